Context: an optimization exercise on an open-source flow, tuned for small area and a short achievable clock period. The choices shown serve that exercise and are no tape-out recipe.
RTL that was checked went through simulation tests only; none was proved equivalent to the original.
Order is by start time. A run may have started before the one above it ended, and the first run may already hold edits.
Not every run is shown, and edits may drop behaviour that the tests do not exercise.
For runs 2 to 6, 12 to 14, 24 and 25, only the layout was checked, not whether the RTL still works.
No activity file was given, so power comes from the tool's default toggle rates.

==> config.mk <==
export PLATFORM = sky130hd
export DESIGN_NAME = ovarint_core
export DESIGN_NICKNAME = ovarint_core
export VERILOG_FILES = /design/flow/design.v
export SDC_FILE = /design/flow/constraint.sdc
export NUM_CORES = 4
export LEC_CHECK = 0
export CAP_MARGIN = 20
export CORE_MARGIN = 2
export CORE_UTILIZATION = 30
export PLACE_DENSITY = 0.35
export SLEW_MARGIN = 20
==> constraint.sdc <==
create_clock -name core_clock -period 8.0 [get_ports {clk}]
set_input_delay 1.6000 -clock core_clock [delete_from_list [all_inputs] [get_ports {clk}]]
set_output_delay 1.6000 -clock core_clock [all_outputs]
set_load 0.01 [all_outputs]
==> design.v <==
module ovarint_core (
    input  wire         clk,
    input  wire         rst,
    input  wire         in_valid,
    input  wire [4:0]   cmd,         
    input  wire [127:0] val_in,
    input  wire [127:0] bytes_in,    
    input  wire [4:0]   len_in,
    output reg          out_valid,
    output reg  [2:0]   status,
    output reg  [4:0]   len_out,
    output reg  [127:0] bytes_out,   
    output reg  [127:0] val_out
);
    localparam [2:0] ST_OK        = 3'd0;
    localparam [2:0] ST_OUTRANGE  = 3'd1;
    localparam [2:0] ST_TRUNCATED = 3'd2;
    localparam [2:0] ST_ILLEGAL   = 3'd4;
    wire       dir  = cmd[4];
    wire       sgn  = cmd[3];
    wire [2:0] wsel = cmd[2:0];
    wire       illegal = (wsel > 3'd4);
    integer i, k, m;
    reg msb;
    always @* begin
        case (wsel)
            3'd0:    msb = val_in[7];
            3'd1:    msb = val_in[15];
            3'd2:    msb = val_in[31];
            3'd3:    msb = val_in[63];
            default: msb = val_in[127];
        endcase
    end
    wire s = sgn & msb;
    reg [127:0] wide;
    always @* begin
        wide = val_in;
        if (wsel < 3'd4) wide[127:64] = {64{s}};
        if (wsel < 3'd3) wide[63:32]  = {32{s}};
        if (wsel < 3'd2) wide[31:16]  = {16{s}};
        if (wsel < 3'd1) wide[15:8]   = {8{s}};
    end
    wire [127:0] u = wide ^ {128{s}};
    wire [128:0] t = sgn ? {u, 1'b0} : {1'b0, wide};
    reg [3:0] n_e;
    always @* begin
        n_e = 4'd0;
        for (k = 1; k < 16; k = k + 1)
            if (|t[8 * k - 4 +: 8]) n_e = k;
    end
    wire oor_e = |t[128:124];
    wire [7:0] hdr  = bytes_in[7:0];
    wire       negd = sgn & ~hdr[7];
    wire [3:0] n_d  = sgn ? (hdr[6:3] ^ {4{~hdr[7]}}) : hdr[7:4];
    wire [7:0] hdr_v = sgn ? {{5{negd}}, hdr[2:0]} : {4'd0, hdr[3:0]};
    wire trunc = ~len_in[4] & (len_in[3:0] <= n_d);
    reg [15:0] zb, eb;
    always @* begin
        for (m = 0; m < 16; m = m + 1) begin
            zb[m] = (m == 0) ? (hdr_v == 8'd0)       : (bytes_in[8 * m +: 8] == 8'd0);
            eb[m] = (m == 0) ? (hdr_v == {8{negd}})  : (bytes_in[8 * m +: 8] == {8{negd}});
        end
    end
    function automatic fits_w(input [3:0] n, input [15:0] zb, input [15:0] eb,
                              input [127:0] b, input [7:0] hv, input neg,
                              input sg, input integer w);
        integer j;
        reg ok;
        begin
            ok = 1'b1;
            for (j = 0; j < 16; j = j + 1) begin
                if (j + w <= n)
                    ok = ok & (sg ? eb[j] : zb[j]);
                if (sg && j + w - 1 == n && j > 0)
                    ok = ok & (b[8 * j + 7] == neg);
            end
            fits_w = ok;
        end
    endfunction
    reg fits;
    always @* begin
        case (wsel)
            3'd0:    fits = fits_w(n_d, zb, eb, bytes_in, hdr_v, negd, sgn, 1);
            3'd1:    fits = fits_w(n_d, zb, eb, bytes_in, hdr_v, negd, sgn, 2);
            3'd2:    fits = fits_w(n_d, zb, eb, bytes_in, hdr_v, negd, sgn, 4);
            3'd3:    fits = fits_w(n_d, zb, eb, bytes_in, hdr_v, negd, sgn, 8);
            default: fits = 1'b1;
        endcase
    end
    reg [2:0]   st_n;
    always @* begin
        if (illegal)      st_n = ST_ILLEGAL;
        else if (!dir)    st_n = oor_e ? ST_OUTRANGE : ST_OK;
        else if (trunc)   st_n = ST_TRUNCATED;
        else if (!fits)   st_n = ST_OUTRANGE;
        else              st_n = ST_OK;
    end
    wire [127:0] src = dir ? {bytes_in[127:8], hdr_v} : wide;
    wire [3:0]   n_n = dir ? n_d : n_e;
    reg [127:0] x_r;
    reg [3:0]   n_r;
    reg [2:0]   st_r;
    reg         eu_r, es_r;
    always @(posedge clk) begin
        if (rst)
            out_valid <= 1'b0;
        else
            out_valid <= in_valid;
        x_r  <= src;
        n_r  <= n_n;
        st_r <= st_n;
        eu_r <= ~dir & ~sgn;
        es_r <= ~dir & sgn;
    end
    wire       fill = x_r[7];
    wire [3:0] sh   = ~n_r;
    reg [127:0] r, y;
    always @* begin
        for (i = 0; i < 16; i = i + 1)
            r[8 * i +: 8] = x_r[8 * (15 - i) +: 8];
        y = r;
        if (sh[3]) y = {{64{fill}}, y[127:64]};
        if (sh[2]) y = {{32{fill}}, y[127:32]};
        if (sh[1]) y = {{16{fill}}, y[127:16]};
        if (sh[0]) y = {{8{fill}},  y[127:8]};
    end
    wire [7:0] hx = eu_r ? {n_r, 4'd0} : es_r ? {1'b1, n_r, 3'd0} : 8'd0;
    wire [127:0] res = {y[127:8], y[7:0] ^ hx};
    always @* begin
        status    = st_r;
        len_out   = (st_r == ST_OK) ? ({1'b0, n_r} + 5'd1) : 5'd0;
        bytes_out = res;
        val_out   = res;
    end
endmodule
==> run.sh <==
#!/bin/bash
# synth_recipe.tcl (not shown) runs the flow's synth.tcl, then flattens the netlist and writes it again
# the make line also repeats each setting of config.mk as NAME=value (left out here)
make -C /OpenROAD-flow-scripts/flow DESIGN_CONFIG=/design/flow/config.mk WORK_HOME=/design/flow/orfs CLKGATE_MAP_FILE= SYNTH_SCRIPT=/design/flow/synth_recipe.tcl finish
==> results of run 1 <==
[area by class of cell]
type	instances	share of cell area, %
multi-input cells	1562	51.3
well taps	664	4.12
repair buffers	558	27.3
inverters	21	0.391
clock buffers	19	2.25
clock inverters	13	0.769
flip-flops and latches	138	13.8
diodes	8	0.0993
[cells by family after synthesis]
group / count (synthesis)
XOR/XNOR: 17
buffers and inverters: 337
multiplexers: 256
adder cells (fa/ha/maj): 5
AO/OA/AOI/OAI: 703
AND/OR/NAND/NOR: 581
flip-flops: 138
[cell usage after synthesis (8+ instances only)]
cell type / instances / area, um^2
a311oi_1: 11 / 96.3
dfxtp_1: 138 / 2760
inv_1: 17 / 63.8
mux2i_1: 185 / 1850
nand4_1: 45 / 282
nor2b_1: 30 / 188
a21o_1: 18 / 135
o22a_1: 11 / 96.3
buf_1: 22 / 82.6
clkbuf_1: 117 / 439
nor3_1: 38 / 190
a31o_2: 9 / 78.8
buf_4: 135 / 1010
nand2b_1: 20 / 125
o21ai_0: 205 / 1030
a31oi_1: 18 / 113
nand3_1: 40 / 200
o31ai_1: 8 / 60.1
nor2_1: 111 / 417
mux2_2: 37 / 417
or3_1: 13 / 81.3
nand2_1: 197 / 739
a21oi_1: 276 / 1380
xnor2_1: 15 / 131
mux4_2: 33 / 743
or4_1: 14 / 105
buf_2: 39 / 195
o22ai_1: 16 / 100
a211oi_1: 30 / 225
nor4_1: 30 / 188
[sequential cells by signal, indices dropped and copies added (netlist names)]
signal	cells
es_r	1
eu_r	1
n_r	4
out_valid	1
st_r	3
x_r	128
[placed cells by master (no fill, tap or decap), drive strengths merged, types with 21 or more instances in the layout]
| cell | count |
|---|---|
| nand3 | 40 |
| mux4 | 33 |
| a211oi | 32 |
| mux2 | 37 |
| nand2 | 198 |
| mux2i | 186 |
| nor4 | 30 |
| dfxtp | 138 |
| inv | 27 |
| a21oi | 278 |
| o21ai | 212 |
| nand4 | 45 |
| clkdlybuf4s50 | 529 |
| nor2b | 30 |
| nand2b | 21 |
| buf | 29 |
| nor2 | 112 |
| nor3 | 38 |
[worst max-delay path, stage by stage (launching register included)]
cell and delay [ns]:
dfxtp_4 0.79, buf_4 0.83, mux2_2 0.43, nor2_1 0.09, a21oi_1 0.05, mux2i_1 0.33, mux2i_1 0.17, xnor2_1 0.33
clkdlybuf4s50_1 0.61
[layer usage]
metal  wire (um)  GRT usage (%)  vias up  part of all wire (%)
li1            -              -     7976                     -
met2       43100           56.5     1004                    48
met1       38300           44.6     8658                    42
met5          42              0        -                 0.046
met3        6630           4.88      121                   7.3
met4        2580           11.7        6                   2.8
[worst paths after layout]
check	cells after the start	startpoint	endpoint
max	8	n_r[3]$_DFF_P_	bytes_out[5]
min	2	cmd[2]	st_r[2]$_SDFF_PP1_
[metrics by stage]
step                instances  power (mW)  hold slack, ns  utilization (%)  area, um^2
floorplan                2037        2.01            1.67                -       14900
detailed placement       2943        3.03            2.05             39.8       19500
global route             2983        4.03            1.61             41.1       20200
finish                   2983        3.88            1.60             41.1       20200
global placement         2943        3.03            2.05             39.8       19500
CTS                      2975        3.87            1.58             41.1       20100
[power by group]
| group | total (mW) | switching [mW] | internal, mW | leakage, nW |
|---|---|---|---|---|
| registers | 0.912 | 0.160 | 0.751 | 1.16 |
| clock network | 0.843 | 0.357 | 0.486 | 0.289 |
| logic | 2.13 | 1.09 | 1.04 | 6.21 |
| total | 3.88 | 1.61 | 2.28 | 7.66 |
==> flow_metrics.tcl, run 1 <==
set metrics [dict create \
    synthesis.nets 2311 \
    max_cap_violations 0 \
    grt_pass1_wl_mm 124 \
    antenna_found_initial 15 \
    fp-row-count 81 \
    cts_setup_buffers 0 \
    ys.warnings.count 1 \
    worstMarginPinSlew_ns 1.07 \
    drt_iter0_markers 1946 \
    worst_slack_ns 2.31 \
    place_ws_ns 2.74 \
    relSlewSlack_pct 29.0 \
    hold_viol 0 \
    routed_wl_mm 90.7 \
    crit_type "register to primary output" \
    remaining_drc_errors 0 \
    layout-drive-gt1-share_pct 7.31 \
    nFillCells 5113 \
    slew_violations 0 \
    die_w_um 227 \
    cts_buffers 17 \
    setup-violations-final 0 \
    syn_inst 2037 \
    ys.flop_type "dfxtp_1" \
    crit_required_ns 6.40 \
    hold_buffers 0 \
    grt.total_usage_pct 33.8 \
    dr.pass1.iters 7 \
    fin_crit_ns 5.69 \
    yosysUniqueCellTypes 91 \
    nets 2572 \
    synth_comb_area_leader "compound AO/OA/AOI/OAI gates" \
    start_kind "register" \
    place_congestion 0.961 \
    power_density_nw_per_um2 192 \
    ys_seq_area_share_pct 18.5 \
    ys_ff_latch 138 \
    wl_per_cell_um 30.4 \
    clock-sinks 138 \
    cts-resized-gates 0 \
    synth_area_um2 14900 \
    status "finished clean" \
    post-route-period-util_pct 71.1 \
    start_util_pct 30.4 \
    synth_xor_xnor_area_share_pct 0.997 \
    place_hpwl_mm 73.4 \
    async_reset_ff_share_pct 0 \
    max_freq_mhz 176 \
    vias 17765 \
    crit_path_end_kind "primary output" \
    cts_tree "done" \
    min_path_type "input port to register" \
    ios 534 \
    htreeDepth 4 \
    grt_overflow_total 0 \
    grt_max_degree 147 \
    portBuffers 533 \
    grt_pass1_vias 16589 \
    rsz0062_at_grt "no" \
    dieArea_um2 51600 \
    multiInputGateArea_um2 10300 \
    syn_avg_cell_area_um2 7.33 \
    viasPerCell 5.96 \
    synth_mux_area_share_pct 20.3 \
    yosys.area_share.simple_pct 19.1 \
    setup_tns_ns 0 \
    max-clock-path-buffers 2 \
    regArea_um2 2780 \
    synth_fa_ha_area_share_pct 0.419 \
    synth-edff-count 0 \
    core-area_um2 49100 \
    cts_root_buf "clkbuf_16" \
    clk_pin_slew_ns 0.07 \
    leakage_nw 7.66 \
    die_y_um 227 \
    synth_compound_area_share_pct 28.3 \
    drtAntennaViolNets 0 \
    area_growth_pct 35.1 \
    crit_arrival_ns 4.09 \
    vdd_ir_drop_max_v 0.000143 \
    path_max_fanout 72 \
]
==> run 2, diff against run 1 <==
==> design.v (replaced) <==
module ovarint_core (
    input  wire         clk,
    input  wire         rst,
    input  wire         in_valid,
    input  wire [4:0]   cmd,         
    input  wire [127:0] val_in,
    input  wire [127:0] bytes_in,    
    input  wire [4:0]   len_in,
    output reg          out_valid,
    output reg  [2:0]   status,
    output reg  [4:0]   len_out,
    output reg  [127:0] bytes_out,   
    output reg  [127:0] val_out
);
    localparam [2:0] ST_OK        = 3'd0;
    localparam [2:0] ST_OUTRANGE  = 3'd1;
    localparam [2:0] ST_TRUNCATED = 3'd2;
    localparam [2:0] ST_ILLEGAL   = 3'd4;
    wire       dir  = cmd[4];
    wire       sgn  = cmd[3];
    wire [2:0] wsel = cmd[2:0];
    wire       illegal = (wsel > 3'd4);
    integer i, k, m;
    reg msb;
    always @* begin
        case (wsel)
            3'd0:    msb = val_in[7];
            3'd1:    msb = val_in[15];
            3'd2:    msb = val_in[31];
            3'd3:    msb = val_in[63];
            default: msb = val_in[127];
        endcase
    end
    wire s = sgn & msb;
    wire w8 = (wsel == 3'd0), w16 = (wsel == 3'd1), w32 = (wsel == 3'd2),
         w64 = (wsel == 3'd3), w128 = wsel[2];
    reg [127:0] wide;
    always @* begin
        wide = val_in;
        if (w8)  wide[15:8]  = {8{s}};
        if (w16) wide[23:16] = {8{s}};
        if (w32) wide[39:32] = {8{s}};
        if (w64) wide[71:64] = {8{s}};
    end
    reg [15:1] f;
    reg [7:0]  g;
    always @* begin
        for (k = 1; k < 16; k = k + 1) begin
            if (sgn) g = val_in[8 * k - 5 +: 8];
            else     g = val_in[8 * k - 4 +: 8];
            f[k] = s ? ~&g : |g;
        end
        if (sgn) begin
            f[1] = w8  ? (val_in[7:3]   != {5{s}}) : f[1];
            f[2] = w16 ? (val_in[15:11] != {5{s}}) : f[2];
            f[4] = w32 ? (val_in[31:27] != {5{s}}) : f[4];
            f[8] = w64 ? (val_in[63:59] != {5{s}}) : f[8];
        end else begin
            f[1] = w8  ? (|val_in[7:4])   : f[1];
            f[2] = w16 ? (|val_in[15:12]) : f[2];
            f[4] = w32 ? (|val_in[31:28]) : f[4];
            f[8] = w64 ? (|val_in[63:60]) : f[8];
        end
        if (w8)  f[15:2] = 14'd0;
        if (w16) f[15:3] = 13'd0;
        if (w32) f[15:5] = 11'd0;
        if (w64) f[15:9] = 7'd0;
    end
    reg [3:0] n_e;
    always @* begin
        n_e = 4'd0;
        for (k = 1; k < 16; k = k + 1)
            if (f[k]) n_e = k;
    end
    wire oor_e = w128 & (sgn ? (val_in[127:123] != {5{s}}) : (|val_in[127:124]));
    wire [7:0] hdr  = bytes_in[7:0];
    wire       negd = sgn & ~hdr[7];
    wire [3:0] n_d  = sgn ? (hdr[6:3] ^ {4{~hdr[7]}}) : hdr[7:4];
    wire [7:0] hdr_v = sgn ? {{5{negd}}, hdr[2:0]} : {4'd0, hdr[3:0]};
    wire trunc = ~len_in[4] & (len_in[3:0] <= n_d);
    reg [15:0] c, p, q;
    always @* begin
        c[0] = (hdr_v == {8{negd}});
        for (m = 1; m < 16; m = m + 1)
            c[m] = negd ? (&bytes_in[8 * m +: 8]) : ~(|bytes_in[8 * m +: 8]);
        p[0] = c[0];
        for (m = 1; m < 16; m = m + 1)
            p[m] = p[m - 1] & c[m];
        for (m = 0; m < 15; m = m + 1)
            q[m] = p[m] & (~sgn | (bytes_in[8 * m + 15] == negd));
        q[15] = p[15];
    end
    reg  [3:0] wb;        
    always @* begin
        case (wsel)
            3'd0:    wb = 4'd1;
            3'd1:    wb = 4'd2;
            3'd2:    wb = 4'd4;
            default: wb = 4'd8;
        endcase
    end
    wire [4:0] dw   = {1'b0, n_d} - {1'b0, wb};
    wire       fits = w128 | dw[4] | q[dw[3:0]];
    reg [2:0]   st_n;
    always @* begin
        if (illegal)      st_n = ST_ILLEGAL;
        else if (!dir)    st_n = oor_e ? ST_OUTRANGE : ST_OK;
        else if (trunc)   st_n = ST_TRUNCATED;
        else if (!fits)   st_n = ST_OUTRANGE;
        else              st_n = ST_OK;
    end
    wire [127:0] src = dir ? {bytes_in[127:8], hdr_v} : wide;
    wire [3:0]   n_n = dir ? n_d : n_e;
    wire         fill_n = negd;     
    reg [127:0] r;
    always @* begin
        for (i = 0; i < 16; i = i + 1)
            r[8 * i +: 8] = src[8 * (15 - i) +: 8];
        if (!n_n[3]) r = {{64{fill_n}}, r[127:64]};
    end
    reg [127:0] x_r;
    reg [3:0]   n_r;
    reg [2:0]   st_r;
    reg         eu_r, es_r;
    always @(posedge clk) begin
        if (rst)
            out_valid <= 1'b0;
        else
            out_valid <= in_valid;
        x_r  <= r;
        n_r  <= n_n;
        st_r <= st_n;
        eu_r <= ~dir & ~sgn;
        es_r <= ~dir & sgn;
    end
    wire       fill = x_r[127];
    wire [3:0] sh   = ~n_r;
    reg [127:0] y;
    always @* begin
        y = x_r;
        if (sh[2]) y = {{32{fill}}, y[127:32]};
        if (sh[1]) y = {{16{fill}}, y[127:16]};
        if (sh[0]) y = {{8{fill}},  y[127:8]};
    end
    wire [7:0] hx = eu_r ? {n_r, 4'd0} : es_r ? {1'b1, n_r, 3'd0} : 8'd0;
    wire [127:0] res = {y[127:8], y[7:0] ^ hx};
    always @* begin
        status    = st_r;
        len_out   = (st_r == ST_OK) ? ({1'b0, n_r} + 5'd1) : 5'd0;
        bytes_out = res;
        val_out   = res;
    end
endmodule
==> flow/run.sh (new file) <==
#!/bin/bash
set -euo pipefail
export BUFFER_PORTS_ARGS="-buffer_cell sky130_fd_sc_hd__buf_1"
bash standard.sh > standard.log 2>&1
==> standard.sh (new file) <==
#!/bin/bash
# synth_recipe.tcl (not shown) runs the flow's synth.tcl, then flattens the netlist and writes it again
# the make line also repeats each setting of config.mk as NAME=value (left out here)
make -C /OpenROAD-flow-scripts/flow DESIGN_CONFIG=/design/flow/config.mk WORK_HOME=/design/flow/orfs CLKGATE_MAP_FILE= SYNTH_SCRIPT=/design/flow/synth_recipe.tcl "${@:-finish}"
--- a/config.mk
+++ b/config.mk
@@ -7,6 +7,7 @@
 export LEC_CHECK = 0
 export CAP_MARGIN = 20
 export CORE_MARGIN = 2
-export CORE_UTILIZATION = 30
-export PLACE_DENSITY = 0.35
+export CORE_UTILIZATION = 35
+export PLACE_DENSITY = 0.45
+export SETUP_SLACK_MARGIN = 4.5
 export SLEW_MARGIN = 20
removed: run.sh
==> flow_metrics.tcl, run 2 <==
set metrics [dict create \
    grt.total_usage_pct 40.8 \
    vdd_ir_drop_max_v 0.000148 \
    wl_per_cell_um 31.3 \
    rsz0062_at_grt "yes" \
    drt-met1-wl_mm 35.6 \
    synth_mux_area_share_pct 24.0 \
    routed.top_layer "met5" \
    max-clock-path-buffers 2 \
    yosysUniqueCellTypes 74 \
    crit_path_end_kind "primary output" \
    synth_top_area_cell "dfxtp_1" \
    clk_pin_slew_ns 0.08 \
    ios 534 \
    fin_crit_ns 3.89 \
    portBuffers 533 \
    htreeDepth 4 \
    die_y_um 201 \
    power_density_nw_per_um2 184 \
    synth_area_um2 13600 \
    ys.flop_type "dfxtp_1" \
    grt_max_degree 78 \
    nFillCells 3386 \
    synth_top_area_share_pct 20.4 \
    async_reset_ff_share_pct 0 \
    cts_tree "done" \
    path_max_fanout 6 \
    max_freq_mhz 257 \
    clock-sinks 138 \
    synth_compound_area_share_pct 21.2 \
    remaining_drc_errors 0 \
    syn_inst 1784 \
    ys.warnings.count 1 \
    place_congestion 1.01 \
    worst_slack_ns 4.11 \
    crit_type "register to primary output" \
    layout-drive-gt1-share_pct 45.7 \
    synth_comb_area_leader "multiplexers" \
    wl_met2_mm 39.5 \
    ys_top_cells_by_count "mux2i_1 (263), nand2_1 (212), a21oi_1 (145)" \
    worstMarginPinSlew_ns 1.05 \
    grt_pass1_vias 16248 \
    status "finished clean" \
    place_hpwl_mm 63.2 \
    setup-violations-final 0 \
    setup_tns_ns 0 \
    crit_required_ns 6.40 \
    drtAntennaViolNets 0 \
    yosys.area_share.simple_pct 19.2 \
    largest_reg_flops 128 \
    layout_common_cells "buf_1 (305), nand2_1 (163), mux2i_1 (161)" \
    post-route-period-util_pct 48.6 \
    area_growth_pct 70.8 \
    holdWs_ns 1.31 \
    cts_buffers 17 \
    hold_viol 0 \
    yosysMostFrequentCell "mux2i_1" \
    antenna_found_initial 3 \
    final_common_cell "buf_1" \
    vias 17691 \
    crit_arrival_ns 2.29 \
    routed_wl_mm 89.6 \
    slew_violations 0 \
    start_kind "register" \
    max_cap_violations 0 \
    relSlewSlack_pct 29.8 \
    synth-edff-count 0 \
    ys_seq_area_share_pct 20.4 \
    synth_xor_xnor_area_share_pct 1.36 \
    yosys-top-cells-area "dfxtp_1 (20%), mux2i_1 (19%), buf_4 (7.4%)" \
    core-area_um2 38500 \
    die_w_um 201 \
    grt_overflow_total 0 \
    leakage_nw 9.17 \
    syn_avg_cell_area_um2 7.61 \
    synthesis.nets 2063 \
    reg_top3 "x_r: 128 flops, n_r: 4 flops, st_r: 3 flops" \
    ys_ff_latch 138 \
    dieArea_um2 40400 \
    nets 2612 \
    dr.pass1.iters 6 \
    hold_buffers 0 \
    place_ws_ns 2.26 \
    dr_wl_met3_mm 8.00 \
    grt_pass1_wl_mm 119 \
    fp-row-count 72 \
    cts_root_buf "clkbuf_16" \
    start_util_pct 35.3 \
    drt_iter0_markers 1786 \
    regMostFlops "x_r" \
    synth_fa_ha_area_share_pct 0.977 \
    viasPerCell 6.17 \
    min_path_type "input port to register" \
]
## run 2: cells by family (layout without fill, tap and decap cells)
group / Yosys count / after routing
and+or+nand+nor: 550 / 556
AOI/OAI and AO/OA: 448 / 448
muxes: 317 / 317
buffers and inverters: 300 / 856
DFF: 138 / 138
xor gates and xnor gates: 21 / 21
adders and majority gates: 10 / 10
other: 0 / 1
## run 2: repair_timing
| item | in CTS | in global routing |
|---|---|---|
| hold endpoints to repair | 0 | 0 |
| pin swaps | 57 | 96 |
| cloned | 42 | 20 |
| setup buffers | 123 | 61 |
| gates resized for setup | 607 | 528 |
| setup endpoints to repair | 391 | 390 |
## run 2: worst max-delay path, stage by stage, from the launching register on
cell       delay, ns
dfxtp_4         0.36
buf_12          0.15
buf_4           0.15
clkbuf_16       0.15
buf_4           0.13
mux2_4          0.33
o21ai_4         0.25
mux2i_1         0.16
buf_2           0.17
## run 2: path summary, 6_finish.rpt
kind / startpoint / to / slack [ns] / cells past startpoint
worst max-delay path: n_r[1]$_DFF_P_ / val_out[52] / 4.11 / 8
worst min-delay path: rst / out_valid$_SDFF_PP0_ / 1.31 / 2
## run 2: final cells by class
type                            count  area [um^2]  area share (%)
Antenna cell                        1         2.50          0.0108
Clock buffer                       18          450            1.94
Clock inverter                     14          153           0.658
Inverter                           34          168           0.723
Multi-Input combinational cell   1352        12400            53.5
Sequential cell                   138         2780            12.0
Tap cell                          518          648            2.80
Timing Repair Buffer              780         6460            27.9
Timing Repair inverter             10          118           0.507
## run 2: per-layer routing
| metal | track usage (%) | vias to the layer above |
|---|---|---|
| met5 | 0 | - |
| li1 | - | 7561 |
| met1 | 53.4 | 8603 |
| met3 | 6.70 | 257 |
| met4 | 22.5 | 2 |
| met2 | 64.0 | 1268 |
## run 2: per-stage QoR
step	instance area, um^2	cells	utilization [%]	power (mW)
floorplan	14300	1784	-	1.96
global placement	15200	2586	39.6	2.42
detailed placement	15200	2586	39.6	2.41
CTS	20200	2783	52.6	3.78
global route	23200	2864	60.3	4.38
finish	23200	2865	60.3	4.27
## run 2: power breakdown
part	total, mW	switching, mW	leakage, nW	internal [mW]
logic	2.53	1.40	7.71	1.13
clock network	0.827	0.365	0.298	0.462
registers	0.912	0.143	1.16	0.769
==> run 3, diff against run 2 <==
--- a/design.v
+++ b/design.v
@@ -111,13 +111,6 @@
     end
     wire [127:0] src = dir ? {bytes_in[127:8], hdr_v} : wide;
     wire [3:0]   n_n = dir ? n_d : n_e;
-    wire         fill_n = negd;     
-    reg [127:0] r;
-    always @* begin
-        for (i = 0; i < 16; i = i + 1)
-            r[8 * i +: 8] = src[8 * (15 - i) +: 8];
-        if (!n_n[3]) r = {{64{fill_n}}, r[127:64]};
-    end
     reg [127:0] x_r;
     reg [3:0]   n_r;
     reg [2:0]   st_r;
@@ -127,17 +120,20 @@
             out_valid <= 1'b0;
         else
             out_valid <= in_valid;
-        x_r  <= r;
+        x_r  <= src;
         n_r  <= n_n;
         st_r <= st_n;
         eu_r <= ~dir & ~sgn;
         es_r <= ~dir & sgn;
     end
-    wire       fill = x_r[127];
+    wire       fill = x_r[7];
     wire [3:0] sh   = ~n_r;
-    reg [127:0] y;
+    reg [127:0] r, y;
     always @* begin
-        y = x_r;
+        for (i = 0; i < 16; i = i + 1)
+            r[8 * i +: 8] = x_r[8 * (15 - i) +: 8];
+        y = r;
+        if (sh[3]) y = {{64{fill}}, y[127:64]};
         if (sh[2]) y = {{32{fill}}, y[127:32]};
         if (sh[1]) y = {{16{fill}}, y[127:16]};
         if (sh[0]) y = {{8{fill}},  y[127:8]};
--- a/config.mk
+++ b/config.mk
@@ -9,5 +9,5 @@
 export CORE_MARGIN = 2
 export CORE_UTILIZATION = 35
 export PLACE_DENSITY = 0.45
-export SETUP_SLACK_MARGIN = 4.5
+export SETUP_SLACK_MARGIN = 0
 export SLEW_MARGIN = 20
==> flow_metrics.tcl, run 3 <==
set metrics [dict create \
    p_sw_mw 1.39 \
    crit_family "flip-flops" \
    portBuffers 533 \
    slew_violations 0 \
    ys.flop_type "dfxtp_1" \
    grt_max_degree 104 \
    grt_pass1_vias 13088 \
    vias 14376 \
    dieArea_um2 39300 \
    clock-sinks 138 \
    p_comb_share_pct 45.7 \
    path_max_fanout 85 \
    worstMarginPinSlew_ns 1.12 \
    critPathMaxStageDelay_ns 1.03 \
    grt_overflow_total 0 \
    crit_arrival_ns 3.68 \
    async_reset_ff_share_pct 0 \
    synth_comb_area_leader "multiplexers" \
    start_util_pct 35.3 \
    rsz0062_at_grt "no" \
    grt_pass1_wl_mm 95.7 \
    crit_path_end_kind "primary output" \
    cts_tree "done" \
    crit_required_ns 6.40 \
    power_frac_seq_pct 28.4 \
    yosys-top-cells-area "dfxtp_1 (21%), mux2i_1 (15%), mux2_2 (10%)" \
    nets 2201 \
    viasPerCell 5.86 \
    synth_top_area_share_pct 20.9 \
    die_w_um 198 \
    min_path_type "input port to register" \
    holdWs_ns 1.33 \
    ys.warnings.count 1 \
    power.internal_mw 1.73 \
    layout_common_cells "buf_1 (531), mux2i_1 (197), a21oi_1 (156)" \
    hold_buffers 0 \
    regMostFlops "x_r" \
    cts_buffers 17 \
    sw_frac_of_total_pct 44.6 \
    cp_num_buf_inv 2 \
    place_hpwl_mm 57.9 \
    cts_setup_buffers 0 \
    status "finished clean" \
    yosys.area_share.simple_pct 16.7 \
    slowest_stage "dfxtp_4" \
    cts_root_buf "clkbuf_16" \
    clk_pin_slew_ns 0.07 \
    relSlewSlack_pct 25.6 \
    core-area_um2 37400 \
    reg_top3 "x_r: 128 flops, n_r: 4 flops, st_r: 3 flops" \
    synth_compound_area_share_pct 17.2 \
    largest_reg_flops 128 \
    ios 534 \
    p_clk_share_pct 25.9 \
    hold_viol 0 \
    ys_ff_latch 138 \
    path_cells "buf_4 -> nand2_1 -> and2_1 -> a31oi_1 -> nor2_1 -> a21oi_1 -> mux2i_1 -> buf_1" \
    vdd_ir_drop_max_v 0.000170 \
    place_congestion 0.998 \
    crit_type "register to primary output" \
    setup_tns_ns 0 \
    fp-row-count 71 \
    max_freq_mhz 189 \
    routed_wl_mm 70.2 \
    ys_seq_area_share_pct 20.9 \
    synth_mux_area_share_pct 31.1 \
    max-clock-path-buffers 2 \
    drt_iter0_markers 1568 \
    synth_top_area_cell "dfxtp_1" \
    remaining_drc_errors 0 \
    synthesis.nets 1891 \
    wl_per_cell_um 28.6 \
    grt.total_usage_pct 34.5 \
    max_cap_violations 0 \
    yosysUniqueCellTypes 69 \
    setup-violations-final 0 \
    post-route-period-util_pct 66.0 \
    power_density_nw_per_um2 206 \
    synth_area_um2 13200 \
    dr.pass1.iters 5 \
    leakage_nw 5.85 \
    antenna_found_initial 8 \
    cts-resized-gates 0 \
    htreeDepth 4 \
    drtAntennaViolNets 0 \
    final_common_cell "buf_1" \
    yosysMostFrequentCell "mux2i_1" \
    synth_xor_xnor_area_share_pct 1.33 \
    synth_fa_ha_area_share_pct 1.00 \
    syn_inst 1612 \
    area_growth_pct 14.5 \
    ys_top_cells_by_count "mux2i_1 (197), a21oi_1 (156), dfxtp_1 (138)" \
    syn_avg_cell_area_um2 8.20 \
    fin_crit_ns 5.28 \
    die_y_um 198 \
    layout-drive-gt1-share_pct 11.5 \
    synth-edff-count 0 \
    start_kind "register" \
]
-- run 3: cell types whose count changed after synthesis, moves of 12 or more --
cell,change
mux4_2,+34
o21ai_0,+12
a21oi_2,-29
nor2_1,-26
o221ai_1,-34
o21ai_1,-19
a211oi_1,-20
nor3_1,+15
nand2_1,-115
mux2i_1,-66
mux2_2,+69
-- run 3: worst paths after layout --
kind      startpoint                   end  slack, ns  cells past startpoint
max   n_r[3]$_DFF_P_         bytes_out[88]       2.72                      8
min              rst  out_valid$_SDFF_PP0_       1.33                      2
-- run 3: through the flow --
stage                     instance area, um^2  utilization [%]  total power, mW  std cells  setup WS (ns)
final                                   15100             40.5             3.12       2454           2.72
after global placement                  14500             38.8             2.31       2414           3.24
after floorplan                         13200                -             1.88       1612           3.57
after detailed placement                14500             38.8             2.30       2414           3.25
after CTS                               15100             40.4             3.11       2446           2.80
after global routing                    15100             40.5             3.28       2452           2.48
-- run 3: cell type report --
| class | instances | area, um^2 |
|---|---|---|
| inverters | 21 | 78.8 |
| flip-flops and latches | 138 | 2780 |
| clock buffers | 18 | 439 |
| diodes | 8 | 20.0 |
| multi-input cells | 1197 | 8900 |
| clock inverters | 14 | 159 |
| repair buffers | 547 | 2120 |
| fillers | 3964 | 22300 |
| well taps | 511 | 639 |
-- run 3: cell families (layout without fill, tap and decap cells) --
group                    count (synthesis)  count (layout)
XOR/XNOR                                20              20
AND/OR/NAND/NOR                        429             429
AO/OA/AOI/OAI                          385             385
adder cells (fa/ha/maj)                 10              10
other                                    0               8
flip-flops                             138             138
multiplexers                           353             353
buffers and inverters                  277             600
-- run 3: layer usage --
metal  GRT usage (%)  share of wire, %  vias to the layer above
met4            11.1               3.0                        0
met3            4.63               7.5                      101
met2            55.9                46                      841
met1            47.4                44                     6898
li1                -                 -                     6536
met5               0                 0                        -
-- run 3: power by group through the flow --
stage | Sequential, mW | Clock (mW) | Combinational (mW)
finish | 0.884 | 0.808 | 1.43
global route | 0.885 | 0.840 | 1.55
CTS | 0.878 | 0.812 | 1.42
detailed placement | 0.894 | 0 | 1.41
global placement | 0.891 | 0 | 1.42
floorplan | 0.785 | 0 | 1.10
==> run 4, diff against run 3 <==
--- a/config.mk
+++ b/config.mk
@@ -9,5 +9,5 @@
 export CORE_MARGIN = 2
 export CORE_UTILIZATION = 35
 export PLACE_DENSITY = 0.45
-export SETUP_SLACK_MARGIN = 0
+export SETUP_SLACK_MARGIN = 3.5
 export SLEW_MARGIN = 20
==> flow_metrics.tcl, run 4 <==
set metrics [dict create \
    status "finished clean" \
    hold_path_end "out_valid$_SDFF_PP0_" \
    remaining_drc_errors 0 \
    hold_viol 0 \
    fin_cells 2462 \
    synth-edff-count 0 \
    relSlewSlack_pct 30.0 \
    dp.cells 2414 \
    ys_ff_latch 138 \
    slew_violations 0 \
    crit_path_end_kind "register" \
    core-area_um2 37400 \
    regMostFlops "x_r" \
    synth_area_um2 13200 \
    dieArea_um2 39300 \
    area_growth_pct 16.0 \
    nets 2210 \
    min_path_type "input port to register" \
    async_reset_ff_share_pct 0 \
    start_kind "input port" \
    placed_area_um2 14500 \
    grt_overflow_total 0 \
    yosysUniqueCellTypes 69 \
    grt_max_degree 95 \
    die_y_um 198 \
    crit_arrival_ns 4.80 \
    yosys-top-cells-area "dfxtp_1 (21%), mux2i_1 (15%), mux2_2 (10%)" \
    post-route-period-util_pct 56.5 \
    synth_top_area_share_pct 20.9 \
    die_w_um 198 \
    syn_avg_cell_area_um2 8.20 \
    holdWs_ns 1.33 \
    worstMarginPinSlew_ns 1.05 \
    hold_buffers 0 \
    hold_start "rst" \
    grt.total_usage_pct 35.0 \
    fp-row-count 71 \
    syn_inst 1612 \
    cts_buffers 17 \
    rsz0062_at_grt "no" \
    max-clock-path-buffers 2 \
    place_hpwl_mm 57.9 \
    start_util_pct 35.3 \
    leakage_nw 5.96 \
    layout-drive-gt1-share_pct 12.1 \
    wl_per_cell_um 29.2 \
    max_cap_violations 0 \
    synthesis.nets 1891 \
    grt_pass1_vias 13226 \
    path_max_fanout 55 \
    whs_path_depth 2 \
    portBuffers 533 \
    vias 14486 \
    power_density_nw_per_um2 205 \
    p_total_mw 3.15 \
    ios 534 \
    drt_iter0_markers 1455 \
    synth_top_area_cell "dfxtp_1" \
    max_freq_mhz 221 \
    layout_common_cells "buf_1 (531), mux2i_1 (197), a21oi_1 (156)" \
    ys_seq_area_share_pct 20.9 \
    design_area_um2 15300 \
    htreeDepth 4 \
    ys.flop_type "dfxtp_1" \
    setup_tns_ns 0 \
    fin_crit_ns 4.52 \
    clk_pin_slew_ns 0.07 \
    cts_root_buf "clkbuf_16" \
    largest_reg_flops 128 \
    ys_top_cells_by_count "mux2i_1 (197), a21oi_1 (156), dfxtp_1 (138)" \
    yosysMostFrequentCell "mux2i_1" \
    drtAntennaViolNets 0 \
    vdd_ir_drop_max_v 0.000164 \
    final_common_cell "buf_1" \
    ys.warnings.count 1 \
    cts_tree "done" \
    grt_pass1_wl_mm 97.0 \
    clock-sinks 138 \
    crit_required_ns 8.28 \
    antenna_found_initial 7 \
    crit_type "input port to register" \
    setup-violations-final 0 \
    dr.pass1.iters 5 \
    reg_top3 "x_r: 128 flops, n_r: 4 flops, st_r: 3 flops" \
    viasPerCell 5.88 \
    routed_wl_mm 71.9 \
    place_congestion 0.998 \
]
[run 4: cells by family after synthesis]
| family | Yosys count | synth area share, % |
|---|---|---|
| AND/OR/NAND/NOR | 429 | 16.7 |
| AO/OA/AOI/OAI | 385 | 17.2 |
| multiplexers | 353 | 31.1 |
| buffers and inverters | 277 | 11.8 |
| flip-flops | 138 | 20.9 |
| XOR/XNOR | 20 | 1.32 |
| adder cells (fa/ha/maj) | 10 | 1.00 |
[run 4: layer usage]
layer | global-route usage, % | vias up | routed length [um]
met5 | 0 | - | 0
met4 | 11.5 | 0 | 2190
met3 | 4.96 | 101 | 5480
met2 | 56.8 | 885 | 32800
met1 | 47.7 | 6954 | 31400
li1 | - | 6546 | -
[run 4: final cells by class]
class,count,area [um^2]
fill,3946,22100
clock inverter,14,159
timing repair buffer,556,2320
inverter,21,78.8
multi-input combinational,1197,8910
sequential,138,2780
tap,511,639
antenna,7,17.5
clock buffer,18,439
[run 4: where the power goes]
part	switching, mW	internal (mW)	leakage (nW)	total [mW]
clock	0.334	0.474	0.290	0.808
combinational	0.956	0.524	4.50	1.48
sequential	0.116	0.746	1.16	0.861
total	1.41	1.74	5.96	3.15
[run 4: worst max-delay path, cell delays in order]
cell	delay, ns
clkbuf_2	0.10
buf_4	0.56
nand2_1	0.48
o31ai_1	0.63
o22ai_1	0.22
nor4_1	0.57
nand2_1	0.19
a22oi_1	0.41
[run 4: repair_timing]
action,4_1_cts,5_1_grt
setup buffers,3,4
gates cloned,2,0
gates resized for setup,4,2
endpoints found under the setup margin,234,104
[run 4: worst max path at each step]
stage / start / end / slack [ns] / depth (start not counted)
after floorplan: cmd[3] / st_r[0]$_SDFF_PP0_ / 3.57 / 14
after global placement: cmd[3] / n_r[2]$_DFF_P_ / 3.24 / 8
after detailed placement: cmd[3] / n_r[2]$_DFF_P_ / 3.25 / 8
after CTS: n_r[3]$_DFF_P_ / val_out[81] / 3.51 / 8
after global routing: n_r[3]$_DFF_P_ / val_out[86] / 3.50 / 8
final: cmd[3] / n_r[2]$_DFF_P_ / 3.48 / 8
[run 4: stage by stage]
stage	utilization, %	setup slack, ns
floorplan	-	3.57
global placement	38.8	3.24
detailed placement	38.8	3.25
CTS	40.8	3.51
global route	41.0	3.50
finish	41.0	3.48
==> run 5, diff against run 4 <==
--- a/design.v
+++ b/design.v
@@ -43,23 +43,22 @@
         if (w64) wide[71:64] = {8{s}};
     end
     reg [15:1] f;
-    reg [7:0]  g;
+    reg [8:0]  g;
     always @* begin
         for (k = 1; k < 16; k = k + 1) begin
-            if (sgn) g = val_in[8 * k - 5 +: 8];
-            else     g = val_in[8 * k - 4 +: 8];
-            f[k] = s ? ~&g : |g;
+            g = val_in[8 * k - 5 +: 9];
+            f[k] = sgn ? (|g & ~&g) : |g[8:1];
         end
         if (sgn) begin
-            f[1] = w8  ? (val_in[7:3]   != {5{s}}) : f[1];
-            f[2] = w16 ? (val_in[15:11] != {5{s}}) : f[2];
-            f[4] = w32 ? (val_in[31:27] != {5{s}}) : f[4];
-            f[8] = w64 ? (val_in[63:59] != {5{s}}) : f[8];
+            if (w8)  f[1] = |val_in[7:3]   & ~&val_in[7:3];
+            if (w16) f[2] = |val_in[15:11] & ~&val_in[15:11];
+            if (w32) f[4] = |val_in[31:27] & ~&val_in[31:27];
+            if (w64) f[8] = |val_in[63:59] & ~&val_in[63:59];
         end else begin
-            f[1] = w8  ? (|val_in[7:4])   : f[1];
-            f[2] = w16 ? (|val_in[15:12]) : f[2];
-            f[4] = w32 ? (|val_in[31:28]) : f[4];
-            f[8] = w64 ? (|val_in[63:60]) : f[8];
+            if (w8)  f[1] = |val_in[7:4];
+            if (w16) f[2] = |val_in[15:12];
+            if (w32) f[4] = |val_in[31:28];
+            if (w64) f[8] = |val_in[63:60];
         end
         if (w8)  f[15:2] = 14'd0;
         if (w16) f[15:3] = 13'd0;
@@ -72,7 +71,7 @@
         for (k = 1; k < 16; k = k + 1)
             if (f[k]) n_e = k;
     end
-    wire oor_e = w128 & (sgn ? (val_in[127:123] != {5{s}}) : (|val_in[127:124]));
+    wire oor_e = w128 & (sgn ? (|val_in[127:123] & ~&val_in[127:123]) : (|val_in[127:124]));
     wire [7:0] hdr  = bytes_in[7:0];
     wire       negd = sgn & ~hdr[7];
     wire [3:0] n_d  = sgn ? (hdr[6:3] ^ {4{~hdr[7]}}) : hdr[7:4];
--- a/config.mk
+++ b/config.mk
@@ -9,5 +9,5 @@
 export CORE_MARGIN = 2
 export CORE_UTILIZATION = 35
 export PLACE_DENSITY = 0.45
-export SETUP_SLACK_MARGIN = 3.5
+export SETUP_SLACK_MARGIN = 4.0
 export SLEW_MARGIN = 20
==> flow_metrics.tcl, run 5 <==
set metrics [dict create \
    drt_iter0_markers 1385 \
    area_growth_pct 22.1 \
    status "finished clean" \
    fin_cells 2380 \
    syn_inst 1545 \
    start_kind "register" \
    path_cells "buf_4 -> bufbuf_16 -> mux2i_1 -> a21oi_2 -> mux2i_1 -> mux2i_1 -> buf_1" \
    power_frac_seq_pct 26.9 \
    crit_arrival_ns 2.42 \
    remaining_drc_errors 0 \
    cts_tree "done" \
    die_y_um 196 \
    die_w_um 196 \
    clk_pin_slew_ns 0.06 \
    layout-drive-gt1-share_pct 18.6 \
    hold_buffers 0 \
    syn_avg_cell_area_um2 8.34 \
    max-clock-path-buffers 2 \
    placed_area_um2 14100 \
    wl_per_cell_um 29.4 \
    power.internal_mw 1.76 \
    nets 2176 \
    path_max_fanout 23 \
    yosysMostFrequentCell "mux2i_1" \
    p_sw_mw 1.43 \
    dp.cells 2309 \
    routed_wl_mm 70.0 \
    sw_frac_of_total_pct 44.8 \
    yosysUniqueCellTypes 69 \
    dieArea_um2 38400 \
    hold_viol 0 \
    fin_crit_ns 4.02 \
    multiInputGateArea_um2 8900 \
    grt_pass1_wl_mm 95.3 \
    grt_pass1_vias 13214 \
    regMostFlops "x_r" \
    ys.warnings.count 1 \
    cts_buffers 17 \
    antenna_found_initial 5 \
    ys_top_cells_by_count "mux2i_1 (189), a21oi_1 (154), dfxtp_1 (138)" \
    nFillCells 3757 \
    place_congestion 0.972 \
    synth_area_um2 12900 \
    post-route-period-util_pct 50.3 \
    synth_top_area_cell "dfxtp_1" \
    hold_start "rst" \
    setup-violations-final 0 \
    clock-sinks 138 \
    layout_common_cells "buf_1 (500), mux2i_1 (167), dfxtp_1 (133)" \
    synth-edff-count 0 \
    p_comb_share_pct 49.5 \
    relSlewSlack_pct 27.1 \
    design_area_um2 15700 \
    portBuffers 533 \
    finish.utilization_pct 43.2 \
    final_common_cell "buf_1" \
    reg_top3 "x_r: 128 flops, n_r: 4 flops, st_r: 3 flops" \
    min_path_type "input port to register" \
    rsz0062_at_grt "yes" \
    vias 14085 \
    power_density_nw_per_um2 202 \
    vdd_ir_drop_max_v 0.000138 \
    crit_path_frequent_cell "mux2i_1" \
    fp-row-count 70 \
    async_reset_ff_share_pct 0 \
    critPathMaxStageDelay_ns 0.44 \
    viasPerCell 5.92 \
    cp_num_buf_inv 3 \
    slew_violations 0 \
    slowest_stage "dfxtp_4" \
    critical_path.startpoint "n_r[2]$_DFF_P_" \
    htreeDepth 4 \
    dr.pass1.iters 5 \
    ys_seq_area_share_pct 21.4 \
    yosys-top-cells-area "dfxtp_1 (21%), mux2i_1 (15%), mux2_2 (11%)" \
    crit_path_end_kind "primary output" \
    cts_root_buf "clkbuf_16" \
    synth_top_area_share_pct 21.4 \
    drtAntennaViolNets 0 \
    p_clk_share_pct 23.7 \
    crit_required_ns 6.40 \
    ys.flop_type "dfxtp_1" \
    place_hpwl_mm 55.9 \
    core-area_um2 36400 \
    crit_type "register to primary output" \
    synthesis.nets 1824 \
    leakage_nw 6.12 \
    ys_ff_latch 138 \
    regArea_um2 2780 \
    worstMarginPinSlew_ns 1.08 \
    crit_family "buffers and inverters" \
    ios 534 \
    grt.total_usage_pct 34.7 \
    grt_max_degree 94 \
    setup_tns_ns 0 \
    largest_reg_flops 128 \
    start_util_pct 35.4 \
    max_cap_violations 0 \
    max_freq_mhz 249 \
    grt_overflow_total 0 \
]
==> run 5: changes by cell type after synthesis, moves of 8 or more <==
cell      change
clkbuf_1     -20
nor3_1       -20
mux2i_1       -8
a21o_1       +10
nand3_1       -9
buf_2        +13
nor4_1       +13
==> run 5: timing repair <==
action,4_1_cts,5_1_grt
setup endpoints to repair,260,193
cloned,6,2
pin swaps,4,5
setup buffers,25,4
resized for setup,81,85
==> run 5: per-layer routing <==
layer | track usage, % | up-vias | wire length (um)
met2 | 55.3 | 819 | 31400
li1 | - | 6377 | -
met1 | 45.6 | 6748 | 29700
met4 | 15.1 | 0 | 3070
met5 | 0 | - | 0
met3 | 6.86 | 141 | 5740
==> run 5: area by class of cell <==
cell class / instances / share of cell area [%]
clock buffer: 18 / 2.79
timing repair buffer: 583 / 18.1
clock inverter: 14 / 0.803
sequential: 138 / 17.7
antenna: 2 / 0.0318
tap: 468 / 3.72
inverter: 16 / 0.381
multi-input combinational: 1141 / 56.5
==> run 5: through the flow <==
step	total power, mW	hold WS, ns	setup WS (ns)
floorplan	1.86	1.67	4.00
global placement	2.28	1.75	3.33
detailed placement	2.27	1.77	3.26
CTS	3.12	1.33	3.97
global route	3.32	1.33	3.89
finish	3.19	1.34	3.98
==> run 5: power groups by stage <==
stage	clock network, mW	logic [mW]	registers [mW]
after floorplan	0	1.08	0.785
after global placement	0	1.39	0.889
after detailed placement	0	1.38	0.890
after CTS	0.762	1.51	0.850
after global routing	0.794	1.67	0.853
final	0.755	1.58	0.856
==> run 5: path summary, 6_finish.rpt <==
path,to,slack (ns),cells past startpoint
hold / removal,out_valid$_SDFF_PP0_,1.34,2
setup / recovery,val_out[66],3.98,7
==> run 5: kinds of logic (layout without fill, tap and decap cells) <==
| family | count (synthesis) | in the layout | share of synthesized area (%) |
|---|---|---|---|
| xor+xnor | 20 | 20 | 1.36 |
| mux | 346 | 346 | 31.4 |
| other cells | 0 | 2 | 0 |
| flops | 138 | 138 | 21.4 |
| fa+ha+maj | 10 | 10 | 1.03 |
| simple gates | 391 | 391 | 15.6 |
| compound gates | 374 | 374 | 17.2 |
| buf+inv | 266 | 631 | 12.0 |
==> run 6, diff against run 5 <==
--- a/design.v
+++ b/design.v
@@ -42,35 +42,37 @@
         if (w32) wide[39:32] = {8{s}};
         if (w64) wide[71:64] = {8{s}};
     end
-    reg [15:1] f;
+    reg [15:1] fu, fs;
     reg [8:0]  g;
     always @* begin
         for (k = 1; k < 16; k = k + 1) begin
             g = val_in[8 * k - 5 +: 9];
-            f[k] = sgn ? (|g & ~&g) : |g[8:1];
+            fs[k] = |g & ~&g;
+            fu[k] = |g[8:1];
         end
-        if (sgn) begin
-            if (w8)  f[1] = |val_in[7:3]   & ~&val_in[7:3];
-            if (w16) f[2] = |val_in[15:11] & ~&val_in[15:11];
-            if (w32) f[4] = |val_in[31:27] & ~&val_in[31:27];
-            if (w64) f[8] = |val_in[63:59] & ~&val_in[63:59];
-        end else begin
-            if (w8)  f[1] = |val_in[7:4];
-            if (w16) f[2] = |val_in[15:12];
-            if (w32) f[4] = |val_in[31:28];
-            if (w64) f[8] = |val_in[63:60];
+        if (w8)  fs[1] = |val_in[7:3]   & ~&val_in[7:3];
+        if (w16) fs[2] = |val_in[15:11] & ~&val_in[15:11];
+        if (w32) fs[4] = |val_in[31:27] & ~&val_in[31:27];
+        if (w64) fs[8] = |val_in[63:59] & ~&val_in[63:59];
+        if (w8)  fu[1] = |val_in[7:4];
+        if (w16) fu[2] = |val_in[15:12];
+        if (w32) fu[4] = |val_in[31:28];
+        if (w64) fu[8] = |val_in[63:60];
+        if (w8)  begin fu[15:2] = 14'd0; fs[15:2] = 14'd0; end
+        if (w16) begin fu[15:3] = 13'd0; fs[15:3] = 13'd0; end
+        if (w32) begin fu[15:5] = 11'd0; fs[15:5] = 11'd0; end
+        if (w64) begin fu[15:9] = 7'd0;  fs[15:9] = 7'd0;  end
+    end
+    reg [3:0] n_u, n_s;
+    always @* begin
+        n_u = 4'd0;
+        n_s = 4'd0;
+        for (k = 1; k < 16; k = k + 1) begin
+            if (fu[k]) n_u = k;
+            if (fs[k]) n_s = k;
         end
-        if (w8)  f[15:2] = 14'd0;
-        if (w16) f[15:3] = 13'd0;
-        if (w32) f[15:5] = 11'd0;
-        if (w64) f[15:9] = 7'd0;
     end
-    reg [3:0] n_e;
-    always @* begin
-        n_e = 4'd0;
-        for (k = 1; k < 16; k = k + 1)
-            if (f[k]) n_e = k;
-    end
+    wire [3:0] n_e = sgn ? n_s : n_u;
     wire oor_e = w128 & (sgn ? (|val_in[127:123] & ~&val_in[127:123]) : (|val_in[127:124]));
     wire [7:0] hdr  = bytes_in[7:0];
     wire       negd = sgn & ~hdr[7];
@@ -111,7 +113,7 @@
     wire [127:0] src = dir ? {bytes_in[127:8], hdr_v} : wide;
     wire [3:0]   n_n = dir ? n_d : n_e;
     reg [127:0] x_r;
-    reg [3:0]   n_r;
+    reg [3:0]   n_r, sh_r;
     reg [2:0]   st_r;
     reg         eu_r, es_r;
     always @(posedge clk) begin
@@ -121,21 +123,22 @@
             out_valid <= in_valid;
         x_r  <= src;
         n_r  <= n_n;
+        sh_r <= ~n_n;
         st_r <= st_n;
         eu_r <= ~dir & ~sgn;
         es_r <= ~dir & sgn;
     end
     wire       fill = x_r[7];
-    wire [3:0] sh   = ~n_r;
     reg [127:0] r, y;
+    integer b;
     always @* begin
         for (i = 0; i < 16; i = i + 1)
             r[8 * i +: 8] = x_r[8 * (15 - i) +: 8];
         y = r;
-        if (sh[3]) y = {{64{fill}}, y[127:64]};
-        if (sh[2]) y = {{32{fill}}, y[127:32]};
-        if (sh[1]) y = {{16{fill}}, y[127:16]};
-        if (sh[0]) y = {{8{fill}},  y[127:8]};
+        for (b = 3; b >= 0; b = b - 1)
+            for (i = 0; i < 16; i = i + 1)
+                if (i < 8 ? sh_r[b] : !n_r[b])
+                    y[8 * i +: 8] = (i + (1 << b) < 16) ? y[8 * (i + (1 << b)) +: 8] : {8{fill}};
     end
     wire [7:0] hx = eu_r ? {n_r, 4'd0} : es_r ? {1'b1, n_r, 3'd0} : 8'd0;
     wire [127:0] res = {y[127:8], y[7:0] ^ hx};
==> flow_metrics.tcl, run 6 <==
set metrics [dict create \
    status "finished clean" \
    ys.flop_type "dfxtp_1" \
    start_util_pct 35.4 \
    yosys-top-cells-area "dfxtp_1 (21%), mux2i_1 (14%), mux2_2 (11%)" \
    clk_pin_slew_ns 0.08 \
    portBuffers 533 \
    min_path_type "input port to register" \
    async_reset_ff_share_pct 0 \
    drt_iter0_markers 1338 \
    fp-row-count 71 \
    critical_path.startpoint "sh_r[3]$_DFF_P_" \
    yosysMostFrequentCell "mux2i_1" \
    dr.pass1.iters 5 \
    synth_top_area_cell "dfxtp_1" \
    layout_common_cells "buf_1 (498), mux2i_1 (171), nand2_1 (146)" \
    place_hpwl_mm 57.9 \
    vias 15181 \
    worstMarginPinSlew_ns 1.02 \
    setup-violations-final 0 \
    nets 2316 \
    syn_avg_cell_area_um2 8.03 \
    ios 534 \
    ys_top_cells_by_count "mux2i_1 (186), nand2_1 (150), dfxtp_1 (142)" \
    crit_path_end_kind "primary output" \
    p_total_mw 3.40 \
    fin_crit_ns 4.03 \
    slew_violations 0 \
    hold_start "rst" \
    hold_path_end "out_valid$_SDFF_PP0_" \
    grt_pass1_wl_mm 97.7 \
    leakage_nw 6.42 \
    cts_buffers 17 \
    path_max_fanout 5 \
    htreeDepth 4 \
    crit_path_frequent_cell "a21oi_2" \
    synth_top_area_share_pct 21.4 \
    vdd_ir_drop_max_v 0.000144 \
    area_growth_pct 25.7 \
    syn_inst 1654 \
    max_cap_violations 0 \
    wl_per_cell_um 29.1 \
    hold_viol 0 \
    path_cells "buf_12 -> clkbuf_16 -> mux4_2 -> nand2_2 -> a21oi_2 -> a21oi_2 -> xnor2_2 -> buf_2" \
    largest_reg_flops 128 \
    setup_tns_ns 0 \
    yosysUniqueCellTypes 76 \
    cp_num_buf_inv 3 \
    die_y_um 199 \
    design_area_um2 16700 \
    antenna_found_initial 8 \
    synthesis.nets 1933 \
    routed_wl_mm 74.7 \
    ys_seq_area_share_pct 21.4 \
    remaining_drc_errors 0 \
    crit_family "multiplexers" \
    cts_tree "done" \
    drtAntennaViolNets 0 \
    rsz0062_at_grt "yes" \
    crit_required_ns 6.40 \
    critPathMaxStageDelay_ns 0.53 \
    start_kind "register" \
    clock-sinks 142 \
    cts_root_buf "clkbuf_16" \
    layout-drive-gt1-share_pct 20.3 \
    placed_area_um2 14500 \
    grt_max_degree 86 \
    crit_type "register to primary output" \
    synth-edff-count 0 \
    max-clock-path-buffers 2 \
    die_w_um 199 \
    post-route-period-util_pct 50.4 \
    crit_arrival_ns 2.43 \
    max_freq_mhz 248 \
    final_common_cell "buf_1" \
    dp.cells 2458 \
    whs_path_depth 2 \
    fin_cells 2568 \
    ys_ff_latch 142 \
    viasPerCell 5.91 \
    grt_pass1_vias 13550 \
    slowest_stage "mux4_2" \
    place_congestion 1.02 \
    grt_overflow_total 0 \
    reg_top3 "x_r: 128 flops, n_r: 4 flops, sh_r: 4 flops" \
    synth_area_um2 13300 \
    grt.total_usage_pct 35.1 \
    worst_slack_ns 3.97 \
    regMostFlops "x_r" \
    dieArea_um2 39500 \
    power_density_nw_per_um2 204 \
    place_ws_ns 2.62 \
    ys.warnings.count 1 \
    relSlewSlack_pct 32.1 \
    core-area_um2 37500 \
]
[run 6: kinds of logic after synthesis]
| kind of cell | Yosys count | share of synthesized area (%) |
|---|---|---|
| AND/OR/NAND/NOR | 447 | 16.8 |
| multiplexers | 326 | 27.2 |
| XOR/XNOR | 20 | 1.32 |
| AO/OA/AOI/OAI | 428 | 20.0 |
| flip-flops | 142 | 21.4 |
| adder cells (fa/ha/maj) | 10 | 0.998 |
| buffers and inverters | 281 | 12.2 |
[run 6: how the worst max path moves through the flow]
stage	to	slack, ns	depth (start not counted)
floorplan	st_r[0]$_SDFF_PP0_	4.00	13
global placement	st_r[0]$_SDFF_PP0_	2.63	11
global route	val_out[5]	3.92	8
detailed placement	st_r[0]$_SDFF_PP0_	2.62	11
finish	val_out[5]	3.97	8
CTS	bytes_out[3]	3.94	7
[run 6: cell type report]
| class | count | area (um^2) |
|---|---|---|
| Fill cell | 3915 | 20800 |
| Multi-Input combinational cell | 1231 | 9300 |
| Timing Repair Buffer | 615 | 3140 |
| Sequential cell | 142 | 2870 |
| Tap cell | 511 | 639 |
| Clock buffer | 18 | 450 |
| Clock inverter | 14 | 169 |
| Inverter | 30 | 118 |
| Antenna cell | 7 | 17.5 |
[run 6: metal layers]
layer / vias to the layer above / track usage [%] / wire [um]
li1: 6838 / - / -
met3: 160 / 4.66 / 5440
met2: 874 / 55.5 / 33200
met1: 7307 / 48.0 / 32300
met4: 2 / 14.6 / 3780
met5: - / 0 / 7
[run 6: power by group]
part	switching (mW)	internal (mW)	total, mW
registers	0.143	0.768	0.911
clock network	0.354	0.465	0.819
logic	1.03	0.638	1.67
total	1.53	1.87	3.40
[run 6: repair_timing]
item | 4_1_cts | 5_1_grt
hold buffers | 0 | 0
hold endpoints to repair | 0 | 0
pin swaps | 11 | 18
setup buffers | 21 | 37
gates cloned | 3 | 10
resized for setup | 91 | 135
setup endpoints to repair | 259 | 202
[run 6: per-stage QoR]
step | util, % | hold slack [ns]
finish | 44.5 | 1.31
detailed placement | 38.8 | 1.78
CTS | 42.2 | 1.29
floorplan | - | 1.67
global route | 44.5 | 1.31
global placement | 38.8 | 1.76
==> run 7, diff against run 6 <==
--- a/design.v
+++ b/design.v
@@ -42,37 +42,35 @@
         if (w32) wide[39:32] = {8{s}};
         if (w64) wide[71:64] = {8{s}};
     end
-    reg [15:1] fu, fs;
+    reg [15:1] f;
     reg [8:0]  g;
     always @* begin
         for (k = 1; k < 16; k = k + 1) begin
             g = val_in[8 * k - 5 +: 9];
-            fs[k] = |g & ~&g;
-            fu[k] = |g[8:1];
+            f[k] = sgn ? (|g & ~&g) : |g[8:1];
         end
-        if (w8)  fs[1] = |val_in[7:3]   & ~&val_in[7:3];
-        if (w16) fs[2] = |val_in[15:11] & ~&val_in[15:11];
-        if (w32) fs[4] = |val_in[31:27] & ~&val_in[31:27];
-        if (w64) fs[8] = |val_in[63:59] & ~&val_in[63:59];
-        if (w8)  fu[1] = |val_in[7:4];
-        if (w16) fu[2] = |val_in[15:12];
-        if (w32) fu[4] = |val_in[31:28];
-        if (w64) fu[8] = |val_in[63:60];
-        if (w8)  begin fu[15:2] = 14'd0; fs[15:2] = 14'd0; end
-        if (w16) begin fu[15:3] = 13'd0; fs[15:3] = 13'd0; end
-        if (w32) begin fu[15:5] = 11'd0; fs[15:5] = 11'd0; end
-        if (w64) begin fu[15:9] = 7'd0;  fs[15:9] = 7'd0;  end
+        if (sgn) begin
+            if (w8)  f[1] = |val_in[7:3]   & ~&val_in[7:3];
+            if (w16) f[2] = |val_in[15:11] & ~&val_in[15:11];
+            if (w32) f[4] = |val_in[31:27] & ~&val_in[31:27];
+            if (w64) f[8] = |val_in[63:59] & ~&val_in[63:59];
+        end else begin
+            if (w8)  f[1] = |val_in[7:4];
+            if (w16) f[2] = |val_in[15:12];
+            if (w32) f[4] = |val_in[31:28];
+            if (w64) f[8] = |val_in[63:60];
+        end
+        if (w8)  f[15:2] = 14'd0;
+        if (w16) f[15:3] = 13'd0;
+        if (w32) f[15:5] = 11'd0;
+        if (w64) f[15:9] = 7'd0;
     end
-    reg [3:0] n_u, n_s;
+    reg [3:0] n_e;
     always @* begin
-        n_u = 4'd0;
-        n_s = 4'd0;
-        for (k = 1; k < 16; k = k + 1) begin
-            if (fu[k]) n_u = k;
-            if (fs[k]) n_s = k;
-        end
+        n_e = 4'd0;
+        for (k = 1; k < 16; k = k + 1)
+            if (f[k]) n_e = k;
     end
-    wire [3:0] n_e = sgn ? n_s : n_u;
     wire oor_e = w128 & (sgn ? (|val_in[127:123] & ~&val_in[127:123]) : (|val_in[127:124]));
     wire [7:0] hdr  = bytes_in[7:0];
     wire       negd = sgn & ~hdr[7];
@@ -112,8 +110,15 @@
     end
     wire [127:0] src = dir ? {bytes_in[127:8], hdr_v} : wide;
     wire [3:0]   n_n = dir ? n_d : n_e;
+    wire         fill_n = negd;     
+    reg [127:0] r;
+    always @* begin
+        for (i = 0; i < 16; i = i + 1)
+            r[8 * i +: 8] = src[8 * (15 - i) +: 8];
+        if (!n_n[3]) r = {{64{fill_n}}, r[127:64]};
+    end
     reg [127:0] x_r;
-    reg [3:0]   n_r, sh_r;
+    reg [3:0]   n_r;
     reg [2:0]   st_r;
     reg         eu_r, es_r;
     always @(posedge clk) begin
@@ -121,24 +126,20 @@
             out_valid <= 1'b0;
         else
             out_valid <= in_valid;
-        x_r  <= src;
+        x_r  <= r;
         n_r  <= n_n;
-        sh_r <= ~n_n;
         st_r <= st_n;
         eu_r <= ~dir & ~sgn;
         es_r <= ~dir & sgn;
     end
-    wire       fill = x_r[7];
-    reg [127:0] r, y;
-    integer b;
+    wire       fill = x_r[127];
+    wire [3:0] sh   = ~n_r;
+    reg [127:0] y;
     always @* begin
-        for (i = 0; i < 16; i = i + 1)
-            r[8 * i +: 8] = x_r[8 * (15 - i) +: 8];
-        y = r;
-        for (b = 3; b >= 0; b = b - 1)
-            for (i = 0; i < 16; i = i + 1)
-                if (i < 8 ? sh_r[b] : !n_r[b])
-                    y[8 * i +: 8] = (i + (1 << b) < 16) ? y[8 * (i + (1 << b)) +: 8] : {8{fill}};
+        y = x_r;
+        if (sh[2]) y = {{32{fill}}, y[127:32]};
+        if (sh[1]) y = {{16{fill}}, y[127:16]};
+        if (sh[0]) y = {{8{fill}},  y[127:8]};
     end
     wire [7:0] hx = eu_r ? {n_r, 4'd0} : es_r ? {1'b1, n_r, 3'd0} : 8'd0;
     wire [127:0] res = {y[127:8], y[7:0] ^ hx};
--- a/config.mk
+++ b/config.mk
@@ -9,5 +9,5 @@
 export CORE_MARGIN = 2
 export CORE_UTILIZATION = 35
 export PLACE_DENSITY = 0.45
-export SETUP_SLACK_MARGIN = 4.0
+export SETUP_SLACK_MARGIN = 4.25
 export SLEW_MARGIN = 20
==> flow_metrics.tcl, run 7 <==
set metrics [dict create \
    status "finished clean" \
    synth_top_area_cell "dfxtp_1" \
    grt_overflow_total 0 \
    fin_crit_ns 3.82 \
    reg_top3 "x_r: 128 flops, n_r: 4 flops, st_r: 3 flops" \
    cts_root_buf "clkbuf_16" \
    crit_required_ns 6.40 \
    drt_iter0_markers 1594 \
    ys.flop_type "dfxtp_1" \
    whs_path_depth 2 \
    leakage_nw 7.05 \
    relSlewSlack_pct 33.8 \
    finish.utilization_pct 49.3 \
    hold_path_end "out_valid$_SDFF_PP0_" \
    cp_num_buf_inv 3 \
    max_freq_mhz 262 \
    max_cap_violations 0 \
    crit_path_end_kind "primary output" \
    ios 534 \
    crit_path_frequent_cell "mux2i_4" \
    core-area_um2 36600 \
    min_path_type "input port to register" \
    yosys.area_share.simple_pct 18.0 \
    grt_max_degree 83 \
    synth_area_um2 13000 \
    slew_violations 0 \
    rsz0062_at_grt "yes" \
    synth-edff-count 0 \
    vdd_ir_drop_max_v 0.000157 \
    synth_mux_area_share_pct 29.9 \
    area_growth_pct 39.0 \
    start_kind "register" \
    ys_top_cells_by_count "mux2i_1 (228), nand2_1 (180), a21oi_1 (147)" \
    worstMarginPinSlew_ns 0.986 \
    place_ws_ns 2.41 \
    largest_reg_flops 128 \
    cts_buffers 17 \
    synthesis.nets 1918 \
    syn_inst 1639 \
    drtAntennaViolNets 0 \
    yosysMostFrequentCell "mux2i_1" \
    remaining_drc_errors 0 \
    critPathMaxStageDelay_ns 0.47 \
    wl_per_cell_um 30.5 \
    routed_wl_mm 77.6 \
    hold_viol 0 \
    clock-sinks 138 \
    dieArea_um2 38600 \
    fp-row-count 70 \
    crit_type "register to primary output" \
    post-route-period-util_pct 47.7 \
    path_max_fanout 7 \
    syn_avg_cell_area_um2 7.92 \
    crit_family "multiplexers" \
    synth_xor_xnor_area_share_pct 1.35 \
    async_reset_ff_share_pct 0 \
    layout-drive-gt1-share_pct 27.4 \
    setup-violations-final 0 \
    grt_pass1_vias 14257 \
    htreeDepth 4 \
    viasPerCell 6.08 \
    vias 15467 \
    final_common_cell "buf_1" \
    ys_ff_latch 138 \
    clk_pin_slew_ns 0.06 \
    crit_arrival_ns 2.22 \
    grt_pass1_wl_mm 104 \
    synth_compound_area_share_pct 16.3 \
    dr.pass1.iters 5 \
    nFillCells 3649 \
    layout_common_cells "buf_1 (469), nand2_1 (173), mux2i_1 (146)" \
    antenna_found_initial 4 \
    portBuffers 533 \
    regMostFlops "x_r" \
    synth_top_area_share_pct 21.3 \
    die_w_um 197 \
    slowest_stage "dfxtp_4" \
    synth_fa_ha_area_share_pct 1.02 \
    place_hpwl_mm 60.6 \
    worst_slack_ns 4.18 \
    path_cells "buf_4 -> buf_8 -> mux2i_4 -> mux2i_4 -> mux2i_2 -> xnor2_2 -> buf_2" \
    hold_start "rst" \
    ys_seq_area_share_pct 21.3 \
    max-clock-path-buffers 2 \
    yosysUniqueCellTypes 71 \
    yosys-top-cells-area "dfxtp_1 (21%), mux2i_1 (18%), buf_4 (7.5%)" \
    place_congestion 0.976 \
    setup_tns_ns 0 \
    die_y_um 197 \
    nets 2342 \
    grt.total_usage_pct 37.7 \
    power_density_nw_per_um2 205 \
    cts_tree "done" \
    hold_buffers 0 \
    ys.warnings.count 1 \
    start_util_pct 35.5 \
    synth_comb_area_leader "multiplexers" \
]
-- run 7: cell types whose count changed in the layout (fill, tap and decap cells not counted), sizes merged, moves of 17 or more --
cell | previous run | this run
mux2 | 124 | 75
mux2i | 186 | 228
a211oi | 27 | 1
o21ai | 111 | 140
mux4 | 16 | 33
a31oi | 40 | 21
a21o | 38 | 1
nand2 | 150 | 180
-- run 7: how the worst max path moves through the flow --
stage / start / endpoint / slack [ns] / cells after the start
floorplan: cmd[3] / st_r[0]$_SDFF_PP0_ / 3.98 / 15
finish: n_r[1]$_DFF_P_ / bytes_out[6] / 4.18 / 7
detailed placement: cmd[4] / x_r[2]$_DFF_P_ / 2.41 / 9
global placement: cmd[4] / x_r[16]$_DFF_P_ / 2.47 / 9
global route: n_r[1]$_DFF_P_ / bytes_out[6] / 4.13 / 7
CTS: n_r[1]$_DFF_P_ / bytes_out[3] / 4.15 / 8
-- run 7: area by class of cell --
| type | count | area (um^2) | share of cell area [%] |
|---|---|---|---|
| diodes | 1 | 2.50 | 0.0139 |
| clock inverters | 13 | 144 | 0.798 |
| flip-flops and latches | 138 | 2780 | 15.4 |
| clock buffers | 19 | 443 | 2.46 |
| well taps | 468 | 586 | 3.25 |
| multi-input cells | 1224 | 9990 | 55.4 |
| inverters | 30 | 150 | 0.832 |
| repair inverters | 4 | 33.8 | 0.187 |
| repair buffers | 648 | 3920 | 21.7 |
-- run 7: logic make-up after synthesis --
| family | count (synthesis) |
|---|---|
| simple gates | 486 |
| mux | 336 |
| buf+inv | 278 |
| compound gates | 371 |
| flops | 138 |
| xor+xnor | 20 |
| fa+ha+maj | 10 |
-- run 7: routing by layer --
layer  GRT usage [%]  wire, um  part of all wire [%]  vias to the layer above
met4            15.0      3950                   5.1                        4
met5               0        27                 0.035                        -
met2            60.7     35100                    45                     1005
met3            5.51      6310                   8.1                      202
met1            51.0     32200                    42                     7453
li1                -         -                     -                     6803
-- run 7: where the power goes --
group | leakage, nW | switching (mW) | internal (mW)
sequential | 1.16 | 0.134 | 0.772
clock | 0.282 | 0.319 | 0.470
combinational | 5.60 | 1.22 | 0.795
total | 7.05 | 1.67 | 2.04
-- run 7: repair_timing --
| item | in CTS | in global routing |
|---|---|---|
| gates cloned | 18 | 13 |
| pin swaps | 11 | 23 |
| endpoints found under the setup margin | 392 | 308 |
| hold endpoints to repair | 0 | 0 |
| setup buffers | 49 | 25 |
| resized for setup | 261 | 203 |
-- run 7: through the flow --
step | power [mW] | std cells | hold WS, ns | cell area [um^2]
after floorplan | 1.94 | 1639 | 1.67 | 13300
after global placement | 2.44 | 2407 | 1.75 | 14400
after detailed placement | 2.44 | 2407 | 1.76 | 14400
after CTS | 3.48 | 2506 | 1.31 | 16800
after global routing | 3.84 | 2544 | 1.31 | 18000
final | 3.71 | 2545 | 1.32 | 18000
==> run 8, diff against run 7 <==
--- a/config.mk
+++ b/config.mk
@@ -9,5 +9,5 @@
 export CORE_MARGIN = 2
 export CORE_UTILIZATION = 35
 export PLACE_DENSITY = 0.45
-export SETUP_SLACK_MARGIN = 4.25
+export SETUP_SLACK_MARGIN = 4.0
 export SLEW_MARGIN = 20
==> flow_metrics.tcl, run 8 <==
set metrics [dict create \
    cts_root_buf "clkbuf_16" \
    dieArea_um2 38600 \
    layout-drive-gt1-share_pct 11.9 \
    crit_path_end_kind "register" \
    syn_avg_cell_area_um2 7.92 \
    syn_inst 1639 \
    ys.warnings.count 1 \
    largest_reg_flops 128 \
    antenna_found_initial 11 \
    synth_top_area_cell "dfxtp_1" \
    portBuffers 533 \
    clk_pin_slew_ns 0.06 \
    drtAntennaViolNets 0 \
    start_kind "input port" \
    remaining_drc_errors 0 \
    path_max_fanout 35 \
    htreeDepth 4 \
    relSlewSlack_pct 26.0 \
    ys_ff_latch 138 \
    grt_overflow_total 0 \
    cts_tree "done" \
    reg_top3 "x_r: 128 flops, n_r: 4 flops, st_r: 3 flops" \
    grt_max_degree 76 \
    power_density_nw_per_um2 212 \
    place_congestion 1.04 \
    drt_iter0_markers 1485 \
    async_reset_ff_share_pct 0 \
    ios 534 \
    max-clock-path-buffers 2 \
    area_growth_pct 19.3 \
    dr.pass1.iters 6 \
    cts_buffers 17 \
    grt_pass1_wl_mm 102 \
    whs_path_depth 2 \
    synthesis.nets 1918 \
    min_path_type "input port to register" \
    leakage_nw 6.19 \
    synth_area_um2 13000 \
    start_util_pct 35.5 \
    grt_pass1_vias 13993 \
    crit_type "input port to register" \
    ys.flop_type "dfxtp_1" \
    ys_top_cells_by_count "mux2i_1 (228), nand2_1 (180), a21oi_1 (147)" \
    nets 2266 \
    viasPerCell 6.00 \
    hold_viol 0 \
    grt.total_usage_pct 37.3 \
    holdWs_ns 1.32 \
    regMostFlops "x_r" \
    yosysUniqueCellTypes 71 \
    final_common_cell "buf_1" \
    fp-row-count 70 \
    setup_tns_ns 0 \
    clock-sinks 138 \
    worstMarginPinSlew_ns 1.10 \
    max_cap_violations 0 \
    layout_common_cells "buf_1 (529), mux2i_1 (218), nand2_1 (178)" \
    yosysMostFrequentCell "mux2i_1" \
    rsz0062_at_grt "yes" \
    fin_crit_ns 4.02 \
    vias 14828 \
    slew_violations 0 \
    status "finished clean" \
    max_freq_mhz 249 \
    core-area_um2 36600 \
    vdd_ir_drop_max_v 0.000173 \
    crit_arrival_ns 4.28 \
    ys_seq_area_share_pct 21.3 \
    wl_per_cell_um 30.4 \
    die_w_um 197 \
    setup-violations-final 0 \
    place_hpwl_mm 62.1 \
    yosys-top-cells-area "dfxtp_1 (21%), mux2i_1 (18%), buf_4 (7.5%)" \
    crit_required_ns 8.27 \
    die_y_um 197 \
    post-route-period-util_pct 50.2 \
    synth-edff-count 0 \
    synth_top_area_share_pct 21.3 \
    routed_wl_mm 75.1 \
]
[run 8: where the power goes]
part           leakage, nW  switching, mW  total, mW  internal, mW
Sequential            1.16          0.107      0.879         0.772
Combinational         4.74           1.05       1.60         0.546
Clock                0.280          0.339      0.806         0.467
[run 8: area by class of cell]
type | count | area [um^2]
diodes | 3 | 7.51
flip-flops and latches | 138 | 2770
inverters | 30 | 131
multi-input cells | 1224 | 8840
well taps | 468 | 586
clock buffers | 18 | 429
fillers | 3858 | 21100
repair buffers | 574 | 2550
clock inverters | 14 | 164
repair inverters | 2 | 12.5
[run 8: metrics by stage]
step / util (%) / instance area (um^2) / power, mW / cells / worst slack [ns]
final: 42.3 / 15500 / 3.28 / 2471 / 3.98
after global routing: 42.3 / 15500 / 3.42 / 2470 / 3.89
after CTS: 41.5 / 15200 / 3.22 / 2455 / 4.00
after detailed placement: 39.0 / 14300 / 2.38 / 2412 / 2.92
after global placement: 39.0 / 14300 / 2.38 / 2412 / 2.87
after floorplan: - / 13000 / 1.91 / 1639 / 3.85
[run 8: critical path, cell delays in order]
cell,delay (ns)
buf_1,0.21
or4_1,0.53
a221oi_2,0.20
a311o_2,0.19
or3b_4,0.42
o21ai_4,0.21
buf_4,0.43
mux4_2,0.47
[run 8: cells by family (layout without fill, tap and decap cells)]
kind of cell,Yosys count,in the layout,share of synthesized area (%)
other,0,3,0
multiplexers,336,336,29.9
XOR/XNOR,20,20,1.35
adder cells (fa/ha/maj),10,10,1.02
AND/OR/NAND/NOR,486,487,18.0
buffers and inverters,278,638,12.2
AO/OA/AOI/OAI,371,371,16.3
flip-flops,138,138,21.3
[run 8: per-layer routing]
| metal | vias up | share of wire [%] | track usage, % |
|---|---|---|---|
| met2 | 882 | 45 | 60.3 |
| met1 | 7136 | 42 | 48.3 |
| met3 | 161 | 8.4 | 6.83 |
| li1 | 6647 | - | - |
| met4 | 2 | 5.3 | 17.4 |
| met5 | - | 0.017 | 0 |
[run 8: path summary, 6_finish.rpt]
check	from	endpoint	slack [ns]
setup / recovery	val_in[63]	x_r[4]$_DFF_P_	3.98
hold / removal	rst	out_valid$_SDFF_PP0_	1.32
[run 8: repair_timing]
item,in CTS,in global routing
gates cloned,2,4
setup buffers,9,9
hold buffers,0,0
setup endpoints to repair,371,169
resized for setup,70,34
pin swaps,2,1
==> run 9, diff against run 8 <==
==> design.v (replaced) <==
module ovarint_core (
    input  wire         clk,
    input  wire         rst,
    input  wire         in_valid,
    input  wire [4:0]   cmd,         
    input  wire [127:0] val_in,
    input  wire [127:0] bytes_in,    
    input  wire [4:0]   len_in,
    output reg          out_valid,
    output reg  [2:0]   status,
    output reg  [4:0]   len_out,
    output reg  [127:0] bytes_out,   
    output reg  [127:0] val_out
);
    localparam [2:0] ST_OK        = 3'd0;
    localparam [2:0] ST_OUTRANGE  = 3'd1;
    localparam [2:0] ST_TRUNCATED = 3'd2;
    localparam [2:0] ST_ILLEGAL   = 3'd4;
    integer i, k, m;
    wire       dir  = cmd[4];
    wire       sgn  = cmd[3];
    wire [2:0] wsel = cmd[2:0];
    wire w8 = (wsel == 3'd0), w16 = (wsel == 3'd1), w32 = (wsel == 3'd2),
         w64 = (wsel == 3'd3), w128 = wsel[2];
    reg msb;
    always @* begin
        case (wsel)
            3'd0:    msb = val_in[7];
            3'd1:    msb = val_in[15];
            3'd2:    msb = val_in[31];
            3'd3:    msb = val_in[63];
            default: msb = val_in[127];
        endcase
    end
    wire s = sgn & msb;
    reg [127:0] wide;
    always @* begin
        wide = val_in;
        if (w8)  wide[15:8]  = {8{s}};
        if (w16) wide[23:16] = {8{s}};
        if (w32) wide[39:32] = {8{s}};
        if (w64) wide[71:64] = {8{s}};
    end
    reg [15:1] f;
    reg [8:0]  g;
    always @* begin
        for (k = 1; k < 16; k = k + 1) begin
            g = val_in[8 * k - 5 +: 9];
            f[k] = sgn ? (|g & ~&g) : |g[8:1];
        end
        if (sgn) begin
            if (w8)  f[1] = |val_in[7:3]   & ~&val_in[7:3];
            if (w16) f[2] = |val_in[15:11] & ~&val_in[15:11];
            if (w32) f[4] = |val_in[31:27] & ~&val_in[31:27];
            if (w64) f[8] = |val_in[63:59] & ~&val_in[63:59];
        end else begin
            if (w8)  f[1] = |val_in[7:4];
            if (w16) f[2] = |val_in[15:12];
            if (w32) f[4] = |val_in[31:28];
            if (w64) f[8] = |val_in[63:60];
        end
        if (w8)  f[15:2] = 14'd0;
        if (w16) f[15:3] = 13'd0;
        if (w32) f[15:5] = 11'd0;
        if (w64) f[15:9] = 7'd0;
    end
    wire oor_e = w128 & (sgn ? (|val_in[127:123] & ~&val_in[127:123]) : (|val_in[127:124]));
    wire [7:0] hdr  = bytes_in[7:0];
    wire       negd = sgn & ~hdr[7];
    wire [3:0] n_d  = sgn ? (hdr[6:3] ^ {4{~hdr[7]}}) : hdr[7:4];
    wire [7:0] hdr_v = sgn ? {{5{negd}}, hdr[2:0]} : {4'd0, hdr[3:0]};
    wire       trunc = ~len_in[4] & (len_in[3:0] <= n_d);
    reg [127:0] x_a;         
    reg [15:1]  f_a;         
    reg [3:0]   nd_a;        
    reg         dir_a, sgn_a;
    reg [2:0]   wsel_a;
    reg         e_a;         
    reg         v_a;
    always @(posedge clk) begin
        if (rst)
            v_a <= 1'b0;
        else
            v_a <= in_valid;
        x_a    <= dir ? {bytes_in[127:8], hdr_v} : wide;
        f_a    <= f;
        nd_a   <= n_d;
        dir_a  <= dir;
        sgn_a  <= sgn;
        wsel_a <= wsel;
        e_a    <= dir ? trunc : oor_e;
    end
    reg [3:0] n_e;
    always @* begin
        n_e = 4'd0;
        for (k = 1; k < 16; k = k + 1)
            if (f_a[k]) n_e = k;
    end
    wire [3:0] n = dir_a ? nd_a : n_e;
    wire       fill = x_a[7];
    wire [3:0] sh   = ~n;
    reg [127:0] r, y;
    always @* begin
        for (i = 0; i < 16; i = i + 1)
            r[8 * i +: 8] = x_a[8 * (15 - i) +: 8];
        y = r;
        if (sh[3]) y = {{64{fill}}, y[127:64]};
        if (sh[2]) y = {{32{fill}}, y[127:32]};
        if (sh[1]) y = {{16{fill}}, y[127:16]};
        if (sh[0]) y = {{8{fill}},  y[127:8]};
    end
    wire [7:0] hx = dir_a ? 8'd0 : sgn_a ? {1'b1, n, 3'd0} : {n, 4'd0};
    wire [127:0] res = {y[127:8], y[7:0] ^ hx};
    wire negd_a = x_a[7];
    reg [15:0] c, p, q;
    always @* begin
        for (m = 0; m < 16; m = m + 1)
            c[m] = negd_a ? (&x_a[8 * m +: 8]) : ~(|x_a[8 * m +: 8]);
        p[0] = c[0];
        for (m = 1; m < 16; m = m + 1)
            p[m] = p[m - 1] & c[m];
        for (m = 0; m < 15; m = m + 1)
            q[m] = p[m] & (~sgn_a | (x_a[8 * m + 15] == negd_a));
        q[15] = p[15];
    end
    reg  [3:0] wb;        
    always @* begin
        case (wsel_a)
            3'd0:    wb = 4'd1;
            3'd1:    wb = 4'd2;
            3'd2:    wb = 4'd4;
            default: wb = 4'd8;
        endcase
    end
    wire [4:0] dw   = {1'b0, nd_a} - {1'b0, wb};
    wire       fits = wsel_a[2] | dw[4] | q[dw[3:0]];
    reg [2:0] st;
    always @* begin
        if (wsel_a > 3'd4) st = ST_ILLEGAL;
        else if (!dir_a)   st = e_a ? ST_OUTRANGE : ST_OK;
        else if (e_a)      st = ST_TRUNCATED;
        else if (!fits)    st = ST_OUTRANGE;
        else               st = ST_OK;
    end
    always @(posedge clk) begin
        if (rst)
            out_valid <= 1'b0;
        else
            out_valid <= v_a;
        status    <= st;
        len_out   <= (st == ST_OK) ? ({1'b0, n} + 5'd1) : 5'd0;
        y_b       <= res;
    end
    reg [127:0] y_b;
    always @* begin
        bytes_out = y_b;
        val_out   = y_b;
    end
endmodule
==> flow/run.sh (replaced) <==
#!/bin/bash
set -euo pipefail
export BUFFER_PORTS_ARGS="-buffer_cell sky130_fd_sc_hd__buf_1"
export SETUP_SLACK_MARGIN=5.4
bash standard.sh > standard.log 2>&1
--- a/config.mk
+++ b/config.mk
@@ -9,5 +9,4 @@
 export CORE_MARGIN = 2
 export CORE_UTILIZATION = 35
 export PLACE_DENSITY = 0.45
-export SETUP_SLACK_MARGIN = 4.0
 export SLEW_MARGIN = 20
==> flow_metrics.tcl, run 9 <==
set metrics [dict create \
    reg_top3 "x_a: 128 flops, y_b: 128 flops, f_a: 15 flops" \
    syn_avg_cell_area_um2 9.57 \
    htreeDepth 2 \
    setup_tns_ns 0 \
    clk_pin_slew_ns 0.06 \
    grt_overflow_total 0 \
    yosysMostFrequentCell "dfxtp_1" \
    dr.pass1.iters 7 \
    use_met3_pct 6.15 \
    start_kind "register" \
    power_density_nw_per_um2 241 \
    start_util_pct 35.3 \
    slew_violations 0 \
    ys.flop_type "dfxtp_1" \
    vdd_ir_drop_max_v 0.000176 \
    placed_area_um2 17400 \
    viasPerCell 5.71 \
    grt_pass1_wl_mm 107 \
    synth_top_area_cell "dfxtp_1" \
    hold_viol 0 \
    leakage_nw 9.83 \
    p_total_mw 5.98 \
    place_hpwl_mm 55.5 \
    crit_path_end_kind "register" \
    ys.warnings.count 1 \
    post-route-period-util_pct 35.6 \
    final_common_cell "buf_6" \
    fp-row-count 78 \
    busiest_layer "met2" \
    status "finished clean" \
    synth-edff-count 0 \
    fin_crit_ns 2.85 \
    ys_top_cells_by_count "dfxtp_1 (291), mux2i_1 (222), nand2_1 (138)" \
    synth_area_um2 16000 \
    grt_max_degree 92 \
    die_y_um 218 \
    layout_common_cells "buf_6 (290), buf_1 (259), dfxtp_1 (142)" \
    min_path_type "register to register" \
    yosys-top-cells-area "dfxtp_1 (37%), mux2i_1 (14%), mux2_2 (8.3%)" \
    vias 15829 \
    die_w_um 218 \
    core-area_um2 45200 \
    grt.total_usage_pct 31.0 \
    max_cap_violations 0 \
    dieArea_um2 47300 \
    relSlewSlack_pct 25.1 \
    clock-sinks 291 \
    crit_arrival_ns 3.31 \
    hold_buffers 0 \
    drt_iter0_markers 1399 \
    met1_usage_pct 41.1 \
    cts_root_buf "clkbuf_16" \
    portBuffers 533 \
    routed_wl_mm 78.0 \
    clock_latency_ns 0.55 \
    yosysUniqueCellTypes 66 \
    remaining_drc_errors 0 \
    ys_ff_latch 291 \
    drtAntennaViolNets 0 \
    place_congestion 0.963 \
    crit_required_ns 8.47 \
    wl_per_cell_um 28.1 \
    async_reset_ff_share_pct 0 \
    area_growth_pct 55.6 \
    setup-violations-final 0 \
    ios 534 \
    grt_pass1_vias 15341 \
    layout-drive-gt1-share_pct 48.7 \
    design_area_um2 24800 \
    syn_inst 1668 \
    max_freq_mhz 351 \
    cts_buffers 34 \
    crit_type "register to register" \
    finish.utilization_pct 55.0 \
    met2_usage_pct 49.6 \
    synthesis.nets 1947 \
    antenna_found_initial 3 \
    rsz0062_at_grt "yes" \
    cts_tree "done" \
    nFillCells 3891 \
    ys_seq_area_share_pct 36.5 \
    ff2ff_path_depth 10 \
    whs_path_depth 1 \
    nets 2425 \
    path_max_fanout 8 \
    max-clock-path-buffers 3 \
    synth_top_area_share_pct 36.5 \
    worstMarginPinSlew_ns 1.11 \
    finClkSkew_ns 0.0285 \
]
## run 9: what timing repair did
action                                  4_1_cts  5_1_grt
endpoints found under the setup margin      513      437
gates resized for setup                     974      281
setup buffers                                50       42
gates cloned                                 32       11
pin swaps                                    46       70
## run 9: final timing paths
check             slack [ns]               start              endpoint
setup / recovery        5.15  f_a[14]$_SDFF_PN0_        y_b[4]$_DFF_P_
hold / removal          0.44      v_a$_SDFF_PP0_  out_valid$_SDFF_PP0_
setup reg to reg        5.15  f_a[14]$_SDFF_PN0_        y_b[4]$_DFF_P_
hold reg to reg         0.44      v_a$_SDFF_PP0_  out_valid$_SDFF_PP0_
## run 9: power by group
part	leakage [nW]	internal (mW)	total, mW	switching, mW
clock	0.567	0.975	1.61	0.633
sequential	2.47	1.73	2.07	0.340
combinational	6.80	1.25	2.31	1.06
## run 9: worst max-delay path, cell delays in order (launching register included)
cell	delay [ns]
dfxtp_1	0.38
or4_4	0.53
a211oi_4	0.29
a21oi_4	0.06
buf_12	0.17
clkbuf_16	0.18
mux2i_2	0.38
mux2i_1	0.17
mux2_4	0.29
mux2i_1	0.16
xor2_1	0.16
## run 9: layout make-up
type,instances,area [um^2],share of cell area [%]
diodes,3,7.51,0.0302
multi-input cells,1122,10700,42.9
repair buffers,666,5990,24.1
well taps,600,751,3.02
repair inverters,3,28.8,0.116
inverters,28,155,0.625
clock buffers,50,1040,4.21
flip-flops and latches,291,6080,24.5
clock inverters,11,124,0.499
## run 9: logic make-up (layout without fill, tap and decap cells)
kind of cell               Yosys count  after routing  share of synthesized area (%)
buffers and inverters              265            758                           9.72
other                                0              3                              0
xor gates and xnor gates            23             23                           1.26
muxes                              374            374                           27.0
and+or+nand+nor                    399            404                           12.3
DFF                                291            291                           36.5
adders and majority gates           10             10                          0.831
AOI/OAI and AO/OA                  306            311                           12.4
## run 9: routing by layer
metal,wire length (um),part of all wire (%),vias up
met3,6350,8.1,186
li1,-,-,7020
met2,36100,46,933
met1,32300,41,7690
met5,0,0,-
met4,3210,4.1,0
## run 9: stage by stage
step	hold WS, ns	cells	setup slack, ns
2_1_floorplan	0.342	1668	4.92
3_3_place_gp	0.419	2575	4.05
3_5_place_dp	0.431	2575	4.08
4_1_cts	0.446	2718	5.22
5_1_grt	0.459	2774	5.10
6_report	0.442	2774	5.15
==> run 10, diff against run 9 <==
==> flow/run.sh (replaced) <==
#!/bin/bash
set -euo pipefail
export BUFFER_PORTS_ARGS="-buffer_cell sky130_fd_sc_hd__buf_1"
bash standard.sh > standard.log 2>&1
--- a/config.mk
+++ b/config.mk
@@ -9,4 +9,5 @@
 export CORE_MARGIN = 2
 export CORE_UTILIZATION = 35
 export PLACE_DENSITY = 0.45
+export SETUP_SLACK_MARGIN = 5
 export SLEW_MARGIN = 20
==> flow_metrics.tcl, run 10 <==
set metrics [dict create \
    ys_top_cells_by_count "dfxtp_1 (291), mux2i_1 (222), nand2_1 (138)" \
    place_ws_ns 4.01 \
    grt_max_degree 94 \
    crit_required_ns 8.49 \
    layout-drive-gt1-share_pct 14.6 \
    crit_type "register to register" \
    worst_slack_ns 5.01 \
    crit_end "y_b[4]$_DFF_P_" \
    critical_path.startpoint "f_a[12]$_SDFF_PN0_" \
    design_area_um2 19200 \
    grt_pass1_wl_mm 102 \
    holdWs_ns 0.451 \
    yosysUniqueCellTypes 66 \
    rrSetupSlack_ns 5.01 \
    grt_pass1_vias 14607 \
    async_reset_ff_share_pct 0 \
    cts_root_buf "clkbuf_16" \
    synth-edff-count 0 \
    ff2ff_path_depth 9 \
    slew_violations 0 \
    drt_iter0_markers 1215 \
    antenna_found_initial 1 \
    ys.warnings.count 1 \
    max_freq_mhz 335 \
    grt_overflow_total 0 \
    hold_buffers 0 \
    slowest_stage "or4_4" \
    syn_inst 1668 \
    ys_ff_latch 291 \
    core-area_um2 45200 \
    synth_area_um2 16000 \
    remaining_drc_errors 0 \
    cts_tree "done" \
    final_common_cell "buf_1" \
    routed_wl_mm 73.4 \
    rsz0062_at_grt "yes" \
    nets 2306 \
    vias 14971 \
    placed_area_um2 17400 \
    clock-sinks 291 \
    dieArea_um2 47300 \
    clk_pin_slew_ns 0.07 \
    p_total_mw 5.07 \
    reg_top3 "x_a: 128 flops, y_b: 128 flops, f_a: 15 flops" \
    die_y_um 218 \
    crit-reg2reg-launch "f_a[12]$_SDFF_PN0_" \
    fin_crit_ns 2.99 \
    htreeDepth 2 \
    start_util_pct 35.3 \
    start_kind "register" \
    cts_buffers 35 \
    n_antenna_cell 0 \
    path_max_fanout 36 \
    nFillCells 4531 \
    worstMarginPinSlew_ns 1.02 \
    ys.flop_type "dfxtp_1" \
    place_congestion 0.967 \
    critPathMaxStageDelay_ns 0.54 \
    portBuffers 533 \
    drtAntennaViolNets 0 \
    max-clock-path-buffers 3 \
    leakage_nw 7.72 \
    area_growth_pct 20.1 \
    status "finished clean" \
    die_w_um 218 \
    multiInputGateArea_um2 8800 \
    dr.pass1.iters 5 \
    hold_viol 0 \
    ys_seq_area_share_pct 36.5 \
    setup-violations-final 0 \
    clock_latency_ns 0.57 \
    yosysMostFrequentCell "dfxtp_1" \
    regArea_um2 5830 \
    power_density_nw_per_um2 264 \
    ios 534 \
    syn_avg_cell_area_um2 9.57 \
    synthesis.nets 1947 \
    grt.total_usage_pct 29.9 \
    layout_common_cells "buf_1 (528), dfxtp_1 (287), mux2i_1 (214)" \
    crit_path_end_kind "register" \
    finClkSkew_ns 0.0397 \
    max_cap_violations 0 \
    path_cells "or4_4 -> or3b_4 -> o21a_4 -> buf_4 -> bufbuf_16 -> mux2i_1 -> mux2_2 -> mux2i_2 -> xor2_1" \
    min_path_type "register to register" \
    wl_per_cell_um 27.6 \
    post-route-period-util_pct 37.3 \
    rr_endpoint "y_b[4]$_DFF_P_" \
    fp-row-count 78 \
    synth_top_area_share_pct 36.5 \
    setup_tns_ns 0 \
    crit_arrival_ns 3.48 \
    yosys-top-cells-area "dfxtp_1 (37%), mux2i_1 (14%), mux2_2 (8.3%)" \
    relSlewSlack_pct 31.4 \
    vdd_ir_drop_max_v 0.000142 \
    synth_top_area_cell "dfxtp_1" \
    place_hpwl_mm 56.0 \
    viasPerCell 5.64 \
]
## run 10: cell counts after synthesis
Identical to the previous run, type by type.
## run 10: routing by layer
metal  global-route usage [%]  wire [um]  share of wire (%)  vias to the layer above
met5                        0         13              0.018                        -
met1                     39.0      31300                 43                     7225
met3                     6.57       5980                8.2                      143
met4                     11.6       2780                3.8                        2
met2                     48.0      33200                 45                      837
li1                         -          -                  -                     6764
## run 10: worst min-delay path by stage
stage,from,endpoint,cells after the start
after floorplan,x_a[7]$_DFF_P_,y_b[127]$_DFF_P_,0
final,v_a$_SDFF_PP0_,out_valid$_SDFF_PP0_,1
after detailed placement,v_a$_SDFF_PP0_,out_valid$_SDFF_PP0_,1
after global placement,v_a$_SDFF_PP0_,out_valid$_SDFF_PP0_,1
after global routing,v_a$_SDFF_PP0_,out_valid$_SDFF_PP0_,1
after CTS,v_a$_SDFF_PP0_,out_valid$_SDFF_PP0_,1
## run 10: kinds of logic (layout without fill, tap and decap cells)
group	count (synthesis)	count (layout)	synth area share (%)
buffers and inverters	265	648	9.72
xor gates and xnor gates	23	23	1.26
AOI/OAI and AO/OA	306	307	12.4
adders and majority gates	10	10	0.831
DFF	291	291	36.5
and+or+nand+nor	399	400	12.3
muxes	374	374	27.0
## run 10: power by group
part	leakage, nW	total [mW]	switching, mW	internal (mW)
Sequential	2.45	1.96	0.278	1.68
Combinational	4.67	1.42	0.878	0.537
Clock	0.596	1.69	0.639	1.05
## run 10: final cells by class
class                   instances  area share (%)
flip-flops and latches        291            30.4
repair buffers                557            12.6
inverters                      28           0.705
clock inverters                16            1.12
clock buffers                  47            5.29
multi-input cells            1114            45.9
well taps                     600            3.92
## run 10: metrics by stage
step           instances  utilization, %
2_1_floorplan       1668               -
3_3_place_gp        2576            38.5
3_5_place_dp        2576            38.5
4_1_cts             2647            42.0
5_1_grt             2653            42.4
6_report            2653            42.4
## run 10: what timing repair did
action	4_1_cts	5_1_grt
setup endpoints to repair	237	206
cloned	5	2
setup buffers	3	4
resized for setup	59	36
pin swaps	4	3
## run 10: critical path: cells and delay by family, from the launching register on
family	cells	cell delay, ns
and+or+nand+nor	2	0.98
xor gates and xnor gates	1	0.18
DFF	1	0.35
muxes	3	0.65
buffers and inverters	2	0.53
AOI/OAI and AO/OA	1	0.21
==> run 11, diff against run 10 <==
--- a/config.mk
+++ b/config.mk
@@ -8,6 +8,8 @@
 export CAP_MARGIN = 20
 export CORE_MARGIN = 2
 export CORE_UTILIZATION = 35
+export CTS_BUF_LIST = sky130_fd_sc_hd__clkbuf_4 sky130_fd_sc_hd__clkbuf_8
+export CTS_CLUSTER_SIZE = 24
 export PLACE_DENSITY = 0.45
 export SETUP_SLACK_MARGIN = 5
 export SLEW_MARGIN = 20
==> flow_metrics.tcl, run 11 <==
set metrics [dict create \
    leakage_nw 7.79 \
    critPathMaxStageDelay_ns 0.57 \
    ys.warnings.count 1 \
    async_reset_ff_share_pct 0 \
    dieArea_um2 47300 \
    cts_buffers 50 \
    layout-drive-gt1-share_pct 16.7 \
    crit_required_ns 8.49 \
    cp_num_buf_inv 2 \
    vdd_ir_drop_max_v 0.000120 \
    clock-sinks 291 \
    die_w_um 218 \
    setup_tns_ns 0 \
    ios 534 \
    path_cells "or4_4 -> or3b_4 -> o21a_4 -> buf_16 -> nor2_4 -> buf_8 -> a21oi_1 -> o21ai_1 -> o21ai_0" \
    max-clock-path-buffers 3 \
    sw_frac_of_total_pct 36.1 \
    grt.total_usage_pct 29.9 \
    yosysMostFrequentCell "dfxtp_1" \
    core-area_um2 45200 \
    fin_crit_ns 2.98 \
    crit_arrival_ns 3.47 \
    clock_latency_ns 0.64 \
    grt_pass1_wl_mm 102 \
    syn_inst 1668 \
    drtAntennaViolNets 0 \
    p_comb_share_pct 28.7 \
    htreeDepth 2 \
    ys_seq_area_share_pct 36.5 \
    crit_family "simple AND/OR/NAND/NOR gates" \
    reg_top3 "x_a: 128 flops, y_b: 128 flops, f_a: 15 flops" \
    remaining_drc_errors 0 \
    fp-row-count 78 \
    path_max_fanout 36 \
    portBuffers 533 \
    status "finished clean" \
    final_common_cell "buf_1" \
    ys_top_cells_by_count "dfxtp_1 (291), mux2i_1 (222), nand2_1 (138)" \
    synth_top_area_cell "dfxtp_1" \
    layout_common_cells "buf_1 (529), dfxtp_1 (287), mux2i_1 (205)" \
    synth_area_um2 16000 \
    worstMarginPinSlew_ns 0.989 \
    n_antenna_cell 0 \
    p_clk_share_pct 32.0 \
    finClkSkew_ns 0.0278 \
    grt_pass1_vias 14762 \
    dr.pass1.iters 5 \
    die_y_um 218 \
    p_sw_mw 1.80 \
    relSlewSlack_pct 33.4 \
    yosys-top-cells-area "dfxtp_1 (37%), mux2i_1 (14%), mux2_2 (8.3%)" \
    grt_max_degree 94 \
    yosysUniqueCellTypes 66 \
    hold_viol 0 \
    hold_buffers 0 \
    start_util_pct 35.3 \
    ys.flop_type "dfxtp_1" \
    routed_wl_mm 74.0 \
    wl_per_cell_um 27.5 \
    viasPerCell 5.65 \
    crit_type "register to register" \
    max_freq_mhz 336 \
    nets 2330 \
    power_frac_seq_pct 39.3 \
    place_hpwl_mm 56.0 \
    power_density_nw_per_um2 258 \
    grt_overflow_total 0 \
    slew_violations 0 \
    rsz0062_at_grt "yes" \
    setup-violations-final 0 \
    vias 15216 \
    place_congestion 0.967 \
    ys_ff_latch 291 \
    clk_pin_slew_ns 0.06 \
    start_kind "register" \
    max_cap_violations 0 \
    synth-edff-count 0 \
    syn_avg_cell_area_um2 9.57 \
    synth_top_area_share_pct 36.5 \
    antenna_found_initial 1 \
    area_growth_pct 21.0 \
    power.internal_mw 3.19 \
    holdWs_ns 0.450 \
    slowest_stage "or4_4" \
    synthesis.nets 1947 \
    drt_iter0_markers 1199 \
    post-route-period-util_pct 37.2 \
    min_path_type "register to register" \
    cts_tree "done" \
    cts_root_buf "clkbuf_8" \
    crit_path_end_kind "register" \
]
run 11: timing repair:
action,in CTS,in global routing
cloned,5,5
resized for setup,57,48
setup buffers,1,12
endpoints found under the setup margin,214,186
pin swaps,5,5
run 11: power by group through the flow:
stage	Clock, mW	Sequential [mW]	Combinational (mW)
2_1_floorplan	0	1.91	0.938
3_3_place_gp	0	1.98	1.35
3_5_place_dp	0	1.98	1.34
4_1_cts	1.63	1.95	1.39
5_1_grt	1.69	1.97	1.54
6_report	1.60	1.96	1.43
run 11: final cells by class:
type / count / area [um^2]
Clock buffer: 79 / 1000
Clock inverter: 15 / 205
Fill cell: 4539 / 25900
Inverter: 28 / 135
Multi-Input combinational cell: 1115 / 8840
Sequential cell: 291 / 5830
Tap cell: 600 / 751
Timing Repair Buffer: 565 / 2550
run 11: path summary, 6_finish.rpt:
kind	depth (start not counted)	endpoint	startpoint	slack, ns
setup / recovery	9	y_b[85]$_DFF_P_	f_a[15]$_SDFF_PN0_	5.02
hold reg to reg	1	out_valid$_SDFF_PP0_	v_a$_SDFF_PP0_	0.45
setup reg to reg	9	y_b[85]$_DFF_P_	f_a[15]$_SDFF_PN0_	5.02
hold / removal	1	out_valid$_SDFF_PP0_	v_a$_SDFF_PP0_	0.45
run 11: per-layer routing:
metal	vias to the layer above	track usage (%)	share of wire (%)
met1	7356	39.1	42
met2	871	48.1	45
met4	2	10.4	3.9
met3	170	7.15	9.1
met5	-	0	0.018
li1	6817	-	-
run 11: cells by family (layout without fill, tap and decap cells):
| logic type | count (synthesis) | after routing | share of synthesized area, % |
|---|---|---|---|
| and+or+nand+nor | 399 | 400 | 12.3 |
| muxes | 374 | 374 | 27.0 |
| AOI/OAI and AO/OA | 306 | 308 | 12.4 |
| DFF | 291 | 291 | 36.5 |
| buffers and inverters | 265 | 687 | 9.72 |
| xor gates and xnor gates | 23 | 23 | 1.26 |
| adders and majority gates | 10 | 10 | 0.831 |
run 11: worst reg2reg max path: stages, from the launching register on:
cell,delay (ns)
dfxtp_1,0.35
or4_4,0.57
or3b_4,0.46
o21a_4,0.20
buf_16,0.21
nor2_4,0.31
buf_8,0.24
a21oi_1,0.14
o21ai_1,0.24
o21ai_0,0.14
run 11: through the flow:
| stage | power (mW) | cells | worst slack (ns) | util [%] | cell area, um^2 |
|---|---|---|---|---|---|
| 3_3_place_gp | 3.34 | 2576 | 4.03 | 38.5 | 17400 |
| 3_5_place_dp | 3.33 | 2576 | 4.01 | 38.5 | 17400 |
| 4_1_cts | 4.97 | 2676 | 4.99 | 41.9 | 18900 |
| 6_report | 4.99 | 2693 | 5.02 | 42.7 | 19300 |
| 2_1_floorplan | 2.85 | 1668 | 4.92 | - | 16000 |
| 5_1_grt | 5.21 | 2693 | 4.95 | 42.7 | 19300 |
==> run 12, diff against run 11 <==
--- a/design.v
+++ b/design.v
@@ -22,24 +22,13 @@
     wire [2:0] wsel = cmd[2:0];
     wire w8 = (wsel == 3'd0), w16 = (wsel == 3'd1), w32 = (wsel == 3'd2),
          w64 = (wsel == 3'd3), w128 = wsel[2];
-    reg msb;
-    always @* begin
-        case (wsel)
-            3'd0:    msb = val_in[7];
-            3'd1:    msb = val_in[15];
-            3'd2:    msb = val_in[31];
-            3'd3:    msb = val_in[63];
-            default: msb = val_in[127];
-        endcase
-    end
-    wire s = sgn & msb;
     reg [127:0] wide;
     always @* begin
         wide = val_in;
-        if (w8)  wide[15:8]  = {8{s}};
-        if (w16) wide[23:16] = {8{s}};
-        if (w32) wide[39:32] = {8{s}};
-        if (w64) wide[71:64] = {8{s}};
+        if (w8)  wide[15:8]  = {8{sgn & val_in[7]}};
+        if (w16) wide[23:16] = {8{sgn & val_in[15]}};
+        if (w32) wide[39:32] = {8{sgn & val_in[31]}};
+        if (w64) wide[71:64] = {8{sgn & val_in[63]}};
     end
     reg [15:1] f;
     reg [8:0]  g;
@@ -69,13 +58,13 @@
     wire       negd = sgn & ~hdr[7];
     wire [3:0] n_d  = sgn ? (hdr[6:3] ^ {4{~hdr[7]}}) : hdr[7:4];
     wire [7:0] hdr_v = sgn ? {{5{negd}}, hdr[2:0]} : {4'd0, hdr[3:0]};
-    wire       trunc = ~len_in[4] & (len_in[3:0] <= n_d);
     reg [127:0] x_a;         
     reg [15:1]  f_a;         
     reg [3:0]   nd_a;        
     reg         dir_a, sgn_a;
     reg [2:0]   wsel_a;
-    reg         e_a;         
+    reg         oor_a;       
+    reg [4:0]   len_a;       
     reg         v_a;
     always @(posedge clk) begin
         if (rst)
@@ -88,7 +77,8 @@
         dir_a  <= dir;
         sgn_a  <= sgn;
         wsel_a <= wsel;
-        e_a    <= dir ? trunc : oor_e;
+        oor_a  <= oor_e;
+        len_a  <= len_in;
     end
     reg [3:0] n_e;
     always @* begin
@@ -134,11 +124,12 @@
     end
     wire [4:0] dw   = {1'b0, nd_a} - {1'b0, wb};
     wire       fits = wsel_a[2] | dw[4] | q[dw[3:0]];
+    wire trunc = ~len_a[4] & (len_a[3:0] <= nd_a);
     reg [2:0] st;
     always @* begin
         if (wsel_a > 3'd4) st = ST_ILLEGAL;
-        else if (!dir_a)   st = e_a ? ST_OUTRANGE : ST_OK;
-        else if (e_a)      st = ST_TRUNCATED;
+        else if (!dir_a)   st = oor_a ? ST_OUTRANGE : ST_OK;
+        else if (trunc)    st = ST_TRUNCATED;
         else if (!fits)    st = ST_OUTRANGE;
         else               st = ST_OK;
     end
--- a/config.mk
+++ b/config.mk
@@ -8,8 +8,6 @@
 export CAP_MARGIN = 20
 export CORE_MARGIN = 2
 export CORE_UTILIZATION = 35
-export CTS_BUF_LIST = sky130_fd_sc_hd__clkbuf_4 sky130_fd_sc_hd__clkbuf_8
-export CTS_CLUSTER_SIZE = 24
 export PLACE_DENSITY = 0.45
 export SETUP_SLACK_MARGIN = 5
 export SLEW_MARGIN = 20
==> flow_metrics.tcl, run 12 <==
set metrics [dict create \
    grt_pass1_vias 14587 \
    ys_top_cells_by_count "dfxtp_1 (296), mux2i_1 (204), nand2_1 (137)" \
    fin_crit_ns 2.99 \
    area_growth_pct 20.7 \
    leakage_nw 7.42 \
    die_w_um 218 \
    worst_slack_ns 5.01 \
    dr_wl_met3_mm 6.12 \
    viasPerCell 5.61 \
    grt_overflow_total 0 \
    synth_xor_xnor_area_share_pct 1.37 \
    whs_path_depth 1 \
    ys.flop_type "dfxtp_1" \
    drtAntennaViolNets 0 \
    crit_type "register to register" \
    drt_iter0_markers 1270 \
    clock_latency_ns 0.56 \
    synth_compound_area_share_pct 12.3 \
    min_path_type "register to register" \
    reg_top3 "x_a: 128 flops, y_b: 128 flops, f_a: 15 flops" \
    fp-row-count 78 \
    finClkSkew_ns 0.0218 \
    htreeDepth 2 \
    ys_ff_latch 296 \
    grt_max_degree 88 \
    setup_tns_ns 0 \
    rsz0062_at_grt "yes" \
    syn_inst 1695 \
    drt-met1-wl_mm 30.5 \
    final_common_cell "buf_1" \
    yosys.area_share.simple_pct 13.3 \
    hold_start "v_a$_SDFF_PP0_" \
    place_hpwl_mm 56.3 \
    grt_pass1_wl_mm 100 \
    dieArea_um2 47500 \
    cts_buffers 34 \
    ff2ff_path_depth 7 \
    yosysMostFrequentCell "dfxtp_1" \
    synth_mux_area_share_pct 25.8 \
    routed_wl_mm 72.1 \
    holdWs_ns 0.444 \
    hold_viol 0 \
    vdd_ir_drop_max_v 0.000149 \
    ys_seq_area_share_pct 37.0 \
    vias 15044 \
    max_freq_mhz 334 \
    wl_met2_mm 33.3 \
    portBuffers 533 \
    synth_top_area_cell "dfxtp_1" \
    place_congestion 0.939 \
    grt.total_usage_pct 29.1 \
    path_max_fanout 30 \
    ios 534 \
    async_reset_ff_share_pct 0 \
    clk_pin_slew_ns 0.06 \
    setup-violations-final 0 \
    relSlewSlack_pct 36.3 \
    routed.top_layer "met4" \
    power_density_nw_per_um2 261 \
    crit_arrival_ns 3.39 \
    crit_path_end_kind "register" \
    rrSetupSlack_ns 5.01 \
    synth_area_um2 16000 \
    yosysUniqueCellTypes 64 \
    crit-reg2reg-launch "dir_a$_DFF_P_" \
    synth_fa_ha_area_share_pct 0.827 \
    crit_required_ns 8.40 \
    place_ws_ns 4.07 \
    syn_avg_cell_area_um2 9.46 \
    yosys-top-cells-area "dfxtp_1 (37%), mux2i_1 (13%), mux2_2 (8.0%)" \
    layout-drive-gt1-share_pct 14.5 \
    p_total_mw 5.05 \
    antenna_found_initial 0 \
    dr.pass1.iters 5 \
    synth-edff-count 0 \
    synth_top_area_share_pct 37.0 \
    nets 2339 \
    n_antenna_cell 0 \
    hold_path_end "out_valid$_SDFF_PP0_" \
    clock-sinks 296 \
    worstMarginPinSlew_ns 0.956 \
    remaining_drc_errors 0 \
    layout_common_cells "buf_1 (532), dfxtp_1 (288), mux2i_1 (199)" \
    start_util_pct 35.4 \
    start_kind "register" \
    die_y_um 218 \
    finish.utilization_pct 42.7 \
    cts_root_buf "clkbuf_16" \
    post-route-period-util_pct 37.4 \
    core-area_um2 45300 \
    ys.warnings.count 1 \
    slew_violations 0 \
    max_cap_violations 0 \
    max-clock-path-buffers 3 \
    status "finished clean" \
    wl_per_cell_um 26.9 \
    cts_tree "done" \
    rr_endpoint "y_b[7]$_DFF_P_" \
    synthesis.nets 1974 \
    synth_comb_area_leader "multiplexers" \
]
## run 12: cell count changes in the layout (fill, tap and decap cells not counted), sizes merged, moves of 9 or more
cell	before	now
a31oi	20	31
a41oi	9	0
nor3	28	37
a211oi	9	21
o21ai	71	82
mux2i	222	204
o31ai	12	3
clkbuf	86	52
a21oi	95	118
o211ai	21	4
## run 12: power by group
| group | switching [mW] | internal (mW) |
|---|---|---|
| combinational | 0.885 | 0.544 |
| sequential | 0.259 | 1.71 |
| clock | 0.625 | 1.03 |
| total | 1.77 | 3.28 |
## run 12: timing repair
action,in CTS,in global routing
gates resized for setup,50,37
gates cloned,4,7
setup endpoints to repair,228,209
setup buffers,1,2
pin swaps,2,1
hold buffers,0,0
## run 12: logic make-up (layout without fill, tap and decap cells)
| group | Yosys count | in the layout |
|---|---|---|
| simple gates | 431 | 432 |
| mux | 356 | 356 |
| compound gates | 323 | 323 |
| flops | 296 | 296 |
| buf+inv | 254 | 641 |
| xor+xnor | 25 | 25 |
| fa+ha+maj | 10 | 10 |
## run 12: how the worst max path moves through the flow
stage / end / start / slack [ns]
floorplan: x_a[100]$_DFF_P_ / cmd[4] / 5.05
global placement: y_b[7]$_DFF_P_ / dir_a$_DFF_P_ / 4.05
detailed placement: y_b[7]$_DFF_P_ / dir_a$_DFF_P_ / 4.07
CTS: y_b[7]$_DFF_P_ / f_a[8]$_SDFF_PP0_ / 4.77
global route: y_b[7]$_DFF_P_ / dir_a$_DFF_P_ / 4.89
finish: y_b[7]$_DFF_P_ / dir_a$_DFF_P_ / 5.01
## run 12: routing by layer
metal	vias up	track usage [%]
li1	6856	-
met1	7249	38.2
met2	827	46.9
met3	112	6.64
met4	0	9.57
met5	-	0
## run 12: area by class of cell
type | instances | area, um^2
sequential | 296 | 5940
inverter | 20 | 118
fill | 4538 | 25900
timing repair buffer | 561 | 2520
tap | 600 | 751
timing repair inverter | 1 | 8.76
clock inverter | 13 | 200
clock buffer | 46 | 997
multi-input combinational | 1146 | 8810
## run 12: stage by stage
stage	area [um^2]	cells
2_1_floorplan	16000	1695
3_3_place_gp	17500	2610
3_5_place_dp	17500	2610
4_1_cts	19100	2674
5_1_grt	19300	2683
6_report	19300	2683
## run 12: worst max-delay path: stages (launching register included)
cell	delay, ns
dfxtp_2	0.47
nor3_2	0.13
and3_1	0.21
a21oi_4	0.16
buf_4	0.46
mux4_2	0.62
mux4_2	0.58
xnor2_4	0.20
==> run 13, diff against run 12 <==
==> flow/run.sh (replaced) <==
#!/bin/bash
set -euo pipefail
export BUFFER_PORTS_ARGS="-buffer_cell sky130_fd_sc_hd__buf_1"
export SETUP_SLACK_MARGIN=5.3
bash standard.sh > standard.log 2>&1
--- a/config.mk
+++ b/config.mk
@@ -9,5 +9,4 @@
 export CORE_MARGIN = 2
 export CORE_UTILIZATION = 35
 export PLACE_DENSITY = 0.45
-export SETUP_SLACK_MARGIN = 5
 export SLEW_MARGIN = 20
==> flow_metrics.tcl, run 13 <==
set metrics [dict create \
    layout-drive-gt1-share_pct 28.1 \
    async_reset_ff_share_pct 0 \
    drt_iter0_markers 1276 \
    layout_common_cells "buf_1 (447), dfxtp_1 (242), nand2_1 (136), mux2i_1 (136), mux2_2 (102)" \
    setup-violations-final 0 \
    dieArea_um2 47500 \
    start_kind "register" \
    clk_pin_slew_ns 0.07 \
    p_total_mw 5.25 \
    max_freq_mhz 354 \
    grt.total_usage_pct 29.6 \
    remaining_drc_errors 0 \
    ios 534 \
    ys_ff_latch 296 \
    p_comb_share_pct 31.6 \
    ys.flop_type "dfxtp_1" \
    die_w_um 218 \
    finClkSkew_ns 0.0221 \
    place_ws_ns 4.04 \
    status "finished clean" \
    vias 15557 \
    ys_seq_area_share_pct 37.0 \
    grt_pass1_wl_mm 102 \
    cts_root_buf "clkbuf_16" \
    drtAntennaViolNets 0 \
    sw_frac_of_total_pct 35.8 \
    fp-row-count 78 \
    yosysUniqueCellTypes 64 \
    setup_tns_ns 0 \
    grt_pass1_vias 14883 \
    yosys-top-cells-area "dfxtp_1 (37%), mux2i_1 (13%), mux2_2 (8.0%)" \
    ys.warnings.count 1 \
    crit_type "register to register" \
    power_frac_seq_pct 38.0 \
    clock-sinks 296 \
    crit_arrival_ns 3.30 \
    place_hpwl_mm 56.1 \
    path_max_fanout 7 \
    p_sw_mw 1.88 \
    worst_slack_ns 5.18 \
    power.internal_mw 3.37 \
    rrSetupSlack_ns 5.18 \
    area_growth_pct 31.6 \
    nFillCells 4479 \
    grt_overflow_total 0 \
    hold_buffers 0 \
    final_common_cell "buf_1" \
    synth_top_area_share_pct 37.0 \
    crit_required_ns 8.47 \
    start_util_pct 35.4 \
    multiInputGateArea_um2 9770 \
    die_y_um 218 \
    viasPerCell 5.68 \
    dr.pass1.iters 5 \
    antenna_found_initial 1 \
    power_density_nw_per_um2 249 \
    synthesis.nets 1974 \
    fin_crit_ns 2.82 \
    p_clk_share_pct 30.4 \
    routed_wl_mm 74.6 \
    n_antenna_cell 0 \
    synth_area_um2 16000 \
    grt_max_degree 86 \
    max-clock-path-buffers 3 \
    leakage_nw 8.04 \
    wl_per_cell_um 27.2 \
    syn_inst 1695 \
    cts_buffers 35 \
    nets 2394 \
    clock_latency_ns 0.56 \
    htreeDepth 2 \
    design_area_um2 21100 \
    max_cap_violations 0 \
    reg_top3 "x_a: 128 flops, y_b: 128 flops, f_a: 15 flops" \
    crit_path_end_kind "register" \
    cts_tree "done" \
    core-area_um2 45300 \
    portBuffers 533 \
    placed_area_um2 17500 \
    syn_avg_cell_area_um2 9.46 \
    slew_violations 0 \
    yosysMostFrequentCell "dfxtp_1" \
    ys_top_cells_by_count "dfxtp_1 (296), mux2i_1 (204), nand2_1 (137)" \
    rsz0062_at_grt "yes" \
    vdd_ir_drop_max_v 0.000141 \
    hold_viol 0 \
    worstMarginPinSlew_ns 0.836 \
    relSlewSlack_pct 43.9 \
    regArea_um2 6030 \
    place_congestion 0.923 \
    synth_top_area_cell "dfxtp_1" \
    min_path_type "register to register" \
    synth-edff-count 0 \
    post-route-period-util_pct 35.3 \
]
-- run 13: critical path, stage by stage (launching register included) --
cell and delay (ns):
dfxtp_2 0.32, or4_4 0.54, o211ai_4 0.21, o21ai_4 0.11
buf_12 0.16, buf_16 0.14, mux2i_2 0.16, mux2_4 0.30
mux4_2 0.49, o2bb2ai_2 0.13, a31oi_1 0.18
-- run 13: worst paths after layout --
| check | start | end | cells past startpoint |
|---|---|---|---|
| max | f_a[10]$_SDFF_PP0_ | y_b[3]$_DFF_P_ | 10 |
| min | v_a$_SDFF_PP0_ | out_valid$_SDFF_PP0_ | 1 |
| min reg2reg | v_a$_SDFF_PP0_ | out_valid$_SDFF_PP0_ | 1 |
| max reg2reg | f_a[10]$_SDFF_PP0_ | y_b[3]$_DFF_P_ | 10 |
-- run 13: what timing repair did --
action | 4_1_cts | 5_1_grt
endpoints found under the setup margin | 314 | 173
cloned | 13 | 5
endpoints found under the hold margin | 0 | 0
pin swaps | 17 | 17
setup buffers | 26 | 27
resized for setup | 248 | 205
-- run 13: metal layers --
metal | up-vias | part of all wire (%) | track usage (%)
li1 | 6984 | - | -
met1 | 7554 | 42 | 39.6
met2 | 890 | 47 | 48.6
met3 | 127 | 8.4 | 5.22
met4 | 2 | 3.2 | 8.93
met5 | - | 0.015 | 0
-- run 13: stage by stage --
step	utilization (%)	hold slack, ns	std cells
6_report	46.6	0.449	2739
5_1_grt	46.6	0.455	2739
4_1_cts	44.1	0.452	2707
3_5_place_dp	38.6	0.438	2607
3_3_place_gp	38.6	0.419	2607
2_1_floorplan	-	0.329	1695
-- run 13: area by class of cell --
| cell class | instances | area share [%] |
|---|---|---|
| Tap cell | 600 | 3.56 |
| Clock inverter | 8 | 0.409 |
| Timing Repair Buffer | 613 | 15.4 |
| Multi-Input combinational cell | 1146 | 46.3 |
| Inverter | 20 | 0.575 |
| Timing Repair inverter | 3 | 0.136 |
| Sequential cell | 296 | 28.6 |
| Clock buffer | 53 | 5.05 |
-- run 13: logic make-up after synthesis --
family          count (synthesis)  share of synthesized area, %
simple gates                  431                          13.3
mux                           356                          25.8
compound gates                323                          12.3
flops                         296                          37.0
buf+inv                       254                          9.43
xor+xnor                       25                          1.37
fa+ha+maj                      10                         0.827
-- run 13: power groups by stage --
stage	combinational [mW]	sequential, mW	clock (mW)
finish	1.66	1.99	1.60
global route	1.76	2.01	1.69
CTS	1.50	1.98	1.63
detailed placement	1.33	2.00	0
global placement	1.34	2.00	0
floorplan	0.928	1.94	0
==> run 14, diff against run 13 <==
==> flow/run.sh (replaced) <==
#!/bin/bash
set -euo pipefail
export BUFFER_PORTS_ARGS="-buffer_cell sky130_fd_sc_hd__buf_1"
export SETUP_SLACK_MARGIN=5.15
bash standard.sh > standard.log 2>&1
==> flow_metrics.tcl, run 14 <==
set metrics [dict create \
    use_met3_pct 7.00 \
    crit_family "multiplexers" \
    grt_pass1_vias 14698 \
    dr.pass1.iters 6 \
    yosysUniqueCellTypes 64 \
    max_cap_violations 0 \
    n_antenna_cell 0 \
    place_congestion 0.939 \
    setup_tns_ns 0 \
    power.internal_mw 3.30 \
    slew_violations 0 \
    slowest_stage "mux4_2" \
    cts_tree "done" \
    ios 534 \
    crit_path_frequent_cell "mux4_2" \
    critPathMaxStageDelay_ns 0.61 \
    fin_crit_ns 2.88 \
    synth_top_area_share_pct 37.0 \
    fin_cells 2695 \
    portBuffers 533 \
    drt_iter0_markers 1143 \
    dieArea_um2 47500 \
    power_frac_seq_pct 38.7 \
    busiest_layer "met2" \
    htreeDepth 2 \
    yosysMostFrequentCell "dfxtp_1" \
    worstMarginPinSlew_ns 0.876 \
    ys.flop_type "dfxtp_1" \
    drtAntennaViolNets 0 \
    p_sw_mw 1.78 \
    sw_frac_of_total_pct 35.0 \
    post-route-period-util_pct 36.0 \
    place_hpwl_mm 56.3 \
    viasPerCell 5.61 \
    clock-sinks 296 \
    max_freq_mhz 347 \
    fp-row-count 78 \
    vias 15126 \
    nets 2351 \
    vdd_ir_drop_max_v 0.000149 \
    crit_required_ns 8.40 \
    path_max_fanout 30 \
    path_cells "nor3_2 -> and3_1 -> a21oi_4 -> clkbuf_8 -> mux4_2 -> mux4_2 -> xnor2_4" \
    leakage_nw 7.53 \
    ys_seq_area_share_pct 37.0 \
    ys.warnings.count 1 \
    placed_area_um2 17500 \
    synth_top_area_cell "dfxtp_1" \
    grt_pass1_wl_mm 101 \
    met1_usage_pct 38.3 \
    rsz0062_at_grt "yes" \
    cts_buffers 34 \
    worst_slack_ns 5.12 \
    power_density_nw_per_um2 259 \
    layout-drive-gt1-share_pct 16.4 \
    clk_pin_slew_ns 0.06 \
    p_total_mw 5.08 \
    design_area_um2 19600 \
    layout_common_cells "buf_1 (531), dfxtp_1 (266), mux2i_1 (198)" \
    routed_wl_mm 72.5 \
    area_growth_pct 22.4 \
    core-area_um2 45300 \
    clock_latency_ns 0.56 \
    cts_root_buf "clkbuf_16" \
    final_common_cell "buf_1" \
    async_reset_ff_share_pct 0 \
    grt_overflow_total 0 \
    ys_top_cells_by_count "dfxtp_1 (296), mux2i_1 (204), nand2_1 (137)" \
    cp_num_buf_inv 1 \
    syn_avg_cell_area_um2 9.46 \
    status "finished clean" \
    start_kind "register" \
    synth-edff-count 0 \
    synth_area_um2 16000 \
    wl_per_cell_um 26.9 \
    syn_inst 1695 \
    max-clock-path-buffers 3 \
    dp.cells 2610 \
    p_clk_share_pct 32.7 \
    grt_max_degree 88 \
    place_ws_ns 4.07 \
    hold_viol 0 \
    die_y_um 218 \
    grt.total_usage_pct 29.4 \
    met2_usage_pct 47.2 \
    yosys-top-cells-area "dfxtp_1 (37%), mux2i_1 (13%), mux2_2 (8.0%)" \
    synthesis.nets 1974 \
    reg_top3 "x_a: 128 flops, y_b: 128 flops, f_a: 15 flops" \
    die_w_um 218 \
    min_path_type "register to register" \
    crit_arrival_ns 3.28 \
    remaining_drc_errors 0 \
    hold_buffers 0 \
    relSlewSlack_pct 41.3 \
    finClkSkew_ns 0.0216 \
    p_comb_share_pct 28.6 \
    antenna_found_initial 0 \
    crit_type "register to register" \
    start_util_pct 35.4 \
    crit_path_end_kind "register" \
    setup-violations-final 0 \
    ys_ff_latch 296 \
]
run 14: cell counts after synthesis:
Identical to the previous run, type by type.
run 14: area by class of cell:
| cell class | instances | area, um^2 |
|---|---|---|
| flip-flops and latches | 296 | 5970 |
| clock buffers | 46 | 997 |
| inverters | 20 | 108 |
| well taps | 600 | 751 |
| clock inverters | 13 | 200 |
| repair buffers | 572 | 2670 |
| multi-input cells | 1146 | 8910 |
| fillers | 4511 | 25700 |
| repair inverters | 2 | 17.5 |
run 14: logic make-up (layout without fill, tap and decap cells):
group | after synthesis | after routing | share of synthesized area, %
flip-flops | 296 | 296 | 37.0
multiplexers | 356 | 356 | 25.8
buffers and inverters | 254 | 653 | 9.43
adder cells (fa/ha/maj) | 10 | 10 | 0.827
XOR/XNOR | 25 | 25 | 1.37
AND/OR/NAND/NOR | 431 | 432 | 13.3
AO/OA/AOI/OAI | 323 | 323 | 12.3
run 14: path summary, 6_finish.rpt:
path,from,to,slack [ns],cells after the start
setup / recovery,dir_a$_DFF_P_,y_b[7]$_DFF_P_,5.12,7
hold / removal,v_a$_SDFF_PP0_,out_valid$_SDFF_PP0_,0.44,1
setup reg to reg,dir_a$_DFF_P_,y_b[7]$_DFF_P_,5.12,7
hold reg to reg,v_a$_SDFF_PP0_,out_valid$_SDFF_PP0_,0.44,1
run 14: layer usage:
metal	wire length (um)	part of all wire, %	up-vias
met5	0	0	-
met4	2780	3.8	0
met3	5910	8.1	124
met2	33100	46	796
met1	30600	42	7322
li1	-	-	6884
run 14: per-stage QoR:
| step | util (%) | hold slack, ns |
|---|---|---|
| 6_report | 43.3 | 0.445 |
| 5_1_grt | 43.3 | 0.457 |
| 4_1_cts | 42.6 | 0.448 |
| 3_5_place_dp | 38.7 | 0.433 |
| 3_3_place_gp | 38.7 | 0.419 |
| 2_1_floorplan | - | 0.329 |
run 14: worst reg2reg max path: cells and delay by family (launching register included):
family                 cells  cell delay [ns]
flip-flops                 1             0.46
AO/OA/AOI/OAI              1             0.18
multiplexers               2             1.21
XOR/XNOR                   1             0.19
AND/OR/NAND/NOR            2             0.34
buffers and inverters      1             0.35
run 14: power groups by stage:
stage | Combinational, mW | Clock (mW) | Sequential [mW]
4_1_cts | 1.42 | 1.70 | 1.96
5_1_grt | 1.57 | 1.76 | 1.98
6_report | 1.45 | 1.66 | 1.97
3_5_place_dp | 1.35 | 0 | 1.99
3_3_place_gp | 1.36 | 0 | 1.99
2_1_floorplan | 0.927 | 0 | 1.94
run 14: timing repair:
item | in CTS | in global routing
cloned | 8 | 5
endpoints found under the setup margin | 247 | 214
resized for setup | 86 | 47
endpoints found under the hold margin | 0 | 0
pin swaps | 4 | 5
setup buffers | 3 | 10
==> run 15, diff against run 14 <==
--- a/design.v
+++ b/design.v
@@ -53,6 +53,7 @@
         if (w32) f[15:5] = 11'd0;
         if (w64) f[15:9] = 7'd0;
     end
+    wire s_e = sgn & (w8 ? val_in[7] : w16 ? val_in[15] : w32 ? val_in[31] : w64 ? val_in[63] : val_in[127]);
     wire oor_e = w128 & (sgn ? (|val_in[127:123] & ~&val_in[127:123]) : (|val_in[127:124]));
     wire [7:0] hdr  = bytes_in[7:0];
     wire       negd = sgn & ~hdr[7];
@@ -62,6 +63,7 @@
     reg [15:1]  f_a;         
     reg [3:0]   nd_a;        
     reg         dir_a, sgn_a;
+    reg         s_a;         
     reg [2:0]   wsel_a;
     reg         oor_a;       
     reg [4:0]   len_a;       
@@ -76,6 +78,7 @@
         nd_a   <= n_d;
         dir_a  <= dir;
         sgn_a  <= sgn;
+        s_a    <= s_e;
         wsel_a <= wsel;
         oor_a  <= oor_e;
         len_a  <= len_in;
@@ -99,8 +102,9 @@
         if (sh[1]) y = {{16{fill}}, y[127:16]};
         if (sh[0]) y = {{8{fill}},  y[127:8]};
     end
-    wire [7:0] hx = dir_a ? 8'd0 : sgn_a ? {1'b1, n, 3'd0} : {n, 4'd0};
-    wire [127:0] res = {y[127:8], y[7:0] ^ hx};
+    wire [7:0] y0 = dir_a ? y[7:0] :
+                    sgn_a ? {~s_a, n ^ {4{s_a}}, y[2:0]} : {n, y[3:0]};
+    wire [127:0] res = {y[127:8], y0};
     wire negd_a = x_a[7];
     reg [15:0] c, p, q;
     always @* begin
==> flow/run.sh (replaced) <==
#!/bin/bash
set -euo pipefail
export BUFFER_PORTS_ARGS="-buffer_cell sky130_fd_sc_hd__buf_1"
export SETUP_SLACK_MARGIN=5.3
bash standard.sh > standard.log 2>&1
==> flow_metrics.tcl, run 15 <==
set metrics [dict create \
    status "finished clean" \
    crit_arrival_ns 3.24 \
    hold_viol 0 \
    routed_wl_mm 77.0 \
    cts_buffers 35 \
    fin_crit_ns 2.79 \
    remaining_drc_errors 0 \
    start_util_pct 35.6 \
    met2_usage_pct 48.5 \
    dr.pass1.iters 6 \
    yosysUniqueCellTypes 64 \
    place_ws_ns 4.08 \
    synth_top_area_share_pct 36.7 \
    worst_slack_ns 5.21 \
    vias 16512 \
    crit_required_ns 8.45 \
    cts_tree "done" \
    crit_type "register to register" \
    layout-drive-gt1-share_pct 25.9 \
    critPathMaxStageDelay_ns 0.54 \
    grt_pass1_wl_mm 107 \
    hold_buffers 0 \
    final_common_cell "buf_1" \
    clock-sinks 297 \
    place_congestion 0.936 \
    ys_ff_latch 297 \
    fp-row-count 78 \
    viasPerCell 5.72 \
    path_max_fanout 21 \
    max-clock-path-buffers 3 \
    layout_common_cells "buf_1 (400), dfxtp_1 (246), nand2_1 (245)" \
    crit_path_end_kind "register" \
    yosysMostFrequentCell "dfxtp_1" \
    synth_area_um2 16200 \
    grt.total_usage_pct 30.3 \
    clk_pin_slew_ns 0.06 \
    setup-violations-final 0 \
    busiest_layer "met2" \
    max_freq_mhz 358 \
    synthesis.nets 2165 \
    clock_latency_ns 0.57 \
    grt_pass1_vias 15596 \
    use_met3_pct 4.57 \
    fin_cells 2885 \
    worstMarginPinSlew_ns 0.805 \
    start_kind "register" \
    ios 534 \
    dieArea_um2 48100 \
    max_cap_violations 0 \
    die_w_um 219 \
    path_cells "or4_4 -> a211oi_4 -> nor2_4 -> bufbuf_16 -> mux2i_2 -> a21oi_1 -> nor2_1 -> a211o_1 -> o21ai_0" \
    ys_seq_area_share_pct 36.7 \
    relSlewSlack_pct 46.3 \
    place_hpwl_mm 56.6 \
    drtAntennaViolNets 0 \
    yosys-top-cells-area "dfxtp_1 (37%), mux2i_1 (9.4%), mux2_2 (8.8%)" \
    n_antenna_cell 0 \
    grt_overflow_total 0 \
    slowest_stage "or4_4" \
    die_y_um 219 \
    core-area_um2 45600 \
    synth-edff-count 0 \
    cp_num_buf_inv 1 \
    wl_per_cell_um 26.7 \
    setup_tns_ns 0 \
    area_growth_pct 27.9 \
    nets 2538 \
    slew_violations 0 \
    finClkSkew_ns 0.0220 \
    drt_iter0_markers 1565 \
    antenna_found_initial 1 \
    dp.cells 2778 \
    leakage_nw 8.24 \
    power_density_nw_per_um2 255 \
    crit_family "compound AO/OA/AOI/OAI gates" \
    syn_avg_cell_area_um2 8.60 \
    ys.flop_type "dfxtp_1" \
    portBuffers 533 \
    rsz0062_at_grt "yes" \
    htreeDepth 2 \
    ys.warnings.count 1 \
    vdd_ir_drop_max_v 0.000154 \
    async_reset_ff_share_pct 0 \
    cts_root_buf "clkbuf_16" \
    holdWs_ns 0.438 \
    grt_max_degree 95 \
    reg_top3 "x_a: 128 flops, y_b: 128 flops, f_a: 15 flops" \
    syn_inst 1886 \
    synth_top_area_cell "dfxtp_1" \
    ys_top_cells_by_count "dfxtp_1 (297), nand2_1 (252), mux2i_1 (152)" \
    met1_usage_pct 41.7 \
    min_path_type "register to register" \
    post-route-period-util_pct 34.9 \
]
==> run 15: cell types whose count changed after synthesis, moves of 12 or more <==
cell and change:
a211o_1 +31, mux2_2 +12, mux2i_1 -52, mux4_2 -34
nand2_1 +115, nand3_1 +21, nor2_1 +31, o211ai_1 +24
o21a_1 +16, o21ai_0 +24
==> run 15: timing repair <==
item                       4_1_cts  5_1_grt
gates resized for setup        215      225
pin swaps                       20       21
setup endpoints to repair      310      296
gates cloned                    11       10
setup buffers                   12       11
==> run 15: logic make-up (layout without fill, tap and decap cells) <==
| kind of cell | count (synthesis) | count (layout) | synth area share (%) |
|---|---|---|---|
| adder cells (fa/ha/maj) | 10 | 10 | 0.818 |
| flip-flops | 297 | 297 | 36.7 |
| AND/OR/NAND/NOR | 578 | 582 | 16.6 |
| multiplexers | 278 | 278 | 18.1 |
| buffers and inverters | 275 | 670 | 9.80 |
| AO/OA/AOI/OAI | 426 | 426 | 16.8 |
| XOR/XNOR | 22 | 22 | 1.19 |
==> run 15: worst register-to-register path, stage by stage, from the launching register on <==
cell and delay [ns]:
dfxtp_2 0.32, or4_4 0.54, a211oi_4 0.36, nor2_4 0.11, bufbuf_16 0.36, mux2i_2 0.20
a21oi_1 0.28, nor2_1 0.11, a211o_1 0.30, o21ai_0 0.11
==> run 15: power breakdown <==
group / switching, mW / leakage [nW] / internal, mW
Sequential: 0.268 / 2.51 / 1.71
Combinational: 0.946 / 5.14 / 0.651
Clock: 0.697 / 0.589 / 1.01
Total: 1.91 / 8.24 / 3.38
==> run 15: stage by stage <==
step	utilization, %	instance area, um^2	total power, mW
3_3_place_gp	38.6	17600	3.32
5_1_grt	45.5	20700	5.51
6_report	45.5	20700	5.29
4_1_cts	43.4	19800	5.17
2_1_floorplan	-	16200	2.86
3_5_place_dp	38.6	17600	3.32
==> run 15: final cells by class <==
cell class | count | area (um^2)
multi-input cells | 1318 | 9510
well taps | 600 | 751
repair inverters | 1 | 8.76
fillers | 4582 | 24800
repair buffers | 586 | 3120
clock inverters | 22 | 275
clock buffers | 41 | 938
flip-flops and latches | 297 | 6030
inverters | 20 | 104
==> run 15: metal layers <==
layer  share of wire (%)  up-vias  wire length, um
li1                    -     7458                -
met1                  43     7971            32900
met2                  46      941            35200
met3                 8.3      140             6360
met4                 3.4        2             2600
met5               0.021        -               16
==> run 15: worst paths after layout <==
path / from / end / slack (ns) / cells past startpoint
worst max register to register: f_a[5]$_SDFF_PP0_ / y_b[53]$_DFF_P_ / 5.21 / 9
worst min-delay path: v_a$_SDFF_PP0_ / out_valid$_SDFF_PP0_ / 0.44 / 1
worst max-delay path: f_a[5]$_SDFF_PP0_ / y_b[53]$_DFF_P_ / 5.21 / 9
worst min register to register: v_a$_SDFF_PP0_ / out_valid$_SDFF_PP0_ / 0.44 / 1
==> run 16, diff against run 15 <==
==> flow/run.sh (replaced) <==
#!/bin/bash
set -euo pipefail
export BUFFER_PORTS_ARGS="-buffer_cell sky130_fd_sc_hd__buf_1"
export SETUP_SLACK_MARGIN=5.15
bash standard.sh > standard.log 2>&1
==> flow_metrics.tcl, run 16 <==
set metrics [dict create \
    ios 534 \
    syn_inst 1886 \
    clk_pin_slew_ns 0.06 \
    max_freq_mhz 354 \
    ys.warnings.count 1 \
    status "finished clean" \
    vdd_ir_drop_max_v 0.000157 \
    core-area_um2 45600 \
    hold_start "v_a$_SDFF_PP0_" \
    vias 16104 \
    clock_latency_ns 0.56 \
    portBuffers 533 \
    crit-reg2reg-launch "dir_a$_DFF_P_" \
    regArea_um2 5960 \
    fin_crit_ns 2.83 \
    worstMarginPinSlew_ns 0.723 \
    rrSetupSlack_ns 5.17 \
    reg_top3 "x_a: 128 flops, y_b: 128 flops, f_a: 15 flops" \
    grt_overflow_total 0 \
    place_congestion 0.932 \
    layout-drive-gt1-share_pct 13.8 \
    synth_top_area_share_pct 36.7 \
    grt_pass1_vias 15258 \
    remaining_drc_errors 0 \
    die_w_um 219 \
    grt_pass1_wl_mm 103 \
    whs_path_depth 1 \
    leakage_nw 7.67 \
    cts_root_buf "clkbuf_16" \
    synthesis.nets 2165 \
    ys_seq_area_share_pct 36.7 \
    min_path_type "register to register" \
    layout_common_cells "buf_1 (530), dfxtp_1 (287), nand2_1 (252)" \
    nFillCells 4702 \
    antenna_found_initial 1 \
    clock-sinks 297 \
    yosysMostFrequentCell "dfxtp_1" \
    relSlewSlack_pct 51.7 \
    crit_arrival_ns 3.25 \
    ys_top_cells_by_count "dfxtp_1 (297), nand2_1 (252), mux2i_1 (152)" \
    synth-edff-count 0 \
    hold_viol 0 \
    nets 2513 \
    max_cap_violations 0 \
    drt_iter0_markers 1532 \
    grt_max_degree 91 \
    ys.flop_type "dfxtp_1" \
    slew_violations 0 \
    crit_type "register to register" \
    die_y_um 219 \
    rr_endpoint "y_b[75]$_DFF_P_" \
    hold_path_end "out_valid$_SDFF_PP0_" \
    start_util_pct 35.6 \
    cts_tree "done" \
    dr.pass1.iters 5 \
    wl_per_cell_um 25.9 \
    ff2ff_path_depth 8 \
    setup-violations-final 0 \
    path_max_fanout 79 \
    start_kind "register" \
    finClkSkew_ns 0.0161 \
    syn_avg_cell_area_um2 8.60 \
    yosysUniqueCellTypes 64 \
    drtAntennaViolNets 0 \
    htreeDepth 2 \
    place_hpwl_mm 55.9 \
    post-route-period-util_pct 35.3 \
    rsz0062_at_grt "yes" \
    fp-row-count 78 \
    power_density_nw_per_um2 261 \
    area_growth_pct 20.5 \
    synth_area_um2 16200 \
    grt.total_usage_pct 29.4 \
    cts_buffers 36 \
    setup_tns_ns 0 \
    crit_required_ns 8.42 \
    holdWs_ns 0.453 \
    dieArea_um2 48100 \
    ys_ff_latch 297 \
    async_reset_ff_share_pct 0 \
    multiInputGateArea_um2 8970 \
    crit_path_end_kind "register" \
    final_common_cell "buf_1" \
    viasPerCell 5.63 \
    synth_top_area_cell "dfxtp_1" \
    routed_wl_mm 74.0 \
    max-clock-path-buffers 3 \
    yosys-top-cells-area "dfxtp_1 (37%), mux2i_1 (9.4%), mux2_2 (8.8%)" \
]
-- run 16: cell counts after synthesis --
No cell type changed its count.
-- run 16: worst max-delay path, cell delays in order, from the launching register on --
cell	delay, ns
dfxtp_2	0.40
or4_4	0.52
a211oi_4	0.32
nor2_4	0.07
buf_12	0.23
mux2i_1	0.43
a21oi_1	0.20
mux2i_2	0.30
mux2i_1	0.15
-- run 16: worst max-delay path by stage --
stage | startpoint | end | slack (ns) | depth (start not counted)
2_1_floorplan | cmd[4] | x_a[100]$_DFF_P_ | 5.05 | 4
3_3_place_gp | f_a[2]$_SDFF_PN0_ | y_b[72]$_DFF_P_ | 4.15 | 10
3_5_place_dp | dir_a$_DFF_P_ | y_b[101]$_DFF_P_ | 4.18 | 8
4_1_cts | y_b[5]$_DFF_P_ | bytes_out[5] | 5.16 | 1
5_1_grt | f_a[3]$_SDFF_PP0_ | y_b[8]$_DFF_P_ | 5.11 | 11
6_report | dir_a$_DFF_P_ | y_b[75]$_DFF_P_ | 5.17 | 8
-- run 16: routing by layer --
metal	vias to the layer above	GRT usage, %	part of all wire (%)
met5	-	0	0
met4	0	11.0	3.7
met3	125	3.62	7.1
met2	881	46.0	45
met1	7715	41.4	45
li1	7383	-	-
-- run 16: report_power, final --
group | switching (mW) | internal [mW] | total (mW)
sequential | 0.257 | 1.71 | 1.96
combinational | 0.896 | 0.530 | 1.43
clock | 0.676 | 1.02 | 1.70
-- run 16: timing repair --
action / 4_1_cts / 5_1_grt
hold buffers: 0 / 0
gates resized for setup: 69 / 54
setup endpoints to repair: 243 / 229
pin swaps: 6 / 6
gates cloned: 6 / 3
setup buffers: 9 / 0
-- run 16: area by class of cell --
type	instances	area share [%]
Antenna cell	2	0.0256
Clock buffer	48	5.37
Clock inverter	16	0.967
Inverter	20	0.653
Multi-Input combinational cell	1317	45.9
Sequential cell	297	30.5
Tap cell	600	3.84
Timing Repair Buffer	562	12.7
-- run 16: through the flow --
step / cell area, um^2 / setup slack (ns) / utilization, % / total power [mW] / cells
after CTS: 19300 / 5.16 / 42.3 / 5.07 / 2857
after global placement: 17600 / 4.15 / 38.6 / 3.32 / 2778
after floorplan: 16200 / 5.05 / - / 2.86 / 1886
final: 19500 / 5.17 / 42.9 / 5.09 / 2862
after detailed placement: 17600 / 4.18 / 38.6 / 3.32 / 2778
after global routing: 19500 / 5.11 / 42.9 / 5.31 / 2861
-- run 16: logic make-up (layout without fill, tap and decap cells) --
logic type	Yosys count	in the layout	share of synthesized area, %
other	0	2	0
AND/OR/NAND/NOR	578	581	16.6
adder cells (fa/ha/maj)	10	10	0.818
XOR/XNOR	22	22	1.19
buffers and inverters	275	646	9.80
multiplexers	278	278	18.1
flip-flops	297	297	36.7
AO/OA/AOI/OAI	426	426	16.8
==> run 17, diff against run 16 <==
--- a/config.mk
+++ b/config.mk
@@ -7,6 +7,6 @@
 export LEC_CHECK = 0
 export CAP_MARGIN = 20
 export CORE_MARGIN = 2
-export CORE_UTILIZATION = 35
-export PLACE_DENSITY = 0.45
+export CORE_UTILIZATION = 45
+export PLACE_DENSITY = 0.55
 export SLEW_MARGIN = 20
==> flow_metrics.tcl, run 17 <==
set metrics [dict create \
    status "finished clean" \
    fp-row-count 69 \
    crit_end "y_b[35]$_DFF_P_" \
    yosysUniqueCellTypes 64 \
    rrSetupSlack_ns 5.19 \
    crit_path_end_kind "register" \
    post-route-period-util_pct 35.2 \
    yosys.area_share.simple_pct 16.6 \
    setup_tns_ns 0 \
    die_w_um 194 \
    die_y_um 194 \
    vdd_ir_drop_max_v 0.000204 \
    synth_comb_area_leader "multiplexers" \
    ys_ff_latch 297 \
    n_antenna_cell 0 \
    synth-edff-count 0 \
    synth_area_um2 16200 \
    synth_top_area_cell "dfxtp_1" \
    rr_endpoint "y_b[35]$_DFF_P_" \
    drtAntennaViolNets 0 \
    remaining_drc_errors 0 \
    yosysMostFrequentCell "dfxtp_1" \
    ff2ff_path_depth 9 \
    cts_tree "done" \
    ys_top_cells_by_count "dfxtp_1 (297), nand2_1 (252), mux2i_1 (152)" \
    start_util_pct 45.7 \
    portBuffers 533 \
    syn_avg_cell_area_um2 8.60 \
    max_freq_mhz 356 \
    vias 16270 \
    synth_mux_area_share_pct 18.1 \
    hold_viol 0 \
    worstMarginPinSlew_ns 0.742 \
    leakage_nw 7.60 \
    setup-violations-final 0 \
    fin_cells 2717 \
    nets 2510 \
    ys.warnings.count 1 \
    crit_required_ns 8.51 \
    slew_violations 0 \
    drt_iter0_markers 1855 \
    place_ws_ns 4.14 \
    clock_latency_ns 0.59 \
    cts_buffers 31 \
    dieArea_um2 37600 \
    dr.pass1.iters 5 \
    clk_pin_slew_ns 0.06 \
    worst_slack_ns 5.19 \
    final_common_cell "buf_1" \
    crit_type "register to register" \
    layout-drive-gt1-share_pct 13.3 \
    layout_common_cells "buf_1 (531), dfxtp_1 (287), nand2_1 (250)" \
    crit_arrival_ns 3.33 \
    grt_overflow_total 0 \
    finClkSkew_ns 0.0256 \
    crit-reg2reg-launch "dir_a$_DFF_P_" \
    wl_per_cell_um 25.6 \
    synth_xor_xnor_area_share_pct 1.19 \
    ys.flop_type "dfxtp_1" \
    rsz0062_at_grt "yes" \
    ios 534 \
    reg_top3 "x_a: 128 flops, y_b: 128 flops, f_a: 15 flops" \
    dp.cells 2640 \
    synth_top_area_share_pct 36.7 \
    synthesis.nets 2165 \
    whs_path_depth 1 \
    fin_crit_ns 2.81 \
    place_hpwl_mm 52.0 \
    power_density_nw_per_um2 253 \
    yosys-top-cells-area "dfxtp_1 (37%), mux2i_1 (9.4%), mux2_2 (8.8%)" \
    antenna_found_initial 1 \
    syn_inst 1886 \
    cts_root_buf "clkbuf_16" \
    critical_path.startpoint "dir_a$_DFF_P_" \
    max-clock-path-buffers 3 \
    min_path_type "register to register" \
    area_growth_pct 18.2 \
    max_cap_violations 0 \
    ys_seq_area_share_pct 36.7 \
    viasPerCell 5.99 \
    htreeDepth 1 \
    place_congestion 0.947 \
    grt.total_usage_pct 34.4 \
    clock-sinks 297 \
    core-area_um2 35500 \
    path_max_fanout 13 \
    synth_fa_ha_area_share_pct 0.818 \
    grt_pass1_vias 15062 \
    relSlewSlack_pct 50.6 \
    async_reset_ff_share_pct 0 \
    grt_max_degree 88 \
    start_kind "register" \
    grt_pass1_wl_mm 97.9 \
    synth_compound_area_share_pct 16.8 \
    routed_wl_mm 69.4 \
]
-- run 17: cell counts after synthesis --
No cell type changed its count.
-- run 17: worst max-delay path: stages, from the launching register on --
cell and delay (ns):
dfxtp_2 0.41, or4_4 0.53, a211oi_4 0.26, nor2_4 0.12, buf_12 0.18, mux2i_1 0.15
o21ai_0 0.59, nor2_1 0.08, a21oi_1 0.22, mux2_2 0.19
-- run 17: timing repair --
item / in CTS / in global routing
hold buffers: 0 / 0
gates cloned: 5 / 5
endpoints found under the hold margin: 0 / 0
gates resized for setup: 65 / 47
setup buffers: 4 / 5
pin swaps: 6 / 6
setup endpoints to repair: 231 / 216
-- run 17: layout make-up --
cell class                 count  area (um^2)
clock inverter                12          149
fill                        3466        16300
sequential                   297         5960
timing repair buffer         564         2520
multi-input combinational   1317         8940
tap                          461          577
clock buffer                  46          902
inverter                      20          118
-- run 17: cell families after synthesis --
family | Yosys count
AO/OA/AOI/OAI | 426
adder cells (fa/ha/maj) | 10
XOR/XNOR | 22
flip-flops | 297
multiplexers | 278
buffers and inverters | 275
AND/OR/NAND/NOR | 578
-- run 17: per-layer routing --
metal	vias to the layer above	global-route usage (%)	wire, um
met3	120	5.36	6530
met2	966	54.2	30900
li1	7376	-	-
met5	-	0	0
met4	0	13.3	2850
met1	7808	47.2	29100
-- run 17: power by group --
group | switching (mW) | internal, mW
registers | 0.254 | 1.71
clock network | 0.615 | 0.875
logic | 0.869 | 0.527
-- run 17: worst min-delay path by stage --
stage | start | slack [ns] | end
after global placement | v_a$_SDFF_PP0_ | 0.43 | out_valid$_SDFF_PP0_
after detailed placement | v_a$_SDFF_PP0_ | 0.42 | out_valid$_SDFF_PP0_
after CTS | v_a$_SDFF_PP0_ | 0.44 | out_valid$_SDFF_PP0_
after floorplan | x_a[7]$_DFF_P_ | 0.33 | y_b[127]$_DFF_P_
final | v_a$_SDFF_PP0_ | 0.44 | out_valid$_SDFF_PP0_
after global routing | v_a$_SDFF_PP0_ | 0.47 | out_valid$_SDFF_PP0_
-- run 17: through the flow --
step / util, % / hold WS (ns) / cell area [um^2] / power, mW
2_1_floorplan: - / 0.326 / 16200 / 2.86
3_3_place_gp: 49.1 / 0.431 / 17400 / 3.27
3_5_place_dp: 49.1 / 0.424 / 17400 / 3.27
4_1_cts: 53.1 / 0.439 / 18800 / 4.80
5_1_grt: 54.0 / 0.466 / 19200 / 5.03
6_report: 54.0 / 0.439 / 19200 / 4.85
==> run 18, diff against run 17 <==
--- a/config.mk
+++ b/config.mk
@@ -5,6 +5,7 @@
 export SDC_FILE = /design/flow/constraint.sdc
 export NUM_CORES = 4
 export LEC_CHECK = 0
+export ABC_AREA = 1
 export CAP_MARGIN = 20
 export CORE_MARGIN = 2
 export CORE_UTILIZATION = 45
==> flow_metrics.tcl, run 18 <==
set metrics [dict create \
    grt_pass1_vias 17325 \
    nFillCells 3828 \
    ys_ff_latch 297 \
    sw_frac_of_total_pct 38.0 \
    nets 3215 \
    slowest_stage "dfxtp_1" \
    cts_root_buf "clkbuf_16" \
    area_growth_pct 15.8 \
    start_util_pct 45.8 \
    synth_comb_area_leader "simple AND/OR/NAND/NOR gates" \
    synth_top_area_share_pct 35.4 \
    relSlewSlack_pct 52.8 \
    post-route-period-util_pct 35.0 \
    path_cells "buf_1" \
    leakage_nw 8.87 \
    crit_path_end_kind "primary output" \
    place_congestion 1.00 \
    fp-row-count 70 \
    vdd_ir_drop_max_v 0.000149 \
    yosys.area_share.simple_pct 29.3 \
    hold_buffers 0 \
    syn_avg_cell_area_um2 6.43 \
    vias 19048 \
    ios 534 \
    routed_wl_mm 74.3 \
    ys.flop_type "dfxtp_1" \
    clk_pin_slew_ns 0.06 \
    viasPerCell 5.55 \
    synth_fa_ha_area_share_pct 0.790 \
    die_w_um 197 \
    setup-violations-final 0 \
    synth_mux_area_share_pct 1.67 \
    synth_compound_area_share_pct 17.1 \
    crit_arrival_ns 1.20 \
    dr.pass1.iters 8 \
    grt_overflow_total 0 \
    htreeDepth 1 \
    crit_family "flip-flops" \
    clock-sinks 297 \
    p_clk_share_pct 30.6 \
    min_path_type "register to register" \
    power.internal_mw 2.94 \
    ys.warnings.count 1 \
    syn_inst 2611 \
    setup_tns_ns 0 \
    ys_seq_area_share_pct 35.4 \
    synthesis.nets 2890 \
    rr_endpoint "y_b[95]$_DFF_P_" \
    hold_start "v_a$_SDFF_PP0_" \
    yosys-top-cells-area "dfxtp_1 (35%), nand2_1 (19%), o21ai_0 (10%)" \
    ys_top_cells_by_count "nand2_1 (849), o21ai_0 (349), dfxtp_1 (297)" \
    layout_common_cells "nand2_1 (848), buf_1 (532), o21ai_0 (327)" \
    grt_max_degree 113 \
    p_comb_share_pct 30.1 \
    power_density_nw_per_um2 244 \
    yosysUniqueCellTypes 53 \
    layout-drive-gt1-share_pct 4.22 \
    path_max_fanout 2 \
    final_common_cell "nand2_1" \
    cts_tree "done" \
    clock_latency_ns 0.59 \
    dieArea_um2 38900 \
    n_antenna_cell 0 \
    max_freq_mhz 357 \
    crit_type "register to primary output" \
    synth_top_area_cell "dfxtp_1" \
    grt_pass1_wl_mm 105 \
    whs_path_depth 2 \
    async_reset_ff_share_pct 0 \
    place_hpwl_mm 59.0 \
    max_cap_violations 0 \
    hold_path_end "out_valid$_SDFF_PP0_" \
    rrSetupSlack_ns 5.20 \
    p_sw_mw 1.80 \
    cts_buffers 31 \
    worstSetupPathDepth 1 \
    ff2ff_path_depth 12 \
    dp.cells 3357 \
    drt_iter0_markers 1831 \
    cp_num_buf_inv 1 \
    yosysMostFrequentCell "nand2_1" \
    power_frac_seq_pct 39.3 \
    grt.total_usage_pct 35.9 \
    remaining_drc_errors 0 \
    finClkSkew_ns 0.0310 \
    critPathMaxStageDelay_ns 0.34 \
    antenna_found_initial 1 \
    crit-reg2reg-launch "dir_a$_DFF_P_" \
    portBuffers 533 \
    core-area_um2 36700 \
    reg_top3 "x_a: 128 flops, y_b: 128 flops, f_a: 15 flops" \
    crit_required_ns 6.40 \
    synth-edff-count 0 \
    max-clock-path-buffers 3 \
    status "finished clean" \
    drtAntennaViolNets 0 \
    wl_per_cell_um 21.7 \
    fin_cells 3429 \
    rsz0062_at_grt "yes" \
    fin_crit_ns 2.80 \
    hold_viol 0 \
    die_y_um 197 \
    slew_violations 0 \
    start_kind "register" \
    worstMarginPinSlew_ns 0.700 \
    synth_xor_xnor_area_share_pct 0.313 \
    synth_area_um2 16800 \
]
-- run 18: kinds of logic (layout without fill, tap and decap cells) --
kind of cell / Yosys count / count (layout)
AO/OA/AOI/OAI: 548 / 548
buffers and inverters: 524 / 871
AND/OR/NAND/NOR: 1198 / 1201
flip-flops: 297 / 297
XOR/XNOR: 6 / 6
adder cells (fa/ha/maj): 10 / 10
multiplexers: 28 / 28
-- run 18: area by class of cell --
cell class              count  area [um^2]  share of cell area [%]
well taps                 468          586                    3.01
flip-flops and latches    297         5950                    30.6
inverters                 256          971                    4.99
repair buffers            557         2430                    12.5
clock buffers              38          842                    4.33
multi-input cells        1793         8470                    43.5
clock inverters            20          193                   0.991
-- run 18: what timing repair did --
action / CTS / global route
setup buffers: 0 / 7
gates cloned: 3 / 4
resized for setup: 39 / 55
pin swaps: 1 / 4
endpoints found under the setup margin: 172 / 167
-- run 18: worst max-delay path by stage --
stage                           start              end  slack (ns)
CTS                 f_a[2]$_SDFF_PN0_  y_b[21]$_DFF_P_        5.14
global route                   cmd[1]      s_a$_DFF_P_        5.13
floorplan                      cmd[1]  x_a[16]$_DFF_P_        5.33
detailed placement      dir_a$_DFF_P_  y_b[21]$_DFF_P_        4.21
finish                y_b[50]$_DFF_P_    bytes_out[50]        5.20
global placement        dir_a$_DFF_P_  y_b[21]$_DFF_P_        4.18
-- run 18: per-stage QoR --
stage	utilization, %	setup WS, ns	hold WS [ns]	total power, mW	cell area, um^2
final	53.0	5.20	0.406	4.74	19400
after global routing	53.0	5.13	0.441	4.94	19400
after CTS	52.1	5.14	0.407	4.68	19100
after detailed placement	48.8	4.21	0.396	3.23	17900
after global placement	48.8	4.18	0.392	3.23	17900
after floorplan	-	5.33	0.326	2.79	16800
-- run 18: metal layers --
layer	GRT usage, %	vias up	routed length, um
li1	-	8959	-
met1	48.0	8810	30800
met4	14.5	2	3120
met5	0	-	12
met2	58.3	1130	34000
met3	5.09	147	6370
-- run 18: power by group through the flow --
stage | Clock (mW) | Sequential, mW | Combinational [mW]
2_1_floorplan | 0 | 1.90 | 0.895
3_3_place_gp | 0 | 1.89 | 1.34
3_5_place_dp | 0 | 1.89 | 1.33
4_1_cts | 1.46 | 1.86 | 1.35
5_1_grt | 1.52 | 1.88 | 1.54
6_report | 1.45 | 1.86 | 1.42
==> run 19, diff against run 18 <==
--- a/config.mk
+++ b/config.mk
@@ -5,9 +5,10 @@
 export SDC_FILE = /design/flow/constraint.sdc
 export NUM_CORES = 4
 export LEC_CHECK = 0
-export ABC_AREA = 1
 export CAP_MARGIN = 20
 export CORE_MARGIN = 2
 export CORE_UTILIZATION = 45
+export CTS_CLUSTER_DIAMETER = 80
+export CTS_CLUSTER_SIZE = 30
 export PLACE_DENSITY = 0.55
 export SLEW_MARGIN = 20
==> flow_metrics.tcl, run 19 <==
set metrics [dict create \
    status "finished clean" \
    yosysUniqueCellTypes 64 \
    synth_top_area_cell "dfxtp_1" \
    ys.warnings.count 1 \
    fp-row-count 69 \
    die_w_um 194 \
    dr.pass1.iters 6 \
    core-area_um2 35500 \
    dieArea_um2 37600 \
    max-clock-path-buffers 3 \
    crit-reg2reg-launch "f_a[5]$_SDFF_PP0_" \
    synth_top_area_share_pct 36.7 \
    place_hpwl_mm 52.0 \
    rsz0062_at_grt "yes" \
    crit_arrival_ns 3.24 \
    synth_mux_area_share_pct 18.1 \
    max_freq_mhz 353 \
    async_reset_ff_share_pct 0 \
    leakage_nw 7.41 \
    ys_seq_area_share_pct 36.7 \
    post-route-period-util_pct 35.4 \
    setup_tns_ns 0 \
    start_kind "register" \
    syn_inst 1886 \
    relSlewSlack_pct 53.7 \
    rr_endpoint "y_b[80]$_DFF_P_" \
    min_path_type "register to register" \
    n_antenna_cell 0 \
    cts_root_buf "clkbuf_16" \
    layout_common_cells "buf_1 (531), dfxtp_1 (282), nand2_1 (252)" \
    place_congestion 0.947 \
    viasPerCell 6.02 \
    antenna_found_initial 0 \
    clock_latency_ns 0.55 \
    rrSetupSlack_ns 5.16 \
    synth_area_um2 16200 \
    reg_top3 "x_a: 128 flops, y_b: 128 flops, f_a: 15 flops" \
    hold_viol 0 \
    crit_path_end_kind "register" \
    fin_crit_ns 2.84 \
    hold_start "v_a$_SDFF_PP0_" \
    synth_fa_ha_area_share_pct 0.818 \
    ff2ff_path_depth 8 \
    htreeDepth 1 \
    drtAntennaViolNets 0 \
    grt_pass1_vias 15056 \
    ys_ff_latch 297 \
    whs_path_depth 1 \
    synth-edff-count 0 \
    finClkSkew_ns 0.0276 \
    synth_compound_area_share_pct 16.8 \
    ys_top_cells_by_count "dfxtp_1 (297), nand2_1 (252), mux2i_1 (152)" \
    grt_max_degree 88 \
    portBuffers 533 \
    drt_iter0_markers 1648 \
    clk_pin_slew_ns 0.11 \
    max_cap_violations 0 \
    grt_overflow_total 0 \
    ys.flop_type "dfxtp_1" \
    cts_buffers 18 \
    die_y_um 194 \
    path_max_fanout 42 \
    power_density_nw_per_um2 239 \
    grt_pass1_wl_mm 97.9 \
    grt.total_usage_pct 34.4 \
    hold_path_end "out_valid$_SDFF_PP0_" \
    nets 2497 \
    worstMarginPinSlew_ns 0.694 \
    yosys.area_share.simple_pct 16.6 \
    cts_tree "done" \
    final_common_cell "buf_1" \
    synth_comb_area_leader "multiplexers" \
    ios 534 \
    clock-sinks 297 \
    synth_xor_xnor_area_share_pct 1.19 \
    vdd_ir_drop_max_v 0.000228 \
    remaining_drc_errors 0 \
    wl_per_cell_um 25.7 \
    area_growth_pct 16.5 \
    holdWs_ns 0.451 \
    syn_avg_cell_area_um2 8.60 \
    yosys-top-cells-area "dfxtp_1 (37%), mux2i_1 (9.4%), mux2_2 (8.8%)" \
    vias 16181 \
    finish.utilization_pct 53.2 \
    slew_violations 0 \
    start_util_pct 45.7 \
    crit_required_ns 8.40 \
    synthesis.nets 2165 \
    hold_buffers 0 \
    routed_wl_mm 69.1 \
    layout-drive-gt1-share_pct 13.0 \
    crit_type "register to register" \
    yosysMostFrequentCell "dfxtp_1" \
    setup-violations-final 0 \
]
[run 19: kinds of logic after synthesis]
| family | Yosys count |
|---|---|
| simple gates | 578 |
| compound gates | 426 |
| flops | 297 |
| mux | 278 |
| buf+inv | 275 |
| xor+xnor | 22 |
| fa+ha+maj | 10 |
[run 19: layout make-up]
class                      instances  area [um^2]
multi-input combinational       1317         9010
clock buffer                      20          479
fill                            3471        16600
clock inverter                    11          229
timing repair buffer             564         2510
tap                              461          577
inverter                          20          114
sequential                       297         5970
[run 19: through the flow]
step | power, mW | setup slack (ns) | std cells | area, um^2
global route | 4.69 | 5.10 | 2690 | 18900
finish | 4.52 | 5.16 | 2690 | 18900
CTS | 4.47 | 5.07 | 2682 | 18600
global placement | 3.27 | 4.17 | 2640 | 17400
floorplan | 2.86 | 5.05 | 1886 | 16200
detailed placement | 3.27 | 4.14 | 2640 | 17400
[run 19: worst max-delay path by stage]
stage / from / to / slack (ns) / cells past startpoint
finish: f_a[5]$_SDFF_PP0_ / y_b[80]$_DFF_P_ / 5.16 / 8
CTS: cmd[4] / x_a[97]$_DFF_P_ / 5.07 / 3
detailed placement: dir_a$_DFF_P_ / y_b[110]$_DFF_P_ / 4.14 / 8
floorplan: cmd[4] / x_a[100]$_DFF_P_ / 5.05 / 4
global route: f_a[9]$_SDFF_PP0_ / y_b[31]$_DFF_P_ / 5.10 / 9
global placement: dir_a$_DFF_P_ / y_b[100]$_DFF_P_ / 4.17 / 8
[run 19: repair_timing]
| action | CTS | global route |
|---|---|---|
| setup endpoints to repair | 239 | 234 |
| cloned | 6 | 3 |
| setup buffers | 5 | 5 |
| gates resized for setup | 70 | 60 |
| pin swaps | 5 | 3 |
[run 19: report_power, final]
group	switching [mW]	leakage (nW)	internal, mW	total (mW)
Combinational	0.869	4.57	0.532	1.40
Sequential	0.256	2.50	1.70	1.96
Clock	0.611	0.338	0.545	1.16
Total	1.74	7.41	2.78	4.52
[run 19: routing by layer]
layer	up-vias	share of wire, %	wire length (um)	GRT usage (%)
met4	0	4.1	2850	13.3
met1	7745	42	29000	47.4
met5	-	0	0	0
met3	123	9.3	6410	5.24
met2	973	45	30800	54.1
li1	7340	-	-	-
[run 19: worst max-delay path: stages, from the launching register on]
cell	delay, ns
dfxtp_1	0.34
or4_4	0.55
a211oi_4	0.33
nor2_4	0.08
buf_12	0.19
mux2i_1	0.40
a21oi_1	0.24
o21ai_0	0.39
mux2i_1	0.15
==> run 20, diff against run 19 <==
==> flow/run.sh (replaced) <==
#!/bin/bash
set -euo pipefail
export BUFFER_PORTS_ARGS="-buffer_cell sky130_fd_sc_hd__buf_1"
export SETUP_SLACK_MARGIN=5.22
bash standard.sh > standard.log 2>&1
--- a/config.mk
+++ b/config.mk
@@ -7,8 +7,6 @@
 export LEC_CHECK = 0
 export CAP_MARGIN = 20
 export CORE_MARGIN = 2
-export CORE_UTILIZATION = 45
-export CTS_CLUSTER_DIAMETER = 80
-export CTS_CLUSTER_SIZE = 30
-export PLACE_DENSITY = 0.55
+export CORE_UTILIZATION = 55
+export PLACE_DENSITY = 0.65
 export SLEW_MARGIN = 20
==> flow_metrics.tcl, run 20 <==
set metrics [dict create \
    drtAntennaViolNets 0 \
    hold_start "v_a$_SDFF_PP0_" \
    slowest_stage "or4_4" \
    crit_type "register to register" \
    hold_viol 0 \
    cts_tree "done" \
    ys_top_cells_by_count "dfxtp_1 (297), nand2_1 (252), mux2i_1 (152)" \
    clock_latency_ns 0.56 \
    place_ws_ns 4.21 \
    die_y_um 176 \
    final_common_cell "buf_1" \
    syn_inst 1886 \
    max_freq_mhz 354 \
    drt_iter0_markers 2033 \
    ys.flop_type "dfxtp_1" \
    worst_slack_ns 5.17 \
    viasPerCell 6.24 \
    whs_path_depth 1 \
    max-clock-path-buffers 3 \
    grt_pass1_wl_mm 92.0 \
    place_hpwl_mm 48.1 \
    grt.total_usage_pct 39.3 \
    async_reset_ff_share_pct 0 \
    start_util_pct 56.2 \
    status "finished clean" \
    vdd_ir_drop_max_v 0.000153 \
    place_congestion 1.02 \
    wl_per_cell_um 24.3 \
    synth-edff-count 0 \
    rr_endpoint "y_b[81]$_DFF_P_" \
    dieArea_um2 30900 \
    portBuffers 533 \
    relSlewSlack_pct 52.1 \
    critPathMaxStageDelay_ns 0.51 \
    crit_path_end_kind "register" \
    ys.warnings.count 1 \
    fin_cells 2638 \
    finish.utilization_pct 66.3 \
    routed_wl_mm 64.2 \
    setup-violations-final 0 \
    nets 2509 \
    cts_buffers 29 \
    dp.cells 2563 \
    start_kind "register" \
    area_growth_pct 18.0 \
    grt_overflow_total 0 \
    path_max_fanout 25 \
    crit_path_frequent_cell "mux2i_1" \
    setup_tns_ns 0 \
    clock-sinks 297 \
    slew_violations 0 \
    layout_common_cells "buf_1 (530), dfxtp_1 (285), nand2_1 (250)" \
    worstMarginPinSlew_ns 0.718 \
    holdWs_ns 0.447 \
    clk_pin_slew_ns 0.07 \
    path_cells "or4_4 -> a211oi_4 -> nor2_4 -> buf_12 -> mux2i_1 -> a21oi_1 -> o21ai_1 -> mux2i_1" \
    ios 534 \
    remaining_drc_errors 0 \
    hold_buffers 0 \
    crit_arrival_ns 3.25 \
    ff2ff_path_depth 8 \
    finClkSkew_ns 0.0155 \
    yosysMostFrequentCell "dfxtp_1" \
    antenna_found_initial 1 \
    leakage_nw 7.62 \
    cp_num_buf_inv 1 \
    yosys-top-cells-area "dfxtp_1 (37%), mux2i_1 (9.4%), mux2_2 (8.8%)" \
    yosysUniqueCellTypes 64 \
    synthesis.nets 2165 \
    syn_avg_cell_area_um2 8.60 \
    layout-drive-gt1-share_pct 13.8 \
    ys_ff_latch 297 \
    vias 16455 \
    die_w_um 176 \
    grt_max_degree 94 \
    fp-row-count 62 \
    crit_family "compound AO/OA/AOI/OAI gates" \
    ys_seq_area_share_pct 36.7 \
    fin_crit_ns 2.83 \
    rsz0062_at_grt "yes" \
    post-route-period-util_pct 35.4 \
    core-area_um2 28900 \
    hold_path_end "out_valid$_SDFF_PP0_" \
    htreeDepth 1 \
    synth_area_um2 16200 \
    dr.pass1.iters 8 \
    reg_top3 "x_a: 128 flops, y_b: 128 flops, f_a: 15 flops" \
    grt_pass1_vias 14803 \
    crit-reg2reg-launch "dir_a$_DFF_P_" \
    min_path_type "register to register" \
    crit_required_ns 8.42 \
    synth_top_area_share_pct 36.7 \
    synth_top_area_cell "dfxtp_1" \
    rrSetupSlack_ns 5.17 \
    cts_root_buf "clkbuf_16" \
    max_cap_violations 0 \
    power_density_nw_per_um2 255 \
]
-- run 20: cell counts after synthesis --
Identical to the previous run, type by type.
-- run 20: cell families after synthesis --
| kind of cell | count (synthesis) | share of synthesized area [%] |
|---|---|---|
| muxes | 278 | 18.1 |
| xor gates and xnor gates | 22 | 1.19 |
| and+or+nand+nor | 578 | 16.6 |
| adders and majority gates | 10 | 0.818 |
| AOI/OAI and AO/OA | 426 | 16.8 |
| buffers and inverters | 275 | 9.80 |
| DFF | 297 | 36.7 |
-- run 20: per-stage QoR --
| step | instance area (um^2) | total power, mW |
|---|---|---|
| 4_1_cts | 18800 | 4.81 |
| 2_1_floorplan | 16200 | 2.86 |
| 3_5_place_dp | 17300 | 3.24 |
| 6_report | 19100 | 4.87 |
| 3_3_place_gp | 17300 | 3.24 |
| 5_1_grt | 19100 | 5.05 |
-- run 20: metal layers --
layer / track usage (%) / up-vias / part of all wire, % / wire length, um
li1: - / 7383 / - / -
met1: 51.7 / 7740 / 38 / 24400
met2: 62.6 / 1147 / 46 / 29300
met3: 7.40 / 185 / 11 / 7310
met4: 17.7 / 0 / 5.0 / 3190
met5: 0 / - / 0 / 0
-- run 20: timing repair --
action | in CTS | in global routing
setup endpoints to repair | 241 | 230
resized for setup | 63 | 66
gates cloned | 6 | 6
pin swaps | 6 | 5
setup buffers | 6 | 2
-- run 20: layout make-up --
class / instances / area [um^2]
inverters: 20 / 118
clock inverters: 19 / 292
repair buffers: 563 / 2510
flip-flops and latches: 297 / 5960
fillers: 2518 / 9730
well taps: 384 / 480
diodes: 2 / 5.00
multi-input cells: 1319 / 8970
clock buffers: 34 / 795
-- run 20: power by group --
part | switching (mW) | leakage, nW | internal (mW)
sequential | 0.237 | 2.50 | 1.70
clock | 0.595 | 0.531 | 0.938
combinational | 0.870 | 4.58 | 0.528
-- run 20: worst max-delay path by stage --
stage / from / to / slack [ns] / cells past startpoint
5_1_grt: x_a[18]$_DFF_P_ / len_out[4]$_SDFF_PP0_ / 5.11 / 8
2_1_floorplan: cmd[0] / f_a[1]$_DFF_P_ / 5.25 / 5
4_1_cts: cmd[4] / x_a[106]$_DFF_P_ / 5.15 / 3
3_3_place_gp: dir_a$_DFF_P_ / y_b[109]$_DFF_P_ / 4.26 / 8
3_5_place_dp: dir_a$_DFF_P_ / y_b[109]$_DFF_P_ / 4.21 / 8
6_report: dir_a$_DFF_P_ / y_b[81]$_DFF_P_ / 5.17 / 8
==> run 21, diff against run 20 <==
==> flow/run.sh (replaced) <==
#!/bin/bash
set -euo pipefail
export BUFFER_PORTS_ARGS="-buffer_cell sky130_fd_sc_hd__buf_1"
export SETUP_SLACK_MARGIN=5.15
bash standard.sh > standard.log 2>&1
==> flow_metrics.tcl, run 21 <==
set metrics [dict create \
    synthesis.nets 2165 \
    routed.top_layer "met4" \
    drt_iter0_markers 2142 \
    post-route-period-util_pct 35.3 \
    grt_max_degree 95 \
    dp.cells 2562 \
    syn_avg_cell_area_um2 8.60 \
    routed_wl_mm 65.3 \
    min_path_type "register to register" \
    grt.total_usage_pct 39.7 \
    dr.pass1.iters 8 \
    sw_frac_of_total_pct 35.3 \
    grt_pass1_wl_mm 92.6 \
    rr_endpoint "y_b[33]$_DFF_P_" \
    dieArea_um2 30900 \
    synth_top_area_share_pct 36.7 \
    fp-row-count 62 \
    nets 2508 \
    rsz0062_at_grt "yes" \
    yosysUniqueCellTypes 64 \
    reg_top3 "x_a: 128 flops, y_b: 128 flops, f_a: 15 flops" \
    rrSetupSlack_ns 5.18 \
    crit_end "y_b[33]$_DFF_P_" \
    p_total_mw 4.81 \
    start_kind "register" \
    clock-sinks 297 \
    crit_required_ns 8.45 \
    final_common_cell "buf_1" \
    viasPerCell 6.19 \
    cts_buffers 30 \
    multiInputGateArea_um2 8870 \
    crit-reg2reg-launch "f_a[12]$_SDFF_PP0_" \
    place_hpwl_mm 48.5 \
    critical_path.startpoint "f_a[12]$_SDFF_PP0_" \
    yosys-top-cells-area "dfxtp_1 (37%), mux2i_1 (9.4%), mux2_2 (8.8%)" \
    synth_area_um2 16200 \
    portBuffers 533 \
    cts_tree "done" \
    synth_top_area_cell "dfxtp_1" \
    holdWs_ns 0.474 \
    area_growth_pct 16.5 \
    worstMarginPinSlew_ns 0.726 \
    die_w_um 176 \
    grt_overflow_total 0 \
    core-area_um2 28900 \
    status "finished clean" \
    vias 16335 \
    slew_violations 0 \
    drt-met1-wl_mm 25.0 \
    hold_viol 0 \
    power.internal_mw 3.11 \
    crit_type "register to register" \
    nFillCells 2520 \
    vdd_ir_drop_max_v 0.000146 \
    place_congestion 1.01 \
    ys_ff_latch 297 \
    synth-edff-count 0 \
    fin_crit_ns 2.82 \
    syn_inst 1886 \
    placed_area_um2 17300 \
    async_reset_ff_share_pct 0 \
    crit_arrival_ns 3.27 \
    dr_wl_met3_mm 7.35 \
    regArea_um2 5950 \
    max_freq_mhz 354 \
    fin_cells 2637 \
    path_max_fanout 32 \
    ys_top_cells_by_count "dfxtp_1 (297), nand2_1 (252), mux2i_1 (152)" \
    remaining_drc_errors 0 \
    ys_seq_area_share_pct 36.7 \
    drtAntennaViolNets 0 \
    max-clock-path-buffers 3 \
    setup-violations-final 0 \
    finClkSkew_ns 0.0239 \
    ios 534 \
    antenna_found_initial 2 \
    p_clk_share_pct 31.0 \
    ff2ff_path_depth 9 \
    htreeDepth 1 \
    cts_root_buf "clkbuf_16" \
    ys.flop_type "dfxtp_1" \
    p_sw_mw 1.70 \
    clk_pin_slew_ns 0.07 \
    power_density_nw_per_um2 255 \
    wl_met2_mm 29.2 \
    hold_buffers 0 \
    ys.warnings.count 1 \
    place_ws_ns 4.25 \
    layout-drive-gt1-share_pct 11.9 \
    power_frac_seq_pct 40.5 \
    start_util_pct 56.2 \
    clock_latency_ns 0.57 \
    hold_start "v_a$_SDFF_PP0_" \
    setup_tns_ns 0 \
    relSlewSlack_pct 51.6 \
    grt_pass1_vias 14983 \
    yosysMostFrequentCell "dfxtp_1" \
    design_area_um2 18900 \
    die_y_um 176 \
    leakage_nw 7.60 \
    crit_path_end_kind "register" \
    layout_common_cells "buf_1 (531), dfxtp_1 (291), nand2_1 (252)" \
    wl_per_cell_um 24.7 \
    p_comb_share_pct 28.5 \
    worst_slack_ns 5.18 \
    max_cap_violations 0 \
    finish.utilization_pct 65.4 \
]
==> run 21: cell families after synthesis <==
group           share of synthesized area, %
fa+ha+maj                              0.818
buf+inv                                 9.80
xor+xnor                                1.19
flops                                   36.7
mux                                     18.1
compound gates                          16.8
simple gates                            16.6
==> run 21: worst max-delay path: stages (launching register included) <==
cell and delay [ns]:
dfxtp_1 0.35, or4_1 0.61, a211oi_4 0.30, o21ai_1 0.11, buf_4 0.27, o21ai_0 0.13
nor2_1 0.07, a21oi_2 0.34, mux2i_2 0.19, mux2_2 0.31
==> run 21: cell type report <==
class / instances / area share [%]
Multi-Input combinational cell: 1319 / 47.0
Sequential cell: 297 / 31.5
Timing Repair Buffer: 561 / 12.8
Clock buffer: 44 / 4.68
Tap cell: 384 / 2.54
Clock inverter: 11 / 0.894
Inverter: 20 / 0.550
Antenna cell: 1 / 0.0132
==> run 21: how the worst min path moves through the flow <==
stage,to,slack (ns),cells after the start
after floorplan,y_b[127]$_DFF_P_,0.33,0
after global placement,out_valid$_SDFF_PP0_,0.42,1
after detailed placement,out_valid$_SDFF_PP0_,0.46,1
after CTS,out_valid$_SDFF_PP0_,0.48,1
after global routing,out_valid$_SDFF_PP0_,0.49,1
final,out_valid$_SDFF_PP0_,0.47,1
==> run 21: power by group through the flow <==
| stage | combinational, mW | sequential, mW | clock, mW |
|---|---|---|---|
| 4_1_cts | 1.32 | 1.94 | 1.50 |
| 6_report | 1.37 | 1.95 | 1.49 |
| 3_5_place_dp | 1.28 | 1.97 | 0 |
| 3_3_place_gp | 1.27 | 1.96 | 0 |
| 5_1_grt | 1.47 | 1.96 | 1.56 |
| 2_1_floorplan | 0.929 | 1.93 | 0 |
==> run 21: metal layers <==
| layer | vias up | global-route usage [%] |
|---|---|---|
| met2 | 1142 | 63.3 |
| met3 | 193 | 9.07 |
| met4 | 0 | 20.6 |
| met5 | - | 0 |
| met1 | 7637 | 50.3 |
| li1 | 7363 | - |
==> run 21: timing repair <==
item                                    CTS  global route
gates resized for setup                  45            33
setup buffers                             8             2
cloned                                    6             3
endpoints found under the setup margin  239           199
pin swaps                                 5             3
==> run 22, diff against run 21 <==
--- a/config.mk
+++ b/config.mk
@@ -8,5 +8,7 @@
 export CAP_MARGIN = 20
 export CORE_MARGIN = 2
 export CORE_UTILIZATION = 55
+export CTS_CLUSTER_DIAMETER = 60
+export CTS_CLUSTER_SIZE = 20
 export PLACE_DENSITY = 0.65
 export SLEW_MARGIN = 20
==> flow_metrics.tcl, run 22 <==
set metrics [dict create \
    status "finished clean" \
    core-area_um2 28900 \
    rr_endpoint "y_b[114]$_DFF_P_" \
    fp-row-count 62 \
    leakage_nw 7.48 \
    p_comb_share_pct 29.9 \
    synth_top_area_cell "dfxtp_1" \
    power_density_nw_per_um2 245 \
    relSlewSlack_pct 51.5 \
    yosysUniqueCellTypes 64 \
    hold_buffers 0 \
    layout_common_cells "buf_1 (531), dfxtp_1 (289), nand2_1 (252)" \
    holdWs_ns 0.474 \
    p_total_mw 4.59 \
    worst_slack_ns 5.18 \
    yosys-top-cells-area "dfxtp_1 (37%), mux2i_1 (9.4%), mux2_2 (8.8%)" \
    max-clock-path-buffers 3 \
    viasPerCell 6.24 \
    nets 2501 \
    grt_max_degree 95 \
    die_y_um 176 \
    worstMarginPinSlew_ns 0.727 \
    wl_per_cell_um 24.8 \
    setup-violations-final 0 \
    yosysMostFrequentCell "dfxtp_1" \
    portBuffers 533 \
    hold_viol 0 \
    slowest_stage "or3_4" \
    design_area_um2 18700 \
    max_freq_mhz 354 \
    final_common_cell "buf_1" \
    slew_violations 0 \
    syn_inst 1886 \
    critical_path.startpoint "cmd[2]" \
    crit_path_end_kind "register" \
    dr.pass1.iters 8 \
    place_congestion 1.01 \
    power.internal_mw 2.87 \
    place_ws_ns 4.25 \
    setup_tns_ns 0 \
    p_clk_share_pct 27.6 \
    synthesis.nets 2165 \
    hold_start "v_a$_SDFF_PP0_" \
    p_sw_mw 1.71 \
    async_reset_ff_share_pct 0 \
    clock-sinks 297 \
    area_growth_pct 15.2 \
    ys.flop_type "dfxtp_1" \
    htreeDepth 1 \
    vdd_ir_drop_max_v 0.000160 \
    synth_top_area_share_pct 36.7 \
    grt.total_usage_pct 39.6 \
    dieArea_um2 30900 \
    vias 16368 \
    crit-reg2reg-launch "dir_a$_DFF_P_" \
    rrSetupSlack_ns 5.23 \
    ff2ff_path_depth 8 \
    rsz0062_at_grt "yes" \
    routed_wl_mm 65.0 \
    remaining_drc_errors 0 \
    crit_type "input port to register" \
    grt_pass1_vias 14845 \
    post-route-period-util_pct 35.3 \
    n_antenna_cell 0 \
    ys_top_cells_by_count "dfxtp_1 (297), nand2_1 (252), mux2i_1 (152)" \
    start_kind "input port" \
    placed_area_um2 17300 \
    drt_iter0_markers 2009 \
    crit_end "x_a[10]$_DFF_P_" \
    critPathMaxStageDelay_ns 0.50 \
    layout-drive-gt1-share_pct 11.8 \
    clk_pin_slew_ns 0.08 \
    grt_pass1_wl_mm 92.1 \
    place_hpwl_mm 48.5 \
    synth_area_um2 16200 \
    path_cells "clkdlybuf4s15_2 -> or3_4 -> nor3_4 -> a21oi_1 -> o21ai_0" \
    syn_avg_cell_area_um2 8.60 \
    fin_cells 2621 \
    min_path_type "register to register" \
    finish.utilization_pct 64.7 \
    crit_required_ns 8.40 \
    ys_ff_latch 297 \
    antenna_found_initial 2 \
    cts_root_buf "clkbuf_16" \
    finClkSkew_ns 0.0159 \
    grt_overflow_total 0 \
    synth-edff-count 0 \
    ios 534 \
    cts_tree "done" \
    start_util_pct 56.2 \
    max_cap_violations 0 \
    cts_buffers 24 \
    ys.warnings.count 1 \
    path_max_fanout 14 \
    dp.cells 2562 \
    drtAntennaViolNets 0 \
    crit_arrival_ns 3.22 \
    ys_seq_area_share_pct 36.7 \
    fin_crit_ns 2.82 \
    reg_top3 "x_a: 128 flops, y_b: 128 flops, f_a: 15 flops" \
    sw_frac_of_total_pct 37.3 \
    power_frac_seq_pct 42.5 \
    clock_latency_ns 0.55 \
    die_w_um 176 \
]
## run 22: critical path, delay by kind of cell
family	cells	cell delay (ns)
buffers and inverters	1	0.39
and+or+nand+nor	2	0.77
AOI/OAI and AO/OA	2	0.45
## run 22: worst min path at each step
stage / slack, ns / to / cells past startpoint
after global placement: 0.42 / out_valid$_SDFF_PP0_ / 1
after detailed placement: 0.46 / out_valid$_SDFF_PP0_ / 1
after floorplan: 0.33 / y_b[127]$_DFF_P_ / 0
after CTS: 0.47 / out_valid$_SDFF_PP0_ / 1
after global routing: 0.48 / out_valid$_SDFF_PP0_ / 1
final: 0.47 / out_valid$_SDFF_PP0_ / 1
## run 22: power by group through the flow
stage / logic [mW] / clock network (mW) / registers, mW
6_report: 1.37 / 1.27 / 1.95
5_1_grt: 1.47 / 1.33 / 1.96
4_1_cts: 1.32 / 1.27 / 1.93
3_5_place_dp: 1.28 / 0 / 1.97
3_3_place_gp: 1.27 / 0 / 1.96
2_1_floorplan: 0.929 / 0 / 1.93
## run 22: cell families (layout without fill, tap and decap cells)
kind of cell               after synthesis  count (layout)  synth area share [%]
and+or+nand+nor                        578             582                  16.6
adders and majority gates               10              10                 0.818
DFF                                    297             297                  36.7
buffers and inverters                  275             622                  9.80
muxes                                  278             278                  18.1
xor gates and xnor gates                22              22                  1.19
AOI/OAI and AO/OA                      426             426                  16.8
## run 22: layout make-up
class	count	area, um^2
fill	2584	10200
multi-input combinational	1318	8880
sequential	297	5960
timing repair buffer	561	2420
clock buffer	29	671
tap	384	480
clock inverter	12	164
inverter	20	108
## run 22: per-layer routing
| layer | wire length, um | GRT usage (%) |
|---|---|---|
| met4 | 3640 | 19.6 |
| met5 | 0 | 0 |
| met3 | 7710 | 8.20 |
| met1 | 24300 | 50.9 |
| met2 | 29400 | 63.2 |
## run 22: timing repair
action                                  in CTS  in global routing
endpoints found under the setup margin     239                200
setup buffers                                8                  2
gates resized for setup                     48                 35
gates cloned                                 6                  2
pin swaps                                    5                  2
==> run 23, diff against run 22 <==
--- a/config.mk
+++ b/config.mk
@@ -9,6 +9,6 @@
 export CORE_MARGIN = 2
 export CORE_UTILIZATION = 55
 export CTS_CLUSTER_DIAMETER = 60
-export CTS_CLUSTER_SIZE = 20
+export CTS_CLUSTER_SIZE = 30
 export PLACE_DENSITY = 0.65
 export SLEW_MARGIN = 20
==> flow_metrics.tcl, run 23 <==
set metrics [dict create \
    status "finished clean" \
    max-clock-path-buffers 3 \
    synth_area_um2 16200 \
    synth_top_area_cell "dfxtp_1" \
    slowest_stage "or4_1" \
    ys.flop_type "dfxtp_1" \
    die_y_um 176 \
    synth-edff-count 0 \
    core-area_um2 28900 \
    place_hpwl_mm 48.5 \
    post-route-period-util_pct 35.2 \
    worst_slack_ns 5.18 \
    syn_avg_cell_area_um2 8.60 \
    area_growth_pct 15.8 \
    clock-sinks 297 \
    n_antenna_cell 0 \
    ys_top_cells_by_count "dfxtp_1 (297), nand2_1 (252), mux2i_1 (152)" \
    slew_violations 0 \
    ff2ff_path_depth 8 \
    wl_per_cell_um 24.8 \
    hold_viol 0 \
    routed_wl_mm 65.0 \
    relSlewSlack_pct 50.9 \
    synthesis.nets 2165 \
    ys_seq_area_share_pct 36.7 \
    hold_buffers 0 \
    design_area_um2 18800 \
    crit_required_ns 8.43 \
    async_reset_ff_share_pct 0 \
    yosysUniqueCellTypes 64 \
    path_cells "or4_1 -> a211oi_4 -> nor2_4 -> buf_12 -> mux2i_1 -> a21oi_1 -> mux2i_1 -> mux2i_1" \
    min_path_type "register to register" \
    synth_top_area_share_pct 36.7 \
    finClkSkew_ns 0.0277 \
    placed_area_um2 17300 \
    viasPerCell 6.26 \
    yosys-top-cells-area "dfxtp_1 (37%), mux2i_1 (9.4%), mux2_2 (8.8%)" \
    leakage_nw 7.53 \
    fp-row-count 62 \
    place_congestion 1.01 \
    nets 2502 \
    crit_type "register to register" \
    reg_top3 "x_a: 128 flops, y_b: 128 flops, f_a: 15 flops" \
    rrSetupSlack_ns 5.18 \
    cts_tree "done" \
    start_kind "register" \
    ys.warnings.count 1 \
    crit-reg2reg-launch "dir_a$_DFF_P_" \
    nFillCells 2564 \
    crit_path_end_kind "register" \
    critPathMaxStageDelay_ns 0.57 \
    dieArea_um2 30900 \
    setup_tns_ns 0 \
    place_ws_ns 4.25 \
    max_cap_violations 0 \
    drt_iter0_markers 2144 \
    layout_common_cells "buf_1 (531), dfxtp_1 (287), nand2_1 (252)" \
    grt_pass1_vias 14923 \
    worstMarginPinSlew_ns 0.736 \
    power_density_nw_per_um2 247 \
    crit_arrival_ns 3.25 \
    ios 534 \
    start_util_pct 56.2 \
    path_max_fanout 82 \
    vias 16437 \
    crit_end "y_b[74]$_DFF_P_" \
    remaining_drc_errors 0 \
    grt_pass1_wl_mm 92.2 \
    layout-drive-gt1-share_pct 12.1 \
    critical_path.startpoint "dir_a$_DFF_P_" \
    yosysMostFrequentCell "dfxtp_1" \
    cts_root_buf "clkbuf_16" \
    dr.pass1.iters 8 \
    clk_pin_slew_ns 0.09 \
    htreeDepth 1 \
    setup-violations-final 0 \
    die_w_um 176 \
    grt_max_degree 95 \
    portBuffers 533 \
    antenna_found_initial 2 \
    rr_endpoint "y_b[74]$_DFF_P_" \
    ys_ff_latch 297 \
    finish.utilization_pct 65.1 \
    final_common_cell "buf_1" \
    vdd_ir_drop_max_v 0.000158 \
    grt_overflow_total 0 \
    rsz0062_at_grt "yes" \
    cts_buffers 24 \
    grt.total_usage_pct 39.6 \
    drtAntennaViolNets 0 \
    fin_crit_ns 2.82 \
    max_freq_mhz 355 \
    syn_inst 1886 \
    clock_latency_ns 0.56 \
    crit_path_frequent_cell "mux2i_1" \
]
## run 23: cell counts after synthesis
Identical to the previous run, type by type.
## run 23: critical path: cells and delay by family, from the launching register on
| family | cells | cell delay [ns] |
|---|---|---|
| muxes | 3 | 0.80 |
| and+or+nand+nor | 2 | 0.64 |
| AOI/OAI and AO/OA | 2 | 0.55 |
| DFF | 1 | 0.40 |
| buffers and inverters | 1 | 0.23 |
## run 23: repair_timing
item / in CTS / in global routing
hold endpoints to repair: 0 / 0
gates resized for setup: 43 / 43
pin swaps: 5 / 2
gates cloned: 6 / 2
setup buffers: 11 / 0
endpoints found under the setup margin: 238 / 216
## run 23: worst min-delay path by stage
stage	slack (ns)	to	from	cells after the start
floorplan	0.33	y_b[127]$_DFF_P_	x_a[7]$_DFF_P_	0
global placement	0.42	out_valid$_SDFF_PP0_	v_a$_SDFF_PP0_	1
detailed placement	0.46	out_valid$_SDFF_PP0_	v_a$_SDFF_PP0_	1
CTS	0.47	out_valid$_SDFF_PP0_	v_a$_SDFF_PP0_	1
global route	0.47	out_valid$_SDFF_PP0_	v_a$_SDFF_PP0_	1
finish	0.46	out_valid$_SDFF_PP0_	v_a$_SDFF_PP0_	1
## run 23: per-layer routing
metal	global-route usage [%]	share of wire, %	vias to the layer above
met5	0	0	-
met4	20.2	5.6	0
met3	8.14	12	188
met2	63.1	45	1208
met1	50.8	37	7682
li1	-	-	7359
## run 23: final cells by class
type / count / area (um^2) / share of cell area [%]
Inverter: 20 / 108 / 0.573
Clock buffer: 27 / 653 / 3.48
Clock inverter: 17 / 263 / 1.40
Multi-Input combinational cell: 1318 / 8880 / 47.3
Tap cell: 384 / 480 / 2.56
Sequential cell: 297 / 5960 / 31.7
Timing Repair Buffer: 562 / 2430 / 13.0
## run 23: power breakdown
group | switching (mW) | leakage, nW | internal [mW]
clock network | 0.654 | 0.433 | 0.670
logic | 0.856 | 4.59 | 0.516
registers | 0.245 | 2.50 | 1.70
total | 1.76 | 7.53 | 2.89
## run 23: kinds of logic after synthesis
kind of cell,count (synthesis),synth area share [%]
AO/OA/AOI/OAI,426,16.8
multiplexers,278,18.1
adder cells (fa/ha/maj),10,0.818
buffers and inverters,275,9.80
flip-flops,297,36.7
XOR/XNOR,22,1.19
AND/OR/NAND/NOR,578,16.6
## run 23: through the flow
step                total power, mW  std cells  hold WS (ns)
floorplan                      2.86       1886         0.326
finish                         4.64       2625         0.465
detailed placement             3.24       2562         0.462
global route                   4.81       2625         0.472
CTS                            4.59       2623         0.467
global placement               3.24       2562         0.421
==> run 24, diff against run 23 <==
--- a/design.v
+++ b/design.v
@@ -60,7 +60,8 @@
     wire [3:0] n_d  = sgn ? (hdr[6:3] ^ {4{~hdr[7]}}) : hdr[7:4];
     wire [7:0] hdr_v = sgn ? {{5{negd}}, hdr[2:0]} : {4'd0, hdr[3:0]};
     reg [127:0] x_a;         
-    reg [15:1]  f_a;         
+    reg         n3_a;        
+    reg [7:0]   h_a;         
     reg [3:0]   nd_a;        
     reg         dir_a, sgn_a;
     reg         s_a;         
@@ -74,7 +75,8 @@
         else
             v_a <= in_valid;
         x_a    <= dir ? {bytes_in[127:8], hdr_v} : wide;
-        f_a    <= f;
+        n3_a   <= |f[15:8];
+        h_a    <= (|f[15:8]) ? f[15:8] : {f[7:1], 1'b0};
         nd_a   <= n_d;
         dir_a  <= dir;
         sgn_a  <= sgn;
@@ -83,12 +85,13 @@
         oor_a  <= oor_e;
         len_a  <= len_in;
     end
-    reg [3:0] n_e;
+    reg [2:0] n_lo;
     always @* begin
-        n_e = 4'd0;
-        for (k = 1; k < 16; k = k + 1)
-            if (f_a[k]) n_e = k;
+        n_lo = 3'd0;
+        for (k = 1; k < 8; k = k + 1)
+            if (h_a[k]) n_lo = k;
     end
+    wire [3:0] n_e = {n3_a, n_lo};
     wire [3:0] n = dir_a ? nd_a : n_e;
     wire       fill = x_a[7];
     wire [3:0] sh   = ~n;
--- a/config.mk
+++ b/config.mk
@@ -9,6 +9,6 @@
 export CORE_MARGIN = 2
 export CORE_UTILIZATION = 55
 export CTS_CLUSTER_DIAMETER = 60
-export CTS_CLUSTER_SIZE = 30
+export CTS_CLUSTER_SIZE = 20
 export PLACE_DENSITY = 0.65
 export SLEW_MARGIN = 20
==> flow_metrics.tcl, run 24 <==
set metrics [dict create \
    rsz0062_at_grt "yes" \
    layout_common_cells "buf_1 (528), dfxtp_1 (280), nand2_1 (235)" \
    holdWs_ns 0.390 \
    async_reset_ff_share_pct 0 \
    place_ws_ns 4.20 \
    vias 15343 \
    portBuffers 533 \
    ys_top_cells_by_count "dfxtp_1 (290), nand2_1 (235), mux2i_1 (169)" \
    crit_arrival_ns 3.29 \
    critPathMaxStageDelay_ns 0.75 \
    post-route-period-util_pct 35.6 \
    syn_inst 1699 \
    ys_seq_area_share_pct 36.5 \
    fin_crit_ns 2.84 \
    ys.flop_type "dfxtp_1" \
    max_freq_mhz 352 \
    wl_per_cell_um 25.7 \
    viasPerCell 6.26 \
    cts_root_buf "clkbuf_16" \
    clock_latency_ns 0.56 \
    design_area_um2 18600 \
    clk_pin_slew_ns 0.08 \
    vdd_ir_drop_max_v 0.000156 \
    area_growth_pct 16.9 \
    grt_pass1_wl_mm 89.1 \
    antenna_found_initial 6 \
    ios 534 \
    grt_pass1_vias 14149 \
    crit_required_ns 8.44 \
    grt_max_degree 97 \
    dr.pass1.iters 6 \
    status "finished clean" \
    cts_tree "done" \
    finClkSkew_ns 0.0196 \
    yosys-top-cells-area "dfxtp_1 (37%), mux2i_1 (11%), mux2_2 (7.9%)" \
    layout-drive-gt1-share_pct 14.4 \
    hold_start "x_a[7]$_DFF_P_" \
    synth_area_um2 15900 \
    slowest_stage "dfxtp_1" \
    path_cells "nand2_1 -> or3_1 -> a22oi_1 -> nand4_1 -> a2111oi_4 -> o21ai_0 -> and3b_1" \
    synth_top_area_cell "dfxtp_1" \
    core-area_um2 28500 \
    place_hpwl_mm 48.1 \
    ys_ff_latch 290 \
    clock-sinks 290 \
    start_util_pct 55.7 \
    placed_area_um2 17100 \
    fp-row-count 62 \
    crit_path_end_kind "register" \
    crit_type "register to register" \
    synth_top_area_share_pct 36.5 \
    crit-reg2reg-launch "x_a[9]$_DFF_P_" \
    min_path_type "register to register" \
    setup_tns_ns 0 \
    dieArea_um2 30300 \
    leakage_nw 7.14 \
    relSlewSlack_pct 32.2 \
    final_common_cell "buf_1" \
    power_density_nw_per_um2 241 \
    grt_overflow_total 0 \
    place_congestion 1.06 \
    hold_viol 0 \
    grt.total_usage_pct 39.2 \
    worst_slack_ns 5.16 \
    setup-violations-final 0 \
    reg_top3 "x_a: 128 flops, y_b: 128 flops, h_a: 7 flops" \
    start_kind "register" \
    dp.cells 2385 \
    drt_iter0_markers 1753 \
    fin_cells 2450 \
    ys.warnings.count 1 \
    cts_buffers 25 \
    max_cap_violations 0 \
    syn_avg_cell_area_um2 9.35 \
    worstMarginPinSlew_ns 1.01 \
    critical_path.startpoint "x_a[9]$_DFF_P_" \
    yosysMostFrequentCell "dfxtp_1" \
    path_max_fanout 7 \
    htreeDepth 1 \
    die_w_um 174 \
    max-clock-path-buffers 3 \
    routed_wl_mm 63.0 \
    nets 2325 \
    synthesis.nets 1978 \
    drtAntennaViolNets 0 \
    yosysUniqueCellTypes 63 \
    slew_violations 0 \
    remaining_drc_errors 0 \
    die_y_um 174 \
    synth-edff-count 0 \
]
run 24: changes by cell type in the layout (fill, tap and decap cells not counted), sizes merged, moves of 24 or more:
cell   change
a211o     -37
mux4      +43
nor2      -68
a21oi     -24
o21ai     -39
run 24: layer usage:
metal | GRT usage [%] | part of all wire [%] | routed length, um
met1 | 50.4 | 38 | 23800
met2 | 63.4 | 45 | 28500
met3 | 6.85 | 11 | 6810
met4 | 20.0 | 6.1 | 3840
met5 | 0 | 0 | 0
run 24: critical path, delay by kind of cell (launching register included):
family	cells	cell delay (ns)
compound gates	3	0.93
flops	1	0.75
simple gates	4	1.05
run 24: final timing paths:
| check | endpoint | cells after the start | slack, ns |
|---|---|---|---|
| worst max-delay path | status[0]$_DFF_P_ | 7 | 5.16 |
| worst min-delay path | y_b[127]$_DFF_P_ | 0 | 0.39 |
| worst max register to register | status[0]$_DFF_P_ | 7 | 5.16 |
| worst min register to register | y_b[127]$_DFF_P_ | 0 | 0.39 |
run 24: stage by stage:
stage	power [mW]	util [%]
floorplan	2.80	-
global placement	3.16	59.7
detailed placement	3.17	59.7
CTS	4.41	63.8
global route	4.62	65.1
finish	4.47	65.1
run 24: repair_timing:
| item | 4_1_cts | 5_1_grt |
|---|---|---|
| gates cloned | 1 | 6 |
| gates resized for setup | 67 | 44 |
| endpoints found under the setup margin | 252 | 199 |
| hold buffers | 0 | 0 |
| pin swaps | 2 | 10 |
| setup buffers | 5 | 6 |
run 24: kinds of logic (layout without fill, tap and decap cells):
logic type,count (synthesis),in the layout,synth area share [%]
AO/OA/AOI/OAI,321,321,12.9
XOR/XNOR,19,19,1.05
adder cells (fa/ha/maj),10,10,0.835
buffers and inverters,265,623,9.90
flip-flops,290,290,36.5
multiplexers,323,325,24.6
other,0,7,0
AND/OR/NAND/NOR,471,471,14.2
run 24: final cells by class:
class | instances | area, um^2
Antenna cell | 7 | 17.5
Clock buffer | 25 | 626
Clock inverter | 15 | 191
Fill cell | 2445 | 9970
Inverter | 21 | 93.8
Multi-Input combinational cell | 1146 | 8880
Sequential cell | 290 | 5820
Tap cell | 384 | 480
Timing Repair Buffer | 562 | 2460
run 24: where the power goes:
group          internal (mW)  total, mW  switching [mW]  leakage, nW
clock network          0.612       1.24           0.626        0.403
registers               1.66       1.91           0.243         2.44
logic                  0.512       1.32           0.811         4.30
==> run 25, diff against run 24 <==
--- a/config.mk
+++ b/config.mk
@@ -7,8 +7,8 @@
 export LEC_CHECK = 0
 export CAP_MARGIN = 20
 export CORE_MARGIN = 2
-export CORE_UTILIZATION = 55
+export CORE_UTILIZATION = 45
 export CTS_CLUSTER_DIAMETER = 60
 export CTS_CLUSTER_SIZE = 20
-export PLACE_DENSITY = 0.65
+export PLACE_DENSITY = 0.55
 export SLEW_MARGIN = 20
==> flow_metrics.tcl, run 25 <==
set metrics [dict create \
    max-clock-path-buffers 3 \
    dr_wl_met3_mm 6.53 \
    synth_fa_ha_area_share_pct 0.835 \
    finClkSkew_ns 0.0223 \
    synth_xor_xnor_area_share_pct 1.05 \
    crit_arrival_ns 3.37 \
    grt_pass1_wl_mm 93.9 \
    setup-violations-final 0 \
    synthesis.nets 1978 \
    vdd_ir_drop_max_v 0.000194 \
    start_kind "register" \
    min_path_type "register to register" \
    multiInputGateArea_um2 9070 \
    hold_viol 0 \
    synth_compound_area_share_pct 12.9 \
    cts_tree "done" \
    nFillCells 3229 \
    crit-reg2reg-launch "x_a[27]$_DFF_P_" \
    finish.utilization_pct 55.0 \
    grt_overflow_total 0 \
    cts_root_buf "clkbuf_16" \
    rr_endpoint "status[0]$_DFF_P_" \
    clk_pin_slew_ns 0.08 \
    synth_area_um2 15900 \
    antenna_found_initial 1 \
    setup_tns_ns 0 \
    hold_start "v_a$_SDFF_PP0_" \
    ios 534 \
    layout-drive-gt1-share_pct 16.4 \
    syn_inst 1699 \
    rrSetupSlack_ns 5.10 \
    place_hpwl_mm 51.3 \
    drtAntennaViolNets 0 \
    synth-edff-count 0 \
    die_w_um 192 \
    core-area_um2 34600 \
    final_common_cell "buf_1" \
    relSlewSlack_pct 32.0 \
    wl_met2_mm 31.0 \
    grt.total_usage_pct 35.0 \
    fp-row-count 68 \
    dieArea_um2 36800 \
    die_y_um 192 \
    yosys-top-cells-area "dfxtp_1 (37%), mux2i_1 (11%), mux2_2 (7.9%)" \
    synth_top_area_cell "dfxtp_1" \
    clock_latency_ns 0.57 \
    viasPerCell 6.04 \
    post-route-period-util_pct 36.3 \
    nets 2331 \
    place_congestion 0.952 \
    vias 15242 \
    power_density_nw_per_um2 242 \
    crit_required_ns 8.47 \
    status "finished clean" \
    portBuffers 533 \
    drt-met1-wl_mm 27.3 \
    ys_seq_area_share_pct 36.5 \
    max_cap_violations 0 \
    area_growth_pct 19.8 \
    path_max_fanout 7 \
    synth_mux_area_share_pct 24.6 \
    leakage_nw 7.34 \
    yosysUniqueCellTypes 63 \
    syn_avg_cell_area_um2 9.35 \
    grt_max_degree 83 \
    wl_per_cell_um 26.7 \
    grt_pass1_vias 14242 \
    clock-sinks 290 \
    crit_type "register to register" \
    ys_top_cells_by_count "dfxtp_1 (290), nand2_1 (235), mux2i_1 (169)" \
    regArea_um2 5810 \
    worstMarginPinSlew_ns 1.02 \
    yosysMostFrequentCell "dfxtp_1" \
    slew_violations 0 \
    ys.flop_type "dfxtp_1" \
    dr.pass1.iters 5 \
    routed.top_layer "met5" \
    ys_ff_latch 290 \
    p_total_mw 4.61 \
    layout_common_cells "buf_1 (506), dfxtp_1 (285), nand2_1 (232)" \
    max_freq_mhz 344 \
    synth_top_area_share_pct 36.5 \
    fin_crit_ns 2.90 \
    hold_path_end "out_valid$_SDFF_PP0_" \
    drt_iter0_markers 1655 \
    reg_top3 "x_a: 128 flops, y_b: 128 flops, h_a: 7 flops" \
    cts_buffers 27 \
    ff2ff_path_depth 7 \
    start_util_pct 45.9 \
    htreeDepth 1 \
    async_reset_ff_share_pct 0 \
    synth_comb_area_leader "multiplexers" \
    yosys.area_share.simple_pct 14.2 \
    rsz0062_at_grt "yes" \
    whs_path_depth 1 \
    remaining_drc_errors 0 \
    fin_cells 2525 \
    routed_wl_mm 67.5 \
    ys.warnings.count 1 \
    crit_path_end_kind "register" \
    dp.cells 2457 \
]
-- run 25: cell counts after synthesis --
Identical to the previous run, type by type.
-- run 25: where the power goes --
part	switching [mW]	internal, mW	total [mW]
combinational	0.821	0.521	1.34
sequential	0.254	1.66	1.92
clock	0.668	0.677	1.35
total	1.74	2.86	4.61
-- run 25: kinds of logic after synthesis --
logic type               Yosys count
AND/OR/NAND/NOR                  471
multiplexers                     323
AO/OA/AOI/OAI                    321
flip-flops                       290
buffers and inverters            265
XOR/XNOR                          19
adder cells (fa/ha/maj)           10
-- run 25: metal layers --
layer / vias up / track usage [%]
li1: 6890 / -
met1: 7269 / 46.7
met2: 948 / 57.0
met3: 133 / 5.81
met4: 2 / 12.8
met5: - / 0
-- run 25: final cells by class --
| cell class | instances | area share [%] |
|---|---|---|
| timing repair buffer | 567 | 13.5 |
| antenna | 1 | 0.0131 |
| tap | 455 | 2.99 |
| clock buffer | 29 | 3.64 |
| inverter | 21 | 0.545 |
| clock inverter | 17 | 1.18 |
| multi-input combinational | 1145 | 47.6 |
| sequential | 290 | 30.5 |
-- run 25: how the worst max path moves through the flow --
stage,from,end,slack [ns],cells past startpoint
floorplan,cmd[4],x_a[100]$_DFF_P_,5.05,4
global placement,cmd[3],h_a[6]$_DFF_P_,3.76,6
detailed placement,cmd[3],h_a[6]$_DFF_P_,3.74,6
CTS,x_a[29]$_DFF_P_,status[0]$_DFF_P_,5.10,7
global route,x_a[27]$_DFF_P_,status[0]$_DFF_P_,5.06,7
finish,x_a[27]$_DFF_P_,status[0]$_DFF_P_,5.10,7
-- run 25: timing repair --
| item | CTS | global route |
|---|---|---|
| cloned | 2 | 4 |
| pin swaps | 5 | 18 |
| resized for setup | 86 | 98 |
| setup endpoints to repair | 221 | 165 |
| setup buffers | 7 | 8 |
| hold buffers | 0 | 0 |
-- run 25: worst max-delay path: stages, from the launching register on --
cell       delay (ns)
dfxtp_1          0.53
or4_1            0.57
nor4_2           0.39
a2bb2oi_2        0.26
nand4_1          0.27
a2111oi_4        0.44
o21ai_0          0.15
and3b_1          0.18
-- run 25: through the flow --
step	area [um^2]	hold slack (ns)	worst slack, ns
final	19000	0.452	5.10
after global routing	19000	0.470	5.06
after CTS	18600	0.454	5.10
after global placement	17100	0.418	3.76
after floorplan	15900	0.383	5.05
after detailed placement	17100	0.435	3.74

==> re-timing with driven ports <==
No port has a modelled driver above. Below, the same layouts with a new extraction and two added sets of constraints. Step 1: set_driving_cell puts a clkbuf_16 on clk and a buf_2 on each other input, an assumption about the parent block. Step 2 moves the port delays by t, midway between the first and last clock arrival at a register: inputs arrive t later, outputs are due t later. That takes back most of the time a late clock gives input paths. Slacks: ideal / step 1 / step 2; pairs: ideal / step 1.
run	shift t [ns]	slack for setup (ns)	worst hold slack (ns)	pins driven straight from the clock port
run 1	0.494	2.314 / 2.255 / 2.562	1.604 / 1.618 / 2.113	1
run 2	0.476	4.111 / 4.057 / 3.720	1.313 / 1.280 / 1.756	1
run 3	0.476	2.719 / 2.669 / 3.071	1.329 / 1.302 / 1.778	1
run 4	0.476	3.478 / 3.478 / 3.003	1.325 / 1.298 / 1.773	1
run 5	0.467	3.977 / 3.924 / 3.689	1.336 / 1.306 / 1.772	1
run 6	0.481	3.966 / 3.912 / 3.567	1.309 / 1.290 / 1.771	1
run 7	0.468	4.184 / 4.139 / 3.750	1.324 / 1.302 / 1.770	1
run 8	0.475	3.982 / 3.992 / 3.534	1.321 / 1.293 / 1.768	1
run 9	0.603	5.153 / 5.153 / 4.635	0.442 / 0.442 / 0.442	1
run 10	0.611	5.013 / 5.013 / 4.469	0.451 / 0.451 / 0.451	1
run 11	0.677	5.020 / 4.979 / 4.438	0.450 / 0.450 / 0.450	1
run 12	0.609	5.010 / 5.010 / 4.569	0.444 / 0.444 / 0.444	1
run 13	0.601	5.176 / 5.176 / 4.839	0.449 / 0.449 / 0.449	1
run 14	0.605	5.120 / 5.120 / 4.615	0.445 / 0.445 / 0.445	1
run 15	0.615	5.208 / 5.208 / 4.802	0.438 / 0.438 / 0.438	1
run 16	0.615	5.173 / 5.113 / 4.659	0.453 / 0.453 / 0.453	1
run 17	0.635	5.187 / 5.145 / 4.621	0.439 / 0.439 / 0.439	1
run 18	0.631	5.202 / 5.146 / 4.669	0.406 / 0.406 / 0.406	1
run 19	0.591	5.164 / 5.164 / 4.724	0.451 / 0.451 / 0.451	1
run 20	0.608	5.172 / 5.170 / 4.641	0.447 / 0.447 / 0.447	1
run 21	0.615	5.176 / 5.133 / 4.635	0.474 / 0.474 / 0.474	1
run 22	0.602	5.178 / 5.135 / 4.607	0.474 / 0.474 / 0.474	1
run 23	0.599	5.185 / 5.140 / 4.658	0.465 / 0.465 / 0.465	1
run 24	0.599	5.156 / 5.156 / 4.597	0.390 / 0.390 / 0.390	1
run 25	0.614	5.097 / 5.097 / 4.611	0.452 / 0.452 / 0.452	1
After both steps every run listed still meets setup and hold. For run 11, which loses most, drivers alone change the setup slack by -0.041 ns; drivers and shift together by -0.582 ns.
